From an optimization exercise on the open Yosys and OpenROAD flow, aimed at small area; shortcuts taken in it are not production practice.
RTL that was checked went through simulation tests only; none was proved equivalent to the original.
The runs stand in the order in which they began. Some may have run side by side, so a run need not build on the results above it, and the first need not be the original design.
The series may have gaps, and a smaller design here may also do less where the tests do not look.
The RTL of runs 3, 4, 14 and 15 was laid out without a check of its function.
No activity file was given, so power comes from the tool's default toggle rates.

`flow/config.mk`:
```
export PLATFORM = sky130hd
export DESIGN_NAME = crc_frame_engine
export DESIGN_NICKNAME = crc_frame_engine
export VERILOG_FILES = /design/flow/design.v
export SDC_FILE = /design/flow/constraint.sdc
export NUM_CORES = 4
export LEC_CHECK = 0
export CAP_MARGIN = 20
export CORE_MARGIN = 2
export CORE_UTILIZATION = 40
export SLEW_MARGIN = 20
```
`flow/constraint.sdc`:
```
create_clock -name core_clock -period 6.0 [get_ports {clk}]
set_input_delay 1.2000 -clock core_clock [delete_from_list [all_inputs] [get_ports {clk}]]
set_output_delay 1.2000 -clock core_clock [all_outputs]
set_load 0.01 [all_outputs]
```
`flow/design.v`:
```
module crc_frame_engine (
    input  wire        clk,
    input  wire        rst,         
    input  wire        req_valid,
    output wire        req_ready,
    input  wire        req_write,
    input  wire [6:0]  req_addr,    
    input  wire [1:0]  req_size,    
    input  wire [31:0] req_wdata,
    output reg         rsp_valid,
    output reg         rsp_err,     
    output reg  [31:0] rsp_rdata
);
    function [15:0] crc_step;
        input [15:0] c_in;
        input [7:0]  b;
        reg   [15:0] c;
        integer      i;
        begin
            c = c_in ^ {b, 8'h00};
            for (i = 0; i < 8; i = i + 1)
                c = c[15] ? ({c[14:0], 1'b0} ^ 16'h1021) : {c[14:0], 1'b0};
            crc_step = c;
        end
    endfunction
    function [7:0] cmdframe_byte;
        input [3:0] idx;
        begin
            case (idx)
                4'd0:    cmdframe_byte = 8'h0A;
                4'd1:    cmdframe_byte = 8'h24;
                4'd8:    cmdframe_byte = 8'h0F;
                4'd9:    cmdframe_byte = 8'h72;
                default: cmdframe_byte = 8'h00;
            endcase
        end
    endfunction
    localparam [2:0] PRES_NONE     = 3'd0,
                     PRES_OK       = 3'd1,
                     PRES_SHORT    = 3'd2,
                     PRES_BADSTART = 3'd3,
                     PRES_CRCERR   = 3'd4;
    localparam [3:0] OP_NOP       = 4'h0,
                     OP_CRC_INIT  = 4'h1,
                     OP_CRC_BYTE  = 4'h2,
                     OP_CRC_RANGE = 4'h3,
                     OP_BUF_CLEAR = 4'h4,
                     OP_BUF_PUSH  = 4'h5,
                     OP_PARSE     = 4'h6;
    localparam [1:0] ST_IDLE  = 2'd0,
                     ST_RANGE = 2'd1,
                     ST_PARSE = 2'd2;
    reg [15:0]  crc;
    reg [119:0] buf_q;         
    reg [3:0]   count;
    reg [2:0]   pres;
    reg         cmd_err;
    reg         ovf;
    reg [15:0]  dist_mm;
    reg [15:0]  magnitude;
    reg [7:0]   mag_exp;
    reg [7:0]   ambient;
    reg [15:0]  precision;
    reg [15:0]  calc_crc;
    reg [15:0]  recv_crc;
    reg [1:0]   state;
    reg [15:0]  work_crc;
    reg [3:0]   idx;
    reg [3:0]   remaining;
    reg         src_rom;
    assign req_ready = (state == ST_IDLE);
    wire accept = req_valid && req_ready;
    wire bus_ok = (req_size == 2'd2) && (req_addr[1:0] == 2'b00);
    function [7:0] buf_byte;
        input [119:0] b;
        input [3:0]   i;
        begin
            buf_byte = (i < 4'd15) ? b[8*i +: 8] : 8'h00;
        end
    endfunction
    wire [31:0] w      = req_wdata;
    wire [3:0]  cmd_op = w[3:0];
    wire [7:0]  cmd_a  = w[15:8];
    wire [7:0]  cmd_len = w[23:16];
    wire        cmd_src = w[4];
    reg cmd_legal;
    always @(*) begin
        case (cmd_op)
            OP_NOP, OP_CRC_INIT, OP_BUF_CLEAR, OP_PARSE:
                cmd_legal = (w[31:4] == 28'd0);
            OP_CRC_BYTE, OP_BUF_PUSH:
                cmd_legal = (w[31:16] == 16'd0) && (w[7:4] == 4'd0);
            OP_CRC_RANGE:
                cmd_legal = (w[31:24] == 8'd0) && (w[7:5] == 3'd0);
            default:
                cmd_legal = 1'b0;
        endcase
    end
    wire [8:0] range_end   = {1'b0, cmd_a} + {1'b0, cmd_len};
    wire [8:0] range_limit = cmd_src ? 9'd10 : {5'd0, count};
    wire       range_ok    = (range_end <= range_limit);
    reg [31:0] read_value;
    always @(*) begin
        case (req_addr[6:2])
            5'h01: read_value = {26'd0, ovf, cmd_err, 1'b0, pres};
            5'h02: read_value = {16'd0, crc};
            5'h03: read_value = {28'd0, count};
            5'h04: read_value = buf_q[31:0];
            5'h05: read_value = buf_q[63:32];
            5'h06: read_value = buf_q[95:64];
            5'h07: read_value = {8'd0, buf_q[119:96]};
            5'h08: read_value = {16'd0, dist_mm};
            5'h09: read_value = {8'd0, mag_exp, magnitude};
            5'h0A: read_value = {24'd0, ambient};
            5'h0B: read_value = {16'd0, precision};
            5'h0C: read_value = {recv_crc, calc_crc};
            5'h10: read_value = 32'h0000240A;
            5'h11: read_value = 32'h00000000;
            5'h12: read_value = 32'h0000720F;
            default: read_value = 32'd0;
        endcase
    end
    wire [7:0]  walk_byte = src_rom ? cmdframe_byte(idx) : buf_byte(buf_q, idx);
    wire [15:0] walk_next = crc_step(work_crc, walk_byte);
    wire [15:0] frame_recv = {buf_q[8*13 +: 8], buf_q[8*14 +: 8]};
    always @(posedge clk) begin
        if (rst) begin
            crc       <= 16'hFFFF;
            buf_q     <= 120'd0;
            count     <= 4'd0;
            pres      <= PRES_NONE;
            cmd_err   <= 1'b0;
            ovf       <= 1'b0;
            dist_mm   <= 16'd0;
            magnitude <= 16'd0;
            mag_exp   <= 8'd0;
            ambient   <= 8'd0;
            precision <= 16'd0;
            calc_crc  <= 16'd0;
            recv_crc  <= 16'd0;
            state     <= ST_IDLE;
            work_crc  <= 16'hFFFF;
            idx       <= 4'd0;
            remaining <= 4'd0;
            src_rom   <= 1'b0;
            rsp_valid <= 1'b0;
            rsp_err   <= 1'b0;
            rsp_rdata <= 32'd0;
        end else begin
            rsp_valid <= 1'b0;
            case (state)
            ST_IDLE: begin
                if (accept) begin
                    rsp_valid <= 1'b1;
                    rsp_err   <= !bus_ok;
                    rsp_rdata <= 32'd0;
                    if (bus_ok && !req_write) begin
                        rsp_rdata <= read_value;
                    end else if (bus_ok && req_write) begin
                        case (req_addr[6:2])
                        5'h00: begin  
                            if (!cmd_legal) begin
                                cmd_err <= 1'b1;
                            end else begin
                                case (cmd_op)
                                OP_CRC_INIT: crc <= 16'hFFFF;
                                OP_CRC_BYTE: crc <= crc_step(crc, cmd_a);
                                OP_CRC_RANGE: begin
                                    if (!range_ok) begin
                                        cmd_err <= 1'b1;
                                    end else if (cmd_len == 8'd0) begin
                                        crc <= 16'hFFFF;
                                    end else begin
                                        rsp_valid <= 1'b0;
                                        state     <= ST_RANGE;
                                        work_crc  <= 16'hFFFF;
                                        idx       <= cmd_a[3:0];
                                        remaining <= cmd_len[3:0];
                                        src_rom   <= cmd_src;
                                    end
                                end
                                OP_BUF_CLEAR: begin
                                    buf_q <= 120'd0;
                                    count <= 4'd0;
                                end
                                OP_BUF_PUSH: begin
                                    if (count == 4'd15) begin
                                        ovf <= 1'b1;
                                    end else begin
                                        buf_q[8*count +: 8] <= cmd_a;
                                        count <= count + 4'd1;
                                    end
                                end
                                OP_PARSE: begin
                                    if (count != 4'd15) begin
                                        pres <= PRES_SHORT;
                                    end else if (buf_q[7:0] != 8'h0A) begin
                                        pres <= PRES_BADSTART;
                                    end else begin
                                        rsp_valid <= 1'b0;
                                        state     <= ST_PARSE;
                                        work_crc  <= 16'hFFFF;
                                        idx       <= 4'd2;
                                        remaining <= 4'd11;
                                        src_rom   <= 1'b0;
                                    end
                                end
                                default: ;  
                                endcase
                            end
                        end
                        5'h01: begin  
                            if (w[4]) cmd_err <= 1'b0;
                            if (w[5]) ovf     <= 1'b0;
                        end
                        5'h02: crc <= w[15:0];
                        default: ;  
                        endcase
                    end
                end
            end
            ST_RANGE: begin
                work_crc  <= walk_next;
                idx       <= idx + 4'd1;
                remaining <= remaining - 4'd1;
                if (remaining == 4'd1) begin
                    crc       <= walk_next;
                    state     <= ST_IDLE;
                    rsp_valid <= 1'b1;
                end
            end
            ST_PARSE: begin
                work_crc  <= walk_next;
                idx       <= idx + 4'd1;
                remaining <= remaining - 4'd1;
                if (remaining == 4'd1) begin
                    calc_crc  <= walk_next;
                    recv_crc  <= frame_recv;
                    state     <= ST_IDLE;
                    rsp_valid <= 1'b1;
                    if (walk_next == frame_recv) begin
                        pres      <= PRES_OK;
                        dist_mm   <= {buf_q[8*5 +: 8],  buf_q[8*6 +: 8]};
                        magnitude <= {buf_q[8*7 +: 8],  buf_q[8*8 +: 8]};
                        mag_exp   <= buf_q[8*9 +: 8];
                        ambient   <= buf_q[8*10 +: 8];
                        precision <= {buf_q[8*11 +: 8], buf_q[8*12 +: 8]};
                    end else begin
                        pres <= PRES_CRCERR;
                    end
                end
            end
            default: state <= ST_IDLE;
            endcase
        end
    end
endmodule
```
`flow/run.sh`:
```
#!/bin/bash
# synth_recipe.tcl (not shown) runs the flow's synth.tcl, then flattens the netlist and writes it again
# the make line also repeats each setting of config.mk as NAME=value (left out here)
make -C /OpenROAD-flow-scripts/flow DESIGN_CONFIG=/design/flow/config.mk WORK_HOME=/design/flow/orfs CLKGATE_MAP_FILE= SYNTH_SCRIPT=/design/flow/synth_recipe.tcl finish
```
==> notes.md, run 1 <==
Yosys
For this run, the number of Yosys warnings is 1. For this run, asynchronously set or reset flops after synthesis account for 0. The post-synthesis instance area is 16800 um^2. The share of the synthesized area in the top cell type is 0.360. Synthesis inferred 302 register bits. Yosys mapped a number of flops with a built-in enable equal to 0.

Averaged over all synthesized cells, the footprint is 8.50 um^2. Sorting the synthesized cells by area gives the leading types as dfxtp_1 (36%), a22oi_1 (8.4%), nor2_1 (5.3%), o31ai_2 (4.5%), a21oi_1 (3.8%). The commonest register cell after synthesis is dfxtp_1. After synthesis, the netlist uses 94 different library cells.

The post-synthesis cell count is 1979. The cell type with the largest total area after synthesis is dfxtp_1. Of the synthesized area, sequential elements account for 0.360.

Drt
The routed layout has 17.1k vias. After the first detailed-routing iteration, the DRC count stood at 2552. The routed via count divided by cell count is 6.72.

After detailed routing, the number of remaining DRC violations is 0. The iteration count of the initial detailed-routing pass is 6. The wire length after detailed routing is 74.7 mm. The number of antenna-violating nets in the routed design is 0. The routed length per instance is 29.4 um.

Timing
Setup repair after global routing left no endpoint under its margin. The total setup violations reported at the end of the flow is 0. The final-layout worst hold slack is 0.454 ns. The summed negative setup slack over all endpoints is 0 ns. The post-route clock skew is 0.0134 ns. The post-route clock period utilization is 0.884. The count of pins over their slew limit is 0.

The final worst slack is 0.697 ns. The final-report hold violation count is 0. The measured slew at the worst slew-check pin is 1.20 ns. Subtracting the final worst setup slack from the clock period gives 5.30 ns. In this run the tightest slew margin relative to its limit is 0.199. The highest clock rate is 189 MHz.

Setup path
The critical path capture point type is a register. The startpoint type of the worst setup path is a register. The most critical setup path has its startpoint at idx[2]. In this run the register-to-register setup slack is 0.70 ns. The worst path required time is 6.36 ns. STA puts the critical path data arrival time at 5.66 ns. Walking the worst path, the cells encountered are and2b_1 -> a22oi_1 -> a221oi_1 -> a2111oi_2 -> nand2_1 -> a32o_1 -> a211oi_1 -> nand4_4 -> buf_4 -> o31ai_2 -> a21oi_1. The highest-delay cell along the critical path is dfxtp_1. Of all nets on the critical path, the largest fanout is 30. The category of the most critical setup path is register to register. The largest stage delay on the critical path is 0.87 ns. The depth of the most critical reg-to-reg path is 11.

The endpoint identified for the worst register-to-register timing path is precision[7]. The timing endpoint of the critical path is precision[7]. In this run the critical register-to-register path is launched from idx[2].

Clock network
The clock slew at the register clock pins of the worst setup and hold paths is 0.06 ns. Clock tree synthesis inserted a total of 34 buffers. TritonCTS built the clock tree.

In this run the deepest clock path goes through 3 buffers. The total of cells resized after clock tree synthesis is 0. The number of post-CTS setup repair buffers is 0. The deepest level of the CTS H-tree is 2. The cts-stage hold buffer count is 0. The root buffer selected by CTS is clkbuf_16. Clock latency on the worst-skew pair, taken at its later pin, is 0.53 ns. The total number of clock tree sinks is 302.

GRT
The global-route wire length before repair is 109 mm. For this run, the total global-route usage over all layers was measured as 0.332. The global-route congestion overflow total is 0. The pin count of the biggest net entering global routing is 209.

The initial antenna violation count is 1. The number of global-route vias before repair is 15.8k.

Die
The number of placed I/O pins is 80. The floorplan has 75 rows. The initial cell density of the core is 0.403. The die boundary width is 209 um. The total die area is 43700 um^2. The vertical die dimension is 209 um. After floorplanning, the core was sized to cover 41800 um^2.

Placement
The detailed-placement wirelength estimate is 52.2 mm. Input and output buffers added on the ports amount to 79. The routability-driven placement congestion ratio is 1.02. The setup slack at placement is 0.724 ns.

Cells and area
The net count of the finished layout is 2048. The layout-stage area growth over the synthesis result is 14.5%. At the end of the flow the core is filled with cells to 0.461.

Of the cells placed in the final design, the portion with a size suffix greater than 1 is 0.118.

Power
The leakage component of the power is 0.00619 uW. The portion of total power attributed to sequential cells is 0.465. The total power is 4310 uW. The share of total power dissipated in combinational logic is 0.048. Internal power comes to 3300 uW. Of the total power, the share spent switching nets is 0.235. Power spread over the standard cell area amounts to 224 nW/um^2. In this run the power spent charging and discharging nets is 1020 uW. IR analysis of the VDD net gives a maximum drop of 0.244 mV. The share of total power in the clock network is 0.487.

Outcome
The run finished with no timing, DRC or antenna violations.

Worst hold path
The tightest min-delay check is of the register to register type.

Job
Max-cap violations in this run came to 0.
==> flip-flops by register name, indices dropped and copies added, names as in the netlist, 8 cells and up <==
| signal | flops |
|---|---|
| buf_q | 120 |
| rsp_rdata | 32 |
| calc_crc | 16 |
| crc | 16 |
| dist_mm | 16 |
| magnitude | 16 |
| precision | 16 |
| recv_crc | 16 |
| work_crc | 16 |
| ambient | 8 |
| mag_exp | 8 |
==> stage by stage <==
stage / std cells / area (um^2)
after floorplan: 1979 / 16800
after global placement: 2481 / 18100
after detailed placement: 2481 / 18200
after CTS: 2536 / 19200
after global routing: 2536 / 19200
final: 2540 / 19300
==> cell families after synthesis <==
kind of cell / Yosys count / share of synthesized area
fa+ha+maj: 25 / 0.0190
compound gates: 645 / 0.291
flops: 302 / 0.360
buf+inv: 214 / 0.0569
mux: 76 / 0.0505
simple gates: 659 / 0.188
xor+xnor: 58 / 0.0355
==> power by group through the flow <==
stage / registers [uW] / clock network, uW / logic, uW
after floorplan: 2050 / 0 / 107
after global placement: 2050 / 0 / 199
after detailed placement: 2050 / 0 / 200
after CTS: 2010 / 2110 / 201
after global routing: 2000 / 2190 / 218
final: 2010 / 2100 / 207
==> cells in the final DEF (no fill, tap or decap), types with 16 or more instances in the layout <==
| cell type | n |
|---|---|
| xnor2_1 | 26 |
| a22oi_1 | 188 |
| ha_1 | 24 |
| xor2_1 | 25 |
| nand2b_1 | 17 |
| a22o_1 | 16 |
| mux2i_1 | 59 |
| a221oi_1 | 22 |
| a21oi_1 | 127 |
| clkdlybuf4s50_1 | 78 |
| nor2b_1 | 33 |
| o31ai_2 | 60 |
| nand2_1 | 141 |
| nor3_1 | 22 |
| a211o_1 | 17 |
| o21ai_0 | 59 |
| buf_4 | 55 |
| inv_1 | 31 |
| clkbuf_16 | 35 |
| dfxtp_1 | 301 |
| nor2_1 | 232 |
| nand3_1 | 55 |
| nand4_1 | 74 |
| o22ai_1 | 22 |
| a32oi_1 | 38 |
==> per-layer routing <==
metal  vias to the layer above  share of wire  track usage
met5                         -        0.00017            0
met4                         2          0.061        0.181
met3                       245           0.13       0.0902
met2                      1135           0.41        0.480
met1                      8245           0.40        0.449
li1                       7443              -            -
==> Yosys cell counts, types with 10 or more instances <==
| cell type | number |
|---|---|
| and3_1 | 13 |
| o211ai_1 | 10 |
| a32oi_1 | 38 |
| nor3_1 | 24 |
| a21oi_1 | 128 |
| dfxtp_1 | 302 |
| nand2_1 | 142 |
| nand2b_1 | 17 |
| a211o_1 | 17 |
| nand3_1 | 55 |
| o31ai_2 | 60 |
| nor2b_1 | 34 |
| xnor2_1 | 26 |
| buf_2 | 32 |
| xor2_1 | 25 |
| mux2i_1 | 59 |
| buf_6 | 10 |
| nand4_1 | 74 |
| o21ai_0 | 59 |
| a22oi_1 | 188 |
| a22o_1 | 16 |
| mux2_2 | 11 |
| inv_1 | 31 |
| a221oi_1 | 22 |
| ha_1 | 24 |
| nor2_1 | 238 |
| o22ai_1 | 22 |
| clkbuf_1 | 128 |
| nor4_1 | 12 |
| a211oi_1 | 15 |
==> worst min path at each step <==
stage / startpoint / endpoint / slack (ns) / cells after the start
6_report: recv_crc[14] / recv_crc[14] / 0.45 / 2
3_5_place_dp: rsp_rdata[4] / rsp_rdata[4] / 0.45 / 2
3_3_place_gp: rsp_rdata[0] / rsp_rdata[0] / 0.44 / 2
4_1_cts: recv_crc[14] / recv_crc[14] / 0.46 / 2
5_1_grt: recv_crc[14] / recv_crc[14] / 0.47 / 2
2_1_floorplan: calc_crc[11] / calc_crc[11] / 0.44 / 2
==> critical path, delay by kind of cell (launching register included) <==
| kind | cells | cell delay, ns |
|---|---|---|
| compound gates | 7 | 2.28 |
| simple gates | 3 | 1.44 |
| flops | 1 | 0.87 |
| buf+inv | 1 | 0.48 |
==> area by class of cell <==
| class | count | area, um^2 |
|---|---|---|
| diodes | 4 | 10.0 |
| clock buffers | 44 | 970 |
| clock inverters | 11 | 115 |
| fillers | 4019 | 22500 |
| inverters | 33 | 124 |
| multi-input cells | 1463 | 9910 |
| flip-flops and latches | 302 | 6050 |
| well taps | 539 | 674 |
| repair buffers | 144 | 1410 |
==> inputs of run 2 (changes only) <==
==> flow/design.v (replaced) <==
module crc_frame_engine (
    input  wire        clk,
    input  wire        rst,         
    input  wire        req_valid,
    output wire        req_ready,
    input  wire        req_write,
    input  wire [6:0]  req_addr,    
    input  wire [1:0]  req_size,    
    input  wire [31:0] req_wdata,
    output wire        rsp_valid,
    output wire        rsp_err,     
    output wire [31:0] rsp_rdata
);
    reg [15:0]  crc;
    reg [119:0] buf_q;         
    reg [3:0]   count;
    reg [2:0]   pres;
    reg         cmd_err;
    reg         ovf;
    reg [15:0]  dist_mm;
    reg [15:0]  magnitude;
    reg [7:0]   mag_exp;
    reg [7:0]   ambient;
    reg [15:0]  precision;
    reg         smp_vld;       
    reg [15:0]  calc_crc;
    reg [15:0]  recv_crc;
    reg         fcrc_vld;      
    reg         busy;
    reg [3:0]   idx;
    reg [2:0]   bitcnt;
    wire [31:0] w       = req_wdata;
    wire [3:0]  cmd_op  = w[3:0];
    wire [7:0]  cmd_a   = w[15:8];
    wire [7:0]  cmd_len = w[23:16];
    wire        cmd_src = w[4];
    wire bus_ok = (req_size == 2'd2) && (req_addr[1:0] == 2'b00);
    wire wr_ok  = req_valid && bus_ok && req_write;
    wire is_cmd = wr_ok && (req_addr[6:2] == 5'h00);
    reg cmd_legal;
    always @(*) begin
        case (cmd_op)
            4'h0, 4'h1, 4'h4, 4'h6:
                cmd_legal = (w[31:4] == 28'd0);
            4'h2, 4'h5:
                cmd_legal = (w[31:16] == 16'd0) && (w[7:4] == 4'd0);
            4'h3:
                cmd_legal = (w[31:24] == 8'd0) && (w[7:5] == 3'd0);
            default:
                cmd_legal = 1'b0;
        endcase
    end
    wire cmd_ok   = is_cmd && cmd_legal;
    wire op_init  = cmd_ok && (cmd_op == 4'h1);
    wire op_byte  = cmd_ok && (cmd_op == 4'h2);
    wire op_range = cmd_ok && (cmd_op == 4'h3);
    wire op_clear = cmd_ok && (cmd_op == 4'h4);
    wire op_push  = cmd_ok && (cmd_op == 4'h5);
    wire op_parse = cmd_ok && (cmd_op == 4'h6);
    wire [4:0] range_end   = cmd_a[3:0] + cmd_len[3:0];
    wire [4:0] range_limit = cmd_src ? 5'd10 : {1'b0, count};
    wire       range_ok    = (cmd_a[7:4] == 4'd0) && (cmd_len[7:4] == 4'd0) &&
                             (range_end <= range_limit);
    wire full       = (count == 4'd15);
    wire start_ok   = (buf_q[7:0] == 8'h0A);
    wire parse_walk = op_parse && full && start_ok;
    wire range_walk = op_range && range_ok && (cmd_len != 8'd0);
    wire long_op = op_byte || range_walk || parse_walk;
    wire last_bit  = (bitcnt == 3'd7);
    wire [3:0] idx_inc = idx + 4'd1;
    wire cmp_phase = idx[3] & idx[2] & (idx[1] | idx[0]);
    wire walk_done = last_bit &&
                     (op_byte ||
                      (op_range && (idx_inc == range_end[3:0])) ||
                      (op_parse && (idx == 4'd14)));
    wire finish    = busy && walk_done;
    assign req_ready = busy ? walk_done : !long_op;
    wire   accept    = req_valid && req_ready;
    wire       walk_rom = cmd_src;
    wire [4:0] rd_word  = busy ? {walk_rom | op_byte, op_byte, !walk_rom & !op_byte, idx[3:2]}
                               : req_addr[6:2];
    wire [3:0] lane_en;
    assign lane_en[0] = !busy | (idx[1:0] == 2'd0);
    assign lane_en[1] = !busy | (idx[1:0] == 2'd1);
    assign lane_en[2] = !busy | (idx[1:0] == 2'd2);
    assign lane_en[3] = !busy | (idx[1:0] == 2'd3);
    wire [14:0] th;
    genvar g;
    assign th[14] = (count == 4'd15);
    generate
        for (g = 0; g < 14; g = g + 1) begin : g_th
            assign th[g] = th[g+1] | (count == g + 1);
        end
    endgenerate
    wire s_status = (rd_word == 5'h01);
    wire s_crc    = (rd_word == 5'h02);
    wire s_count  = (rd_word == 5'h03);
    wire s_dist   = (rd_word == 5'h08) & smp_vld;
    wire s_mag    = (rd_word == 5'h09) & smp_vld;
    wire s_amb    = (rd_word == 5'h0A) & smp_vld;
    wire s_prec   = (rd_word == 5'h0B) & smp_vld;
    wire s_fcrc   = (rd_word == 5'h0C) & fcrc_vld;
    wire s_cf0    = (rd_word == 5'h10);
    wire s_cf2    = (rd_word == 5'h12);
    reg [31:0] read_value;
    integer k;
    always @(*) begin
        read_value = ({26'd0, ovf, cmd_err, 1'b0, pres} & {32{s_status}})
                   | ({16'd0, crc}                      & {32{s_crc}})
                   | ({28'd0, count}                    & {32{s_count}})
                   | ({16'd0, dist_mm}                  & {32{s_dist}})
                   | ({8'd0, mag_exp, magnitude}        & {32{s_mag}})
                   | ({24'd0, ambient}                  & {32{s_amb}})
                   | ({16'd0, precision}                & {32{s_prec}})
                   | ({recv_crc, calc_crc}              & {32{s_fcrc}})
                   | ({16'd0, 8'h24 & {8{lane_en[1]}}, 8'h0A & {8{lane_en[0]}}} & {32{s_cf0}})
                   | ({16'd0, 8'h72 & {8{lane_en[1]}}, 8'h0F & {8{lane_en[0]}}} & {32{s_cf2}});
        for (k = 0; k < 15; k = k + 1)
            read_value[8*(k%4) +: 8] = read_value[8*(k%4) +: 8]
                | (buf_q[8*k +: 8] & {8{(rd_word == 5'h04 + k/4) & th[k] & lane_en[k%4]}});
    end
    assign rsp_valid = accept;
    assign rsp_err   = !bus_ok;
    assign rsp_rdata = read_value;
    wire [7:0] walk_byte = read_value[7:0] | read_value[15:8] | read_value[23:16]
                         | read_value[31:24] | (cmd_a & {8{op_byte}});
    wire       walk_bit  = walk_byte[~bitcnt];
    wire        crc_fb   = crc[15] ^ walk_bit;
    wire [15:0] crc_next = {crc[14:0], crc_fb} ^ ({16{crc_fb}} & 16'h1020);
    wire        calc_fb   = calc_crc[15] ^ (walk_bit & !cmp_phase);
    wire        calc_tap  = calc_fb & !cmp_phase;
    wire [15:0] calc_next = {calc_crc[14:0], calc_fb} ^ ({16{calc_tap}} & 16'h1020);
    wire        mismatch  = cmp_phase && (calc_crc[15] != walk_bit);
    integer i;
    always @(posedge clk) begin
        if (!busy) begin
            bitcnt <= 3'd0;
            idx    <= op_parse ? 4'd2 : cmd_a[3:0];
        end else begin
            bitcnt <= bitcnt + 3'd1;
            if (last_bit) idx <= idx_inc;
        end
        for (i = 0; i < 15; i = i + 1)
            if (accept && op_push && count == i)
                buf_q[8*i +: 8] <= cmd_a;
        if (busy && op_parse) begin
            if (cmp_phase) recv_crc <= {recv_crc[14:0], walk_bit};
        end
        if (!busy && parse_walk)
            calc_crc <= 16'hFFFF;
        else if (busy && op_parse)
            calc_crc <= calc_next;
        if (finish && op_parse && !pres[2] && !mismatch) begin
            dist_mm   <= {buf_q[8*5 +: 8],  buf_q[8*6 +: 8]};
            magnitude <= {buf_q[8*7 +: 8],  buf_q[8*8 +: 8]};
            mag_exp   <= buf_q[8*9 +: 8];
            ambient   <= buf_q[8*10 +: 8];
            precision <= {buf_q[8*11 +: 8], buf_q[8*12 +: 8]};
        end
    end
    always @(posedge clk) begin
        if (rst) begin
            crc      <= 16'hFFFF;
            count    <= 4'd0;
            pres     <= 3'd0;
            cmd_err  <= 1'b0;
            ovf      <= 1'b0;
            smp_vld  <= 1'b0;
            fcrc_vld <= 1'b0;
            busy     <= 1'b0;
        end else if (busy) begin
            if (op_parse) begin
                if (mismatch) pres <= 3'd4;
                if (finish && !pres[2] && !mismatch) smp_vld <= 1'b1;
            end else begin
                crc <= crc_next;
            end
            if (finish) busy <= 1'b0;
        end else if (long_op) begin
            busy <= 1'b1;
            if (op_range) crc <= 16'hFFFF;
            if (op_parse) begin
                pres     <= 3'd1;
                fcrc_vld <= 1'b1;
            end
        end else if (wr_ok) begin
            case (req_addr[6:2])
            5'h00: begin  
                if (!cmd_legal) cmd_err <= 1'b1;
                if (op_init) crc <= 16'hFFFF;
                if (op_range) begin
                    if (!range_ok) cmd_err <= 1'b1;
                    else crc <= 16'hFFFF;           
                end
                if (op_clear) count <= 4'd0;
                if (op_push) begin
                    if (full) ovf <= 1'b1;
                    else count <= count + 4'd1;
                end
                if (op_parse) begin
                    if (!full) pres <= 3'd2;
                    else pres <= 3'd3;              
                end
            end
            5'h01: begin  
                if (w[4]) cmd_err <= 1'b0;
                if (w[5]) ovf     <= 1'b0;
            end
            5'h02: crc <= w[15:0];
            default: ;
            endcase
        end
    end
endmodule
==> run 2 against run 1 <==
  * Worst hold slack worse by 0.013 ns
  * Critical path depth is 2 higher
  * Wire length is 46% lower
  * Synthesized cell count is 52% lower
  * Sequential power is 7% lower
  * Clock power is 18% lower
  * Global-route usage is 7.3 points lower
  * Maximum frequency is 10% lower
  * Critical endpoint is now rsp_rdata[1]
  * Largest power group is now registers
==> notes.md, run 2 <==
Outcome
The run finished with no timing, DRC or antenna violations.

Setup path
The slowest stage of the critical path is the clkdlybuf4s50_1 cell. Broken down by cell family, the worst path's largest delay share belongs to buffers and inverters. The top fanout value on the critical path came to 12 (-60%). The buffering stage count on the worst path with inverters included is 7 (+6).

By startpoint and endpoint, the worst setup path is classified as input port to primary output. The worst path required time is 4.80 ns (-1.56 ns). The arrival time of the worst setup path is 4.69 ns (-0.97 ns).

The largest stage delay on the critical path was 0.57 ns (-0.30 ns). In this design, the critical path's most frequently occurring cell is buf_4. The startpoint type of the worst setup path is an input port. STA classifies the critical path endpoint as a primary output.

Traced cell by cell, the critical path runs through clkdlybuf4s50_1 -> or4_1 -> buf_4 -> o221a_2 -> o41ai_4 -> buf_12 -> a21oi_2 -> buf_4 -> a221o_1 -> nor3_2 -> buf_4 -> inv_1 -> clkdlybuf4s50_1.

Cells and area
The flip-flop count of the largest register, all copies and words added is 120 (unchanged). The fill cell total of the finished layout was 2541 (-37%). The number of diodes added for antenna fixing is 0 (-4). The layout-stage area growth over the synthesis result is 27.9%. More flip-flops sit in one register than any other, and that register is buf_q.

In the layout the commonest cells are edfxtp_1 (204), buf_4 (142), nor2_1 (99). The layout cell share with drive strength beyond 1 was 0.195 (+0.0769). The net total in the final layout is 1216 (-41%). The most common library cell in the layout ignoring fill and taps is edfxtp_1.

Drt
The routed length per instance is 25.7 um (-13%). The iteration count of the initial detailed-routing pass was 6 (unchanged). The number of antenna-violating nets in the routed design is 0 (unchanged). The wire length after detailed routing is 40.0 mm (-46%). The via total after detailed routing is 9336 (-45%). The number of remaining DRC errors is 0 (unchanged). The routed via count divided by cell count came to 6.00 (-11%). The iteration-0 DRC count of the detailed router was 1145 (-55%).

Power
The fraction of power spent switching nets was 0.219 (-0.0163). The power share of the combinational group is 0.058 (+0.010). The share of total power in the clock network is 0.450 (-0.037). The leakage component of the power came to 0.00528 uW (-15%). The total power density per cell area is 258 nW/um^2 (+15%). The net switching power figure is 835 uW (-18%).

The portion of total power attributed to sequential cells was 0.492 (+0.027). The largest vdd supply drop is 0.293 mV (+20%). The internal power of the cells was 2980 uW (-9.7%).

The total power is 3810 uW (-12%).

Placement
The routability-driven placement congestion ratio came to 0.971 (-5.1%). The setup slack at placement is -0.248 ns (-0.972 ns). The number of port buffers is 79 (unchanged).

The detailed-placement wirelength estimate was 29.3 mm (-44%).

Yosys
The commonest register cell after synthesis is edfxtp_1. The cell type with the largest total area after synthesis is edfxtp_1. The share of the synthesized area in the top cell type is 0.530 (+0.170). The post-synthesis instance area is 11600 um^2 (-31%). By count the netlist is led by edfxtp_1 (204), nor2_1 (99), nand2_1 (50). The count of yosys warnings during synthesis is 1 (unchanged). By area the synthesized netlist is led by edfxtp_1 (53%), dfxtp_1 (8.1%), nor2_1 (3.2%), a22oi_1 (2.9%), a21oi_1 (2.0%). The mean instance size in the synthesized netlist was 12.2 um^2 (+44%). The part of the Yosys area used for sequential elements is 0.611 (+0.252). The register bit count reported by yosys is 251 (-17%). The number of flops mapped to enable cells by yosys is 204 (+204). The proportion of synthesized flip-flops having asynchronous set or reset is 0 (unchanged).

The most frequent cell after synthesis is edfxtp_1. The post-synthesis cell count is 947 (-52%). The number of distinct library cells after synthesis is 76 (-19%).

Timing
The final worst slack is 0.109 ns (-0.588 ns). The count of pins over their slew limit was 0 (unchanged). The final-report hold violation count is 0 (unchanged). The measured slew at the worst slew-check pin came to 1.04 ns (-0.162 ns).

The total setup violations reported at the end of the flow is 0 (unchanged). The final period demand of the worst path is 5.89 ns (+0.588 ns). The post-route clock skew is 0.0229 ns (+0.00953 ns). The post-route clock period utilization was 0.982 (+0.0980). The worst slew margin relative to its limit is 0.304 (+0.106). Setup repair after global routing left no endpoint under its margin. The highest clock rate is 170 MHz (-10%).

Die
The number of placed I/O pins is 80 (unchanged). The total die area came to 30300 um^2 (-31%). The die boundary width was 174 um (-17%). The placeable core region came to 28500 um^2 (-32%).

The initial cell density of the core was 0.405 (+0.00227). The vertical die dimension is 174 um (-17%). The cell row count came to 62 (-17%).

Clock network
The deepest level of the CTS H-tree is 1 (-1). The cts-stage hold buffer count is 0 (unchanged). The CTS tree is built. The number of buffers between clock root and the deepest sink was 3 (unchanged). The number of post-CTS setup repair buffers is 0 (unchanged). The total number of clock tree sinks is 251 (-17%).

The clock slew at the register clock pins of the worst setup and hold paths was 0.07 ns (about the same). The tree is rooted in a clkbuf_16. The number of buffers inserted during clock tree synthesis is 27 (-21%). The clock latency on the worst-skew pair is 0.56 ns (+0.03 ns).

Worst hold path
The path class of the tightest hold or removal check is register to register.

GRT
The number of global-route vias before repair is 8839 (-44%). The initial antenna violation count is 0 (-1). The pin count of the biggest net entering global routing is 29 (-86%). The total global-route track usage is 0.259 (-0.0730). The global-route wire length before repair is 58.3 mm (-46%). The global-route congestion overflow total is 0 (unchanged).

Job
The number of max-cap violations was 0 (unchanged).
run 2: cell types whose count changed in the layout (fill, tap and decap cells not counted), sizes merged, moves of 25 or more:
cell    delta
a22oi    -144
dfxtp    -255
mux2i     -59
o31ai     -63
nor2     -138
nand2     -92
edfxtp   +204
a32oi     -37
nand3     -39
buf       +84
a21oi     -82
o21ai     -30
nor2b     -25
nand4     -68
run 2: what timing repair did:
| action | in CTS | in global routing |
|---|---|---|
| pin swaps | 2 | 0 |
| resized for setup | 11 | 7 |
| endpoints found under the setup margin | 4 | 12 |
run 2: area by class of cell:
type / count / area (um^2) / share of cell area
multi-input cells: 627 / 4270 / 0.289
inverters: 17 / 63.8 / 0.00431
clock buffers: 30 / 687 / 0.0464
repair buffers: 228 / 2000 / 0.135
flip-flops and latches: 251 / 7070 / 0.478
clock inverters: 19 / 224 / 0.0151
well taps: 384 / 480 / 0.0325
run 2: per-stage QoR:
stage / hold slack [ns] / instances / instance area, um^2 / setup TNS (ns) / utilization
2_1_floorplan: 0.425 / 947 / 11600 / -57.65 / -
3_3_place_gp: 0.431 / 1507 / 13800 / -11.53 / 0.485
3_5_place_dp: 0.434 / 1507 / 13800 / -14.76 / 0.485
4_1_cts: 0.446 / 1556 / 14800 / 0 / 0.518
5_1_grt: 0.450 / 1556 / 14800 / 0 / 0.518
6_report: 0.441 / 1556 / 14800 / 0 / 0.518
run 2: final timing paths:
check	startpoint	end	slack [ns]	cells after the start
min reg2reg	buf_q[52]	dist_mm[4]	0.44	0
min	buf_q[52]	dist_mm[4]	0.44	0
max	req_wdata[14]	rsp_rdata[1]	0.11	13
max reg2reg	count[0]	dist_mm[9]	0.87	16
run 2: power by group through the flow:
| stage | Sequential [uW] | Combinational [uW] | Clock, uW |
|---|---|---|---|
| 2_1_floorplan | 1910 | 87.4 | 0 |
| 3_3_place_gp | 1910 | 219 | 0 |
| 3_5_place_dp | 1910 | 218 | 0 |
| 4_1_cts | 1870 | 220 | 1730 |
| 5_1_grt | 1870 | 236 | 1800 |
| 6_report | 1870 | 222 | 1720 |
run 2: kinds of logic after synthesis:
family / count (synthesis) / share of synthesized area
AOI/OAI and AO/OA: 277 / 0.178
xor gates and xnor gates: 14 / 0.0130
adders and majority gates: 19 / 0.0212
buffers and inverters: 69 / 0.0249
DFF: 251 / 0.611
and+or+nand+nor: 317 / 0.151
run 2: per-layer routing:
| layer | GRT usage | wire [um] | share of wire |
|---|---|---|---|
| met5 | 0 | 0 | 0 |
| met4 | 0.0616 | 969 | 0.024 |
| met1 | 0.379 | 17600 | 0.44 |
| met3 | 0.0400 | 3420 | 0.086 |
| met2 | 0.407 | 17900 | 0.45 |
==> inputs of run 3 (changes only) <==
==> flow/design.v (replaced) <==
module crc_frame_engine (
    input  wire        clk,
    input  wire        rst,         
    input  wire        req_valid,
    output wire        req_ready,
    input  wire        req_write,
    input  wire [6:0]  req_addr,    
    input  wire [1:0]  req_size,    
    input  wire [31:0] req_wdata,
    output wire        rsp_valid,
    output wire        rsp_err,     
    output wire [31:0] rsp_rdata
);
    reg [199:0] r;             
    reg [7:0]   t;             
    reg [15:0]  crc;
    reg [15:0]  calc_crc;      
    reg [3:0]   count;
    reg [2:0]   pres;
    reg         cmd_err;
    reg         ovf;
    reg         smp_vld;       
    reg         fcrc_vld;      
    reg         busy;          
    wire [2:0] tk  = t[2:0];               
    wire [4:0] tb  = t[7:3];               
    wire       eob = (tk == 3'd7);
    wire       wrap = eob && (tb == 5'd24);
    wire [4:0] ntb = wrap ? 5'd0 : tb + 5'd1;    
    wire [31:0] w       = req_wdata;
    wire [3:0]  cmd_op  = w[3:0];
    wire [7:0]  cmd_a   = w[15:8];
    wire [7:0]  cmd_len = w[23:16];
    wire        cmd_src = w[4];
    wire [4:0]  word    = req_addr[6:2];
    wire bus_ok = (req_size == 2'd2) && (req_addr[1:0] == 2'b00);
    wire wr_ok  = req_valid && bus_ok && req_write;
    wire rd_ok  = req_valid && bus_ok && !req_write;
    wire is_cmd = wr_ok && (word == 5'h00);
    reg cmd_legal;
    always @(*) begin
        case (cmd_op)
            4'h0, 4'h1, 4'h4, 4'h6:
                cmd_legal = (w[31:4] == 28'd0);
            4'h2, 4'h5:
                cmd_legal = (w[31:16] == 16'd0) && (w[7:4] == 4'd0);
            4'h3:
                cmd_legal = (w[31:24] == 8'd0) && (w[7:5] == 3'd0);
            default:
                cmd_legal = 1'b0;
        endcase
    end
    wire cmd_ok   = is_cmd && cmd_legal;
    wire op_init  = cmd_ok && (cmd_op == 4'h1);
    wire op_byte  = cmd_ok && (cmd_op == 4'h2);
    wire op_range = cmd_ok && (cmd_op == 4'h3);
    wire op_clear = cmd_ok && (cmd_op == 4'h4);
    wire op_push  = cmd_ok && (cmd_op == 4'h5);
    wire op_parse = cmd_ok && (cmd_op == 4'h6);
    wire [4:0] range_end   = cmd_a[3:0] + cmd_len[3:0];
    wire [4:0] range_limit = cmd_src ? 5'd10 : {1'b0, count};
    wire       range_ok    = (cmd_a[7:4] == 4'd0) && (cmd_len[7:4] == 4'd0) &&
                             (range_end <= range_limit);
    wire full       = (count == 4'd15);
    wire range_walk = op_range && range_ok && (cmd_len != 8'd0);
    wire parse_walk = op_parse && full;
    wire long_op    = op_byte || range_walk || parse_walk;
    wire push_wait  = op_push && !full;
    reg       ring_word;
    reg [4:0] rtb;
    always @(*) begin
        ring_word = 1'b1;
        case (word)
            5'h04:   rtb = 5'd0;
            5'h05:   rtb = 5'd4;
            5'h06:   rtb = 5'd8;
            5'h07:   rtb = 5'd12;
            5'h08:   rtb = 5'd15;
            5'h09:   rtb = 5'd17;
            5'h0A:   rtb = 5'd20;
            5'h0B:   rtb = 5'd21;
            5'h0C:   rtb = 5'd21;
            default: begin rtb = 5'd0; ring_word = 1'b0; end
        endcase
    end
    wire ring_rd = rd_ok && ring_word;
    wire [4:0] idle_tgt = ring_rd ? rtb : {1'b0, count} + 5'd2;
    wire       idle_hit = eob && (ntb == idle_tgt);
    wire [4:0] wk_tgt = op_parse ? 5'd0 : (busy ? range_end : {1'b0, cmd_a[3:0]});
    wire       wk_hit = eob && (op_byte || (ntb == wk_tgt));
    wire       init   = !busy && long_op && wk_hit;
    wire       finish = busy && wk_hit;
    assign req_ready = busy ? wk_hit :
                       long_op ? 1'b0 :
                       (ring_rd || push_wait) ? idle_hit : 1'b1;
    wire accept = req_valid && req_ready;
    wire [31:0] win;
    genvar g, h;
    generate
        for (g = 0; g < 4; g = g + 1) begin : g_lane
            for (h = 0; h < 8; h = h + 1) begin : g_bit
                assign win[8*g + h] = r[1 + 8*g + 7 - h];
            end
        end
    endgenerate
    reg [3:0]  lane_en;
    reg [31:0] rd_fix;
    always @(*) begin
        lane_en = 4'b0000;
        rd_fix   = 32'd0;
        case (word)
            5'h01: rd_fix = {26'd0, ovf, cmd_err, 1'b0, pres};
            5'h02: rd_fix = {16'd0, crc};
            5'h03: rd_fix = {28'd0, count};
            5'h04: lane_en = {count > 4'd3,  count > 4'd2,  count > 4'd1,  count > 4'd0};
            5'h05: lane_en = {count > 4'd7,  count > 4'd6,  count > 4'd5,  count > 4'd4};
            5'h06: lane_en = {count > 4'd11, count > 4'd10, count > 4'd9,  count > 4'd8};
            5'h07: lane_en = {1'b0,          count > 4'd14, count > 4'd13, count > 4'd12};
            5'h08: lane_en = {2'b00, {2{smp_vld}}};
            5'h09: lane_en = {1'b0, {3{smp_vld}}};
            5'h0A: lane_en = {3'b000, smp_vld};
            5'h0B: lane_en = {2'b00, {2{smp_vld}}};
            5'h0C: begin
                lane_en = {{2{fcrc_vld}}, 2'b00};
                rd_fix   = {16'd0, calc_crc & {16{fcrc_vld}}};
            end
            5'h10: rd_fix = 32'h0000240A;
            5'h12: rd_fix = 32'h0000720F;
            default: ;
        endcase
    end
    assign rsp_valid = accept;
    assign rsp_err   = !bus_ok;
    assign rsp_rdata = (win & {{8{lane_en[3]}}, {8{lane_en[2]}}, {8{lane_en[1]}}, {8{lane_en[0]}}})
                     | rd_fix;
    reg [7:0] rom_byte;
    always @(*) begin
        case (tb)
            5'd0:    rom_byte = 8'h0A;
            5'd1:    rom_byte = 8'h24;
            5'd8:    rom_byte = 8'h0F;
            5'd9:    rom_byte = 8'h72;
            default: rom_byte = 8'h00;
        endcase
    end
    wire walk_bit = op_byte ? cmd_a[~tk] : (cmd_src ? rom_byte[~tk] : r[0]);
    wire p_good  = !pres[1];
    wire p_ok    = !pres[1] && !pres[2];
    wire p_start = (tb == 5'd0);
    wire p_walk  = (tb >= 5'd2) && (tb <= 5'd12);
    wire p_cmp   = (tb == 5'd13) || (tb == 5'd14);
    wire p_smp   = (tb >= 5'd15) && (tb <= 5'd22);
    wire p_recv  = (tb >= 5'd23);
    wire parsing = busy && op_parse;
    wire calc_init = parsing && (tb == 5'd1) && eob && p_good;
    wire calc_run  = parsing && p_good && (p_walk || p_cmp);
    wire start_bad = p_start && (r[0] != ((tk == 3'd4) || (tk == 3'd6)));
    wire mismatch  = p_cmp && (calc_crc[15] != r[0]);
    wire copy_en   = parsing && ((p_smp && p_ok) || (p_recv && p_good));
    wire        crc_fb   = crc[15] ^ walk_bit;
    wire [15:0] crc_next = {crc[14:0], crc_fb} ^ ({16{crc_fb}} & 16'h1020);
    wire        calc_fb   = calc_crc[15] ^ (r[0] & !p_cmp);
    wire        calc_tap  = calc_fb & !p_cmp;
    wire [15:0] calc_next = {calc_crc[14:0], calc_fb} ^ ({16{calc_tap}} & 16'h1020);
    reg copy_bit;
    always @(*) begin
        case (tb)
            5'd19, 5'd20:                      copy_bit = r[120];
            5'd16, 5'd18, 5'd22, 5'd24:        copy_bit = r[112];
            default:                           copy_bit = r[128];
        endcase
    end
    wire push_do = accept && push_wait;
    integer i;
    always @(posedge clk) begin
        for (i = 0; i < 199; i = i + 1)
            r[i] <= r[i+1];
        r[199] <= copy_en ? copy_bit : r[0];
        if (push_do)
            for (i = 0; i < 8; i = i + 1)
                r[184 + i] <= cmd_a[7 - i];
        if (calc_init)
            calc_crc <= 16'hFFFF;
        else if (calc_run)
            calc_crc <= calc_next;
    end
    always @(posedge clk) begin
        if (rst) begin
            t        <= 8'd0;
            crc      <= 16'hFFFF;
            count    <= 4'd0;
            pres     <= 3'd0;
            cmd_err  <= 1'b0;
            ovf      <= 1'b0;
            smp_vld  <= 1'b0;
            fcrc_vld <= 1'b0;
            busy     <= 1'b0;
        end else begin
            t <= wrap ? 8'd0 : t + 8'd1;
            if (busy) begin
                if (op_parse) begin
                    if (start_bad) pres <= 3'd3;
                    if (calc_run && mismatch) pres <= 3'd4;
                    if (calc_init) fcrc_vld <= 1'b1;
                    if (finish && p_ok) smp_vld <= 1'b1;
                end else begin
                    crc <= crc_next;
                end
                if (finish) busy <= 1'b0;
            end else if (long_op) begin
                if (init) begin
                    busy <= 1'b1;
                    if (op_range) crc  <= 16'hFFFF;
                    if (op_parse) pres <= 3'd1;
                end
            end else if (accept && wr_ok) begin
                case (word)
                5'h00: begin  
                    if (!cmd_legal) cmd_err <= 1'b1;
                    if (op_init) crc <= 16'hFFFF;
                    if (op_range) begin
                        if (!range_ok) cmd_err <= 1'b1;
                        else crc <= 16'hFFFF;           
                    end
                    if (op_clear) count <= 4'd0;
                    if (op_push) begin
                        if (full) ovf <= 1'b1;
                        else count <= count + 4'd1;
                    end
                    if (op_parse) pres <= 3'd2;         
                end
                5'h01: begin  
                    if (w[4]) cmd_err <= 1'b0;
                    if (w[5]) ovf     <= 1'b0;
                end
                5'h02: crc <= w[15:0];
                default: ;
                endcase
            end
        end
    end
endmodule
--- a/flow/config.mk
+++ b/flow/config.mk
@@ -9,3 +9,6 @@
 export CORE_MARGIN = 2
 export CORE_UTILIZATION = 40
+export CTS_BUF_LIST = sky130_fd_sc_hd__clkbuf_4
+export CTS_CLUSTER_SIZE = 30
+export GPL_TIMING_DRIVEN = 0
 export SLEW_MARGIN = 20
==> run 3 against run 2 <==
  * Via count down 23%
  * Cell count down 8.6%
  * Die area down 19%
  * Clock-buffer cell count up 50
  * Clock skew down 0.0012 ns
  * Maximum frequency up 0.89%
  * Sequential power down about 10%
  * Core utilization down 2.2 points
  * Total power down 18%
  * Non-clock buffer count down 107
  * Largest power group unchanged
==> notes.md, run 3 <==
Drt
The iteration-0 DRC count of the detailed router is 370 (-68%). The via total after detailed routing is 7209 (-23%). The routed length per instance is 15.8 um (-39%). The number of antenna-violating nets in the routed design came to 0 (unchanged). The iteration count of the initial detailed-routing pass is 5 (-1). The number of remaining DRC errors is 0 (unchanged).

The routed via count divided by cell count is 5.07 (-16%). The wire length after detailed routing was 22.4 mm (-44%).

Clock network
The total number of clock tree sinks is 252 (+0.40%). The number of buffers inserted during clock tree synthesis is 59 (+120%). The root buffer selected by CTS is clkbuf_4. The clock slew at the register clock pins of the worst setup and hold paths is 0.07 ns (about the same). TritonCTS built the clock tree. The clock latency on the worst-skew pair is 0.66 ns (+0.10 ns). The deepest level of the CTS H-tree came to 2 (+1).

The number of buffers between clock root and the deepest sink is 3 (unchanged).

GRT
The total global-route track usage was 0.183 (-0.0762). The number of global-route vias before repair is 6960 (-21%). The global-route wire length before repair is 35.8 mm (-39%). The initial antenna violation count is 1 (+1).

The pin count of the biggest net entering global routing is 17 (-41%). The global-route congestion overflow total was 0 (unchanged).

Timing
The final-layout worst hold slack is 0.322 ns (-0.119 ns). The post-route clock skew came to 0.0217 ns (-0.00118 ns). The highest clock rate is 171 MHz (+0.89%). The final-report hold violation count came to 0 (unchanged). The count of pins over their slew limit is 0 (unchanged). The final worst slack was 0.161 ns (+0.0520 ns). The measured slew at the worst slew-check pin is 0.893 ns (-0.147 ns).

The final period demand of the worst path is 5.84 ns (-0.0520 ns). The worst slew margin relative to its limit is 0.401 (+0.0964). The post-route clock period utilization was 0.973 (-0.00866). The total setup violations reported at the end of the flow is 0 (unchanged).

Cells and area
The fraction of the core area covered by cells at the end of the flow is 0.496 (-0.0221). The total non-filler cell area in the finished layout is 11300 um^2 (-24%). The layout-stage area growth over the synthesis result is 21.1%. The flip-flop count of the largest register, all copies and words added is 200 (+67%).

Leaving out fill and tap cells, the most frequent cells in the layout are dfxtp_1 (252), clkbuf_4 (80), nand2_1 (72). The largest registers in the layout are r: 200 flops, calc_crc: 16 flops, crc: 16 flops. The most common library cell in the layout ignoring fill and taps is dfxtp_1. Ranked by flip-flop count, first place goes to r. The fill cell total of the finished layout is 2153 (-15%). The layout cell share with drive strength beyond 1 is 0.134 (-0.0601). The net total in the final layout is 1132 (-6.9%).

Worst hold path
The worst min-delay path category is register to register.

Job
The number of max-cap violations is 0 (unchanged).

Die
The total die area is 24600 um^2 (-19%). The initial cell density of the core was 0.410 (+0.00473). The vertical die dimension is 157 um (-9.9%).

The die boundary width is 157 um (-9.9%). The cell row count is 55 (-11%). The number of placed I/O pins is 80 (unchanged). The placeable core region was 22800 um^2 (-20%).

Yosys
The post-synthesis instance area is 9330 um^2 (-19%). Yosys instantiated no cell more often than dfxtp_1. The post-synthesis cell count is 926 (-2.2%). By area the synthesized netlist is led by dfxtp_1 (54%), mux2i_1 (4.1%), nand2_1 (3.0%), ha_1 (2.9%), nor2_1 (2.9%).

The register bit count reported by yosys is 252 (+0.40%). The part of the Yosys area used for sequential elements is 0.541 (-0.0707). In the synthesized netlist the dominant register cell turns out to be dfxtp_1.

The mean instance size in the synthesized netlist is 10.1 um^2 (-17%). The count of yosys warnings during synthesis is 1 (unchanged). By count the netlist is led by dfxtp_1 (252), nand2_1 (74), nor2_1 (72).

The number of flops mapped to enable cells by yosys is 0 (-100%). The share of the synthesized area in the top cell type is 0.541 (+0.0107). The proportion of synthesized flip-flops having asynchronous set or reset is 0 (unchanged). The number of distinct library cells after synthesis came to 79 (+3.9%). Summed over all instances, the cell type with the most area after synthesis is dfxtp_1.

Placement
The detailed-placement wirelength estimate is 16.0 mm (-45%). The number of port buffers was 73 (-7.6%). The routability-driven placement congestion ratio is 0.883 (-9.1%). The setup slack at placement is -0.641 ns (-0.393 ns). The placed standard-cell area came to 10500 um^2 (-24%).

Power
The portion of total power attributed to sequential cells is 0.536 (+0.044). The power share of the combinational group came to 0.049 (-0.009). The share of total power in the clock network is 0.415 (-0.035). The total power density per cell area is 277 nW/um^2 (+7.4%). The internal power of the cells was 2410 uW (-19%). The leakage component of the power is 0.00452 uW (-14%). The net switching power figure is 718 uW (-14%). The fraction of power spent switching nets is 0.230 (+0.0106). The largest vdd supply drop came to 0.204 mV (-30%).

Setup path
The worst setup path is captured at a primary output. The worst setup path is of the input port to primary output kind. The arrival time of the worst setup path came to 4.64 ns (-0.05 ns). The top fanout value on the critical path is 5 (-7). STA classifies the critical path startpoint as an input port. The worst path required time is 4.80 ns (about the same).

Outcome
The flow ran to the end and the layout has no timing, DRC or antenna violations.
[run 3: cell types whose count changed after synthesis, sizes merged, moves of 17 or more]
cell    previous run  this run
dfxtp             47       252
edfxtp           204         0
mux2i              0        38
a22oi             44         9
nor2             101        73
nand2             51        75
a22o              19         1
nor2b              9        27
inv               17        34
[run 3: timing repair]
action                                  CTS  global route
resized for setup                         9            16
pin swaps                                 1             2
endpoints found under the setup margin    2             7
hold buffers                              0             0
gates cloned                              0             0
setup buffers                             1             2
[run 3: kinds of logic (layout without fill, tap and decap cells)]
logic type | count (synthesis) | count (layout) | synth area share
muxes | 51 | 51 | 0.0621
AOI/OAI and AO/OA | 175 | 175 | 0.124
and+or+nand+nor | 327 | 327 | 0.185
xor gates and xnor gates | 20 | 20 | 0.0217
buffers and inverters | 78 | 260 | 0.0346
other | 0 | 1 | 0
adders and majority gates | 23 | 23 | 0.0316
DFF | 252 | 252 | 0.541
[run 3: worst max-delay path, cell delays in order]
cell and delay [ns]:
clkdlybuf4s50_1 0.44, nor4b_4 0.32, inv_2 0.08, nor4b_4 0.41, nand4_1 0.17, and3_1 0.21
or4_1 0.60, nor3_1 0.31, o21ai_2 0.15, nand2_2 0.10, and2_1 0.12, clkdlybuf4s50_1 0.52
[run 3: power groups by stage]
stage / Clock (uW) / Sequential [uW] / Combinational [uW]
floorplan: 0 / 1710 / 82.8
global placement: 0 / 1710 / 146
detailed placement: 0 / 1710 / 148
CTS: 1350 / 1680 / 149
global route: 1440 / 1670 / 166
finish: 1300 / 1680 / 152
[run 3: final cells by class]
cell class                 count  area, um^2  area share
clock inverter                25         134      0.0118
clock buffer                  80         601      0.0532
timing repair buffer          77         757      0.0670
inverter                      34         128      0.0113
buffer                        44         196      0.0174
antenna                        1        2.50    0.000221
multi-input combinational    596        4040       0.358
tap                          313         392      0.0347
sequential                   252        5040       0.447
[run 3: worst paths after layout]
path,from,endpoint,slack (ns),cells after the start
worst min register to register,r[127],r[126],0.32,0
worst max-delay path,req_addr[1],rsp_valid,0.16,12
worst min-delay path,r[127],r[126],0.32,0
worst max register to register,t[3],r[188],2.12,11
[run 3: metal layers]
layer	wire length, um	vias up	share of wire	track usage
met1	11200	3397	0.50	0.255
met4	650	0	0.029	0.0769
met3	1050	44	0.047	0.0377
met2	9580	188	0.43	0.277
li1	-	3580	-	-
met5	0	-	0	0
[run 3: stage by stage]
| stage | total power (uW) | cells | setup TNS [ns] |
|---|---|---|---|
| 2_1_floorplan | 1800 | 926 | 0 |
| 3_3_place_gp | 1860 | 1312 | -1.24 |
| 3_5_place_dp | 1860 | 1313 | -1.17 |
| 4_1_cts | 3180 | 1419 | 0 |
| 5_1_grt | 3280 | 1422 | -0.0245 |
| 6_report | 3130 | 1422 | 0 |
==> inputs of run 4 (changes only) <==
--- a/flow/config.mk
+++ b/flow/config.mk
@@ -9,6 +9,4 @@
 export CORE_MARGIN = 2
 export CORE_UTILIZATION = 40
-export CTS_BUF_LIST = sky130_fd_sc_hd__clkbuf_4
-export CTS_CLUSTER_SIZE = 30
 export GPL_TIMING_DRIVEN = 0
 export SLEW_MARGIN = 20
==> run 4 against run 3 <==
  * Still clean
  * Combinational power is essentially flat
  * Design area grew 1.1%
  * Die area is the same
  * Synthesized cell count is the same
  * Critical path type unchanged
  * Critical endpoint unchanged
  * Largest cell class unchanged
==> notes.md, run 4 <==
Outcome
The flow ran to the end and the layout has no timing, DRC or antenna violations.

Clock network
TritonCTS built the clock tree. The deepest level of the CTS H-tree was 1 (-1). The number of buffers between clock root and the deepest sink is 3 (unchanged).

The cts-stage hold buffer count is 0 (unchanged). The root buffer selected by CTS is clkbuf_16. The clock slew at the register clock pins of the worst setup and hold paths came to 0.06 ns (about the same). The clock latency on the worst-skew pair was 0.50 ns (-0.16 ns). The total number of clock tree sinks came to 252 (unchanged). The number of buffers inserted during clock tree synthesis is 24 (-59%).

Setup path
The worst path required time was 4.80 ns (about the same). Traced cell by cell, the critical path runs through clkdlybuf4s50_1 -> nor4b_4 -> inv_2 -> nor4b_4 -> nand4_1 -> and3_1 -> or4_1 -> nor3_1 -> o21ai_2 -> nand2_2 -> and2_1 -> clkdlybuf4s50_1. The arrival time of the worst setup path was 4.63 ns (about the same). The worst reg-to-reg setup slack is 2.14 ns (+0.02 ns). The largest stage delay on the critical path came to 0.60 ns (about the same). The critical path capture point type is a primary output. In this run the critical register-to-register path is captured at r[188]. The kind of cell with the highest combined delay along the critical path is simple AND/OR/NAND/NOR gates. The category of the most critical setup path is input port to primary output.

The worst register-to-register path begins at t[3]. STA classifies the critical path startpoint as an input port. On the critical path, the stage with the largest delay is an instance of or4_1. The top fanout value on the critical path came to 5 (unchanged). The depth of the most critical reg-to-reg path is 11 (unchanged). The buffering stage count on the worst path with inverters included was 3 (unchanged).

GRT
The global-route wire length before repair came to 35.4 mm (-1.0%). The initial antenna violation count is 0 (-1). The number of global-route vias before repair is 6652 (-4.4%). The total global-route track usage is 0.180 (-0.00336). The global-route congestion overflow total came to 0 (unchanged). The pin count of the biggest net entering global routing came to 17 (unchanged).

Drt
The iteration-0 DRC count of the detailed router is 377 (+1.9%). The number of antenna-violating nets in the routed design is 0 (unchanged). The routed via count divided by cell count is 5.12 (+0.95%). The iteration count of the initial detailed-routing pass is 5 (unchanged).

The routed length per instance came to 16.3 um (+3.2%). The wire length after detailed routing is 22.1 mm (-1.3%). The via total after detailed routing is 6960 (-3.5%). The number of remaining DRC errors is 0 (unchanged).

Placement
The number of cells in the design after placement came to 1313 (unchanged). The detailed-placement wirelength estimate is 16.0 mm (unchanged). The routability-driven placement congestion ratio is 0.883 (unchanged).

The number of port buffers came to 73 (unchanged). The setup slack at placement was -0.641 ns (unchanged).

Cells and area
In the layout the commonest cells are dfxtp_1 (252), nand2_1 (72), clkdlybuf4s50_1 (71). The most flop-heavy register is r. The filler-free cell count of the finished design is 1360 (-4.4%). The most common library cell in the layout ignoring fill and taps is dfxtp_1. The net total in the final layout is 1097 (-3.1%). The layout cell share with drive strength beyond 1 is 0.102 (-0.0323). The layout-stage area growth over the synthesis result is 22.4%. The largest registers in the layout are r: 200 flops, calc_crc: 16 flops, crc: 16 flops.

The flip-flop count of the largest register, all copies and words added came to 200 (unchanged). The number of diodes added for antenna fixing was 0 (-1).

Timing
The final period demand of the worst path is 5.83 ns (-0.00973 ns). The worst slew margin relative to its limit is 0.372 (-0.0289). The post-route clock skew came to 0.00594 ns (-0.0158 ns).

The highest clock rate is 172 MHz (+0.17%). The total setup violations reported at the end of the flow is 0 (unchanged). The final-layout worst hold slack is 0.322 ns (+0.000742 ns). The final worst slack is 0.170 ns (+0.00973 ns).

The post-route clock period utilization came to 0.972 (-0.00162). The final-report hold violation count is 0 (unchanged). The measured slew at the worst slew-check pin was 0.936 ns (+0.0432 ns). The count of pins over their slew limit is 0 (unchanged).

Power
The leakage component of the power is 0.00451 uW (-0.16%). The share of total power in the clock network is 0.465 (+0.050). The portion of total power attributed to sequential cells came to 0.491 (-0.045). The power share of the combinational group came to 0.045 (-0.004).

The largest vdd supply drop is 0.235 mV (+15%). The net switching power figure is 716 uW (-0.33%). The fraction of power spent switching nets came to 0.210 (-0.0201). The internal power of the cells is 2700 uW (+12%). The total power density per cell area is 299 nW/um^2 (+8.0%).

Yosys
The count of yosys warnings during synthesis is 1 (unchanged). The register bit count reported by yosys was 252 (unchanged). The commonest cells after synthesis are dfxtp_1 (252), nand2_1 (74), nor2_1 (72).

The proportion of synthesized flip-flops having asynchronous set or reset is 0 (unchanged). The number of distinct library cells after synthesis is 79 (unchanged). The most frequent cell after synthesis is dfxtp_1. In the synthesized netlist the dominant register cell turns out to be dfxtp_1.

Yosys attributes the largest share of cell area to dfxtp_1 (54%), mux2i_1 (4.1%), nand2_1 (3.0%), ha_1 (2.9%), nor2_1 (2.9%). The mean instance size in the synthesized netlist is 10.1 um^2 (unchanged). The post-synthesis instance area is 9330 um^2 (unchanged). The cell type with the largest total area after synthesis is dfxtp_1. The post-synthesis cell count is 926 (unchanged).

The share of the synthesized area in the top cell type is 0.541 (unchanged). The number of flops mapped to enable cells by yosys was 0 (unchanged). The part of the Yosys area used for sequential elements is 0.541 (unchanged).

Die
The initial cell density of the core is 0.410 (unchanged). The vertical die dimension was 157 um (unchanged). The cell row count is 55 (unchanged).

The die boundary width came to 157 um (unchanged). The total die area came to 24600 um^2 (unchanged). The placeable core region is 22800 um^2 (unchanged). The number of placed I/O pins is 80 (unchanged).

Worst hold path
The hold-critical path endpoint is r[99]. The worst min-delay path category is register to register. The hold-critical path depth is 0 (unchanged). The worst hold path begins at r[100].

Job
The number of max-cap violations was 0 (unchanged).
[run 4: cell counts after synthesis]
No cell type changed its count.
[run 4: worst register-to-register path, delay by kind of cell, from the launching register on]
kind	cells	cell delay (ns)
flip-flops	1	0.36
AND/OR/NAND/NOR	4	1.28
buffers and inverters	2	0.49
adder cells (fa/ha/maj)	1	0.34
AO/OA/AOI/OAI	3	0.90
multiplexers	1	0.36
[run 4: repair_timing]
item / CTS / global route
pin swaps: 1 / 2
endpoints found under the setup margin: 2 / 5
hold endpoints to repair: 0 / 0
setup buffers: 1 / 2
gates resized for setup: 9 / 16
[run 4: cells by family (layout without fill, tap and decap cells)]
family	Yosys count	count (layout)	synth area share
compound gates	175	175	0.124
mux	51	51	0.0621
xor+xnor	20	20	0.0217
buf+inv	78	199	0.0346
flops	252	252	0.541
fa+ha+maj	23	23	0.0316
simple gates	327	327	0.185
[run 4: worst max path at each step]
stage,startpoint,to,slack (ns),cells after the start
floorplan,req_wdata[8],rsp_valid,1.11,13
global placement,req_wdata[8],rsp_valid,-0.68,15
detailed placement,req_wdata[9],rsp_valid,-0.64,16
CTS,req_size[0],rsp_valid,0.03,12
global route,req_addr[1],rsp_valid,-0.02,12
finish,req_addr[1],rsp_valid,0.17,12
[run 4: layout make-up]
cell class,instances,area [um^2]
buffer,44,196
clock buffer,30,694
clock inverter,14,168
fill,2085,11400
inverter,34,128
multi-input combinational,596,4040
sequential,252,5040
tap,313,392
timing repair buffer,77,757
[run 4: metal layers]
layer / up-vias / share of wire / global-route usage
met2: 165 / 0.43 / 0.279
met4: 0 / 0.024 / 0.0476
li1: 3476 / - / -
met5: - / 0 / 0
met1: 3284 / 0.50 / 0.259
met3: 35 / 0.046 / 0.0296
[run 4: power groups by stage]
stage	clock, uW	sequential [uW]	combinational [uW]
floorplan	0	1710	82.8
global placement	0	1710	146
detailed placement	0	1710	148
CTS	1630	1680	149
global route	1700	1680	166
finish	1590	1680	152
[run 4: per-stage QoR]
stage	total power [uW]	area, um^2	util	TNS [ns]
after floorplan	1800	9330	-	0
after global placement	1860	10500	0.459	-1.24
after detailed placement	1860	10500	0.460	-1.17
after CTS	3450	11400	0.499	0
after global routing	3540	11400	0.502	-0.0245
final	3420	11400	0.502	0
==> inputs of run 5 (changes only) <==
--- a/flow/design.v
+++ b/flow/design.v
@@ -27,5 +27,4 @@
     wire       eob = (tk == 3'd7);
     wire       wrap = eob && (tb == 5'd24);
-    wire [4:0] ntb = wrap ? 5'd0 : tb + 5'd1;    
     wire [31:0] w       = req_wdata;
     wire [3:0]  cmd_op  = w[3:0];
@@ -72,21 +71,22 @@
         ring_word = 1'b1;
         case (word)
-            5'h04:   rtb = 5'd0;
-            5'h05:   rtb = 5'd4;
-            5'h06:   rtb = 5'd8;
-            5'h07:   rtb = 5'd12;
-            5'h08:   rtb = 5'd15;
-            5'h09:   rtb = 5'd17;
-            5'h0A:   rtb = 5'd20;
-            5'h0B:   rtb = 5'd21;
-            5'h0C:   rtb = 5'd21;
+            5'h04:   rtb = 5'd24;       
+            5'h05:   rtb = 5'd3;        
+            5'h06:   rtb = 5'd7;        
+            5'h07:   rtb = 5'd11;       
+            5'h08:   rtb = 5'd14;       
+            5'h09:   rtb = 5'd16;       
+            5'h0A:   rtb = 5'd19;       
+            5'h0B:   rtb = 5'd20;       
+            5'h0C:   rtb = 5'd20;       
             default: begin rtb = 5'd0; ring_word = 1'b0; end
         endcase
     end
     wire ring_rd = rd_ok && ring_word;
-    wire [4:0] idle_tgt = ring_rd ? rtb : {1'b0, count} + 5'd2;
-    wire       idle_hit = eob && (ntb == idle_tgt);
-    wire [4:0] wk_tgt = op_parse ? 5'd0 : (busy ? range_end : {1'b0, cmd_a[3:0]});
-    wire       wk_hit = eob && (op_byte || (ntb == wk_tgt));
+    wire [3:0] count_inc = count + 4'd1;
+    wire [4:0] idle_tgt  = ring_rd ? rtb : {1'b0, count_inc};
+    wire       idle_hit  = eob && (tb == idle_tgt);
+    wire [4:0] wk_tgt = busy ? range_end : {1'b0, cmd_a[3:0]};
+    wire       wk_hit = op_parse ? wrap : (eob && (op_byte || (tb == wk_tgt)));
     wire       init   = !busy && long_op && wk_hit;
     wire       finish = busy && wk_hit;
@@ -137,12 +137,12 @@
     always @(*) begin
         case (tb)
-            5'd0:    rom_byte = 8'h0A;
-            5'd1:    rom_byte = 8'h24;
-            5'd8:    rom_byte = 8'h0F;
-            5'd9:    rom_byte = 8'h72;
+            5'd1:    rom_byte = 8'h0A;
+            5'd2:    rom_byte = 8'h24;
+            5'd9:    rom_byte = 8'h0F;
+            5'd10:   rom_byte = 8'h72;
             default: rom_byte = 8'h00;
         endcase
     end
-    wire walk_bit = op_byte ? cmd_a[~tk] : (cmd_src ? rom_byte[~tk] : r[0]);
+    wire walk_bit = op_byte ? cmd_a[~tk] : (cmd_src ? rom_byte[~tk] : r[192]);
     wire p_good  = !pres[1];
     wire p_ok    = !pres[1] && !pres[2];
@@ -172,4 +172,11 @@
     end
     wire push_do = accept && push_wait;
+    wire crc_set = rst || (init && op_range) ||
+                   (!busy && accept && (op_init || (op_range && range_ok)));
+    wire crc_wr  = !rst && !busy && accept && wr_ok && (word == 5'h02);
+    wire crc_sh  = !rst && busy && !op_parse;
+    wire crc_hd  = !crc_set && !crc_wr && !crc_sh;
+    wire [15:0] crc_d = {16{crc_set}} | (w[15:0] & {16{crc_wr}})
+                      | (crc_next & {16{crc_sh}}) | (crc & {16{crc_hd}});
     integer i;
     always @(posedge clk) begin
@@ -180,13 +187,11 @@
             for (i = 0; i < 8; i = i + 1)
                 r[184 + i] <= cmd_a[7 - i];
-        if (calc_init)
-            calc_crc <= 16'hFFFF;
-        else if (calc_run)
-            calc_crc <= calc_next;
+        crc <= crc_d;
+        calc_crc <= {16{calc_init}} | (calc_next & {16{calc_run}})
+                  | (calc_crc & {16{!calc_init && !calc_run}});
     end
     always @(posedge clk) begin
         if (rst) begin
             t        <= 8'd0;
-            crc      <= 16'hFFFF;
             count    <= 4'd0;
             pres     <= 3'd0;
@@ -204,6 +209,4 @@
                     if (calc_init) fcrc_vld <= 1'b1;
                     if (finish && p_ok) smp_vld <= 1'b1;
-                end else begin
-                    crc <= crc_next;
                 end
                 if (finish) busy <= 1'b0;
@@ -211,5 +214,4 @@
                 if (init) begin
                     busy <= 1'b1;
-                    if (op_range) crc  <= 16'hFFFF;
                     if (op_parse) pres <= 3'd1;
                 end
@@ -218,13 +220,9 @@
                 5'h00: begin  
                     if (!cmd_legal) cmd_err <= 1'b1;
-                    if (op_init) crc <= 16'hFFFF;
-                    if (op_range) begin
-                        if (!range_ok) cmd_err <= 1'b1;
-                        else crc <= 16'hFFFF;           
-                    end
+                    if (op_range && !range_ok) cmd_err <= 1'b1;
                     if (op_clear) count <= 4'd0;
                     if (op_push) begin
                         if (full) ovf <= 1'b1;
-                        else count <= count + 4'd1;
+                        else count <= count_inc;
                     end
                     if (op_parse) pres <= 3'd2;         
@@ -234,5 +232,4 @@
                     if (w[5]) ovf     <= 1'b0;
                 end
-                5'h02: crc <= w[15:0];
                 default: ;
                 endcase
--- a/flow/config.mk
+++ b/flow/config.mk
@@ -9,4 +9,6 @@
 export CORE_MARGIN = 2
 export CORE_UTILIZATION = 40
+export CTS_BUF_LIST = sky130_fd_sc_hd__clkbuf_4
+export CTS_CLUSTER_SIZE = 30
 export GPL_TIMING_DRIVEN = 0
 export SLEW_MARGIN = 20
==> run 5 against run 4 <==
  * Still clean on timing, DRC and antenna
  * Die area down 6.3%
  * Total power down 7.3%
  * Wire length down 3.1%
  * Global-route usage up 0.88 points
  * Worst hold slack worse by 0.011 ns
  * Critical path type unchanged
  * Clock skew up 0.018 ns
==> notes.md, run 5 <==
Outcome
The flow ran to the end and the layout has no timing, DRC or antenna violations.

Worst hold path
The worst min-delay path category is register to register.

Power
The leakage component of the power is 0.00426 uW (-5.6%). The total power density per cell area came to 297 nW/um^2 (-0.85%). The total power is 3170 uW (-7.3%). The largest vdd supply drop is 0.226 mV (-3.5%).

Setup path
The category of the most critical setup path is input port to primary output. The worst setup path is captured at a primary output. The worst setup path is launched from an input port. The buffering stage count on the worst path with inverters included is 2 (-1). The worst path required time was 4.80 ns (about the same). The largest stage delay on the critical path is 0.48 ns (-0.12 ns). The highest-delay cell along the critical path is clkdlybuf4s50_1. The top fanout value on the critical path is 6 (+1). The arrival time of the worst setup path is 4.67 ns (+0.04 ns). The signal on the critical path passes through clkdlybuf4s50_1 -> ha_1 -> fa_2 -> xor2_2 -> ha_1 -> and3b_1 -> a2111oi_2 -> o21ai_1 -> o31ai_2 -> a21oi_4 -> nand2_2 -> nand2_1 -> clkdlybuf4s50_1.

The cell type group with the largest total delay on the critical path is compound AO/OA/AOI/OAI gates.

Placement
The routability-driven placement congestion ratio is 0.896 (+1.4%). The detailed-placement wirelength estimate came to 15.1 mm (-5.6%). The number of port buffers is 75 (+2.7%).

Die
The cell row count came to 54 (-1.8%). The total die area is 23000 um^2 (-6.3%). The placeable core region is 21600 um^2 (-5.1%). The vertical die dimension was 152 um (-3.2%).

The number of placed I/O pins is 80 (unchanged). The initial cell density of the core is 0.404 (-0.00614). The die boundary width is 152 um (-3.2%).

Clock network
The deepest level of the CTS H-tree is 2 (+1). In this run the clock root is driven by a clkbuf_4. The cts-stage hold buffer count is 0 (unchanged).

The clock latency on the worst-skew pair came to 0.66 ns (+0.16 ns). The number of buffers between clock root and the deepest sink came to 3 (unchanged). TritonCTS built the clock tree. The clock slew at the register clock pins of the worst setup and hold paths is 0.06 ns (about the same). The total number of clock tree sinks was 252 (unchanged). The number of buffers inserted during clock tree synthesis came to 59 (+150%).

Cells and area
The layout-stage area growth over the synthesis result came to 22.4% (about the same). The net total in the final layout is 1022 (-6.8%). The library cell used most frequently in the layout, excluding fill and tap cells, is dfxtp_1. The fraction of the core area covered by cells at the end of the flow is 0.494 (-0.00759). The most flop-heavy register is r.

The library cells used most frequently in the layout, excluding fill and tap cells, are dfxtp_1 (252), clkbuf_4 (85), clkdlybuf4s50_1 (72). In the final layout, the registers with the most flip-flops are r: 200 flops, calc_crc: 16 flops, crc: 16 flops. The flip-flop count of the largest register, all copies and words added is 200 (unchanged).

The layout cell share with drive strength beyond 1 was 0.146 (+0.0441).

Timing
The final period demand of the worst path is 5.87 ns (+0.0356 ns). The highest clock rate is 170 MHz (-0.61%). The total setup violations reported at the end of the flow was 0 (unchanged).

The worst slew margin relative to its limit is 0.438 (+0.0660). The measured slew at the worst slew-check pin was 0.841 ns (-0.0951 ns). The final-report hold violation count was 0 (unchanged).

The post-route clock period utilization was 0.978 (+0.00593). The final-layout worst hold slack came to 0.311 ns (-0.0110 ns). The post-route clock skew came to 0.0243 ns (+0.0183 ns).

The summed negative setup slack over all endpoints is 0 ns (unchanged). The count of pins over their slew limit is 0 (unchanged).

Yosys
The post-synthesis instance area was 8720 um^2 (-6.5%). The share of the synthesized area in the top cell type is 0.578 (+0.0376). The cell type with the largest total area after synthesis is dfxtp_1. The proportion of synthesized flip-flops having asynchronous set or reset came to 0 (unchanged). The part of the Yosys area used for sequential elements is 0.578 (+0.0376). The register bit count reported by yosys is 252 (unchanged). In the synthesized netlist the dominant register cell turns out to be dfxtp_1. The post-synthesis cell count is 816 (-12%).

The number of flops mapped to enable cells by yosys is 0 (unchanged). By count the netlist is led by dfxtp_1 (252), nand2_1 (68), nor2_1 (42). The mean instance size in the synthesized netlist was 10.7 um^2 (+6.1%). After synthesis, the cell types taking the most area are dfxtp_1 (58%), ha_1 (3.0%), nand2_1 (2.9%), mux2i_1 (2.5%), nor2_1 (1.8%).

dfxtp_1 is the most common cell in the netlist. The count of yosys warnings during synthesis is 1 (unchanged). The number of distinct library cells after synthesis is 80 (+1.3%).

Drt
The number of remaining DRC errors was 0 (unchanged). The number of antenna-violating nets in the routed design is 0 (unchanged). The iteration-0 DRC count of the detailed router is 462 (+23%).

The via total after detailed routing was 6606 (-5.1%). The iteration count of the initial detailed-routing pass is 9 (+4). The routed via count divided by cell count was 5.16 (+0.92%). The wire length after detailed routing was 21.5 mm (-3.1%). The routed length per instance came to 16.8 um (+3.1%).

GRT
The global routing met2 resource utilization came to 0.288 (+0.00902). The global-route congestion overflow total was 0 (unchanged). The number of global-route vias before repair is 6561 (-1.4%). The fraction of met1 tracks used by global routing is 0.256 (-0.00352). The total global-route track usage is 0.189 (+0.00884). The global-route wire length before repair was 34.0 mm (-4.0%). In this run the most used layer during global routing was met2.

The pin count of the biggest net entering global routing was 18 (+1). The initial antenna violation count is 1 (+1). The met3 layer usage reported by global route was 0.0473 (+0.0177).

Job
The number of max-cap violations is 0 (unchanged).
run 5: cell types whose count changed after synthesis, sizes merged, moves of 13 or more:
cell and change:
nor2 -30, nand2b -15, nor3 -13, mux2i -16, a21oi -25, nor2b -22, and2 +15, o21ai -14
run 5: power breakdown:
group	switching [uW]	total, uW	internal, uW
clock	637	1330	696
sequential	3.49	1680	1670
combinational	82.4	156	74.0
total	723	3170	2440
run 5: stage by stage:
step | std cells | area, um^2 | setup WS (ns)
3_5_place_dp | 1172 | 9840 | -0.632
5_1_grt | 1279 | 10700 | -0.0287
3_3_place_gp | 1171 | 9830 | -0.630
4_1_cts | 1277 | 10600 | 0.00593
2_1_floorplan | 816 | 8720 | 1.08
6_report | 1279 | 10700 | 0.135
run 5: worst paths after layout:
kind	slack [ns]	cells past startpoint	end	start
setup / recovery	0.13	13	req_ready	req_wdata[16]
hold / removal	0.31	0	r[106]	r[107]
setup reg to reg	2.30	12	count[3]	count[2]
hold reg to reg	0.31	0	r[106]	r[107]
run 5: cell type report:
cell class	count	area, um^2
antenna	1	2.50
buffer	36	155
clock buffer	85	638
clock inverter	19	111
fill	2026	10900
inverter	30	113
multi-input combinational	498	3490
sequential	252	5040
tap	280	350
timing repair buffer	78	771
run 5: what timing repair did:
| item | CTS | global route |
|---|---|---|
| setup endpoints to repair | 2 | 2 |
| setup buffers | 1 | 1 |
| resized for setup | 10 | 6 |
| pin swaps | 1 | 1 |
run 5: cells by family after synthesis:
kind of cell             after synthesis  synth area share
AND/OR/NAND/NOR                      260             0.160
flip-flops                           252             0.578
AO/OA/AOI/OAI                        161             0.135
buffers and inverters                 66            0.0307
multiplexers                          32            0.0407
XOR/XNOR                              23            0.0231
adder cells (fa/ha/maj)               22            0.0324
run 5: worst register-to-register path: stages, from the launching register on:
cell	delay [ns]
dfxtp_1	0.30
clkbuf_1	0.31
nand2_1	0.15
ha_1	0.35
and3b_1	0.21
a2111oi_2	0.36
o21ai_1	0.14
buf_4	0.17
o31a_1	0.36
o21ai_0	0.66
nor2_1	0.21
a311oi_1	0.32
nor2_1	0.06
run 5: per-layer routing:
metal,vias up,share of wire
li1,3252,-
met1,3072,0.47
met2,232,0.43
met3,50,0.073
met4,0,0.028
met5,-,0
==> inputs of run 6 (changes only) <==
==> flow/flow/run.sh (new file) <==
#!/bin/bash
# Own layout flow: the standard flow (standard.sh, with the standard
# synthesis unchanged), with a few ORFS variables set for a smaller layout:
#  - port buffers are buf_1 instead of the default delay-buffer cell
#  - the netlist's synthesis buffers are removed at floorplan
#  - clock tree synthesis uses clkbuf_4 and inserts no dummy loads
# The make output goes to standard.log; each tool's own log is kept by ORFS
# under orfs/logs/.
set -euo pipefail
export REMOVE_ABC_BUFFERS=1
export BUFFER_PORTS_ARGS="-buffer_cell sky130_fd_sc_hd__buf_1"
export CTS_ARGS="-sink_clustering_enable -repair_clock_nets -dont_use_dummy_load -buf_list sky130_fd_sc_hd__clkbuf_4 -sink_clustering_size 30"
bash standard.sh > standard.log 2>&1
==> flow/standard.sh (new file) <==
#!/bin/bash
# synth_recipe.tcl (not shown) runs the flow's synth.tcl, then flattens the netlist and writes it again
# the make line also repeats each setting of config.mk as NAME=value (left out here)
make -C /OpenROAD-flow-scripts/flow DESIGN_CONFIG=/design/flow/config.mk WORK_HOME=/design/flow/orfs CLKGATE_MAP_FILE= SYNTH_SCRIPT=/design/flow/synth_recipe.tcl "${@:-finish}"
removed: flow/run.sh
==> run 6 against run 5 <==
  * Critical endpoint is now rsp_valid
  * Global-route usage fell by 1.3 points
  * Largest power group unchanged
  * Highest routed layer unchanged
  * Still clean on timing, DRC and antenna
  * Cell count is 6.0% lower
  * Largest cell class unchanged
  * Design area down 9.0%
==> notes.md, run 6 <==
Outcome
The flow ran to the end and the layout has no timing, DRC or antenna violations.

Placement
The setup slack at placement was -0.439 ns (+0.193 ns). The routability-driven placement congestion ratio is 0.894 (-0.20%). The number of cells in the design after placement was 1145 (-2.3%).

The number of port buffers is 79 (+5.3%). The detailed-placement wirelength estimate was 13.8 mm (-8.5%).

Drt
The routed via count divided by cell count is 5.34 (+3.4%). The iteration-0 DRC count of the detailed router is 351 (-24%). The iteration count of the initial detailed-routing pass is 7 (-2). The number of remaining DRC errors is 0 (unchanged). The via total after detailed routing is 6419 (-2.8%). The routed length per instance is 16.4 um (-2.2%). The number of antenna-violating nets in the routed design is 0 (unchanged). The wire length after detailed routing is 19.7 mm (-8.1%).

Setup path
The category of the most critical setup path is input port to primary output. The worst path required time is 4.80 ns (about the same). The largest stage delay on the critical path was 0.40 ns (-0.08 ns). On the critical path, the stage with the largest delay is an instance of fa_1. The signal on the critical path passes through buf_1 -> ha_1 -> fa_1 -> xor2_1 -> ha_1 -> and3b_1 -> a2111oi_0 -> o21ai_1 -> o31ai_2 -> a21oi_4 -> nand2_1 -> a21boi_0 -> buf_1. The depth of the most critical reg-to-reg path is 8 (-4). STA classifies the critical path startpoint as an input port. The startpoint identified for the worst register-to-register timing path is busy. The top fanout value on the critical path is 15 (+9). The critical path capture point type is a primary output. The worst reg-to-reg setup slack is 2.39 ns (+0.09 ns).

The endpoint identified for the worst register-to-register timing path is r[191]. The arrival time of the worst setup path came to 4.58 ns (-0.09 ns). The buffering stage count on the worst path with inverters included is 2 (unchanged). The cell type group with the largest total delay on the critical path is compound AO/OA/AOI/OAI gates.

Yosys
The post-synthesis cell count is 816 (unchanged). The part of the Yosys area used for sequential elements is 0.578 (unchanged). The proportion of synthesized flip-flops having asynchronous set or reset is 0 (unchanged). By instance count, the leading cell after synthesis is dfxtp_1. The commonest register cell after synthesis is dfxtp_1. The commonest cells after synthesis are dfxtp_1 (252), nand2_1 (68), nor2_1 (42). The count of yosys warnings during synthesis is 1 (unchanged). By area the synthesized netlist is led by dfxtp_1 (58%), ha_1 (3.0%), nand2_1 (2.9%), mux2i_1 (2.5%), nor2_1 (1.8%).

The share of the synthesized area in the top cell type is 0.578 (unchanged). The register bit count reported by yosys is 252 (unchanged). The number of flops mapped to enable cells by yosys is 0 (unchanged). The mean instance size in the synthesized netlist is 10.7 um^2 (unchanged). The number of distinct library cells after synthesis was 80 (unchanged). The cell type with the largest total area after synthesis is dfxtp_1.

The post-synthesis instance area was 8720 um^2 (unchanged).

Die
The cell row count is 54 (unchanged). The die boundary width is 152 um (unchanged). The total die area is 23000 um^2 (unchanged). The vertical die dimension is 152 um (unchanged).

The initial cell density of the core is 0.404 (unchanged). The placeable core region came to 21600 um^2 (unchanged). The number of placed I/O pins came to 80 (unchanged).

Timing
The final worst slack is 0.222 ns (+0.0874 ns). The post-route clock period utilization was 0.963 (-0.0146). The final-layout worst hold slack was 0.287 ns (-0.0242 ns). The final period demand of the worst path is 5.78 ns (-0.0874 ns). Setup repair after global routing left no endpoint under its margin.

The total setup violations reported at the end of the flow is 0 (unchanged). The highest clock rate is 173 MHz (+1.5%). The worst slew margin relative to its limit is 0.268 (-0.170). The count of pins over their slew limit is 0 (unchanged).

The post-route clock skew is 0.0507 ns (+0.0264 ns). The measured slew at the worst slew-check pin is 1.10 ns (+0.254 ns). The final-report hold violation count was 0 (unchanged).

Clock network
The number of post-CTS setup repair buffers was 0 (-1). The number of buffers between clock root and the deepest sink is 3 (unchanged). The number of buffers inserted during clock tree synthesis is 57 (-3.4%). The clock latency on the worst-skew pair was 0.64 ns (-0.02 ns). The clock slew at the register clock pins of the worst setup and hold paths is 0.07 ns (about the same).

The deepest level of the CTS H-tree is 2 (unchanged). TritonCTS built the clock tree. The tree is rooted in a clkbuf_4. The total number of clock tree sinks came to 252 (unchanged).

Cells and area
The flip-flop count of the largest register, all copies and words added was 200 (unchanged). The number of diodes added for antenna fixing is 0 (-1). In the final layout, the registers with the most flip-flops are r: 200 flops, calc_crc: 16 flops, crc: 16 flops. The layout-stage area growth over the synthesis result is 11.4%. The library cell used most frequently in the layout, excluding fill and tap cells, is dfxtp_1.

The top cell types in the final layout, fill and taps aside, are dfxtp_1 (252), buf_1 (79), nand2_1 (68). The filler-free cell count of the finished design came to 1202 (-6.0%). The layout cell share with drive strength beyond 1 was 0.106 (-0.0400). Ranked by flip-flop count, first place goes to r. The net total in the final layout is 991 (-3.0%).

GRT
The initial antenna violation count is 0 (-1). The pin count of the biggest net entering global routing came to 22 (+4). The global-route wire length before repair is 31.9 mm (-6.1%).

The total global-route track usage is 0.176 (-0.0130). The global-route congestion overflow total is 0 (unchanged). The number of global-route vias before repair is 6066 (-7.5%).

Worst hold path
The origin of the worst min-delay path is r[102]. The hold-critical path depth is 0 (unchanged). The tightest min-delay check is of the register to register type. For hold timing, the worst endpoint is r[101].

Power
The total power density per cell area was 285 nW/um^2 (-4.0%). The largest vdd supply drop is 0.200 mV (-12%). The leakage component of the power is 0.00383 uW (-10%). The total power came to 2770 uW (-13%).

Job
The number of max-cap violations is 0 (unchanged).
## run 6: cell counts after synthesis
No cell type changed its count.
## run 6: layer usage
layer | GRT usage | up-vias | part of all wire
met5 | 0 | - | 0
met4 | 0.0523 | 0 | 0.014
met3 | 0.0359 | 28 | 0.061
met2 | 0.259 | 205 | 0.42
met1 | 0.259 | 3035 | 0.50
li1 | - | 3151 | -
## run 6: how the worst max path moves through the flow
| stage | startpoint | to | slack [ns] | cells past startpoint |
|---|---|---|---|---|
| after floorplan | req_addr[2] | calc_crc[10] | 0.57 | 9 |
| after global placement | req_addr[2] | calc_crc[6] | -1.41 | 10 |
| after detailed placement | req_wdata[9] | rsp_valid | -0.44 | 14 |
| after CTS | req_wdata[8] | rsp_valid | 0.12 | 13 |
| after global routing | req_wdata[8] | rsp_valid | 0.03 | 13 |
| final | req_wdata[8] | rsp_valid | 0.22 | 13 |
## run 6: report_power, final
part	internal (uW)	leakage, uW	switching (uW)
sequential	1680	0.00203	4.50
combinational	48.3	0.00154	75.4
clock	430	0.000262	533
## run 6: what timing repair did
item,in CTS,in global routing
hold buffers,0,0
gates resized for setup,2,2
setup endpoints to repair,2,2
## run 6: cells by family (layout without fill, tap and decap cells)
group / after synthesis / after routing / synth area share
xor gates and xnor gates: 23 / 23 / 0.0231
and+or+nand+nor: 260 / 260 / 0.160
muxes: 32 / 32 / 0.0407
buffers and inverters: 66 / 172 / 0.0307
AOI/OAI and AO/OA: 161 / 161 / 0.135
adders and majority gates: 22 / 22 / 0.0324
DFF: 252 / 252 / 0.578
## run 6: metrics by stage
stage / setup TNS, ns / util / area, um^2
floorplan: 0 / - / 8570
detailed placement: -0.751 / 0.429 / 9280
global placement: -32.15 / 0.426 / 9220
CTS: 0 / 0.449 / 9710
global route: 0 / 0.450 / 9720
finish: 0 / 0.450 / 9720
## run 6: final cells by class
class / count / area, um^2
Multi-Input combinational cell: 498 / 3450
Sequential cell: 252 / 5040
Tap cell: 280 / 350
Timing Repair Buffer: 85 / 332
Clock buffer: 57 / 428
Fill cell: 2111 / 11900
Inverter: 30 / 113
==> inputs of run 7 (changes only) <==
==> flow/flow/run.sh (replaced) <==
#!/bin/bash
# Own layout flow: the standard flow (standard.sh) with a few ORFS
# variables set for a smaller layout:
#  - synthesis maps the logic with an area-oriented ABC script and leaves
#    adders to ABC (ADDER_MAP_FILE empty)
#    (flow/abc_area.script in place of ORFS's abc_speed.script; every other
#    ORFS script is an unchanged copy, so registers are as in the standard
#    synthesis)
#  - the netlist's synthesis buffers are removed at floorplan
#  - port buffers are buf_1 instead of the default delay-buffer cell
#  - clock tree synthesis uses clkbuf_16 and inserts no dummy loads
# The make output goes to standard.log; each tool's own log is kept by ORFS
# under orfs/logs/.
set -euo pipefail
here=$(pwd)
rm -rf "$here/scripts_area"
cp -r "$FLOW_HOME/scripts" "$here/scripts_area"
cp "$here/flow/abc_area.script" "$here/scripts_area/abc_speed.script"
export SCRIPTS_DIR="$here/scripts_area"
export REMOVE_ABC_BUFFERS=1
export ADDER_MAP_FILE=
export BUFFER_PORTS_ARGS="-buffer_cell sky130_fd_sc_hd__buf_1"
export CTS_ARGS="-sink_clustering_enable -repair_clock_nets -dont_use_dummy_load -buf_list sky130_fd_sc_hd__clkbuf_16 -sink_clustering_size 30 -sink_clustering_max_diameter 60"
bash standard.sh > standard.log 2>&1
==> flow/flow/abc_area.script (new file) <==
strash
dc2
dch -f
amap -F 4 -A 8
topo
stime -c
dnsize -c
==> run 7 against run 6 <==
  * Non-clock buffer count shrank 1
  * Critical path depth grew 2
  * Die area shrank 11%
  * Setup slack gained 0.031 ns
  * Worst hold slack lost 0.0031 ns
  * Cell count shrank 6.7%
  * Critical endpoint unchanged
==> notes.md, run 7 <==
Outcome
The run finished with no timing, DRC or antenna violations.

Clock network
The number of buffers inserted during clock tree synthesis is 15 (-74%). The deepest level of the CTS H-tree came to 1 (-1). The root buffer selected by CTS is clkbuf_16. TritonCTS built the clock tree. The clock latency on the worst-skew pair came to 0.50 ns (-0.14 ns). The clock slew at the register clock pins of the worst setup and hold paths was 0.11 ns (+0.04 ns). The total number of clock tree sinks was 252 (unchanged). The number of buffers between clock root and the deepest sink is 3 (unchanged). The cts-stage hold buffer count came to 0 (unchanged).

Power
The largest vdd supply drop is 0.226 mV (+13%). The leakage component of the power is 0.00310 uW (-19%). The total power density per cell area is 307 nW/um^2 (+7.9%).

Drt
The routed length per instance is 16.0 um (-2.6%). The routed via count divided by cell count is 5.18 (-3.0%). The iteration count of the initial detailed-routing pass is 5 (-2). The via total after detailed routing is 5809 (-9.5%). The number of remaining DRC errors is 0 (unchanged). The wire length after detailed routing was 17.9 mm (-9.2%). The iteration-0 DRC count of the detailed router is 460 (+31%). The number of antenna-violating nets in the routed design is 0 (unchanged).

Yosys
The most frequent cell after synthesis is dfxtp_1. The count of yosys warnings during synthesis is 1 (unchanged). The mean instance size in the synthesized netlist came to 10.1 um^2 (-5.1%).

The post-synthesis instance area is 7730 um^2 (-11%). Counting instances in the post-synthesis netlist gives the leading cell types as dfxtp_1 (252), clkinv_1 (99), nor2_1 (87). The compound-gate portion of the synthesized area is 0.180 (+0.0452). The multiplexer share of the synthesized area is 0 (-0.0407). After synthesis, the largest family of logic cells by area is compound AO/OA/AOI/OAI gates. The number of flops mapped to enable cells by yosys is 0 (unchanged). The part of the Yosys area used for sequential elements is 0.653 (+0.0744). The biggest area contributor in the post-synthesis netlist is dfxtp_1. The adder-cell area share of the yosys netlist is 0 (-0.0324). The share of the synthesized area in the top cell type is 0.653 (+0.0744). The register bit count reported by yosys is 252 (unchanged).

For this run, the leading register cell type out of synthesis is dfxtp_1. The area fraction in and, or, nand and nor cells after synthesis is 0.119 (-0.0408). Ranked by total cell area, the synthesized netlist is headed by dfxtp_1 (65%), clkinv_1 (4.8%), nor2_1 (4.2%), o21ai_0 (3.8%), a21oi_1 (3.0%). The post-synthesis cell count came to 762 (-6.6%). The synthesized-area fraction occupied by xor and xnor cells is 0 (-0.0231).

The proportion of synthesized flip-flops having asynchronous set or reset came to 0 (unchanged). The number of distinct library cells after synthesis is 43 (-46%).

Cells and area
The filler-free cell count of the finished design is 1121 (-6.7%). The number of diodes added for antenna fixing is 0 (unchanged). The library cell used most frequently in the layout, excluding fill and tap cells, is dfxtp_1. The flip-flop count of the largest register, all copies and words added was 200 (unchanged). The net total in the final layout is 908 (-8.4%). r holds more flip-flops than any other register.

The library cells used most frequently in the layout, excluding fill and tap cells, are dfxtp_1 (252), clkinv_1 (97), nor2_1 (83). From synthesis to final layout, the design area changed by 14.9%. The total non-filler cell area in the finished layout is 8880 um^2 (-8.6%).

The layout cell share with drive strength beyond 1 is 0.0441 (-0.0622). The fill cell total of the finished layout was 1811 (-14%). The largest registers in the layout are r: 200 flops, calc_crc: 16 flops, crc: 16 flops.

Placement
The detailed-placement wirelength estimate is 12.9 mm (-7.0%). The number of cells in the design after placement was 1105 (-3.5%). The number of port buffers is 79 (unchanged). The placed standard-cell area was 8410 um^2 (-9.3%). The routability-driven placement congestion ratio is 0.939 (+5.0%).

Die
The number of placed I/O pins is 80 (unchanged). The initial cell density of the core came to 0.410 (+0.00697). The cell row count was 50 (-7.4%). The placeable core region is 18800 um^2 (-13%).

The total die area is 20500 um^2 (-11%). The vertical die dimension is 143 um (-5.7%). The die boundary width is 143 um (-5.7%).

Timing
The measured slew at the worst slew-check pin is 0.916 ns (-0.180 ns). The post-route clock skew is 0.0720 ns (+0.0213 ns). The final-layout worst hold slack was 0.284 ns (-0.00310 ns). The post-route clock period utilization is 0.958 (-0.00508). The total setup violations reported at the end of the flow is 0 (unchanged). The final-report hold violation count is 0 (unchanged).

The final period demand of the worst path came to 5.75 ns (-0.0305 ns). The count of pins over their slew limit is 0 (unchanged). The worst slew margin relative to its limit is 0.385 (+0.117). The highest clock rate is 174 MHz (+0.53%).

Setup path
STA classifies the critical path startpoint as an input port. The critical path capture point type is a primary output. The category of the most critical setup path is input port to primary output. The top fanout value on the critical path was 6 (-9). The worst path required time is 4.80 ns (about the same).

The arrival time of the worst setup path is 4.55 ns (-0.03 ns).

GRT
The number of global-route vias before repair is 5257 (-13%). The global-route congestion overflow total is 0 (unchanged). The pin count of the biggest net entering global routing came to 31 (+41%). The initial antenna violation count is 0 (unchanged). The global-route wire length before repair is 28.0 mm (-12%). The total global-route track usage is 0.174 (-0.00135).

Job
The number of max-cap violations was 0 (unchanged).

Worst hold path
The worst min-delay path category is register to register.
[run 7: cell count changes after synthesis, moves of 21 or more]
cell	before	now
clkbuf_1	26	0
nand2_1	68	32
and2_1	22	0
ha_1	21	0
a21oi_1	24	46
nand3_1	31	9
nor2_1	42	87
inv_1	29	0
clkinv_1	0	99
mux2i_1	22	0
o21ai_0	29	58
[run 7: path summary, 6_finish.rpt]
| check | start | end | slack, ns | cells past startpoint |
|---|---|---|---|---|
| worst max-delay path | req_wdata[20] | rsp_valid | 0.25 | 15 |
| worst min-delay path | r[199] | r[198] | 0.28 | 0 |
| worst max register to register | busy | crc[0] | 1.54 | 14 |
| worst min register to register | r[199] | r[198] | 0.28 | 0 |
[run 7: worst max-delay path, cell delays in order]
cell and delay [ns]:
buf_1 0.06, or4_1 0.53, or3_1 0.33, nor3_2 0.17, a31oi_1 0.14, nor3_1 0.24, nand3_1 0.26, nor4_2 0.37
inv_2 0.15, a31oi_4 0.23, nor2_1 0.10, nor2_2 0.22, clkinv_1 0.15, nor2_2 0.22, buf_1 0.18
[run 7: cell families (layout without fill, tap and decap cells)]
kind of cell,count (synthesis),in the layout
flops,252,252
simple gates,200,200
buf+inv,99,198
compound gates,211,211
[run 7: timing repair]
item / CTS / global route
setup buffers: 1 / 0
resized for setup: 4 / 14
setup endpoints to repair: 14 / 17
pin swaps: 1 / 0
cloned: 0 / 0
[run 7: routing by layer]
layer  track usage  vias to the layer above  share of wire  wire length (um)
met2         0.263                      218           0.41              7430
met3        0.0335                       32          0.077              1370
li1              -                     2883              -                 -
met4        0.0511                        0          0.024               436
met1         0.254                     2676           0.48              8670
met5             0                        -              0                 0
[run 7: stage by stage]
step	setup TNS [ns]	setup slack [ns]	util	total power, uW
floorplan	-15.90	-0.826	-	1780
global placement	-63.11	-2.47	0.444	1820
detailed placement	-9.95	-0.573	0.447	1820
CTS	0	0.0161	0.469	2760
global route	-0.0259	-0.0259	0.472	2830
finish	0	0.253	0.472	2730
[run 7: power breakdown]
part	switching [uW]	internal [uW]
Combinational	70.0	31.5
Clock	494	447
Sequential	6.25	1680
[run 7: cell type report]
cell class,count,area [um^2],share of cell area
repair buffers,84,329,0.0370
flip-flops and latches,252,5040,0.568
clock buffers,15,375,0.0422
multi-input cells,411,2440,0.274
inverters,99,372,0.0418
well taps,260,325,0.0366
==> inputs of run 8 (changes only) <==
==> flow/flow/run.sh (replaced) <==
#!/bin/bash
# Own layout flow: the standard flow (standard.sh, with the standard
# synthesis unchanged), with a few ORFS variables set for a smaller layout:
#  - port buffers are buf_1 instead of the default delay-buffer cell
#  - the netlist's synthesis buffers are removed at floorplan
#  - clock tree synthesis uses clkbuf_8 and inserts no dummy loads
# The make output goes to standard.log; each tool's own log is kept by ORFS
# under orfs/logs/.
set -euo pipefail
export REMOVE_ABC_BUFFERS=1
export BUFFER_PORTS_ARGS="-buffer_cell sky130_fd_sc_hd__buf_1"
export CTS_ARGS="-sink_clustering_enable -repair_clock_nets -dont_use_dummy_load -buf_list sky130_fd_sc_hd__clkbuf_8 -sink_clustering_size 20 -sink_clustering_max_diameter 50"
bash standard.sh > standard.log 2>&1
removed: flow/flow/abc_area.script
==> run 8 against run 7 <==
  * Still clean on timing, DRC and antenna
  * Worst hold slack got worse by 0.0083 ns
  * Core utilization fell by 2.9 points
  * Wire length rose by 8.7%
  * Sequential share of layout area fell by 4.0 points
  * Largest power group unchanged
==> notes.md, run 8 <==
GRT
The initial antenna violation count came to 0 (unchanged). The number of global-route vias before repair is 5746 (+9.3%). The global-route wire length before repair is 31.3 mm (+12%). The pin count of the biggest net entering global routing is 22 (-29%). The global-route congestion overflow total is 0 (unchanged). The total global-route track usage is 0.172 (-0.00279).

Placement
The placed standard-cell area is 9280 um^2 (+10%). The detailed-placement wirelength estimate is 13.8 mm (+7.6%). The number of port buffers came to 79 (unchanged). The routability-driven placement congestion ratio was 0.894 (-4.8%). The number of cells in the design after placement is 1145 (+3.6%).

Yosys
The proportion of synthesized flip-flops having asynchronous set or reset is 0 (unchanged). The synthesized-area fraction occupied by xor and xnor cells is 0.0231 (+0.0231). The post-synthesis cell count was 816 (+7.1%). The part of the Yosys area used for sequential elements came to 0.578 (-0.0744).

The register bit count reported by yosys was 252 (unchanged). The count of yosys warnings during synthesis is 1 (unchanged). The multiplexer share of the synthesized area is 0.0407 (+0.0407).

The dominant combinational cell family by area after synthesis is simple AND/OR/NAND/NOR gates. In the synthesized netlist, the cells that appear most often are dfxtp_1 (252), nand2_1 (68), nor2_1 (42). The most frequent cell after synthesis is dfxtp_1.

The adder-cell area share of the yosys netlist was 0.0324 (+0.0324). The number of distinct library cells after synthesis is 80 (+86%). The post-synthesis instance area came to 8720 um^2 (+13%). The most used flip-flop cell after synthesis is dfxtp_1. The area fraction in and, or, nand and nor cells after synthesis came to 0.160 (+0.0408). The compound-gate portion of the synthesized area came to 0.135 (-0.0452).

The number of flops mapped to enable cells by yosys is 0 (unchanged). Sorting the synthesized cells by area gives the leading types as dfxtp_1 (58%), ha_1 (3.0%), nand2_1 (2.9%), mux2i_1 (2.5%), nor2_1 (1.8%). The biggest area contributor in the post-synthesis netlist is dfxtp_1. The mean instance size in the synthesized netlist is 10.7 um^2 (+5.4%). The share of the synthesized area in the top cell type is 0.578 (-0.0744).

Timing
The total setup violations reported at the end of the flow is 0 (unchanged). The post-route clock skew is 0.0602 ns (-0.0118 ns). The final-report hold violation count came to 0 (unchanged). The worst slew margin relative to its limit is 0.255 (-0.129). The measured slew at the worst slew-check pin is 1.10 ns (+0.184 ns). The count of pins over their slew limit is 0 (unchanged). The final period demand of the worst path is 5.77 ns (+0.0209 ns).

The highest clock rate is 173 MHz (-0.36%). The post-route clock period utilization is 0.961 (+0.00349). Setup repair after global routing left no endpoint under its margin.

The summed negative setup slack over all endpoints is 0 ns (unchanged).

Cells and area
The most common library cell in the layout ignoring fill and taps is dfxtp_1. In the layout the commonest cells are dfxtp_1 (252), buf_1 (79), nand2_1 (68). The filler-free cell count of the finished design was 1165 (+3.9%). The number of diodes added for antenna fixing came to 0 (unchanged). The fill cell total of the finished layout came to 2102 (+16%). The most flop-heavy register is r. The layout cell share with drive strength beyond 1 was 0.0689 (+0.0248).

The total non-filler cell area in the finished layout is 9570 um^2 (+7.7%). The net total in the final layout was 954 (+5.1%). The largest registers in the layout are r: 200 flops, calc_crc: 16 flops, crc: 16 flops. The area of combinational cells with multiple inputs is 3450 um^2 (+42%).

The register area was 5040 um^2 (unchanged). The layout-stage area growth over the synthesis result is 9.65%. The flip-flop count of the largest register, all copies and words added is 200 (unchanged).

Clock network
The clock latency on the worst-skew pair is 0.53 ns (+0.03 ns). The total number of clock tree sinks is 252 (unchanged). The tree is rooted in a clkbuf_8. The clock slew at the register clock pins of the worst setup and hold paths came to 0.10 ns (about the same). The number of buffers inserted during clock tree synthesis is 20 (+5). The number of buffers between clock root and the deepest sink came to 3 (unchanged). The cts-stage hold buffer count was 0 (unchanged). The number of post-CTS setup repair buffers is 0 (-1).

The deepest level of the CTS H-tree came to 1 (unchanged). The CTS tree is built.

Die
The die boundary width is 152 um (+6.1%). The vertical die dimension is 152 um (+6.1%). The cell row count is 54 (+8.0%). The total die area is 23000 um^2 (+12%). The initial cell density of the core is 0.404 (-0.00697).

The number of placed I/O pins was 80 (unchanged). The placeable core region was 21600 um^2 (+15%).

Power
The total power density per cell area is 270 nW/um^2 (-12%). The largest vdd supply drop came to 0.202 mV (-10%). The leakage component of the power is 0.00371 uW (+20%).

Drt
The iteration-0 DRC count of the detailed router is 429 (-6.7%). The routed length per instance is 16.7 um (+4.6%). The via total after detailed routing is 6281 (+8.1%). The number of antenna-violating nets in the routed design is 0 (unchanged).

The iteration count of the initial detailed-routing pass is 6 (+1). The routed via count divided by cell count came to 5.39 (+4.0%). The number of remaining DRC errors is 0 (unchanged). The wire length after detailed routing was 19.5 mm (+8.7%).

Setup path
The startpoint type of the worst setup path is an input port. The worst path required time came to 4.80 ns (about the same). The arrival time of the worst setup path is 4.57 ns (+0.02 ns). The category of the most critical setup path is input port to primary output.

The top fanout value on the critical path came to 15 (+9). STA classifies the critical path endpoint as a primary output.

Job
The number of max-cap violations is 0 (unchanged).

Worst hold path
The worst min-delay path category is register to register.

Outcome
The run finished with no timing, DRC or antenna violations.
run 8: metrics by stage:
stage | worst slack [ns] | power, uW | hold WS (ns) | utilization
6_report | 0.232 | 2590 | 0.276 | 0.442
5_1_grt | 0.0392 | 2690 | 0.282 | 0.442
4_1_cts | 0.124 | 2610 | 0.278 | 0.442
3_5_place_dp | -0.439 | 1840 | 0.312 | 0.429
3_3_place_gp | -1.41 | 1840 | 0.311 | 0.426
2_1_floorplan | 0.569 | 1790 | 0.310 | -
run 8: kinds of logic (layout without fill, tap and decap cells):
kind of cell,Yosys count,in the layout
compound gates,161,161
mux,32,32
buf+inv,66,135
xor+xnor,23,23
simple gates,260,260
fa+ha+maj,22,22
flops,252,252
run 8: repair_timing:
| item | CTS | global route |
|---|---|---|
| setup endpoints to repair | 2 | 2 |
| pin swaps | 0 | 0 |
| cloned | 0 | 0 |
| resized for setup | 2 | 2 |
run 8: layout make-up:
class	count	share of cell area
repair buffers	85	0.0347
clock buffers	20	0.0288
well taps	280	0.0366
flip-flops and latches	252	0.527
multi-input cells	498	0.361
inverters	30	0.0118
run 8: path summary, 6_finish.rpt:
check / start / end / slack (ns) / cells past startpoint
worst max register to register: count[2] / crc[3] / 2.45 / 11
worst max-delay path: req_wdata[8] / rsp_valid / 0.23 / 13
worst min-delay path: r[194] / r[193] / 0.28 / 0
worst min register to register: r[194] / r[193] / 0.28 / 0
run 8: power by group:
part / internal, uW / switching [uW]
Combinational: 48.4 / 75.9
Sequential: 1670 / 4.50
Clock: 300 / 485
run 8: per-layer routing:
metal	track usage	wire, um	vias up
met3	0.0257	1230	31
met1	0.261	9800	2987
met4	0.0394	382	0
met5	0	0	-
met2	0.256	8060	205
li1	-	-	3058
run 8: worst max-delay path, stage by stage:
cell and delay (ns):
buf_1 0.23, ha_1 0.31, fa_1 0.40, xor2_1 0.27
ha_1 0.30, and3b_1 0.18, a2111oi_0 0.38, o21ai_1 0.25
o31ai_2 0.38, a21oi_4 0.19, nand2_1 0.23, a21boi_0 0.11
buf_1 0.14
==> inputs of run 9 (changes only) <==
--- a/flow/design.v
+++ b/flow/design.v
@@ -171,10 +171,9 @@
         endcase
     end
-    wire push_do = accept && push_wait;
-    wire crc_set = rst || (init && op_range) ||
-                   (!busy && accept && (op_init || (op_range && range_ok)));
-    wire crc_wr  = !rst && !busy && accept && wr_ok && (word == 5'h02);
-    wire crc_sh  = !rst && busy && !op_parse;
-    wire crc_hd  = !crc_set && !crc_wr && !crc_sh;
+    wire push_do = push_wait && idle_hit;
+    wire crc_set = rst || (!busy && (op_init || (op_range && range_ok)));
+    wire crc_wr  = wr_ok && (word == 5'h02);
+    wire crc_sh  = busy && !op_parse;
+    wire crc_hd  = !crc_wr && !crc_sh;
     wire [15:0] crc_d = {16{crc_set}} | (w[15:0] & {16{crc_wr}})
                       | (crc_next & {16{crc_sh}}) | (crc & {16{crc_hd}});
@@ -189,5 +188,5 @@
         crc <= crc_d;
         calc_crc <= {16{calc_init}} | (calc_next & {16{calc_run}})
-                  | (calc_crc & {16{!calc_init && !calc_run}});
+                  | (calc_crc & {16{!calc_run}});
     end
     always @(posedge clk) begin
@@ -203,35 +202,23 @@
         end else begin
             t <= wrap ? 8'd0 : t + 8'd1;
-            if (busy) begin
-                if (op_parse) begin
-                    if (start_bad) pres <= 3'd3;
-                    if (calc_run && mismatch) pres <= 3'd4;
-                    if (calc_init) fcrc_vld <= 1'b1;
-                    if (finish && p_ok) smp_vld <= 1'b1;
-                end
-                if (finish) busy <= 1'b0;
-            end else if (long_op) begin
-                if (init) begin
-                    busy <= 1'b1;
-                    if (op_parse) pres <= 3'd1;
-                end
-            end else if (accept && wr_ok) begin
-                case (word)
-                5'h00: begin  
-                    if (!cmd_legal) cmd_err <= 1'b1;
-                    if (op_range && !range_ok) cmd_err <= 1'b1;
-                    if (op_clear) count <= 4'd0;
-                    if (op_push) begin
-                        if (full) ovf <= 1'b1;
-                        else count <= count_inc;
-                    end
-                    if (op_parse) pres <= 3'd2;         
-                end
-                5'h01: begin  
-                    if (w[4]) cmd_err <= 1'b0;
-                    if (w[5]) ovf     <= 1'b0;
-                end
-                default: ;
-                endcase
+            if (parsing) begin
+                if (start_bad) pres <= 3'd3;
+                if (calc_run && mismatch) pres <= 3'd4;
+                if (calc_init) fcrc_vld <= 1'b1;
+                if (finish && p_ok) smp_vld <= 1'b1;
+            end
+            if (init) begin
+                busy <= 1'b1;
+                if (op_parse) pres <= 3'd1;
+            end
+            if (finish) busy <= 1'b0;
+            if ((is_cmd && !cmd_legal) || (op_range && !range_ok)) cmd_err <= 1'b1;
+            if (op_clear) count <= 4'd0;
+            if (push_do) count <= count_inc;
+            if (op_push && full) ovf <= 1'b1;
+            if (op_parse && !full) pres <= 3'd2;        
+            if (wr_ok && word == 5'h01) begin           
+                if (w[4]) cmd_err <= 1'b0;
+                if (w[5]) ovf     <= 1'b0;
             end
         end
==> flow/flow/run.sh (replaced) <==
#!/bin/bash
# Own layout flow: the standard flow (standard.sh) with a few ORFS
# variables set for a smaller layout:
#  - synthesis maps the logic with an area-oriented ABC script and leaves
#    adders to ABC (ADDER_MAP_FILE empty)
#    (flow/abc_area.script in place of ORFS's abc_speed.script; every other
#    ORFS script is an unchanged copy, so registers are as in the standard
#    synthesis)
#  - the netlist's synthesis buffers are removed at floorplan
#  - port buffers are buf_1 instead of the default delay-buffer cell
#  - clock tree synthesis uses clkbuf_8 and inserts no dummy loads
# The make output goes to standard.log; each tool's own log is kept by ORFS
# under orfs/logs/.
set -euo pipefail
here=$(pwd)
rm -rf "$here/scripts_area"
cp -r "$FLOW_HOME/scripts" "$here/scripts_area"
cp "$here/flow/abc_area.script" "$here/scripts_area/abc_speed.script"
export SCRIPTS_DIR="$here/scripts_area"
export REMOVE_ABC_BUFFERS=1
export ADDER_MAP_FILE=
export BUFFER_PORTS_ARGS="-buffer_cell sky130_fd_sc_hd__buf_1"
export CTS_ARGS="-sink_clustering_enable -repair_clock_nets -dont_use_dummy_load -buf_list sky130_fd_sc_hd__clkbuf_8 -sink_clustering_size 20 -sink_clustering_max_diameter 50"
bash standard.sh > standard.log 2>&1
==> flow/flow/abc_area.script (new file) <==
strash
dc2
dch -f
amap -F 4 -A 8
strash
dc2
dch -f
amap -F 4 -A 8
topo
stime -c
dnsize -c
--- a/flow/config.mk
+++ b/flow/config.mk
@@ -9,6 +9,4 @@
 export CORE_MARGIN = 2
 export CORE_UTILIZATION = 40
-export CTS_BUF_LIST = sky130_fd_sc_hd__clkbuf_4
-export CTS_CLUSTER_SIZE = 30
 export GPL_TIMING_DRIVEN = 0
 export SLEW_MARGIN = 20
==> run 9 against run 8 <==
  * Still clean on timing, DRC and antenna
  * Design area down 9.8%
  * Setup slack worse by 0.059 ns
  * Register-to-register slack worse by 1.0 ns
  * Combinational power fell by 34%
  * First-iteration DRC count rose by 6.1%
  * Non-clock buffer count is 2 higher
  * Largest cell class unchanged
  * Largest power group unchanged
==> notes.md, run 9 <==
Outcome
The run finished with no timing, DRC or antenna violations.

Placement
The number of cells in the design after placement is 1030 (-10%). The detailed-placement wirelength estimate is 12.0 mm (-13%). The routability-driven placement congestion ratio is 0.927 (+3.6%). The number of port buffers came to 79 (unchanged). The placed standard-cell area is 8190 um^2 (-12%).

GRT
The total global-route track usage is 0.162 (-0.00915). The initial antenna violation count came to 0 (unchanged). The global-route wire length before repair is 26.1 mm (-17%). The number of global-route vias before repair came to 5008 (-13%).

The global-route congestion overflow total was 0 (unchanged). The pin count of the biggest net entering global routing is 21 (-4.5%).

Drt
The via total after detailed routing was 5541 (-12%). The iteration count of the initial detailed-routing pass is 6 (unchanged). The routed via count divided by cell count was 5.24 (-2.8%). The highest metal layer used by the detailed router is met4. The number of remaining DRC errors is 0 (unchanged).

The routed length per instance was 15.9 um (-4.7%). The number of antenna-violating nets in the routed design is 0 (unchanged). The iteration-0 DRC count of the detailed router came to 455 (+6.1%). The wire length after detailed routing is 16.8 mm (-14%). The met3 wire length came to 785 um (-36%). The length of routed wiring on met1 was 8.09 mm (-17%).

The met2 wire length came to 7.56 mm (-6.2%).

Clock network
The number of buffers between clock root and the deepest sink is 3 (unchanged). The clock slew at the register clock pins of the worst setup and hold paths was 0.11 ns (about the same). The total number of clock tree sinks is 252 (unchanged).

The number of buffers inserted during clock tree synthesis is 22 (+10%). TritonCTS built the clock tree. The cell sitting at the root of the clock tree is a clkbuf_8. The deepest level of the CTS H-tree is 1 (unchanged). The clock latency on the worst-skew pair is 0.54 ns (about the same). The cts-stage hold buffer count is 0 (unchanged).

Cells and area
In the layout the commonest cells are dfxtp_1 (252), buf_1 (78), clkinv_1 (75). Relative to the synthesized area, the layout overhead comes to 13.8%. The filler-free cell count of the finished design came to 1057 (-9.3%).

The number of diodes added for antenna fixing is 0 (unchanged). The net total in the final layout is 870 (-8.8%). The layout cell share with drive strength beyond 1 is 0.0583 (-0.0106). The most common library cell in the layout ignoring fill and taps is dfxtp_1. The total non-filler cell area in the finished layout is 8620 um^2 (-9.8%). The largest registers in the layout are r: 200 flops, calc_crc: 16 flops, crc: 16 flops. The flip-flop count of the largest register, all copies and words added came to 200 (unchanged).

r holds more flip-flops than any other register.

Yosys
The dominant combinational cell family by area after synthesis is compound AO/OA/AOI/OAI gates. The post-synthesis cell count was 714 (-13%). The synthesized-area fraction occupied by xor and xnor cells is 0 (-0.0231). The most frequent cell after synthesis is dfxtp_1. The largest total area in the synthesized netlist belongs to dfxtp_1. The count of yosys warnings during synthesis is 1 (unchanged). The adder-cell area share of the yosys netlist is 0 (-0.0324). The register bit count reported by yosys is 252 (unchanged). The compound-gate portion of the synthesized area is 0.170 (+0.0348). Among all flip-flop cells after synthesis, the most frequent one is dfxtp_1.

The proportion of synthesized flip-flops having asynchronous set or reset was 0 (unchanged). The post-synthesis instance area is 7580 um^2 (-13%). The share of the synthesized area in the top cell type is 0.666 (+0.0876). By area the synthesized netlist is led by dfxtp_1 (67%), clkinv_1 (3.9%), nor2_1 (3.8%), a21oi_1 (2.4%), a222oi_1 (2.4%). In the synthesized netlist, the cells that appear most often are dfxtp_1 (252), clkinv_1 (78), nor2_1 (77). The mean instance size in the synthesized netlist was 10.6 um^2 (-0.74%). The number of distinct library cells after synthesis came to 39 (-51%). The area fraction in and, or, nand and nor cells after synthesis was 0.126 (-0.0341). The number of flops mapped to enable cells by yosys is 0 (unchanged). The multiplexer share of the synthesized area came to 0 (-0.0407). The part of the Yosys area used for sequential elements is 0.666 (+0.0876).

Timing
The post-route clock skew came to 0.0641 ns (+0.00387 ns). The worst slew margin relative to its limit is 0.306 (+0.0508). The final period demand of the worst path came to 5.83 ns (+0.0586 ns). The post-route clock period utilization is 0.971 (+0.00976). The measured slew at the worst slew-check pin is 1.04 ns (-0.0627 ns). The total setup violations reported at the end of the flow was 0 (unchanged). The final-layout worst hold slack is 0.259 ns (-0.0168 ns). The final-report hold violation count is 0 (unchanged). The summed negative setup slack over all endpoints was 0 ns (unchanged). The highest clock rate is 172 MHz (-1.0%). The count of pins over their slew limit is 0 (unchanged).

Job
The number of max-cap violations is 0 (unchanged).

Setup path
The worst reg-to-reg setup slack was 1.44 ns (-1.01 ns). The top fanout value on the critical path is 5 (-10). Tracing the worst setup path back leads to its startpoint at req_wdata[20]. The arrival time of the worst setup path is 4.63 ns (+0.06 ns). The worst path required time is 4.80 ns (about the same). The startpoint type of the worst setup path is an input port. The terminus of the critical flop-to-flop path is r[184]. The category of the most critical setup path is input port to primary output. The depth of the most critical reg-to-reg path came to 13 (+2).

The critical path capture point type is a primary output. The timing endpoint of the critical path is rsp_valid. The beginning of the worst register-to-register path is count[0].

Power
The fraction of power spent switching nets is 0.212 (-0.00637). The power share of the combinational group came to 0.032 (-0.016). The share of total power in the clock network was 0.318 (+0.015). The largest vdd supply drop came to 0.198 mV (-2.2%). The portion of total power attributed to sequential cells is 0.651 (+0.002). The leakage component of the power is 0.00305 uW (-18%). The total power is 2570 uW (-0.48%). The internal power of the cells came to 2030 uW (+0.34%).

The net switching power figure was 546 uW (-3.4%). The total power density per cell area is 298 nW/um^2 (+10%).

Die
The vertical die dimension is 142 um (-6.6%). The initial cell density of the core is 0.406 (+0.00291). The cell row count is 50 (-7.4%). The total die area is 20100 um^2 (-13%). The die boundary width is 142 um (-6.6%). The number of placed I/O pins is 80 (unchanged). The placeable core region is 18600 um^2 (-14%).

Worst hold path
The hold-critical path depth was 0 (unchanged). The worst hold path belongs to the class register to register. The origin of the worst min-delay path is r[55].
[run 9: changes by cell type after synthesis, sizes merged, moves of 14 or more]
cell	before	now
mux2i	22	0
inv	30	0
clkbuf	26	0
o221ai	0	19
and2	23	0
nand3	31	8
clkinv	0	78
nor2	43	77
nand2	68	38
ha	21	0
xnor2	14	0
nor2b	5	20
[run 9: critical path, cell delays in order]
cell and delay [ns]:
buf_1 0.07, or4_4 0.53, or3_4 0.35, nor3_4 0.21, a21oi_1 0.10, or4_4 0.44
a31oi_4 0.17, nand2b_1 0.10, or3_4 0.36, nor2_4 0.14, clkinv_2 0.10, nand3_1 0.07
o21ai_0 0.09, or2_1 0.30, o31ai_4 0.10, nor2b_1 0.16, clkbuf_2 0.13
[run 9: area by class of cell]
| type | instances | area, um^2 |
|---|---|---|
| clock buffer | 22 | 303 |
| fill | 1796 | 10000 |
| inverter | 78 | 294 |
| multi-input combinational | 384 | 2330 |
| sequential | 252 | 5040 |
| tap | 234 | 293 |
| timing repair buffer | 87 | 355 |
[run 9: logic make-up (layout without fill, tap and decap cells)]
logic type,Yosys count,after routing
AO/OA/AOI/OAI,182,182
buffers and inverters,78,187
flip-flops,252,252
AND/OR/NAND/NOR,202,202
[run 9: worst min-delay path by stage]
stage | end | slack, ns
after floorplan | r[100] | 0.31
after global placement | r[84] | 0.31
after detailed placement | r[126] | 0.31
after CTS | r[54] | 0.26
after global routing | r[54] | 0.27
final | r[54] | 0.26
[run 9: power by group through the flow]
| stage | clock network (uW) | logic (uW) | registers [uW] |
|---|---|---|---|
| global route | 910 | 90.8 | 1680 |
| finish | 817 | 81.7 | 1680 |
| floorplan | 0 | 43.2 | 1710 |
| CTS | 844 | 79.0 | 1680 |
| global placement | 0 | 76.5 | 1710 |
| detailed placement | 0 | 77.6 | 1710 |
[run 9: repair_timing]
item,CTS,global route
hold endpoints to repair,0,0
resized for setup,8,14
setup endpoints to repair,14,2
setup buffers,3,2
pin swaps,1,3
[run 9: metrics by stage]
step | worst slack (ns) | util
6_report | 0.173 | 0.463
5_1_grt | -0.00988 | 0.463
4_1_cts | 0.0318 | 0.459
3_5_place_dp | -0.689 | 0.439
3_3_place_gp | -0.697 | 0.438
2_1_floorplan | 0.298 | -
[run 9: layer usage]
| metal | track usage | up-vias |
|---|---|---|
| met3 | 0.0277 | 32 |
| met5 | 0 | - |
| met2 | 0.257 | 147 |
| met4 | 0.0463 | 0 |
| li1 | - | 2770 |
| met1 | 0.230 | 2592 |
==> inputs of run 10 (changes only) <==
--- a/flow/flow/run.sh
+++ b/flow/flow/run.sh
@@ -21,4 +21,4 @@
 export ADDER_MAP_FILE=
 export BUFFER_PORTS_ARGS="-buffer_cell sky130_fd_sc_hd__buf_1"
-export CTS_ARGS="-sink_clustering_enable -repair_clock_nets -dont_use_dummy_load -buf_list sky130_fd_sc_hd__clkbuf_8 -sink_clustering_size 20 -sink_clustering_max_diameter 50"
+export CTS_ARGS="-sink_clustering_enable -repair_clock_nets -dont_use_dummy_load -buf_list sky130_fd_sc_hd__clkbuf_8 -sink_clustering_size 24 -sink_clustering_max_diameter 50"
 bash standard.sh > standard.log 2>&1
--- a/flow/config.mk
+++ b/flow/config.mk
@@ -8,5 +8,5 @@
 export CAP_MARGIN = 20
 export CORE_MARGIN = 2
-export CORE_UTILIZATION = 40
+export CORE_UTILIZATION = 60
 export GPL_TIMING_DRIVEN = 0
 export SLEW_MARGIN = 20
==> run 10 against run 9 <==
  * Maximum frequency is 1.5% lower
  * Non-clock buffer count is 4 lower
  * Sequential power hardly changed
  * Clock-buffer cell count is 4 lower
  * Via count is 3.2% higher
  * Critical path type unchanged
  * Critical path depth is 1 lower
  * Cell count is 6.6% lower
  * Critical endpoint unchanged
==> notes.md, run 10 <==
Setup path
The slowest stage of the critical path is the or4_1 cell. The top fanout value on the critical path came to 6 (+1). The cell type group with the largest total delay on the critical path is simple AND/OR/NAND/NOR gates. The worst path required time is 4.80 ns (about the same). The critical path capture point type is a primary output.

The arrival time of the worst setup path is 4.71 ns (+0.08 ns). The buffering stage count on the worst path with inverters included came to 3 (unchanged). The most prevalent standard cell on the critical path is or3_4. STA classifies the critical path startpoint as an input port. The critical path in this run is classified as input port to primary output.

Traced cell by cell, the critical path runs through buf_1 -> or4_1 -> or3_4 -> nor3_4 -> a21oi_1 -> or4_4 -> a31oi_2 -> nand2b_1 -> buf_4 -> or3_4 -> nand3_1 -> o21ai_0 -> or2_1 -> o31ai_2 -> nor2b_1 -> clkbuf_2. The largest stage delay on the critical path is 0.54 ns (about the same).

Yosys
The post-synthesis instance area came to 7580 um^2 (unchanged). The part of the Yosys area used for sequential elements was 0.666 (unchanged). The commonest register cell after synthesis is dfxtp_1.

The number of flops mapped to enable cells by yosys is 0 (unchanged). The register bit count reported by yosys is 252 (unchanged). The mean instance size in the synthesized netlist is 10.6 um^2 (unchanged). By instance count, the leading cell after synthesis is dfxtp_1. The post-synthesis cell count is 714 (unchanged). The number of distinct library cells after synthesis is 39 (unchanged). The count of yosys warnings during synthesis was 1 (unchanged). Yosys attributes the largest share of cell area to dfxtp_1 (67%), clkinv_1 (3.9%), nor2_1 (3.8%), a21oi_1 (2.4%), a222oi_1 (2.4%).

In the synthesized netlist, the cells that appear most often are dfxtp_1 (252), clkinv_1 (78), nor2_1 (77). The share of the synthesized area in the top cell type was 0.666 (unchanged). The proportion of synthesized flip-flops having asynchronous set or reset is 0 (unchanged). The cell type with the largest total area after synthesis is dfxtp_1.

Timing
The total setup violations reported at the end of the flow is 0 (unchanged). The post-route clock period utilization is 0.986 (+0.0144). The highest clock rate was 169 MHz (-1.5%). The post-route clock skew is 0.0670 ns (+0.00284 ns). The final period demand of the worst path is 5.91 ns (+0.0865 ns). The final-report hold violation count is 0 (unchanged). The count of pins over their slew limit is 0 (unchanged). The worst slew margin relative to its limit is 0.299 (-0.00744). The measured slew at the worst slew-check pin is 1.05 ns (+0.0111 ns). The summed negative setup slack over all endpoints was 0 ns (unchanged).

Die
The initial cell density of the core is 0.608 (+0.201). The placeable core region came to 12500 um^2 (-33%). The vertical die dimension is 116 um (-18%). The cell row count is 41 (-18%).

The number of placed I/O pins is 80 (unchanged). The total die area was 13500 um^2 (-32%). The die boundary width came to 116 um (-18%).

Job
The number of max-cap violations came to 0 (unchanged).

Cells and area
The layout cell share with drive strength beyond 1 is 0.0503 (-0.00802). The filler-free cell count of the finished design is 987 (-6.6%). The top cell types in the final layout, fill and taps aside, are dfxtp_1 (252), buf_1 (78), clkinv_1 (75). The number of diodes added for antenna fixing was 0 (unchanged). The area of combinational cells with multiple inputs is 2320 um^2 (-0.43%).

The library cell used most frequently in the layout, excluding fill and tap cells, is dfxtp_1. The fill cell total of the finished layout is 993 (-45%). The most flop-heavy register is r. The net total in the final layout is 862 (-0.92%).

The largest registers in the layout are r: 200 flops, calc_crc: 16 flops, crc: 16 flops. Relative to the synthesized area, the layout overhead comes to 11.6%. The register area came to 5040 um^2 (unchanged). The flip-flop count of the largest register, all copies and words added is 200 (unchanged).

GRT
The global-route congestion overflow total was 0 (unchanged). The number of global-route vias before repair is 5225 (+4.3%). The pin count of the biggest net entering global routing was 25 (+19%). The total global-route track usage was 0.241 (+0.0784). The global-route wire length before repair is 25.9 mm (-0.69%).

The initial antenna violation count is 0 (unchanged).

Clock network
The root buffer selected by CTS is clkbuf_8. The deepest level of the CTS H-tree is 1 (unchanged). The clock latency on the worst-skew pair came to 0.52 ns (-0.02 ns). The total number of clock tree sinks is 252 (unchanged). The number of buffers between clock root and the deepest sink is 3 (unchanged). TritonCTS built the clock tree. The cts-stage hold buffer count is 0 (unchanged). The clock slew at the register clock pins of the worst setup and hold paths is 0.12 ns (about the same). The number of buffers inserted during clock tree synthesis is 18 (-18%).

Drt
The routed length per instance is 16.7 um (+4.6%). The iteration-0 DRC count of the detailed router is 579 (+27%). The iteration count of the initial detailed-routing pass came to 6 (unchanged). The number of remaining DRC errors was 0 (unchanged). The via total after detailed routing is 5718 (+3.2%). The number of antenna-violating nets in the routed design is 0 (unchanged). The routed via count divided by cell count was 5.79 (+11%).

The wire length after detailed routing is 16.4 mm (-2.4%).

Placement
The number of port buffers was 79 (unchanged). The routability-driven placement congestion ratio is 0.899 (-3.0%). The detailed-placement wirelength estimate is 11.7 mm (-2.9%). The number of cells in the design after placement is 966 (-6.2%).

Power
The largest vdd supply drop is 0.295 mV (+49%). The leakage component of the power was 0.00300 uW (-1.7%). The total power density per cell area is 295 nW/um^2 (-1.2%).

Worst hold path
In this run the worst hold path is classified as register to register.

Outcome
The run finished with no timing, DRC or antenna violations.
-- run 10: worst paths after layout --
kind                                     from   endpoint  slack [ns]  cells past startpoint
worst min register to register         r[194]     r[193]        0.27                      0
worst min-delay path                   r[194]     r[193]        0.27                      0
worst max register to register       count[1]     r[185]        1.42                     13
worst max-delay path            req_wdata[20]  rsp_valid        0.09                     16
-- run 10: area by class of cell --
| type | count | area share |
|---|---|---|
| inverters | 78 | 0.0349 |
| flip-flops and latches | 252 | 0.597 |
| repair buffers | 83 | 0.0388 |
| multi-input cells | 384 | 0.275 |
| clock buffers | 18 | 0.0293 |
| well taps | 172 | 0.0255 |
-- run 10: per-stage QoR --
step	hold WS [ns]	util	setup slack (ns)	instance area, um^2	power, uW
6_report	0.273	0.678	0.0867	8460	2490
5_1_grt	0.279	0.678	-0.0350	8460	2580
4_1_cts	0.280	0.671	0.0169	8370	2510
3_5_place_dp	0.312	0.650	-0.575	8100	1790
3_3_place_gp	0.313	0.649	-0.531	8090	1790
2_1_floorplan	0.310	-	0.298	7580	1760
-- run 10: what timing repair did --
| item | CTS | global route |
|---|---|---|
| pin swaps | 0 | 3 |
| resized for setup | 5 | 16 |
| setup endpoints to repair | 14 | 7 |
| setup buffers | 1 | 2 |
-- run 10: power breakdown --
group	switching, uW	internal, uW	leakage (uW)
clock network	466	271	0.000129
registers	1.89	1670	0.00203
logic	54.3	26.3	0.000837
-- run 10: kinds of logic after synthesis --
family | share of synthesized area
flops | 0.666
compound gates | 0.170
simple gates | 0.126
buf+inv | 0.0386
-- run 10: routing by layer --
layer	global-route usage	routed length (um)	vias to the layer above
li1	-	-	2743
met1	0.326	7070	2681
met2	0.391	7640	249
met3	0.0384	1140	45
met4	0.0944	587	0
met5	0	0	-
==> inputs of run 11 (changes only) <==
--- a/flow/flow/run.sh
+++ b/flow/flow/run.sh
@@ -21,4 +21,4 @@
 export ADDER_MAP_FILE=
 export BUFFER_PORTS_ARGS="-buffer_cell sky130_fd_sc_hd__buf_1"
-export CTS_ARGS="-sink_clustering_enable -repair_clock_nets -dont_use_dummy_load -buf_list sky130_fd_sc_hd__clkbuf_8 -sink_clustering_size 24 -sink_clustering_max_diameter 50"
+export CTS_ARGS="-sink_clustering_enable -repair_clock_nets -dont_use_dummy_load -buf_list sky130_fd_sc_hd__clkbuf_8 -sink_clustering_size 20 -sink_clustering_max_diameter 50"
 bash standard.sh > standard.log 2>&1
==> run 11 against run 10 <==
  * Total power rose by 0.54%
  * Clock power up 2%
  * Wire length up 0.21%
  * Critical endpoint unchanged
  * Largest power group unchanged
  * Highest routed layer unchanged
==> notes.md, run 11 <==
Yosys
By count the netlist is led by dfxtp_1 (252), clkinv_1 (78), nor2_1 (77). The part of the Yosys area used for sequential elements is 0.666 (unchanged). The number of distinct library cells after synthesis is 39 (unchanged). The proportion of synthesized flip-flops having asynchronous set or reset came to 0 (unchanged). The adder-cell area share of the yosys netlist is 0 (unchanged).

The post-synthesis instance area is 7580 um^2 (unchanged). The share of the synthesized area in the top cell type is 0.666 (unchanged). The synthesized-area fraction occupied by xor and xnor cells is 0 (unchanged). Yosys instantiated no cell more often than dfxtp_1. The multiplexer share of the synthesized area is 0 (unchanged). Sorting the synthesized cells by area gives the leading types as dfxtp_1 (67%), clkinv_1 (3.9%), nor2_1 (3.8%), a21oi_1 (2.4%), a222oi_1 (2.4%).

The post-synthesis cell count is 714 (unchanged). The commonest register cell after synthesis is dfxtp_1. The mean instance size in the synthesized netlist is 10.6 um^2 (unchanged). By area, the combinational part of the netlist is dominated by compound AO/OA/AOI/OAI gates. The area fraction in and, or, nand and nor cells after synthesis is 0.126 (unchanged).

The compound-gate portion of the synthesized area was 0.170 (unchanged). The cell type with the largest total area after synthesis is dfxtp_1. The count of yosys warnings during synthesis came to 1 (unchanged).

The number of flops mapped to enable cells by yosys came to 0 (unchanged). The register bit count reported by yosys came to 252 (unchanged).

Die
The cell row count is 41 (unchanged). The die boundary width is 116 um (unchanged). The placeable core region is 12500 um^2 (unchanged). The vertical die dimension is 116 um (unchanged). The total die area is 13500 um^2 (unchanged). The initial cell density of the core was 0.608 (unchanged).

The number of placed I/O pins is 80 (unchanged).

Drt
The routed length per instance came to 16.7 um (about the same). The via total after detailed routing came to 5742 (+0.42%). The wire length after detailed routing is 16.5 mm (+0.21%). The routed via count divided by cell count is 5.81 (+0.22%).

The iteration-0 DRC count of the detailed router was 589 (+1.7%). The number of remaining DRC errors is 0 (unchanged). The number of antenna-violating nets in the routed design is 0 (unchanged).

The iteration count of the initial detailed-routing pass was 9 (+3).

Clock network
The number of buffers between clock root and the deepest sink is 3 (unchanged). The CTS tree is built. The number of buffers inserted during clock tree synthesis is 19 (+1).

The root buffer selected by CTS is clkbuf_8. The cts-stage hold buffer count came to 0 (unchanged). The clock slew at the register clock pins of the worst setup and hold paths is 0.11 ns (about the same). The deepest level of the CTS H-tree came to 1 (unchanged). The total number of clock tree sinks was 252 (unchanged). The clock latency on the worst-skew pair was 0.52 ns (about the same).

Cells and area
r holds more flip-flops than any other register. The most common library cell in the layout ignoring fill and taps is dfxtp_1. The top cell types in the final layout, fill and taps aside, are dfxtp_1 (252), buf_1 (78), clkinv_1 (75). The flip-flop count of the largest register, all copies and words added is 200 (unchanged).

The net total in the final layout was 864 (+0.23%). The largest registers in the layout are r: 200 flops, calc_crc: 16 flops, crc: 16 flops. The layout cell share with drive strength beyond 1 is 0.0526 (+0.00232). The number of diodes added for antenna fixing is 0 (unchanged). The area growth from synthesis to layout is 11.9%.

Timing
The summed negative setup slack over all endpoints is 0 ns (unchanged). The highest clock rate is 169 MHz (-0.33%). The post-route clock period utilization is 0.989 (+0.00325). The total setup violations reported at the end of the flow is 0 (unchanged). The post-route clock skew is 0.0583 ns (-0.00865 ns). The measured slew at the worst slew-check pin was 1.07 ns (+0.0200 ns). The count of pins over their slew limit is 0 (unchanged). The final-report hold violation count is 0 (unchanged). The final period demand of the worst path is 5.93 ns (+0.0195 ns).

The worst slew margin relative to its limit is 0.285 (-0.0134). The final-layout worst hold slack is 0.259 ns (-0.0140 ns).

Worst hold path
The worst min-delay path category is register to register.

Setup path
The worst setup path is captured at a primary output. The critical path in this run is classified as input port to primary output. The startpoint type of the worst setup path is an input port. The worst path required time came to 4.80 ns (about the same). The arrival time of the worst setup path is 4.73 ns (+0.02 ns).

The top fanout value on the critical path was 5 (-1).

Placement
The number of port buffers was 79 (unchanged). The detailed-placement wirelength estimate is 11.7 mm (unchanged). The routability-driven placement congestion ratio was 0.899 (unchanged).

GRT
The total global-route track usage came to 0.240 (-0.000555). The pin count of the biggest net entering global routing is 21 (-16%). The global-route congestion overflow total was 0 (unchanged). The global-route wire length before repair was 25.9 mm (-0.16%). The initial antenna violation count is 0 (unchanged). The number of global-route vias before repair is 5230 (+0.096%).

Power
The largest vdd supply drop is 0.288 mV (-2.6%). The total power density per cell area was 296 nW/um^2 (+0.24%). The leakage component of the power is 0.00301 uW (+0.42%).

The total power is 2510 uW (+0.54%).

Job
The number of max-cap violations is 0 (unchanged).

Outcome
The flow ran to the end and the layout has no timing, DRC or antenna violations.
[run 11: path summary, 6_finish.rpt]
check | from | to | slack [ns] | cells after the start
setup / recovery | req_wdata[20] | rsp_valid | 0.07 | 17
setup reg to reg | count[1] | r[188] | 1.29 | 14
hold reg to reg | r[124] | r[123] | 0.26 | 0
hold / removal | r[124] | r[123] | 0.26 | 0
[run 11: what timing repair did]
item                                    CTS  global route
setup buffers                             1             3
endpoints found under the setup margin   14             8
pin swaps                                 0             3
gates resized for setup                   5            16
[run 11: worst max-delay path: stages]
cell	delay (ns)
buf_1	0.06
or4_1	0.54
or3_4	0.35
nor3_4	0.21
a21oi_1	0.11
or4_4	0.43
a31oi_2	0.17
nand2b_1	0.11
or3_4	0.36
nor2_4	0.16
clkinv_2	0.11
nand3_1	0.08
o21ai_0	0.10
or2_1	0.27
o31ai_2	0.13
nor2b_1	0.19
clkbuf_2	0.14
[run 11: metal layers]
| metal | global-route usage | up-vias | share of wire |
|---|---|---|---|
| met5 | 0 | - | 0 |
| met4 | 0.0905 | 0 | 0.033 |
| met3 | 0.0400 | 43 | 0.073 |
| met2 | 0.391 | 246 | 0.47 |
| met1 | 0.325 | 2715 | 0.43 |
| li1 | - | 2738 | - |
[run 11: where the power goes]
part	total (uW)	switching, uW	internal, uW
Clock	751	466	285
Sequential	1670	1.88	1670
Combinational	81.0	54.6	26.4
[run 11: area by class of cell]
class | count | area [um^2]
fillers | 979 | 3990
repair buffers | 84 | 335
clock buffers | 19 | 262
well taps | 172 | 215
multi-input cells | 384 | 2330
flip-flops and latches | 252 | 5040
inverters | 78 | 294
[run 11: metrics by stage]
stage / utilization / worst slack, ns / cell area, um^2 / cells
final: 0.680 / 0.0672 / 8480 / 989
after floorplan: - / 0.298 / 7580 / 714
after CTS: 0.673 / 0.0207 / 8380 / 986
after detailed placement: 0.650 / -0.575 / 8100 / 966
after global routing: 0.680 / -0.0451 / 8480 / 989
after global placement: 0.649 / -0.531 / 8090 / 965
[run 11: logic make-up (layout without fill, tap and decap cells)]
kind of cell	after synthesis	in the layout
AOI/OAI and AO/OA	182	182
buffers and inverters	78	181
DFF	252	252
and+or+nand+nor	202	202
==> inputs of run 12 (changes only) <==
--- a/flow/design.v
+++ b/flow/design.v
@@ -86,13 +86,18 @@
     wire [3:0] count_inc = count + 4'd1;
     wire [4:0] idle_tgt  = ring_rd ? rtb : {1'b0, count_inc};
-    wire       idle_hit  = eob && (tb == idle_tgt);
     wire [4:0] wk_tgt = busy ? range_end : {1'b0, cmd_a[3:0]};
     wire       wk_hit = op_parse ? wrap : (eob && (op_byte || (tb == wk_tgt)));
     wire       init   = !busy && long_op && wk_hit;
-    wire       finish = busy && wk_hit;
-    assign req_ready = busy ? wk_hit :
-                       long_op ? 1'b0 :
-                       (ring_rd || push_wait) ? idle_hit : 1'b1;
-    wire accept = req_valid && req_ready;
+    wire tk6      = (tk == 3'd6);
+    wire idle_pre = tk6 && (tb == idle_tgt);
+    wire wk_pre   = tk6 && (op_parse ? (tb == 5'd24) : (op_byte || (tb == wk_tgt)));
+    reg  rdy_q;
+    assign req_ready = rdy_q;
+    wire accept = req_valid && rdy_q;
+    wire finish = busy && accept;       
+    wire rdy_d  = req_valid && !accept &&
+                  (busy ? wk_pre :
+                   long_op ? 1'b0 :
+                   (ring_rd || push_wait) ? idle_pre : 1'b1);
     wire [31:0] win;
     genvar g, h;
@@ -171,5 +176,5 @@
         endcase
     end
-    wire push_do = push_wait && idle_hit;
+    wire push_do = accept && push_wait;
     wire crc_set = rst || (!busy && (op_init || (op_range && range_ok)));
     wire crc_wr  = wr_ok && (word == 5'h02);
@@ -200,5 +205,7 @@
             fcrc_vld <= 1'b0;
             busy     <= 1'b0;
+            rdy_q    <= 1'b0;
         end else begin
+            rdy_q <= rdy_d;
             t <= wrap ? 8'd0 : t + 8'd1;
             if (parsing) begin
--- a/flow/config.mk
+++ b/flow/config.mk
@@ -8,5 +8,5 @@
 export CAP_MARGIN = 20
 export CORE_MARGIN = 2
-export CORE_UTILIZATION = 60
+export CORE_UTILIZATION = 70
 export GPL_TIMING_DRIVEN = 0
 export SLEW_MARGIN = 20
==> run 12 against run 11 <==
  * Setup slack gained 0.11 ns
  * Sequential power barely moved
  * Die area shrank 13%
  * Non-clock buffer count is 4 lower
  * Synthesized area grew 0.66%
  * Via count increased by 4.9%
  * Design area shrank 1.6%
  * First-iteration DRC count grew 19%
  * Synthesized cell count increased by 0.42%
  * Global-route usage grew 8.9 points
  * Clock power fell by 2.9%
  * Largest power group unchanged
==> notes.md, run 12 <==
Drt
The via total after detailed routing is 6023 (+4.9%). The number of antenna-violating nets in the routed design is 0 (unchanged). The routed length per instance is 20.0 um (+20%).

The wire length after detailed routing came to 19.0 mm (+16%). The number of remaining DRC errors came to 0 (unchanged). The routed via count divided by cell count came to 6.31 (+8.7%). The iteration-0 DRC count of the detailed router was 701 (+19%).

The iteration count of the initial detailed-routing pass is 6 (-3).

Die
The number of placed I/O pins is 80 (unchanged). The placeable core region was 10700 um^2 (-14%). The die boundary width is 108 um (-6.9%). The total die area is 11700 um^2 (-13%). The vertical die dimension is 108 um (-6.9%). The initial cell density of the core came to 0.710 (+0.102).

The cell row count is 38 (-7.3%).

Timing
The highest clock rate was 172 MHz (+2.0%). The total setup violations reported at the end of the flow is 0 (unchanged). The final-report hold violation count is 0 (unchanged).

The worst slew margin relative to its limit was 0.279 (-0.00695). The final worst slack was 0.181 ns (+0.113 ns). The count of pins over their slew limit came to 0 (unchanged). The final period demand of the worst path is 5.82 ns (-0.113 ns).

The post-route clock skew is 0.0513 ns (-0.00703 ns). Setup repair after global routing left no endpoint under its margin. The post-route clock period utilization is 0.970 (-0.0189). The measured slew at the worst slew-check pin was 1.08 ns (+0.0104 ns). The final-layout worst hold slack is 0.293 ns (+0.0346 ns).

Yosys
The cell type with the largest total area after synthesis is dfxtp_1. The register bit count reported by yosys is 253 (+0.40%). The most frequent cell after synthesis is dfxtp_1. The number of flops mapped to enable cells by yosys is 0 (unchanged).

The commonest cells after synthesis are dfxtp_1 (253), clkinv_1 (91), nor2_1 (73). The post-synthesis cell count is 717 (+0.42%). The commonest register cell after synthesis is dfxtp_1. The part of the Yosys area used for sequential elements is 0.664 (-0.00174). The count of yosys warnings during synthesis is 1 (unchanged).

Yosys attributes the largest share of cell area to dfxtp_1 (66%), clkinv_1 (4.5%), nor2_1 (3.6%), a222oi_1 (2.6%), o21ai_0 (2.4%). The share of the synthesized area in the top cell type came to 0.664 (-0.00174). The post-synthesis instance area came to 7630 um^2 (+0.66%).

The mean instance size in the synthesized netlist is 10.6 um^2 (+0.24%). The proportion of synthesized flip-flops having asynchronous set or reset is 0 (unchanged). The number of distinct library cells after synthesis is 39 (unchanged).

Setup path
STA classifies the critical path startpoint as an input port. The setup path with the least slack is of type input port to register. The top fanout value on the critical path was 15 (+10).

STA classifies the critical path endpoint as a register. The worst path required time is 6.40 ns (+1.60 ns). The arrival time of the worst setup path is 6.22 ns (+1.49 ns).

Clock network
The clock latency on the worst-skew pair is 0.52 ns (about the same). The total of cells resized after clock tree synthesis was 0 (-5). The total number of clock tree sinks was 253 (+0.40%).

The clock slew at the register clock pins of the worst setup and hold paths is 0.11 ns (about the same). The number of buffers inserted during clock tree synthesis is 17 (-2). The number of buffers between clock root and the deepest sink came to 3 (unchanged). The CTS tree is built. The deepest level of the CTS H-tree is 1 (unchanged). The number of post-CTS setup repair buffers came to 0 (-1). The root buffer cell chosen for the clock tree is clkbuf_8. The cts-stage hold buffer count is 0 (unchanged).

Placement
The number of cells in the design after placement was 937 (-3.0%). The setup slack at placement is -0.0609 ns (+0.514 ns). The detailed-placement wirelength estimate is 13.9 mm (+19%). The routability-driven placement congestion ratio was 0.959 (+6.7%). The number of port buffers is 79 (unchanged).

Cells and area
The register area is 5060 um^2 (+0.40%). The layout cell share with drive strength beyond 1 is 0.0233 (-0.0293). The fraction of the core area covered by cells at the end of the flow is 0.776 (+0.0961). The flip-flop count of the largest register, all copies and words added is 200 (unchanged). The fill cell total of the finished layout came to 720 (-26%).

r holds more flip-flops than any other register. The area of combinational cells with multiple inputs is 2220 um^2 (-4.6%). Compared with the post-synthesis result, the final layout area differs by 9.38%. The number of diodes added for antenna fixing is 0 (unchanged). The largest registers in the layout are r: 200 flops, calc_crc: 16 flops, crc: 16 flops. The library cell used most frequently in the layout, excluding fill and tap cells, is dfxtp_1.

The net total in the final layout is 861 (-0.35%). The filler-free cell count of the finished design is 954 (-3.5%). Leaving out fill and tap cells, the most frequent cells in the layout are dfxtp_1 (253), clkinv_1 (91), buf_1 (79).

Power
The total power came to 2500 uW (-0.42%). The total power density per cell area was 299 nW/um^2 (+1.2%). The leakage component of the power is 0.00297 uW (-1.4%).

The largest vdd supply drop is 0.300 mV (+4.2%).

GRT
The global-route wire length before repair is 29.5 mm (+14%). The fraction of met1 tracks used by global routing came to 0.415 (+0.0896). The global-route congestion overflow total was 0 (unchanged). The number of global-route vias before repair came to 5730 (+9.6%).

In this run the most used layer during global routing was met2. The pin count of the biggest net entering global routing is 21 (unchanged). The total global-route track usage was 0.329 (+0.0889). The met3 layer usage reported by global route is 0.0621 (+0.0221). The global routing met2 resource utilization is 0.558 (+0.167). The initial antenna violation count is 0 (unchanged).

Worst hold path
In this run the worst hold path is classified as register to register.

Job
The number of max-cap violations is 0 (unchanged).

Outcome
The run finished with no timing, DRC or antenna violations.
## run 12: final cells by class
cell class	instances	area share
tap	140	0.0210
inverter	91	0.0409
sequential	253	0.607
multi-input combinational	373	0.266
timing repair buffer	80	0.0364
clock buffer	17	0.0280
## run 12: cells by family after synthesis
logic type,count (synthesis),share of synthesized area
flops,253,0.664
buf+inv,91,0.0448
simple gates,190,0.117
compound gates,183,0.174
## run 12: through the flow
stage	cell area (um^2)	TNS [ns]
finish	8340	0
global route	8340	0
CTS	8340	0
detailed placement	8110	-0.396
global placement	8100	-0.810
floorplan	7630	0
## run 12: critical path, cell delays in order
cell	delay (ns)
buf_1	0.07
or4_1	0.55
or3_1	0.34
nor3_1	0.37
a21oi_1	0.13
nor4_1	0.32
nand2b_1	0.17
or4_1	0.46
nor2_1	0.30
clkinv_1	0.23
nor3_1	0.42
clkinv_1	0.20
nor3_1	0.59
clkinv_1	0.61
o221ai_1	0.24
## run 12: routing by layer
metal | routed length [um] | up-vias
met5 | 0 | -
met3 | 1860 | 79
met2 | 8990 | 385
met4 | 810 | 0
met1 | 7390 | 2797
li1 | - | 2762
## run 12: report_power, final
part | internal (uW) | total (uW) | leakage [uW] | switching, uW
clock | 257 | 729 | 0.000122 | 471
combinational | 27.4 | 85.1 | 0.000805 | 57.7
sequential | 1680 | 1680 | 0.00204 | 2.39
total | 1960 | 2500 | 0.00297 | 532
## run 12: final timing paths
path | slack [ns] | start | cells after the start | to
setup / recovery | 0.18 | req_wdata[20] | 15 | calc_crc[12]
hold / removal | 0.29 | r[107] | 0 | r[106]
setup reg to reg | 2.65 | t[0] | 10 | calc_crc[12]
hold reg to reg | 0.29 | r[107] | 0 | r[106]
==> inputs of run 13 (changes only) <==
--- a/flow/config.mk
+++ b/flow/config.mk
@@ -8,5 +8,5 @@
 export CAP_MARGIN = 20
 export CORE_MARGIN = 2
-export CORE_UTILIZATION = 70
+export CORE_UTILIZATION = 60
 export GPL_TIMING_DRIVEN = 0
 export SLEW_MARGIN = 20
==> run 13 against run 12 <==
  * Still clean on timing, DRC and antenna
  * Setup slack improved by 0.28 ns
  * Sequential share of layout area decreased by 0.39 points
  * Clock power increased by 2%
  * Critical endpoint is now calc_crc[14]
  * Largest power group unchanged
==> notes.md, run 13 <==
Outcome
The run finished with no timing, DRC or antenna violations.

Die
The cell row count is 41 (+7.9%). The total die area is 13600 um^2 (+16%). The number of placed I/O pins was 80 (unchanged). The initial cell density of the core is 0.609 (-0.100). The placeable core region came to 12500 um^2 (+16%). The vertical die dimension came to 117 um (+7.7%). The die boundary width is 117 um (+7.7%).

Timing
The measured slew at the worst slew-check pin is 1.05 ns (-0.0286 ns). The post-route clock skew was 0.0436 ns (-0.00769 ns). The final period demand of the worst path came to 5.54 ns (-0.277 ns). The final-report hold violation count is 0 (unchanged). Setup repair after global routing left no endpoint under its margin. The summed negative setup slack over all endpoints is 0 ns (unchanged). The final worst slack is 0.458 ns (+0.277 ns). The count of pins over their slew limit is 0 (unchanged). The highest clock rate is 180 MHz (+5.0%). The post-route clock period utilization was 0.924 (-0.0462). The worst slew margin relative to its limit is 0.298 (+0.0191).

The final-layout worst hold slack is 0.275 ns (-0.0178 ns). The total setup violations reported at the end of the flow is 0 (unchanged).

Cells and area
The fraction of the core area covered by cells at the end of the flow is 0.671 (-0.106). The total non-filler cell area in the finished layout is 8400 um^2 (+0.64%). The library cell used most frequently in the layout, excluding fill and tap cells, is dfxtp_1.

The flip-flop count of the largest register, all copies and words added came to 200 (unchanged). In the layout the commonest cells are dfxtp_1 (253), clkinv_1 (90), buf_1 (79). The layout-stage area growth over the synthesis result is 10.1%. The layout cell share with drive strength beyond 1 is 0.0245 (+0.00120). The net total in the final layout is 862 (+0.12%).

The fill cell total of the finished layout was 1016 (+41%). r holds more flip-flops than any other register. The largest registers in the layout are r: 200 flops, calc_crc: 16 flops, crc: 16 flops.

Setup path
The largest stage delay on the critical path is 0.57 ns (-0.04 ns). The buffering stage count on the worst path with inverters included is 4 (unchanged). The top fanout value on the critical path was 15 (unchanged). The worst reg-to-reg setup slack came to 2.72 ns (+0.07 ns). The critical path capture point type is a register.

The worst path required time came to 6.41 ns (about the same). The arrival time of the worst setup path is 5.96 ns (-0.26 ns). The highest-delay cell along the critical path is or4_1. The kind of cell with the highest combined delay along the critical path is simple AND/OR/NAND/NOR gates. The worst setup path is of the input port to register kind.

The signal on the critical path passes through buf_1 -> or4_1 -> or3_1 -> nor3_1 -> a21oi_1 -> nor4_1 -> nand2b_1 -> or4_1 -> nor2_1 -> clkinv_1 -> nor3_1 -> clkinv_1 -> nor3_1 -> inv_2 -> o221ai_1. The number of logic stages on the critical path including buffering is 15 (unchanged). The depth of the most critical reg-to-reg path is 9 (-1). In this run the worst setup path terminates at calc_crc[14]. The terminus of the critical flop-to-flop path is calc_crc[0]. The worst setup path is launched from an input port. The critical path starts at req_wdata[20].

The most prevalent standard cell on the critical path is nor3_1. The worst register-to-register path begins at t[3].

Yosys
The most frequent cell after synthesis is dfxtp_1. The mean instance size in the synthesized netlist is 10.6 um^2 (unchanged). The number of distinct library cells after synthesis is 39 (unchanged).

By count the netlist is led by dfxtp_1 (253), clkinv_1 (91), nor2_1 (73). The number of flops mapped to enable cells by yosys came to 0 (unchanged). The proportion of synthesized flip-flops having asynchronous set or reset was 0 (unchanged).

The dominant combinational cell family by area after synthesis is compound AO/OA/AOI/OAI gates. The part of the Yosys area used for sequential elements is 0.664 (unchanged). The area fraction in and, or, nand and nor cells after synthesis is 0.117 (unchanged). The share of the synthesized area in the top cell type came to 0.664 (unchanged). The adder-cell area share of the yosys netlist is 0 (unchanged).

The cell type with the largest total area after synthesis is dfxtp_1. The compound-gate portion of the synthesized area is 0.174 (unchanged). The count of yosys warnings during synthesis is 1 (unchanged). The multiplexer share of the synthesized area is 0 (unchanged). After synthesis, the cell types taking the most area are dfxtp_1 (66%), clkinv_1 (4.5%), nor2_1 (3.6%), a222oi_1 (2.6%), o21ai_0 (2.4%). The post-synthesis cell count was 717 (unchanged). The post-synthesis instance area is 7630 um^2 (unchanged). The commonest register cell after synthesis is dfxtp_1. The synthesized-area fraction occupied by xor and xnor cells came to 0 (unchanged). The register bit count reported by yosys is 253 (unchanged).

Drt
The iteration-0 DRC count of the detailed router is 696 (-0.71%). The number of remaining DRC errors was 0 (unchanged). The routed via count divided by cell count is 5.76 (-8.8%). The iteration count of the initial detailed-routing pass is 7 (+1). The number of antenna-violating nets in the routed design was 0 (unchanged). The length of routed wiring on met1 came to 7.88 mm (+6.6%). The met2 wire length is 7.84 mm (-13%).

The highest metal layer used by the detailed router is met4. The via total after detailed routing is 5691 (-5.5%). The met3 wire length came to 1.33 mm (-29%). The wire length after detailed routing is 17.5 mm (-8.0%). The routed length per instance came to 17.7 um (-11%).

Power
The total power density per cell area came to 298 nW/um^2 (-0.24%). The leakage component of the power is 0.00298 uW (+0.26%). The largest vdd supply drop is 0.265 mV (-11%).

Clock network
The number of buffers between clock root and the deepest sink was 3 (unchanged). The deepest level of the CTS H-tree came to 1 (unchanged). The total number of clock tree sinks is 253 (unchanged). The cts-stage hold buffer count is 0 (unchanged). The number of buffers inserted during clock tree synthesis is 18 (+1). The clock slew at the register clock pins of the worst setup and hold paths is 0.10 ns (about the same). The clock latency on the worst-skew pair is 0.51 ns (about the same). The cell sitting at the root of the clock tree is a clkbuf_8. The CTS tree is built.

GRT
The global-route congestion overflow total is 0 (unchanged). The number of global-route vias before repair is 5227 (-8.8%). The total global-route track usage was 0.260 (-0.0694). The pin count of the biggest net entering global routing is 21 (unchanged). The initial antenna violation count is 0 (unchanged). The global-route wire length before repair is 27.4 mm (-7.0%).

Placement
The detailed-placement wirelength estimate is 12.8 mm (-8.2%). The number of port buffers was 79 (unchanged). The setup slack at placement is -0.198 ns (-0.137 ns). The routability-driven placement congestion ratio was 0.896 (-6.6%). The placed standard-cell area is 8150 um^2 (+0.49%).

Worst hold path
The worst min-delay path category is register to register.

Job
The number of max-cap violations was 0 (unchanged).
## run 13: cell counts after synthesis
No cell type changed its count.
## run 13: area by class of cell
cell class	instances	area [um^2]	area share
clock buffer	18	248	0.0295
sequential	253	5060	0.603
multi-input combinational	373	2220	0.264
antenna	1	2.50	0.000298
timing repair buffer	80	304	0.0362
inverter	91	342	0.0407
tap	172	215	0.0256
## run 13: power by group
| part | leakage (uW) | switching (uW) | total [uW] | internal, uW |
|---|---|---|---|---|
| logic | 0.000806 | 55.7 | 83.0 | 27.3 |
| registers | 0.00204 | 2.35 | 1680 | 1680 |
| clock network | 0.000129 | 470 | 741 | 271 |
## run 13: kinds of logic (layout without fill, tap and decap cells)
kind of cell,count (synthesis),after routing
AO/OA/AOI/OAI,183,183
buffers and inverters,91,189
flip-flops,253,253
other,0,1
AND/OR/NAND/NOR,190,190
## run 13: layer usage
layer,track usage,vias up
met4,0.0761,0
li1,-,2758
met2,0.402,237
met1,0.377,2668
met5,0,-
met3,0.0451,28
## run 13: timing repair
action	4_1_cts	5_1_grt
setup endpoints to repair	0	15
setup buffers	0	0
gates resized for setup	0	1
## run 13: stage by stage
step,instances,power [uW]
2_1_floorplan,717,1770
6_report,988,2510
3_5_place_dp,969,1800
4_1_cts,987,2520
3_3_place_gp,968,1800
5_1_grt,987,2600
## run 13: worst min-delay path by stage
stage / startpoint / to / slack, ns / cells past startpoint
final: r[115] / r[114] / 0.28 / 0
after global routing: r[109] / r[108] / 0.27 / 0
after CTS: r[109] / r[108] / 0.28 / 0
after detailed placement: r[69] / r[68] / 0.31 / 0
after global placement: r[194] / r[193] / 0.31 / 0
after floorplan: r[101] / r[100] / 0.31 / 0
## run 13: worst reg2reg max path, delay by kind of cell, from the launching register on
| family | cells | cell delay, ns |
|---|---|---|
| simple gates | 2 | 0.51 |
| buf+inv | 5 | 1.26 |
| compound gates | 2 | 0.93 |
| flops | 1 | 0.47 |
==> inputs of run 14 (changes only) <==
--- a/flow/design.v
+++ b/flow/design.v
@@ -12,8 +12,7 @@
     output wire [31:0] rsp_rdata
 );
-    reg [199:0] r;             
+    reg [215:0] r;             
     reg [7:0]   t;             
     reg [15:0]  crc;
-    reg [15:0]  calc_crc;      
     reg [3:0]   count;
     reg [2:0]   pres;
@@ -23,8 +22,11 @@
     reg         fcrc_vld;      
     reg         busy;          
-    wire [2:0] tk  = t[2:0];               
-    wire [4:0] tb  = t[7:3];               
-    wire       eob = (tk == 3'd7);
-    wire       wrap = eob && (tb == 5'd24);
+    reg         rev2;          
+    reg         rdy_q;         
+    wire [2:0] tk   = t[2:0];              
+    wire [4:0] tb   = t[7:3];              
+    wire       eob  = (tk == 3'd7);
+    wire       tk6  = (tk == 3'd6);
+    wire       wrap = eob && (tb == 5'd26);
     wire [31:0] w       = req_wdata;
     wire [3:0]  cmd_op  = w[3:0];
@@ -71,5 +73,5 @@
         ring_word = 1'b1;
         case (word)
-            5'h04:   rtb = 5'd24;       
+            5'h04:   rtb = 5'd26;       
             5'h05:   rtb = 5'd3;        
             5'h06:   rtb = 5'd7;        
@@ -79,5 +81,5 @@
             5'h0A:   rtb = 5'd19;       
             5'h0B:   rtb = 5'd20;       
-            5'h0C:   rtb = 5'd20;       
+            5'h0C:   rtb = 5'd22;       
             default: begin rtb = 5'd0; ring_word = 1'b0; end
         endcase
@@ -89,8 +91,7 @@
     wire       wk_hit = op_parse ? wrap : (eob && (op_byte || (tb == wk_tgt)));
     wire       init   = !busy && long_op && wk_hit;
-    wire tk6      = (tk == 3'd6);
     wire idle_pre = tk6 && (tb == idle_tgt);
-    wire wk_pre   = tk6 && (op_parse ? (tb == 5'd24) : (op_byte || (tb == wk_tgt)));
-    reg  rdy_q;
+    wire wk_pre   = tk6 && (op_parse ? (rev2 && (tb == 5'd26)) :
+                                       (op_byte || (tb == wk_tgt)));
     assign req_ready = rdy_q;
     wire accept = req_valid && rdy_q;
@@ -113,5 +114,5 @@
     always @(*) begin
         lane_en = 4'b0000;
-        rd_fix   = 32'd0;
+        rd_fix  = 32'd0;
         case (word)
             5'h01: rd_fix = {26'd0, ovf, cmd_err, 1'b0, pres};
@@ -126,8 +127,5 @@
             5'h0A: lane_en = {3'b000, smp_vld};
             5'h0B: lane_en = {2'b00, {2{smp_vld}}};
-            5'h0C: begin
-                lane_en = {{2{fcrc_vld}}, 2'b00};
-                rd_fix   = {16'd0, calc_crc & {16{fcrc_vld}}};
-            end
+            5'h0C: lane_en = {4{fcrc_vld}};
             5'h10: rd_fix = 32'h0000240A;
             5'h12: rd_fix = 32'h0000720F;
@@ -149,49 +147,52 @@
         endcase
     end
-    wire walk_bit = op_byte ? cmd_a[~tk] : (cmd_src ? rom_byte[~tk] : r[192]);
+    wire range_bit = op_byte ? cmd_a[~tk] : (cmd_src ? rom_byte[~tk] : r[208]);
+    wire parsing = busy && op_parse;
     wire p_good  = !pres[1];
     wire p_ok    = !pres[1] && !pres[2];
-    wire p_start = (tb == 5'd0);
     wire p_walk  = (tb >= 5'd2) && (tb <= 5'd12);
     wire p_cmp   = (tb == 5'd13) || (tb == 5'd14);
     wire p_smp   = (tb >= 5'd15) && (tb <= 5'd22);
-    wire p_recv  = (tb >= 5'd23);
-    wire parsing = busy && op_parse;
-    wire calc_init = parsing && (tb == 5'd1) && eob && p_good;
-    wire calc_run  = parsing && p_good && (p_walk || p_cmp);
-    wire start_bad = p_start && (r[0] != ((tk == 3'd4) || (tk == 3'd6)));
-    wire mismatch  = p_cmp && (calc_crc[15] != r[0]);
-    wire copy_en   = parsing && ((p_smp && p_ok) || (p_recv && p_good));
-    wire        crc_fb   = crc[15] ^ walk_bit;
-    wire [15:0] crc_next = {crc[14:0], crc_fb} ^ ({16{crc_fb}} & 16'h1020);
-    wire        calc_fb   = calc_crc[15] ^ (r[0] & !p_cmp);
-    wire        calc_tap  = calc_fb & !p_cmp;
-    wire [15:0] calc_next = {calc_crc[14:0], calc_fb} ^ ({16{calc_tap}} & 16'h1020);
+    wire p_calc  = (tb == 5'd23) || (tb == 5'd24);
+    wire p_recv  = (tb >= 5'd25);
+    wire p_rot   = (tb == 5'd22) || (tb == 5'd25);
+    wire pg      = parsing && p_good;
+    wire start_bad = parsing && !rev2 && (tb == 5'd0) &&
+                     (r[0] != ((tk == 3'd4) || (tk == 3'd6)));
+    wire mismatch  = pg && rev2 && p_cmp && (crc[15] != r[0]);
+    wire p_set  = pg && rev2 && (tb == 5'd1) && eob;
+    wire p_step = pg && rev2 && p_walk;
+    wire p_rol  = pg && (p_rot || p_cmp);
+    wire p_swap = pg && p_calc;
+    wire copy_en = parsing && rev2 && ((p_smp && p_ok) || (p_recv && p_good));
     reg copy_bit;
     always @(*) begin
         case (tb)
-            5'd19, 5'd20:                      copy_bit = r[120];
-            5'd16, 5'd18, 5'd22, 5'd24:        copy_bit = r[112];
-            default:                           copy_bit = r[128];
+            5'd19, 5'd20:                      copy_bit = r[136];
+            5'd16, 5'd18, 5'd22, 5'd25:        copy_bit = r[128];
+            5'd26:                             copy_bit = r[112];
+            default:                           copy_bit = r[144];
         endcase
     end
     wire push_do = accept && push_wait;
-    wire crc_set = rst || (!busy && (op_init || (op_range && range_ok)));
+    wire        step   = (busy && !op_parse) || p_step;
+    wire        crc_fb = crc[15] ^ (op_parse ? r[0] : range_bit);
+    wire        crc_in = step ? crc_fb : (p_swap ? r[0] : crc[15]);
+    wire [15:0] crc_sh_v = {crc[14:0], crc_in} ^ ({16{step && crc_fb}} & 16'h1020);
+    wire crc_set = rst || p_set || (!busy && (op_init || (op_range && range_ok)));
     wire crc_wr  = wr_ok && (word == 5'h02);
-    wire crc_sh  = busy && !op_parse;
+    wire crc_sh  = step || p_rol || p_swap;
     wire crc_hd  = !crc_wr && !crc_sh;
     wire [15:0] crc_d = {16{crc_set}} | (w[15:0] & {16{crc_wr}})
-                      | (crc_next & {16{crc_sh}}) | (crc & {16{crc_hd}});
+                      | (crc_sh_v & {16{crc_sh}}) | (crc & {16{crc_hd}});
     integer i;
     always @(posedge clk) begin
-        for (i = 0; i < 199; i = i + 1)
+        for (i = 0; i < 215; i = i + 1)
             r[i] <= r[i+1];
-        r[199] <= copy_en ? copy_bit : r[0];
+        r[215] <= copy_en ? copy_bit : (p_swap ? crc[15] : r[0]);
         if (push_do)
             for (i = 0; i < 8; i = i + 1)
-                r[184 + i] <= cmd_a[7 - i];
+                r[200 + i] <= cmd_a[7 - i];
         crc <= crc_d;
-        calc_crc <= {16{calc_init}} | (calc_next & {16{calc_run}})
-                  | (calc_crc & {16{!calc_run}});
     end
     always @(posedge clk) begin
@@ -205,16 +206,17 @@
             fcrc_vld <= 1'b0;
             busy     <= 1'b0;
+            rev2     <= 1'b0;
             rdy_q    <= 1'b0;
         end else begin
             rdy_q <= rdy_d;
             t <= wrap ? 8'd0 : t + 8'd1;
-            if (parsing) begin
-                if (start_bad) pres <= 3'd3;
-                if (calc_run && mismatch) pres <= 3'd4;
-                if (calc_init) fcrc_vld <= 1'b1;
-                if (finish && p_ok) smp_vld <= 1'b1;
-            end
+            if (start_bad) pres <= 3'd3;
+            if (mismatch) pres <= 3'd4;
+            if (p_swap) fcrc_vld <= 1'b1;
+            if (finish && op_parse && p_ok) smp_vld <= 1'b1;
+            if (parsing && wrap) rev2 <= 1'b1;
             if (init) begin
                 busy <= 1'b1;
+                rev2 <= 1'b0;
                 if (op_parse) pres <= 3'd1;
             end
==> run 14 against run 13 <==
  * Non-clock buffer count stayed put
  * Total power is 0.68% lower
  * Register-to-register slack improved by 0.20 ns
  * Synthesized area is 0.56% lower
  * Sequential share of layout area is 0.21 points higher
  * Critical path depth increased by 3
  * Sequential cell count up 1
  * Die area is 0.54% lower
  * Design area hardly changed
  * Via count is 2.3% lower
  * Sequential power barely moved
  * Critical endpoint is now crc[0]
  * Largest cell class unchanged
  * Highest routed layer unchanged
==> notes.md, run 14 <==
Outcome
The run finished with no timing, DRC or antenna violations.

Setup path
The largest stage delay on the critical path is 0.54 ns (-0.03 ns). The buffering stage count on the worst path with inverters included was 4 (unchanged). Among the stages of the critical path, the cell type that occurs most often is clkinv_1.

The cell type group with the largest total delay on the critical path is simple AND/OR/NAND/NOR gates. The critical path capture point type is a register. The critical path goes through buf_1 -> or4_1 -> or3_1 -> nor3_1 -> nand2_1 -> nor2_1 -> o2111ai_1 -> nor4_4 -> clkinv_1 -> nor4_4 -> clkinv_1 -> or3_1 -> nor3_2 -> clkinv_1 -> o311a_2 -> nand2_4 -> o21a_1 -> o221ai_1. The worst path required time is 6.38 ns (-0.03 ns).

STA classifies the critical path startpoint as an input port. The top fanout value on the critical path is 17 (+2). The worst reg-to-reg setup slack is 2.92 ns (+0.20 ns). The largest individual stage delay along the critical path comes from the cell or4_1. The arrival time of the worst setup path was 6.08 ns (+0.12 ns).

The setup path with the least slack is of type input port to register.

Placement
The detailed-placement wirelength estimate is 12.6 mm (-1.1%). The routability-driven placement congestion ratio is 0.947 (+5.7%). The number of cells in the design after placement is 978 (+0.93%). The setup slack at placement is -1.65 ns (-1.45 ns). The number of port buffers is 79 (unchanged). The placed standard-cell area is 8120 um^2 (-0.29%).

Yosys
The post-synthesis cell count is 726 (+1.3%). Yosys attributes the largest share of cell area to dfxtp_1 (67%), nor2_1 (4.5%), clkinv_1 (4.3%), o21ai_0 (2.6%), o221ai_1 (2.5%). The number of distinct library cells after synthesis is 43 (+10%). The count of yosys warnings during synthesis was 1 (unchanged). The register bit count reported by yosys is 254 (+0.40%). The number of flops mapped to enable cells by yosys was 0 (unchanged). The share of the synthesized area in the top cell type is 0.670 (+0.00636). The most used flip-flop cell after synthesis is dfxtp_1. Of all cell types, the one taking the most synthesized area is dfxtp_1. Yosys instantiated no cell more often than dfxtp_1. The proportion of synthesized flip-flops having asynchronous set or reset came to 0 (unchanged). The mean instance size in the synthesized netlist came to 10.4 um^2 (-1.8%). The post-synthesis instance area is 7580 um^2 (-0.56%).

The part of the Yosys area used for sequential elements was 0.670 (+0.00636). Counting instances in the post-synthesis netlist gives the leading cell types as dfxtp_1 (254), nor2_1 (91), clkinv_1 (87).

Die
The vertical die dimension was 116 um (-0.27%). The placeable core region was 12500 um^2 (-0.41%). The cell row count came to 41 (unchanged). The number of placed I/O pins is 80 (unchanged). The total die area was 13600 um^2 (-0.54%). The initial cell density of the core is 0.608 (-0.000905).

The die boundary width is 116 um (-0.27%).

Timing
The count of pins over their slew limit came to 0 (unchanged). The highest clock rate was 176 MHz (-2.7%). The final period demand of the worst path is 5.70 ns (+0.153 ns). The final-report hold violation count was 0 (unchanged). Setup repair after global routing left no endpoint under its margin. The post-route clock skew was 0.0550 ns (+0.0114 ns). The total setup violations reported at the end of the flow is 0 (unchanged).

The final worst slack is 0.305 ns (-0.153 ns). The measured slew at the worst slew-check pin is 0.871 ns (-0.178 ns). The post-route clock period utilization is 0.949 (+0.0255). The final-layout worst hold slack came to 0.320 ns (+0.0444 ns).

The worst slew margin relative to its limit is 0.413 (+0.115).

Cells and area
The area growth from synthesis to layout is 10.8%. The area of combinational cells with multiple inputs is 2240 um^2 (+0.68%). The largest registers in the layout are r: 216 flops, crc: 16 flops, t: 8 flops.

The layout cell share with drive strength beyond 1 is 0.0316 (+0.00705). The flip-flop count of the largest register, all copies and words added is 216 (+8.0%). The filler-free cell count of the finished design is 995 (+0.71%). In the layout the commonest cells are dfxtp_1 (254), nor2_1 (91), clkinv_1 (87). The register area is 5080 um^2 (+0.40%). The number of diodes added for antenna fixing came to 0 (-1). The fill cell total of the finished layout was 975 (-4.0%). The net total in the final layout is 870 (+0.93%). The library cell used most frequently in the layout, excluding fill and tap cells, is dfxtp_1. The total non-filler cell area in the finished layout is 8400 um^2 (about the same). Ranked by flip-flop count, first place goes to r.

Clock network
The root buffer cell chosen for the clock tree is clkbuf_8. The number of buffers inserted during clock tree synthesis is 17 (-1). The clock latency on the worst-skew pair is 0.50 ns (about the same). The cts-stage hold buffer count is 0 (unchanged). The deepest level of the CTS H-tree was 1 (unchanged). The clock slew at the register clock pins of the worst setup and hold paths was 0.11 ns (about the same). The total number of clock tree sinks was 254 (+0.40%).

The number of buffers between clock root and the deepest sink came to 3 (unchanged). The number of post-CTS setup repair buffers is 0 (unchanged). TritonCTS built the clock tree.

GRT
The total global-route track usage is 0.255 (-0.00496). The pin count of the biggest net entering global routing came to 21 (unchanged). The global-route congestion overflow total is 0 (unchanged).

The initial antenna violation count is 0 (unchanged). The global-route wire length before repair is 26.8 mm (-2.2%). The number of global-route vias before repair is 5245 (+0.34%).

Drt
The iteration-0 DRC count of the detailed router came to 431 (-38%). The via total after detailed routing is 5560 (-2.3%). The number of antenna-violating nets in the routed design came to 0 (unchanged).

The routed length per instance is 17.2 um (-2.8%). The wire length after detailed routing came to 17.1 mm (-2.1%). The number of remaining DRC errors is 0 (unchanged). The iteration count of the initial detailed-routing pass is 5 (-2). The routed via count divided by cell count is 5.59 (-3.0%).

Power
The largest vdd supply drop came to 0.366 mV (+38%). The total power density per cell area is 296 nW/um^2 (-0.73%). The leakage component of the power is 0.00293 uW (-1.6%).

Job
The number of max-cap violations was 0 (unchanged).

Worst hold path
The worst min-delay path category is register to register.
[run 14: through the flow]
| step | TNS, ns | util | power, uW |
|---|---|---|---|
| 2_1_floorplan | 0 | - | 1770 |
| 3_3_place_gp | -24.11 | 0.650 | 1810 |
| 3_5_place_dp | -27.15 | 0.652 | 1810 |
| 4_1_cts | 0 | 0.673 | 2500 |
| 5_1_grt | 0 | 0.674 | 2570 |
| 6_report | 0 | 0.674 | 2490 |
[run 14: power by group]
group          switching (uW)  leakage (uW)  internal, uW
sequential               2.73       0.00205          1690
combinational            59.5      0.000763          27.8
clock                     456      0.000122           257
total                     518       0.00293          1970
[run 14: worst reg2reg max path, delay by kind of cell, from the launching register on]
kind | cells | cell delay (ns)
compound gates | 6 | 1.13
simple gates | 6 | 1.01
flops | 1 | 0.48
buf+inv | 2 | 0.39
[run 14: layout make-up]
type                    count  share of cell area
multi-input cells         385               0.266
repair buffers             80              0.0362
inverters                  87              0.0389
flip-flops and latches    254               0.605
clock buffers              17              0.0279
well taps                 172              0.0256
[run 14: repair_timing]
item,4_1_cts,5_1_grt
endpoints found under the setup margin,17,16
gates resized for setup,5,3
pin swaps,0,0
[run 14: worst paths after layout]
| kind | startpoint | endpoint | depth (start not counted) |
|---|---|---|---|
| setup reg to reg | t[4] | crc[0] | 14 |
| hold / removal | r[106] | r[105] | 0 |
| hold reg to reg | r[106] | r[105] | 0 |
| setup / recovery | req_wdata[20] | crc[0] | 18 |
[run 14: layer usage]
layer	share of wire	vias up	track usage	wire [um]
met4	0.025	0	0.0913	431
met2	0.44	232	0.390	7560
met1	0.47	2560	0.370	7980
li1	-	2734	-	-
met3	0.068	34	0.0394	1170
met5	0	-	0	0
[run 14: cell families (layout without fill, tap and decap cells)]
group,Yosys count,after routing,share of synthesized area
AO/OA/AOI/OAI,179,179,0.162
buffers and inverters,87,184,0.0431
flip-flops,254,254,0.670
AND/OR/NAND/NOR,206,206,0.125
==> inputs of run 15 (changes only) <==
--- a/flow/design.v
+++ b/flow/design.v
@@ -19,6 +19,5 @@
     reg         cmd_err;
     reg         ovf;
-    reg         smp_vld;       
-    reg         fcrc_vld;      
+    reg         clr_all;       
     reg         busy;          
     reg         rev2;          
@@ -66,5 +65,5 @@
     wire range_walk = op_range && range_ok && (cmd_len != 8'd0);
     wire parse_walk = op_parse && full;
-    wire long_op    = op_byte || range_walk || parse_walk;
+    wire long_op    = op_byte || range_walk || parse_walk || op_clear;
     wire push_wait  = op_push && !full;
     reg       ring_word;
@@ -89,13 +88,14 @@
     wire [4:0] idle_tgt  = ring_rd ? rtb : {1'b0, count_inc};
     wire [4:0] wk_tgt = busy ? range_end : {1'b0, cmd_a[3:0]};
-    wire       wk_hit = op_parse ? wrap : (eob && (op_byte || (tb == wk_tgt)));
-    wire       init   = !busy && long_op && wk_hit;
+    wire       wk_hit = (op_parse || op_clear) ? wrap : (eob && (op_byte || (tb == wk_tgt)));
+    wire       init   = !busy && !clr_all && long_op && wk_hit;
     wire idle_pre = tk6 && (tb == idle_tgt);
     wire wk_pre   = tk6 && (op_parse ? (rev2 && (tb == 5'd26)) :
+                            op_clear ? (tb == 5'd14) :
                                        (op_byte || (tb == wk_tgt)));
     assign req_ready = rdy_q;
     wire accept = req_valid && rdy_q;
     wire finish = busy && accept;       
-    wire rdy_d  = req_valid && !accept &&
+    wire rdy_d  = req_valid && !accept && !clr_all &&
                   (busy ? wk_pre :
                    long_op ? 1'b0 :
@@ -119,13 +119,11 @@
             5'h02: rd_fix = {16'd0, crc};
             5'h03: rd_fix = {28'd0, count};
-            5'h04: lane_en = {count > 4'd3,  count > 4'd2,  count > 4'd1,  count > 4'd0};
-            5'h05: lane_en = {count > 4'd7,  count > 4'd6,  count > 4'd5,  count > 4'd4};
-            5'h06: lane_en = {count > 4'd11, count > 4'd10, count > 4'd9,  count > 4'd8};
-            5'h07: lane_en = {1'b0,          count > 4'd14, count > 4'd13, count > 4'd12};
-            5'h08: lane_en = {2'b00, {2{smp_vld}}};
-            5'h09: lane_en = {1'b0, {3{smp_vld}}};
-            5'h0A: lane_en = {3'b000, smp_vld};
-            5'h0B: lane_en = {2'b00, {2{smp_vld}}};
-            5'h0C: lane_en = {4{fcrc_vld}};
+            5'h04, 5'h05, 5'h06, 5'h0C:
+                   lane_en = 4'b1111;
+            5'h07, 5'h09:
+                   lane_en = 4'b0111;
+            5'h08, 5'h0B:
+                   lane_en = 4'b0011;
+            5'h0A: lane_en = 4'b0001;
             5'h10: rd_fix = 32'h0000240A;
             5'h12: rd_fix = 32'h0000720F;
@@ -166,4 +164,5 @@
     wire p_swap = pg && p_calc;
     wire copy_en = parsing && rev2 && ((p_smp && p_ok) || (p_recv && p_good));
+    wire zero_in = clr_all || (busy && op_clear);
     reg copy_bit;
     always @(*) begin
@@ -176,5 +175,5 @@
     end
     wire push_do = accept && push_wait;
-    wire        step   = (busy && !op_parse) || p_step;
+    wire        step   = (busy && (op_byte || op_range)) || p_step;
     wire        crc_fb = crc[15] ^ (op_parse ? r[0] : range_bit);
     wire        crc_in = step ? crc_fb : (p_swap ? r[0] : crc[15]);
@@ -190,5 +189,5 @@
         for (i = 0; i < 215; i = i + 1)
             r[i] <= r[i+1];
-        r[215] <= copy_en ? copy_bit : (p_swap ? crc[15] : r[0]);
+        r[215] <= !zero_in && (copy_en ? copy_bit : (p_swap ? crc[15] : r[0]));
         if (push_do)
             for (i = 0; i < 8; i = i + 1)
@@ -203,6 +202,5 @@
             cmd_err  <= 1'b0;
             ovf      <= 1'b0;
-            smp_vld  <= 1'b0;
-            fcrc_vld <= 1'b0;
+            clr_all  <= 1'b1;
             busy     <= 1'b0;
             rev2     <= 1'b0;
@@ -213,6 +211,5 @@
             if (start_bad) pres <= 3'd3;
             if (mismatch) pres <= 3'd4;
-            if (p_swap) fcrc_vld <= 1'b1;
-            if (finish && op_parse && p_ok) smp_vld <= 1'b1;
+            if (wrap) clr_all <= 1'b0;
             if (parsing && wrap) rev2 <= 1'b1;
             if (init) begin
@@ -223,5 +220,5 @@
             if (finish) busy <= 1'b0;
             if ((is_cmd && !cmd_legal) || (op_range && !range_ok)) cmd_err <= 1'b1;
-            if (op_clear) count <= 4'd0;
+            if (finish && op_clear) count <= 4'd0;
             if (push_do) count <= count_inc;
             if (op_push && full) ovf <= 1'b1;
==> run 15 against run 14 <==
  * Worst hold slack got worse by 0.033 ns
  * Global-route usage fell by 0.81 points
  * Design area fell by 2.8%
  * Clock power rose by 5.6%
  * Largest power group unchanged
  * Maximum frequency rose by 2.2%
  * Combinational power barely moved
  * Critical path depth rose by 1
  * Register-to-register slack got worse by 0.46 ns
  * Total power rose by 1.3%
  * First-iteration DRC count rose by 0.70%
  * Largest cell class unchanged
  * Synthesized area fell by 2.4%
  * Sequential cell count fell by 1
==> notes.md, run 15 <==
Outcome
The run finished with no timing, DRC or antenna violations.

Cells and area
The total non-filler cell area in the finished layout is 8170 um^2 (-2.8%). The fill cell total of the finished layout is 929 (-4.7%). The most flop-heavy register is r. The top cell types in the final layout, fill and taps aside, are dfxtp_1 (253), clkinv_1 (81), buf_1 (79). The largest registers in the layout are r: 216 flops, crc: 16 flops, t: 8 flops. The number of diodes added for antenna fixing is 0 (unchanged). The layout cell share with drive strength beyond 1 is 0.0275 (-0.00413). The flip-flop count of the largest register, all copies and words added is 216 (unchanged). Relative to the synthesized area, the layout overhead comes to 10.3%. The area of combinational cells with multiple inputs is 2040 um^2 (-8.8%). The most common library cell in the layout ignoring fill and taps is dfxtp_1. The register area is 5060 um^2 (-0.39%). The fraction of the core area covered by cells at the end of the flow was 0.680 (+0.00590).

The net total in the final layout is 848 (-2.5%).

Timing
The total setup violations reported at the end of the flow is 0 (unchanged). The final worst slack is 0.425 ns (+0.121 ns). The worst slew margin relative to its limit is 0.271 (-0.142). The highest clock rate is 179 MHz (+2.2%). The count of pins over their slew limit is 0 (unchanged). The final period demand of the worst path is 5.57 ns (-0.121 ns). Setup repair after global routing left no endpoint under its margin. The measured slew at the worst slew-check pin came to 1.08 ns (+0.213 ns). The final-report hold violation count is 0 (unchanged).

The post-route clock skew is 0.0526 ns (-0.00245 ns). The post-route clock period utilization came to 0.929 (-0.0201).

Yosys
The cell type with the largest total area after synthesis is dfxtp_1. The register bit count reported by yosys is 253 (-0.39%). Sorting the synthesized cells by how often they occur yields dfxtp_1 (253), clkinv_1 (81), nor2_1 (74). The count of yosys warnings during synthesis is 1 (unchanged).

The mean instance size in the synthesized netlist was 10.6 um^2 (+1.1%). The number of flops mapped to enable cells by yosys was 0 (unchanged). Among all flip-flop cells after synthesis, the most frequent one is dfxtp_1.

After synthesis, the cell types taking the most area are dfxtp_1 (68%), clkinv_1 (4.1%), nor2_1 (3.8%), o21ai_0 (2.9%), a21oi_1 (2.8%). The part of the Yosys area used for sequential elements is 0.684 (+0.0138). The share of the synthesized area in the top cell type is 0.684 (+0.0138). The post-synthesis instance area is 7400 um^2 (-2.4%).

The number of distinct library cells after synthesis is 42 (-2.3%). The most frequent cell after synthesis is dfxtp_1. The post-synthesis cell count came to 701 (-3.4%). The proportion of synthesized flip-flops having asynchronous set or reset is 0 (unchanged).

Setup path
STA classifies the critical path startpoint as an input port. The first element of the critical path is req_wdata[0]. The critical path capture point type is a register.

The arrival time of the worst setup path is 5.94 ns (-0.14 ns). The worst register-to-register path begins at busy. The category of the most critical setup path is input port to register. The worst path required time came to 6.36 ns (-0.02 ns). The top fanout value on the critical path is 15 (-2).

GRT
The global-route wire length before repair is 25.6 mm (-4.7%). The total global-route track usage came to 0.247 (-0.00811). The number of global-route vias before repair is 5000 (-4.7%). The pin count of the biggest net entering global routing is 21 (unchanged). The global-route congestion overflow total came to 0 (unchanged). The initial antenna violation count was 0 (unchanged).

Die
The placeable core region is 12000 um^2 (-3.6%). The total die area is 13200 um^2 (-2.3%). The initial cell density of the core is 0.616 (+0.00780). The number of placed I/O pins was 80 (unchanged). The vertical die dimension was 115 um (-1.2%). The die boundary width was 115 um (-1.2%). The cell row count is 40 (-2.4%).

Clock network
The clock latency on the worst-skew pair is 0.52 ns (+0.02 ns). The clock slew at the register clock pins of the worst setup and hold paths is 0.11 ns (about the same). The total of cells resized after clock tree synthesis came to 0 (-5). The deepest level of the CTS H-tree is 1 (unchanged). The total number of clock tree sinks came to 253 (-0.39%).

The number of post-CTS setup repair buffers is 0 (unchanged). The number of buffers inserted during clock tree synthesis is 19 (+2). The root buffer cell chosen for the clock tree is clkbuf_8.

The cts-stage hold buffer count is 0 (unchanged). The CTS tree is built. The number of buffers between clock root and the deepest sink is 3 (unchanged).

Power
The total power density per cell area is 309 nW/um^2 (+4.2%). The leakage component of the power was 0.00289 uW (-1.5%). The largest vdd supply drop is 0.299 mV (-18%).

Placement
The number of port buffers is 79 (unchanged). The routability-driven placement congestion ratio came to 0.959 (+1.3%). The detailed-placement wirelength estimate is 11.7 mm (-7.1%). The placed standard-cell area is 7900 um^2 (-2.7%). The setup slack at placement was 0.0865 ns (+1.74 ns).

Worst hold path
The worst min-delay path category is register to register. The origin of the worst min-delay path is r[127].

Drt
The routed length per instance is 16.8 um (-2.3%). The routed via count divided by cell count was 5.72 (+2.4%). The wire length after detailed routing is 16.0 mm (-6.9%).

The iteration-0 DRC count of the detailed router came to 434 (+0.70%). The number of antenna-violating nets in the routed design is 0 (unchanged). The via total after detailed routing is 5426 (-2.4%). The iteration count of the initial detailed-routing pass was 5 (unchanged). The number of remaining DRC errors is 0 (unchanged).

Job
The number of max-cap violations is 0 (unchanged).
[run 15: changes by cell type after synthesis, moves of 5 or more]
cell | previous run | this run
o21a_1 | 20 | 2
nor2_1 | 91 | 74
nand2_1 | 36 | 48
a21oi_1 | 32 | 42
clkinv_1 | 87 | 81
a221oi_1 | 2 | 7
nand3_1 | 12 | 7
[run 15: path summary, 6_finish.rpt]
| check | cells after the start | to | slack, ns |
|---|---|---|---|
| worst min-delay path | 0 | r[126] | 0.29 |
| worst min register to register | 0 | r[126] | 0.29 |
| worst max register to register | 10 | crc[15] | 2.46 |
| worst max-delay path | 19 | crc[15] | 0.43 |
[run 15: critical path, cell delays in order]
cell	delay [ns]
buf_1	0.24
clkinv_1	0.20
nor4_1	0.50
a211oi_1	0.11
nor3_1	0.17
o2111ai_1	0.16
nor2_1	0.39
nand2_1	0.18
nor2_1	0.21
clkinv_1	0.17
or3_1	0.42
nor2b_1	0.23
and3_1	0.22
a31oi_1	0.06
o21ai_0	0.19
clkinv_1	0.46
o21ai_1	0.38
buf_4	0.26
o221ai_1	0.17
[run 15: cells by family (layout without fill, tap and decap cells)]
group	count (synthesis)	after routing	share of synthesized area
flip-flops	253	253	0.684
buffers and inverters	81	181	0.0411
AO/OA/AOI/OAI	173	173	0.155
AND/OR/NAND/NOR	194	194	0.120
[run 15: metal layers]
| metal | routed length (um) | GRT usage |
|---|---|---|
| met1 | 7290 | 0.349 |
| met2 | 6930 | 0.387 |
| met3 | 1250 | 0.0443 |
| met4 | 491 | 0.0827 |
| met5 | 0 | 0 |
[run 15: where the power goes]
part           internal (uW)  total [uW]  switching [uW]
sequential              1680        1680            2.48
combinational           26.4        87.1            60.8
clock                    285         752             466
[run 15: through the flow]
stage / hold WS [ns] / instances / total power (uW) / setup TNS, ns
floorplan: 0.310 / 701 / 1770 / 0
CTS: 0.284 / 948 / 2540 / 0
finish: 0.286 / 948 / 2520 / 0
detailed placement: 0.312 / 929 / 1810 / 0
global route: 0.287 / 948 / 2620 / 0
global placement: 0.312 / 927 / 1800 / -2.42
[run 15: layout make-up]
| class | count | share of cell area |
|---|---|---|
| sequential | 253 | 0.620 |
| tap | 147 | 0.0225 |
| inverter | 81 | 0.0372 |
| multi-input combinational | 367 | 0.250 |
| clock buffer | 19 | 0.0320 |
| timing repair buffer | 81 | 0.0382 |
==> inputs of run 16 (changes only) <==
--- a/flow/design.v
+++ b/flow/design.v
@@ -89,5 +89,5 @@
     wire [4:0] wk_tgt = busy ? range_end : {1'b0, cmd_a[3:0]};
     wire       wk_hit = (op_parse || op_clear) ? wrap : (eob && (op_byte || (tb == wk_tgt)));
-    wire       init   = !busy && !clr_all && long_op && wk_hit;
+    wire       init   = !busy && (!clr_all || wrap) && long_op && wk_hit;
     wire idle_pre = tk6 && (tb == idle_tgt);
     wire wk_pre   = tk6 && (op_parse ? (rev2 && (tb == 5'd26)) :
==> run 16 against run 15 <==
  * Cell count is 1.9% lower
  * Wire length is 1.4% higher
  * Non-clock buffer count stayed put
  * Clock skew is 0.00073 ns higher
  * Die area is 0.44% lower
  * Highest routed layer unchanged
==> notes.md, run 16 <==
Outcome
The run finished with no timing, DRC or antenna violations.

Yosys
The part of the Yosys area used for sequential elements is 0.687 (+0.00314). The commonest register cell after synthesis is dfxtp_1. The compound-gate portion of the synthesized area is 0.156 (+0.00122). The synthesized-area fraction occupied by xor and xnor cells is 0 (unchanged). The count of yosys warnings during synthesis is 1 (unchanged). The share of the synthesized area in the top cell type came to 0.687 (+0.00314). The adder-cell area share of the yosys netlist came to 0 (unchanged). The number of flops mapped to enable cells by yosys is 0 (unchanged). The mean instance size in the synthesized netlist was 10.8 um^2 (+2.2%). The post-synthesis instance area is 7370 um^2 (-0.46%). The post-synthesis cell count is 683 (-2.6%).

The cell type with the largest total area after synthesis is dfxtp_1. The number of distinct library cells after synthesis is 42 (unchanged). The proportion of synthesized flip-flops having asynchronous set or reset came to 0 (unchanged). The most frequent cell after synthesis is dfxtp_1. The register bit count reported by yosys came to 253 (unchanged).

The multiplexer share of the synthesized area is 0 (unchanged). In the post-synthesis netlist, the biggest area contributors are dfxtp_1 (69%), nor2_1 (3.6%), clkinv_1 (3.5%), o21ai_0 (3.0%), nand2_1 (2.6%). After synthesis, the largest family of logic cells by area is compound AO/OA/AOI/OAI gates. Sorting the synthesized cells by how often they occur yields dfxtp_1 (253), nor2_1 (70), clkinv_1 (69).

The area fraction in and, or, nand and nor cells after synthesis came to 0.122 (+0.00157).

Die
The cell row count is 40 (unchanged). The initial cell density of the core is 0.613 (-0.00281). The placeable core region is 12000 um^2 (unchanged). The number of placed I/O pins is 80 (unchanged). The total die area was 13200 um^2 (-0.44%). The vertical die dimension is 115 um (-0.22%). The die boundary width is 115 um (-0.22%).

GRT
The number of global-route vias before repair came to 5019 (+0.38%). The global-route wire length before repair is 25.4 mm (-0.59%). The total global-route track usage was 0.245 (-0.00151). The initial antenna violation count is 0 (unchanged).

The pin count of the biggest net entering global routing was 21 (unchanged). The global-route congestion overflow total is 0 (unchanged).

Drt
The iteration-0 DRC count of the detailed router was 570 (+31%). The wire length after detailed routing is 16.2 mm (+1.4%). The iteration count of the initial detailed-routing pass is 7 (+2). The routed length per instance was 17.4 um (+3.4%).

The number of remaining DRC errors was 0 (unchanged). The via total after detailed routing is 5344 (-1.5%). The routed via count divided by cell count is 5.75 (+0.39%).

The number of antenna-violating nets in the routed design is 0 (unchanged).

Clock network
The clock latency on the worst-skew pair is 0.51 ns (about the same). The number of buffers between clock root and the deepest sink came to 3 (unchanged). The deepest level of the CTS H-tree is 1 (unchanged). The total number of clock tree sinks is 253 (unchanged). The number of buffers inserted during clock tree synthesis was 19 (unchanged). CTS placed an instance of clkbuf_8 at the clock tree root. The clock slew at the register clock pins of the worst setup and hold paths was 0.11 ns (about the same). The CTS tree is built.

Cells and area
The filler-free cell count of the finished design is 930 (-1.9%). The area of combinational cells with multiple inputs is 2060 um^2 (+0.92%). In the layout the commonest cells are dfxtp_1 (253), buf_1 (79), nor2_1 (70). The fill cell total of the finished layout is 952 (+2.5%). The net total in the final layout is 830 (-2.1%). The layout cell share with drive strength beyond 1 is 0.0307 (+0.00319). The number of diodes added for antenna fixing is 0 (unchanged). The register area is 5060 um^2 (unchanged). The flip-flop count of the largest register, all copies and words added is 216 (unchanged). Leaving out fill and tap cells, the most frequent cell in the layout is dfxtp_1. The register with the most flip-flops in the final layout is r. The largest registers in the layout are r: 216 flops, crc: 16 flops, t: 8 flops.

The layout-stage area growth over the synthesis result is 10.5%.

Setup path
The top fanout value on the critical path is 10 (-5). The critical path goes through buf_1 -> or4_1 -> or3_1 -> nor3_1 -> a22oi_1 -> nor3_1 -> nor2b_2 -> nand2_1 -> nor2_1 -> clkinv_1 -> nor3_2 -> nand2_1 -> o32ai_1 -> clkinv_1 -> o211ai_1 -> buf_4 -> nor2_1 -> a221oi_1 -> o221ai_1. The largest stage delay on the critical path is 0.58 ns (+0.08 ns). The startpoint type of the worst setup path is an input port. The buffering stage count on the worst path with inverters included is 4 (-1). STA classifies the critical path endpoint as a register. The highest-delay cell along the critical path is or4_1. The category of the most critical setup path is input port to register. The depth of the most critical reg-to-reg path is 9 (-1). The worst path required time is 6.34 ns (-0.02 ns). The number of logic stages on the critical path including buffering came to 19 (unchanged). The cell type group with the largest total delay on the critical path is simple AND/OR/NAND/NOR gates. The arrival time of the worst setup path was 5.98 ns (+0.04 ns).

Timing
The total setup violations reported at the end of the flow came to 0 (unchanged). The highest clock rate is 178 MHz (-1.0%). The final-report hold violation count is 0 (unchanged). The count of pins over their slew limit is 0 (unchanged).

The final period demand of the worst path is 5.63 ns (+0.0586 ns). The final worst slack is 0.367 ns (-0.0586 ns). The post-route clock skew came to 0.0533 ns (+0.000725 ns). The post-route clock period utilization is 0.939 (+0.00977). Setup repair after global routing left no endpoint under its margin. The worst slew margin relative to its limit was 0.292 (+0.0208).

The measured slew at the worst slew-check pin came to 1.05 ns (-0.0310 ns).

Placement
The routability-driven placement congestion ratio was 0.956 (-0.29%). The setup slack at placement came to -0.480 ns (-0.567 ns). The number of port buffers is 79 (unchanged). The detailed-placement wirelength estimate is 11.8 mm (about the same). The number of cells in the design after placement was 910 (-2.0%).

Worst hold path
The path class of the tightest hold or removal check is register to register. The hold-critical path depth is 0 (unchanged).

Job
The number of max-cap violations is 0 (unchanged).

Power
The total power density per cell area was 309 nW/um^2 (+0.20%). The largest vdd supply drop came to 0.351 mV (+18%). The leakage component of the power came to 0.00289 uW (+0.26%).
==> run 16: cell types whose count changed in the layout (fill, tap and decap cells not counted), moves of 4 or more <==
cell | previous run | this run
a21oi_1 | 42 | 26
nor2_1 | 74 | 70
clkinv_1 | 81 | 69
a221oi_1 | 7 | 11
a221o_1 | 0 | 8
a22o_1 | 0 | 5
o221ai_1 | 18 | 7
==> run 16: worst reg2reg max path, cell delays in order, from the launching register on <==
cell	delay [ns]
dfxtp_1	0.57
clkinv_1	0.29
nand2_1	0.19
nor3_1	0.08
o21ai_0	0.44
o211ai_1	0.30
buf_4	0.25
nor2_1	0.52
clkinv_1	0.42
o221ai_1	0.38
==> run 16: repair_timing <==
item / CTS / global route
endpoints found under the hold margin: 0 / 0
hold buffers: 0 / 0
gates resized for setup: 0 / 2
setup buffers: 0 / 1
setup endpoints to repair: 0 / 16
==> run 16: final timing paths <==
| path | startpoint | endpoint | slack [ns] |
|---|---|---|---|
| min | r[10] | r[9] | 0.32 |
| max reg2reg | t[6] | crc[15] | 2.47 |
| min reg2reg | r[10] | r[9] | 0.32 |
| max | req_wdata[20] | crc[5] | 0.37 |
==> run 16: cell families (layout without fill, tap and decap cells) <==
logic type / Yosys count / in the layout
flip-flops: 253 / 253
AND/OR/NAND/NOR: 195 / 195
AO/OA/AOI/OAI: 166 / 166
buffers and inverters: 69 / 169
==> run 16: area by class of cell <==
| cell class | count | area share |
|---|---|---|
| multi-input cells | 361 | 0.253 |
| well taps | 147 | 0.0226 |
| flip-flops and latches | 253 | 0.622 |
| inverters | 69 | 0.0318 |
| repair buffers | 81 | 0.0383 |
| clock buffers | 19 | 0.0321 |
==> run 16: report_power, final <==
| group | leakage (uW) | switching (uW) | internal [uW] |
|---|---|---|---|
| Sequential | 0.00204 | 2.13 | 1680 |
| Clock | 0.000137 | 466 | 285 |
| Combinational | 0.000719 | 58.8 | 25.7 |
==> run 16: metal layers <==
layer,part of all wire,vias to the layer above,GRT usage,wire (um)
met2,0.44,230,0.385,7190
met4,0.032,0,0.0948,526
met5,0,-,0,0
met1,0.46,2477,0.345,7420
li1,-,2599,-,-
met3,0.065,38,0.0395,1060
==> run 16: stage by stage <==
| stage | hold slack (ns) | instance area, um^2 | setup TNS (ns) | util | power (uW) |
|---|---|---|---|---|---|
| 2_1_floorplan | 0.310 | 7370 | 0 | - | 1770 |
| 3_3_place_gp | 0.310 | 7850 | -8.59 | 0.653 | 1800 |
| 3_5_place_dp | 0.312 | 7860 | -5.69 | 0.654 | 1800 |
| 4_1_cts | 0.322 | 8120 | 0 | 0.676 | 2530 |
| 5_1_grt | 0.328 | 8140 | 0 | 0.678 | 2600 |
| 6_report | 0.320 | 8140 | 0 | 0.678 | 2520 |
==> inputs of run 17 (changes only) <==
--- a/flow/flow/run.sh
+++ b/flow/flow/run.sh
@@ -9,5 +9,5 @@
 #  - the netlist's synthesis buffers are removed at floorplan
 #  - port buffers are buf_1 instead of the default delay-buffer cell
-#  - clock tree synthesis uses clkbuf_8 and inserts no dummy loads
+#  - clock tree synthesis uses clkbuf_16 and inserts no dummy loads
 # The make output goes to standard.log; each tool's own log is kept by ORFS
 # under orfs/logs/.
@@ -21,4 +21,4 @@
 export ADDER_MAP_FILE=
 export BUFFER_PORTS_ARGS="-buffer_cell sky130_fd_sc_hd__buf_1"
-export CTS_ARGS="-sink_clustering_enable -repair_clock_nets -dont_use_dummy_load -buf_list sky130_fd_sc_hd__clkbuf_8 -sink_clustering_size 20 -sink_clustering_max_diameter 50"
+export CTS_ARGS="-sink_clustering_enable -repair_clock_nets -dont_use_dummy_load -buf_list sky130_fd_sc_hd__clkbuf_16 -sink_clustering_size 35 -sink_clustering_max_diameter 60"
 bash standard.sh > standard.log 2>&1
==> run 17 against run 16 <==
  * Register-to-register slack gained 0.06 ns
  * Clock skew grew 0.026 ns
  * Maximum frequency grew 0.26%
  * Critical path depth is the same
  * Design area grew 1.2%
  * Sequential cell count is the same
  * Via count grew 1.4%
  * Sequential power is essentially flat
  * Cell count shrank 0.54%
  * Core utilization grew 0.78 points
  * Combinational power grew 0.5%
  * Synthesized area is the same
==> notes.md, run 17 <==
Outcome
The flow ran to the end and the layout has no timing, DRC or antenna violations.

Yosys
The register bit count reported by yosys is 253 (unchanged). The mean instance size in the synthesized netlist is 10.8 um^2 (unchanged). In the synthesized netlist the dominant register cell turns out to be dfxtp_1. The cell type with the largest total area after synthesis is dfxtp_1.

The part of the Yosys area used for sequential elements is 0.687 (unchanged). The number of flops mapped to enable cells by yosys was 0 (unchanged). The post-synthesis cell count is 683 (unchanged). The commonest cells after synthesis are dfxtp_1 (253), nor2_1 (70), clkinv_1 (69). By area the synthesized netlist is led by dfxtp_1 (69%), nor2_1 (3.6%), clkinv_1 (3.5%), o21ai_0 (3.0%), nand2_1 (2.6%). The share of the synthesized area in the top cell type was 0.687 (unchanged). The most frequent cell after synthesis is dfxtp_1. The proportion of synthesized flip-flops having asynchronous set or reset is 0 (unchanged).

The number of distinct library cells after synthesis is 42 (unchanged). The post-synthesis instance area is 7370 um^2 (unchanged). The count of yosys warnings during synthesis was 1 (unchanged).

Timing
The final-report hold violation count is 0 (unchanged). The worst slew margin relative to its limit was 0.298 (+0.00550). The measured slew at the worst slew-check pin was 1.04 ns (-0.00887 ns).

The final period demand of the worst path is 5.62 ns (-0.0144 ns). The count of pins over their slew limit is 0 (unchanged). The post-route clock skew is 0.0789 ns (+0.0257 ns). The total setup violations reported at the end of the flow was 0 (unchanged).

The final worst slack is 0.381 ns (+0.0144 ns). The highest clock rate is 178 MHz (+0.26%). The post-route clock period utilization is 0.936 (-0.00239). Setup repair after global routing left no endpoint under its margin.

GRT
The initial antenna violation count was 0 (unchanged). The global-route congestion overflow total is 0 (unchanged). The global-route wire length before repair is 26.1 mm (+2.7%). The number of global-route vias before repair is 5105 (+1.7%). The total global-route track usage is 0.252 (+0.00707). The pin count of the biggest net entering global routing is 36 (+71%).

Placement
The number of port buffers is 79 (unchanged). The placed standard-cell area is 7860 um^2 (unchanged). The setup slack at placement came to -0.480 ns (unchanged). The routability-driven placement congestion ratio came to 0.956 (unchanged). The detailed-placement wirelength estimate is 11.8 mm (unchanged). The number of cells in the design after placement is 910 (unchanged).

Die
The initial cell density of the core is 0.613 (unchanged). The die boundary width is 115 um (unchanged). The placeable core region is 12000 um^2 (unchanged).

The cell row count is 40 (unchanged). The vertical die dimension came to 115 um (unchanged). The number of placed I/O pins was 80 (unchanged). The total die area was 13200 um^2 (unchanged).

Cells and area
The fraction of the core area covered by cells at the end of the flow came to 0.685 (+0.00781). From synthesis to final layout, the design area changed by 11.7%. Leaving out fill and tap cells, the most frequent cell in the layout is dfxtp_1. The total non-filler cell area in the finished layout is 8230 um^2 (+1.2%). The filler-free cell count of the finished design was 925 (-0.54%). The largest registers in the layout are r: 216 flops, crc: 16 flops, t: 8 flops. The top cell types in the final layout, fill and taps aside, are dfxtp_1 (253), buf_1 (79), nor2_1 (70). The layout cell share with drive strength beyond 1 is 0.0244 (-0.00623). The fill cell total of the finished layout is 931 (-2.2%).

The most flop-heavy register is r. The flip-flop count of the largest register, all copies and words added is 216 (unchanged). The net total in the final layout is 825 (-0.60%). The number of diodes added for antenna fixing is 0 (unchanged).

Clock network
The deepest level of the CTS H-tree is 1 (unchanged). The root buffer selected by CTS is clkbuf_16. The CTS tree is built. The clock slew at the register clock pins of the worst setup and hold paths came to 0.11 ns (about the same).

The total number of clock tree sinks is 253 (unchanged). The number of buffers between clock root and the deepest sink is 3 (unchanged). The clock latency on the worst-skew pair is 0.50 ns (about the same). The cts-stage hold buffer count is 0 (unchanged). The number of buffers inserted during clock tree synthesis is 14 (-5).

Drt
The routed length per instance came to 17.9 um (+2.9%). The number of antenna-violating nets in the routed design came to 0 (unchanged). The number of remaining DRC errors is 0 (unchanged). The via total after detailed routing is 5419 (+1.4%).

The wire length after detailed routing came to 16.6 mm (+2.4%). The iteration-0 DRC count of the detailed router is 604 (+6.0%). The iteration count of the initial detailed-routing pass was 7 (unchanged). The routed via count divided by cell count was 5.86 (+2.0%).

Setup path
The worst setup path is captured at a register. Among all stages on the critical path, the largest delay is contributed by or4_1. The top fanout value on the critical path is 10 (unchanged). The largest stage delay on the critical path is 0.58 ns (about the same). The beginning of the worst register-to-register path is t[4]. The worst register-to-register path ends at crc[15]. The worst path required time is 6.29 ns (-0.05 ns).

The worst setup path is launched from an input port. The critical path goes through buf_1 -> or4_1 -> or3_1 -> nor3_1 -> a22oi_1 -> nor3_1 -> nor2b_4 -> nand2_1 -> nor2_1 -> clkinv_1 -> nor3_2 -> nand2_1 -> o32ai_1 -> clkinv_1 -> o211ai_1 -> buf_4 -> nor2_1 -> a221oi_1 -> o221ai_1. The worst reg-to-reg setup slack came to 2.53 ns (+0.06 ns). The depth of the most critical reg-to-reg path is 9 (unchanged).

The arrival time of the worst setup path came to 5.91 ns (-0.07 ns). The setup path with the least slack is of type input port to register.

Worst hold path
The worst hold path belongs to the class register to register. The worst hold path begins at r[141]. The hold-critical path depth is 0 (unchanged). The worst hold path terminates at r[140].

Power
The largest vdd supply drop is 0.272 mV (-23%). The total power density per cell area is 324 nW/um^2 (+4.7%). The leakage component of the power is 0.00293 uW (+1.2%).

Job
The number of max-cap violations is 0 (unchanged).
run 17: power breakdown:
group,internal (uW),switching [uW]
registers,1680,2.08
logic,25.7,59.2
clock network,419,481
run 17: cells by family (layout without fill, tap and decap cells):
group / count (synthesis) / count (layout) / synth area share
AO/OA/AOI/OAI: 166 / 166 / 0.156
buffers and inverters: 69 / 164 / 0.0352
flip-flops: 253 / 253 / 0.687
AND/OR/NAND/NOR: 195 / 195 / 0.122
run 17: timing repair:
action                     CTS  global route
pin swaps                    0             0
setup buffers                0             1
resized for setup            1             2
setup endpoints to repair    1            16
run 17: worst max-delay path: cells and delay by family:
family,cells,cell delay (ns)
AO/OA/AOI/OAI,5,1.25
buffers and inverters,4,0.73
AND/OR/NAND/NOR,10,2.71
run 17: metal layers:
metal	share of wire	GRT usage
met1	0.45	0.351
met2	0.45	0.409
met3	0.071	0.0374
met5	0	0
met4	0.027	0.0859
run 17: worst max-delay path by stage:
stage	slack [ns]	start	endpoint
floorplan	0.68	req_wdata[20]	crc[5]
global placement	-0.65	req_wdata[20]	crc[5]
detailed placement	-0.48	req_wdata[20]	crc[5]
CTS	0.07	req_wdata[20]	crc[5]
global route	0.02	req_wdata[20]	crc[5]
finish	0.38	req_wdata[20]	crc[5]
run 17: layout make-up:
| cell class | instances | area [um^2] | area share |
|---|---|---|---|
| Clock buffer | 14 | 350 | 0.0426 |
| Tap cell | 147 | 184 | 0.0223 |
| Timing Repair Buffer | 81 | 312 | 0.0378 |
| Multi-Input combinational cell | 361 | 2060 | 0.251 |
| Sequential cell | 253 | 5060 | 0.615 |
| Inverter | 69 | 259 | 0.0315 |
run 17: metrics by stage:
| stage | hold WS, ns | TNS, ns | total power (uW) |
|---|---|---|---|
| floorplan | 0.310 | 0 | 1770 |
| global placement | 0.310 | -8.59 | 1800 |
| detailed placement | 0.312 | -5.69 | 1800 |
| CTS | 0.282 | 0 | 2680 |
| global route | 0.284 | 0 | 2750 |
| finish | 0.290 | 0 | 2670 |
==> inputs of run 18 (changes only) <==
--- a/flow/flow/run.sh
+++ b/flow/flow/run.sh
@@ -9,5 +9,5 @@
 #  - the netlist's synthesis buffers are removed at floorplan
 #  - port buffers are buf_1 instead of the default delay-buffer cell
-#  - clock tree synthesis uses clkbuf_16 and inserts no dummy loads
+#  - clock tree synthesis uses clkbuf_8 and inserts no dummy loads
 # The make output goes to standard.log; each tool's own log is kept by ORFS
 # under orfs/logs/.
@@ -21,4 +21,4 @@
 export ADDER_MAP_FILE=
 export BUFFER_PORTS_ARGS="-buffer_cell sky130_fd_sc_hd__buf_1"
-export CTS_ARGS="-sink_clustering_enable -repair_clock_nets -dont_use_dummy_load -buf_list sky130_fd_sc_hd__clkbuf_16 -sink_clustering_size 35 -sink_clustering_max_diameter 60"
+export CTS_ARGS="-sink_clustering_enable -repair_clock_nets -dont_use_dummy_load -buf_list sky130_fd_sc_hd__clkbuf_8 -sink_clustering_size 20 -sink_clustering_max_diameter 50"
 bash standard.sh > standard.log 2>&1
--- a/flow/config.mk
+++ b/flow/config.mk
@@ -8,5 +8,5 @@
 export CAP_MARGIN = 20
 export CORE_MARGIN = 2
-export CORE_UTILIZATION = 60
+export CORE_UTILIZATION = 66
 export GPL_TIMING_DRIVEN = 0
 export SLEW_MARGIN = 20
==> run 18 against run 17 <==
  * Register-to-register slack worse by 0.08 ns
  * Highest routed layer unchanged
  * Critical endpoint unchanged
  * Die area shrank 8.8%
  * Largest cell class unchanged
  * First-iteration DRC count decreased by 11%
  * Sequential share of layout area rose by 0.90 points
  * Cell count decreased by 0.43%
  * Clock-buffer cell count is 4 higher
  * Wire length down 2.2%
  * Setup slack better by 0.0070 ns
  * Synthesized cell count is the same
  * Worst hold slack better by 0.023 ns
  * Sequential power about the same
==> notes.md, run 18 <==
Timing
The measured slew at the worst slew-check pin is 0.960 ns (-0.0843 ns). The final-layout worst hold slack was 0.313 ns (+0.0228 ns). The highest clock rate was 178 MHz (+0.13%).

The count of pins over their slew limit came to 0 (unchanged). The summed negative setup slack over all endpoints is 0 ns (unchanged). The final-report hold violation count is 0 (unchanged).

The worst slew margin relative to its limit is 0.354 (+0.0567). The post-route clock period utilization is 0.935 (-0.00117). The final period demand of the worst path is 5.61 ns (-0.00705 ns). Setup repair after global routing left no endpoint under its margin. The total setup violations reported at the end of the flow came to 0 (unchanged). The post-route clock skew came to 0.0677 ns (-0.0112 ns).

GRT
The number of global-route vias before repair is 5113 (+0.16%). The global-route wire length before repair is 25.5 mm (-2.4%). The total global-route track usage is 0.271 (+0.0190). The initial antenna violation count was 0 (unchanged).

The pin count of the biggest net entering global routing was 21 (-42%). The global-route congestion overflow total came to 0 (unchanged).

Power
The internal power of the cells is 1980 uW (-7.0%). The leakage component of the power came to 0.00288 uW (-1.6%). The largest vdd supply drop is 0.349 mV (+28%). The total power density per cell area is 308 nW/um^2 (-4.8%). The net switching power figure is 525 uW (-3.3%).

The fraction of power spent switching nets is 0.210 (+0.00635). The power share of the combinational group is 0.034 (+0.002). The portion of total power attributed to sequential cells was 0.672 (+0.041). The share of total power in the clock network came to 0.294 (-0.043).

Yosys
The commonest cells after synthesis are dfxtp_1 (253), nor2_1 (70), clkinv_1 (69). The cell type with the largest total area after synthesis is dfxtp_1. The count of yosys warnings during synthesis is 1 (unchanged). After synthesis, the cell types taking the most area are dfxtp_1 (69%), nor2_1 (3.6%), clkinv_1 (3.5%), o21ai_0 (3.0%), nand2_1 (2.6%). The post-synthesis cell count was 683 (unchanged). The share of the synthesized area in the top cell type is 0.687 (unchanged). The number of flops mapped to enable cells by yosys is 0 (unchanged). The most frequent cell after synthesis is dfxtp_1. The number of distinct library cells after synthesis is 42 (unchanged). The part of the Yosys area used for sequential elements came to 0.687 (unchanged). The register bit count reported by yosys was 253 (unchanged). The commonest register cell after synthesis is dfxtp_1.

The mean instance size in the synthesized netlist came to 10.8 um^2 (unchanged). The post-synthesis instance area is 7370 um^2 (unchanged). The proportion of synthesized flip-flops having asynchronous set or reset is 0 (unchanged).

Cells and area
Relative to the synthesized area, the layout overhead comes to 10.1%. The flip-flop count of the largest register, all copies and words added is 216 (unchanged). The largest registers in the layout are r: 216 flops, crc: 16 flops, t: 8 flops. The library cell used most frequently in the layout, excluding fill and tap cells, is dfxtp_1. The filler-free cell count of the finished design was 921 (-0.43%). The fraction of the core area covered by cells at the end of the flow was 0.745 (+0.0598).

The most flop-heavy register is r. The layout cell share with drive strength beyond 1 is 0.0294 (+0.00503). The total non-filler cell area in the finished layout is 8110 um^2 (-1.4%). The net total in the final layout was 828 (+0.36%). The number of diodes added for antenna fixing is 0 (unchanged). The top cell types in the final layout, fill and taps aside, are dfxtp_1 (253), buf_1 (79), nor2_1 (70).

Setup path
The setup path with the least slack is of type input port to register. The worst setup path is captured at a register. The startpoint type of the worst setup path is an input port. The arrival time of the worst setup path is 5.93 ns (+0.02 ns). The worst path required time was 6.32 ns (+0.03 ns). The top fanout value on the critical path is 12 (+2).

Clock network
The total number of clock tree sinks was 253 (unchanged). The clock latency on the worst-skew pair is 0.51 ns (about the same). The number of buffers inserted during clock tree synthesis is 18 (+4).

TritonCTS built the clock tree. The number of buffers between clock root and the deepest sink is 3 (unchanged). The cts-stage hold buffer count is 0 (unchanged). The clock slew at the register clock pins of the worst setup and hold paths came to 0.11 ns (about the same).

The deepest level of the CTS H-tree came to 1 (unchanged). CTS placed an instance of clkbuf_8 at the clock tree root. The number of post-CTS setup repair buffers came to 0 (unchanged).

Outcome
The flow ran to the end and the layout has no timing, DRC or antenna violations.

Placement
The detailed-placement wirelength estimate is 11.6 mm (-1.7%). The number of cells in the design after placement is 902 (-0.88%). The routability-driven placement congestion ratio was 1.02 (+6.8%).

The placed standard-cell area is 7840 um^2 (-0.21%). The number of port buffers is 79 (unchanged).

Die
The initial cell density of the core is 0.677 (+0.0633). The vertical die dimension is 110 um (-4.5%). The die boundary width is 110 um (-4.5%). The total die area is 12000 um^2 (-8.8%). The placeable core region is 10900 um^2 (-9.4%).

The cell row count is 38 (-5.0%). The number of placed I/O pins is 80 (unchanged).

Drt
The number of antenna-violating nets in the routed design was 0 (unchanged). The routed via count divided by cell count is 5.88 (+0.45%). The iteration count of the initial detailed-routing pass is 8 (+1). The number of remaining DRC errors is 0 (unchanged). The wire length after detailed routing is 16.2 mm (-2.2%).

The iteration-0 DRC count of the detailed router is 540 (-11%). The via total after detailed routing is 5420 (+0.018%). The routed length per instance came to 17.6 um (-1.8%).

Worst hold path
The worst min-delay path category is register to register.

Job
The number of max-cap violations is 0 (unchanged).
run 18: cell counts after synthesis:
No cell type changed its count.
run 18: kinds of logic (layout without fill, tap and decap cells):
kind of cell | count (synthesis) | in the layout | synth area share
AOI/OAI and AO/OA | 166 | 166 | 0.156
and+or+nand+nor | 195 | 195 | 0.122
DFF | 253 | 253 | 0.687
buffers and inverters | 69 | 167 | 0.0352
run 18: final timing paths:
path,start,end,slack (ns),depth (start not counted)
hold / removal,r[133],r[132],0.31,0
setup / recovery,req_wdata[20],crc[5],0.39,19
setup reg to reg,t[6],crc[7],2.45,9
hold reg to reg,r[133],r[132],0.31,0
run 18: critical path, cell delays in order:
cell and delay [ns]:
buf_1 0.06, or4_1 0.53, or3_1 0.32, nor3_1 0.26
a22oi_1 0.11, nor3_1 0.23, nor2b_2 0.32, nand2_1 0.18
nor2_1 0.28, clkinv_1 0.24, nor3_2 0.25, nand2_1 0.14
o32ai_1 0.34, clkinv_1 0.17, o211ai_1 0.27, clkbuf_4 0.33
nor2_1 0.16, a221oi_1 0.36, o221ai_1 0.18
run 18: power groups by stage:
stage / combinational, uW / sequential, uW / clock (uW)
2_1_floorplan: 45.6 / 1720 / 0
3_3_place_gp: 77.9 / 1720 / 0
3_5_place_dp: 80.8 / 1720 / 0
4_1_cts: 81.3 / 1680 / 751
5_1_grt: 92.5 / 1680 / 804
6_report: 84.2 / 1680 / 736
run 18: layer usage:
metal / track usage / wire, um
met5: 0 / 0
met4: 0.0850 / 431
met2: 0.446 / 7410
met3: 0.0480 / 1430
met1: 0.367 / 6930
run 18: layout make-up:
class | count | area (um^2)
tap | 140 | 175
inverter | 69 | 259
timing repair buffer | 80 | 304
multi-input combinational | 361 | 2060
clock buffer | 18 | 248
fill | 771 | 2770
sequential | 253 | 5060
run 18: repair_timing:
item                                   4_1_cts  5_1_grt
setup endpoints to repair                    0       16
resized for setup                            0        2
endpoints found under the hold margin        0        0
run 18: metrics by stage:
stage,power [uW],setup WS [ns]
detailed placement,1800,-0.436
global route,2580,0.0395
CTS,2510,0.0444
global placement,1800,-0.404
finish,2500,0.388
floorplan,1770,0.678

[separate check: timing with driven ports]
How much do the figures lean on ideal ports? The routed layouts below were timed once more, with nothing changed but the port constraints. Step 1 assumes that a clkbuf_16 drives the clock port and a buf_2 every other input. Step 2, shift: input delay + t, output delay - t, t = (earliest + latest rising clock arrival at the registers) / 2. This alone moves slack from input paths to output paths. Three values: no drivers, after step 1, after step 2; two values: the first two.
run	t (ns)	setup slack, ns	worst hold slack (ns)	worst setup path at the end	pins driven straight from the clock port
run 1	0.579	0.697 / 0.697 / 0.623	0.454 / 0.454 / 0.454	input to register	1
run 2	0.599	0.109 / 0.086 / -0.217	0.441 / 0.441 / 0.441	input to register	1
run 3	0.685	0.161 / 0.135 / 0.135	0.322 / 0.322 / 0.322	input to output	1
run 4	0.538	0.170 / 0.145 / 0.145	0.322 / 0.322 / 0.322	input to output	1
run 5	0.687	0.135 / 0.107 / 0.107	0.311 / 0.311 / 0.311	input to output	1
run 6	0.655	0.222 / 0.200 / 0.200	0.287 / 0.287 / 0.287	input to output	1
run 7	0.504	0.253 / 0.234 / 0.025	0.284 / 0.284 / 0.284	input to register	1
run 8	0.536	0.232 / 0.210 / 0.210	0.276 / 0.276 / 0.276	input to output	1
run 9	0.544	0.173 / 0.150 / -0.050	0.259 / 0.259 / 0.259	input to register	1
run 10	0.528	0.087 / 0.067 / -0.163	0.273 / 0.273 / 0.273	input to register	1
run 11	0.524	0.067 / 0.048 / -0.219	0.259 / 0.259 / 0.259	input to register	1
run 12	0.532	0.181 / 0.197 / -0.334	0.293 / 0.293 / 0.293	input to register	1
run 13	0.529	0.458 / 0.475 / -0.054	0.275 / 0.275 / 0.275	input to register	1
run 14	0.514	0.305 / 0.317 / -0.198	0.320 / 0.320 / 0.320	input to register	1
run 15	0.532	0.425 / 0.432 / -0.101	0.286 / 0.286 / 0.286	input to register	1
run 16	0.522	0.367 / 0.384 / -0.138	0.320 / 0.320 / 0.320	input to register	1
run 17	0.501	0.381 / 0.398 / -0.103	0.290 / 0.290 / 0.290	input to register	1
run 18	0.507	0.388 / 0.400 / -0.107	0.313 / 0.313 / 0.313	input to register	1
With both steps, setup timing fails in 11 of these runs, where it was met with ideal ports. The setup slack of run 15, which loses most, moves by +0.007 ns with the drivers and by -0.526 ns with both steps.
